Background: an optimization exercise with open tools, aiming at small area, a short achievable clock period and few clock cycles. Do not read the settings as production practice. RTL that was checked went through simulation tests only; none was proved equivalent to the original. The runs stand in the order in which they began. Some may have run side by side, so a run need not build on the results above it, and the first need not be the original design. The series may have gaps, and a smaller design here may also do less where the tests do not look. No functional check of the RTL was part of runs 1 and 2. No activity file was given, so power comes from the tool's default toggle rates.

===== design/flow/run.sh =====
#!/bin/bash
# synth_recipe.tcl (not shown) runs the flow's synth.tcl, then flattens the netlist and writes it again
# the make line also repeats each setting of config.mk as NAME=value (left out here)
make -C /OpenROAD-flow-scripts/flow DESIGN_CONFIG=/design/flow/config.mk WORK_HOME=/design/flow/orfs CLKGATE_MAP_FILE= SYNTH_SCRIPT=/design/flow/synth_recipe.tcl finish

===== design/flow/constraint.sdc =====
create_clock -name core_clock -period 16.0 [get_ports {clk}]
set_input_delay 3.2000 -clock core_clock [delete_from_list [all_inputs] [get_ports {clk}]]
set_output_delay 3.2000 -clock core_clock [all_outputs]
set_load 0.01 [all_outputs]

===== design/flow/design.v =====
module pfc #(
    parameter PIX_CAP = 128,
    parameter AW      = 7
) (
    input  wire         clk,
    input  wire         rst,
    input  wire         in_valid,
    output wire         in_ready,
    input  wire [143:0] in_cmd,
    output wire         out_valid,
    input  wire         out_ready,
    output wire [143:0] out_rsp
);
    localparam [7:0] OP_NEW = 8'h01, OP_SET = 8'h02, OP_AT = 8'h03,
                     OP_FILL = 8'h04, OP_CLEAR = 8'h05, OP_BOUNDS = 8'h06,
                     OP_CMODEL = 8'h07, OP_GEOM = 8'h08, OP_PIXRD = 8'h09,
                     OP_CONV = 8'h0A;
    localparam [2:0] ST_OK = 3'd0, ST_ILLEGAL = 3'd1, ST_STATE = 3'd2,
                     ST_BYTEORDER = 3'd3, ST_DIM = 3'd4, ST_CAP = 3'd5,
                     ST_RANGE = 3'd6;
    localparam [3:0] M_MONO = 4'd0, M_GRAY2 = 4'd1, M_GRAY4 = 4'd2,
                     M_RGB15 = 4'd3, M_RGB16 = 4'd4, M_RGBA = 4'd5;
    localparam [2:0] F_MONO = 3'd0, F_MONOVLSB = 3'd1, F_GRAY2 = 3'd2,
                     F_GRAY4 = 3'd3, F_RGB15 = 3'd4, F_RGB16 = 3'd5;
    reg         valid_q;
    reg  [2:0]  fmt_q;
    reg         ord_q;
    reg         bo_q;
    reg  [30:0] w_q;
    reg  [30:0] h_q;
    reg  [31:0] stride_q;              
    reg  [31:0] rows_q;                
    reg  [AW:0] len_q;                 
    reg          p1_v;
    reg  [143:0] p1_cmd;
    reg          p2_v;
    reg  [1:0]   ob_n;                 
    wire adv = !ob_n[1];               
    assign in_ready  = adv || !p1_v;
    assign out_valid = (ob_n != 2'd0);
    wire acc  = in_valid && in_ready;
    function col_legal;
        input [71:0] c;
        reg [3:0]  m;
        reg        o;
        reg [63:0] p;
        begin
            m = c[71:68];
            o = c[67];
            p = c[63:0];
            case (m)
                M_MONO:  col_legal = !o && (p[63:1]  == 0);
                M_GRAY2: col_legal = !o && (p[63:2]  == 0);
                M_GRAY4: col_legal = !o && (p[63:4]  == 0);
                M_RGB15: col_legal = (p[63:15] == 0);
                M_RGB16: col_legal = (p[63:16] == 0);
                M_RGBA:  col_legal = !o;
                default: col_legal = 1'b0;
            endcase
            if (c[66:64] != 3'b000)
                col_legal = 1'b0;
        end
    endfunction
    function [15:0] exp5;
        input [4:0] f;
        exp5 = {f, f, f, f[4]};
    endfunction
    function [15:0] exp6;
        input [5:0] g;
        exp6 = {g, g, g[5:2]};
    endfunction
    function [63:0] to_rgba;
        input [3:0]  m;
        input        o;
        input [63:0] p;
        reg   [15:0] c;
        begin
            case (m)
                M_MONO: to_rgba = p[0] ? 64'hFFFF_FFFF_FFFF_FFFF
                                       : 64'h0000_0000_0000_FFFF;
                M_GRAY2: begin
                    c = {8{p[1:0]}};
                    to_rgba = {c, c, c, 16'hFFFF};
                end
                M_GRAY4: begin
                    c = {4{p[3:0]}};
                    to_rgba = {c, c, c, 16'hFFFF};
                end
                M_RGB15: to_rgba = o ? {exp5(p[4:0]), exp5(p[9:5]), exp5(p[14:10]), 16'hFFFF}
                                     : {exp5(p[14:10]), exp5(p[9:5]), exp5(p[4:0]), 16'hFFFF};
                M_RGB16: to_rgba = o ? {exp5(p[4:0]), exp6(p[10:5]), exp5(p[15:11]), 16'hFFFF}
                                     : {exp5(p[15:11]), exp6(p[10:5]), exp5(p[4:0]), 16'hFFFF};
                default: to_rgba = p;
            endcase
        end
    endfunction
    function [63:0] from_rgba;
        input [3:0]  m;
        input        o;
        input [63:0] c;
        reg   [15:0] r, g, b;
        reg   [31:0] s;
        begin
            r = c[63:48];
            g = c[47:32];
            b = c[31:16];
            s = 32'd19595 * r + 32'd38470 * g + 32'd7471 * b + 32'd32768;
            case (m)
                M_MONO:  from_rgba = {63'd0, s[31]};
                M_GRAY2: from_rgba = {62'd0, s[31:30]};
                M_GRAY4: from_rgba = {60'd0, s[31:28]};
                M_RGB15: from_rgba = o ? {49'd0, b[15:11], g[15:11], r[15:11]}
                                       : {49'd0, r[15:11], g[15:11], b[15:11]};
                M_RGB16: from_rgba = o ? {48'd0, b[15:11], g[15:10], r[15:11]}
                                       : {48'd0, r[15:11], g[15:10], b[15:11]};
                default: from_rgba = c;
            endcase
        end
    endfunction
    function [31:0] stride_of;
        input [2:0]  f;
        input [30:0] w;
        case (f)
            F_MONO:     stride_of = ({1'b0, w} + 32'd7) >> 3;
            F_MONOVLSB: stride_of = {1'b0, w};
            F_GRAY2:    stride_of = ({1'b0, w} + 32'd3) >> 2;
            F_GRAY4:    stride_of = ({1'b0, w} + 32'd1) >> 1;
            default:    stride_of = {w, 1'b0};
        endcase
    endfunction
    function [31:0] rows_of;
        input [2:0]  f;
        input [30:0] h;
        if (f == F_MONOVLSB)
            rows_of = ({1'b0, h} + 32'd7) >> 3;
        else
            rows_of = {1'b0, h};
    endfunction
    wire [7:0]  op  = p1_cmd[143:136];
    wire [31:0] fa  = p1_cmd[135:104];
    wire [31:0] fb  = p1_cmd[103:72];
    wire [71:0] fc  = p1_cmd[71:0];
    wire [3:0]  n_fmt = fc[71:68];
    wire        n_ord = fc[67];
    wire [1:0]  n_boc = fc[66:65];
    wire c_legal = col_legal(fc);
    reg  illegal;
    always @(*) begin
        case (op)
            OP_NEW:    illegal = (fc[64:0] != 0) || (n_fmt > 4'd5) ||
                                 ((n_fmt <= 4'd3) && (n_ord || (n_boc != 2'd0)));
            OP_SET:    illegal = !c_legal;
            OP_AT:     illegal = (fc != 0);
            OP_FILL:   illegal = (fa != 0) || (fb != 0) || !c_legal;
            OP_CLEAR, OP_BOUNDS, OP_CMODEL, OP_GEOM:
                       illegal = (fa != 0) || (fb != 0) || (fc != 0);
            OP_PIXRD:  illegal = (fa != 0) || (fb != 0) || (fc[71:64] != 0);
            OP_CONV:   illegal = (fa[31:5] != 0) || (fb != 0) || !c_legal ||
                                 (fa[3:0] > 4'd5) ||
                                 (fa[4] && (fa[3:0] != M_RGB15) && (fa[3:0] != M_RGB16));
            default:   illegal = 1'b1;
        endcase
    end
    wire [31:0] new_stride = stride_of(n_fmt[2:0], fa[30:0]);
    wire [31:0] new_rows   = rows_of(n_fmt[2:0], fb[30:0]);
    wire [AW+1:0] new_stride_c = (new_stride > PIX_CAP) ? PIX_CAP + 1 : new_stride[AW+1:0];
    wire [AW+1:0] new_rows_c   = (new_rows   > PIX_CAP) ? PIX_CAP + 1 : new_rows[AW+1:0];
    wire [2*AW+3:0] new_len    = new_stride_c * new_rows_c;
    reg  [3:0] native_model;
    always @(*) begin
        case (fmt_q)
            F_MONO, F_MONOVLSB: native_model = M_MONO;
            F_GRAY2:            native_model = M_GRAY2;
            F_GRAY4:            native_model = M_GRAY4;
            F_RGB15:            native_model = M_RGB15;
            default:            native_model = M_RGB16;
        endcase
    end
    wire        is_conv   = (op == OP_CONV);
    wire [3:0]  tgt_model = is_conv ? fa[3:0] : native_model;
    wire        tgt_ord   = is_conv ? fa[4]   : ord_q;
    wire [63:0] rgba      = to_rgba(fc[71:68], fc[67], fc[63:0]);
    wire [63:0] conv_val  = from_rgba(tgt_model, tgt_ord, rgba);
    wire [15:0] nv        = conv_val[15:0];
    wire [31:0] px = fa;
    wire [31:0] py = fb;
    wire in_bounds = !px[31] && !py[31] && (px[30:0] < w_q) && (py[30:0] < h_q);
    wire [AW-1:0] stride_a = stride_q[AW-1:0];
    reg  [AW-1:0] row, col;
    reg  [2:0]    sh;
    reg  [7:0]    lane_mask;
    always @(*) begin
        case (fmt_q)
            F_MONO: begin
                row = py[AW-1:0]; col = px[AW+2:3];
                sh  = px[2:0]; lane_mask = 8'h01;
            end
            F_MONOVLSB: begin
                row = py[AW+2:3]; col = px[AW-1:0];
                sh  = py[2:0]; lane_mask = 8'h01;
            end
            F_GRAY2: begin
                row = py[AW-1:0]; col = px[AW+1:2];
                sh  = 3'd6 - {px[1:0], 1'b0}; lane_mask = 8'h03;
            end
            F_GRAY4: begin
                row = py[AW-1:0]; col = px[AW:1];
                sh  = px[0] ? 3'd0 : 3'd4; lane_mask = 8'h0F;
            end
            default: begin
                row = py[AW-1:0]; col = {px[AW-2:0], 1'b0};
                sh  = 3'd0; lane_mask = 8'h00;
            end
        endcase
    end
    wire [AW-1:0] off = row * stride_a + col;
    wire          is_rgb   = (fmt_q == F_RGB15) || (fmt_q == F_RGB16);
    wire [7:0]    lane_val = (nv[7:0] & lane_mask) << sh;
    wire [7:0]    lane_msk = lane_mask << sh;
    wire [15:0]   word_nv  = (fmt_q == F_RGB15) ? {1'b0, nv[14:0]} : nv;
    wire [7:0]    wb0      = bo_q ? word_nv[7:0]  : word_nv[15:8];
    wire [7:0]    wb1      = bo_q ? word_nv[15:8] : word_nv[7:0];
    reg  [7:0] fill_byte;
    always @(*) begin
        case (fmt_q)
            F_MONO, F_MONOVLSB: fill_byte = nv[0] ? 8'hFF : 8'h00;
            F_GRAY2:            fill_byte = {4{nv[1:0]}};
            default:            fill_byte = {2{nv[3:0]}};
        endcase
    end
    wire [63:0] rd_addr = fc[63:0];
    wire        addr_ok = (rd_addr < {{(63-AW){1'b0}}, len_q});
    localparam [1:0] W_NONE = 2'd0, W_ALL = 2'd1, W_WORD = 2'd2, W_LANE = 2'd3;
    reg  [2:0]  a_st;
    reg  [1:0]  a_kind;                
    reg  [71:0] a_rc;
    reg  [1:0]  a_rd;                  
    reg  [1:0]  a_wk;
    reg  [AW-1:0] a_addr;
    reg  [7:0]  a_we, a_wo, a_wm;
    reg         do_new;
    always @(*) begin
        a_st   = ST_OK;
        a_kind = 2'd0;
        a_rc   = 72'd0;
        a_rd   = 2'd0;
        a_wk   = W_NONE;
        a_addr = off;
        a_we   = 8'd0;
        a_wo   = 8'd0;
        a_wm   = lane_msk;
        do_new = 1'b0;
        if (illegal) begin
            a_st = ST_ILLEGAL;
        end else if (is_conv) begin
            a_rc = {fa[3:0], fa[4], 3'b000, conv_val};
        end else if (op == OP_NEW) begin
            if (valid_q)
                a_st = ST_STATE;
            else if ((n_fmt == {1'b0, F_RGB15} || n_fmt == {1'b0, F_RGB16}) && n_boc[1])
                a_st = ST_BYTEORDER;
            else if (fa[31] || fb[31])
                a_st = ST_DIM;
            else if (new_len > PIX_CAP)
                a_st = ST_CAP;
            else begin
                do_new = 1'b1;
                a_wk   = W_ALL;
            end
        end else if (!valid_q) begin
            a_st = ST_STATE;
        end else begin
            case (op)
                OP_SET: if (in_bounds) begin
                    a_wk = is_rgb ? W_WORD : W_LANE;
                    a_we = is_rgb ? wb0 : lane_val;
                    a_wo = is_rgb ? wb1 : lane_val;
                end
                OP_AT: begin
                    a_rd = in_bounds ? 2'd1 : 2'd0;
                    if (!in_bounds)
                        a_rc = (fmt_q == F_MONO || fmt_q == F_MONOVLSB) ? 72'h0
                                                                     : {M_RGBA, 68'h0};
                    else if (fmt_q == F_RGB15)
                        a_rc = {M_RGB15, ord_q, 67'd0};
                    else if (fmt_q == F_RGB16)
                        a_rc = {M_RGB16, ord_q, 67'd0};
                    else
                        a_rc = {native_model, 68'd0};
                end
                OP_FILL: begin
                    a_wk = W_ALL;
                    a_we = is_rgb ? wb0 : fill_byte;
                    a_wo = is_rgb ? wb1 : fill_byte;
                end
                OP_CLEAR:  a_wk = W_ALL;
                OP_BOUNDS: a_kind = 2'd1;
                OP_CMODEL: a_rc = {native_model, ord_q, 67'd0};
                OP_GEOM: begin
                    a_kind = 2'd2;
                    a_rc = {1'b0, fmt_q, ord_q, 1'b0, bo_q, 1'b0, {(63-AW){1'b0}}, len_q};
                end
                OP_PIXRD: begin
                    if (addr_ok) begin
                        a_rd   = 2'd2;
                        a_addr = rd_addr[AW-1:0];
                    end else
                        a_st = ST_RANGE;
                end
                default: ;
            endcase
        end
    end
    reg  [2:0]  p2_st;
    reg  [1:0]  p2_kind;
    reg  [71:0] p2_rc;
    reg  [1:0]  p2_rd;
    reg  [1:0]  p2_wk;
    reg  [AW-1:0] p2_addr;
    reg  [7:0]  p2_we, p2_wo, p2_wm;
    reg  [2:0]  p2_sh;
    reg  [3:0]  p2_lm;
    reg         p2_rgb, p2_r15, p2_bo;
    always @(posedge clk) begin
        if (rst) begin
            p1_v    <= 1'b0;
            p2_v    <= 1'b0;
            valid_q <= 1'b0;
        end else begin
            if (in_ready)
                p1_v <= in_valid;
            if (adv) begin
                p2_v <= p1_v;
                if (p1_v && do_new) begin
                    valid_q  <= 1'b1;
                    fmt_q    <= n_fmt[2:0];
                    ord_q    <= n_ord;
                    bo_q     <= n_boc[0];
                    w_q      <= fa[30:0];
                    h_q      <= fb[30:0];
                    stride_q <= new_stride;
                    rows_q   <= new_rows;
                    len_q    <= new_len[AW:0];
                end
            end
        end
    end
    always @(posedge clk) begin
        if (in_ready)
            p1_cmd <= in_cmd;
        if (adv) begin
            p2_st   <= a_st;
            p2_kind <= a_kind;
            p2_rc   <= a_rc;
            p2_rd   <= a_rd;
            p2_wk   <= p1_v ? a_wk : W_NONE;
            p2_addr <= a_addr;
            p2_we   <= a_we;
            p2_wo   <= a_wo;
            p2_wm   <= a_wm;
            p2_sh   <= sh;
            p2_lm   <= lane_mask[3:0];
            p2_rgb  <= is_rgb;
            p2_r15  <= (fmt_q == F_RGB15);
            p2_bo   <= bo_q;
        end
    end
    reg  [8*PIX_CAP-1:0] pix;          
    wire [15:0] rword = pix[16*p2_addr[AW-1:1] +: 16];
    wire [7:0]  rbyte = p2_addr[0] ? rword[15:8] : rword[7:0];
    wire [7:0]  rmw   = (rbyte & ~p2_wm) | p2_we;
    wire        wr_any  = p2_v && (p2_wk != W_NONE);
    wire        wr_all  = (p2_wk == W_ALL);
    wire        wr_lane = (p2_wk == W_LANE);
    wire [7:0]  bus_e   = wr_lane ? rmw : p2_we;
    wire [7:0]  bus_o   = wr_lane ? rmw : p2_wo;
    genvar gi;
    generate
        for (gi = 0; gi < PIX_CAP; gi = gi + 1) begin : g_pix
            wire hit = (p2_addr[AW-1:1] == gi / 2) &&
                       ((p2_wk == W_WORD) || (p2_addr[0] == gi % 2));
            always @(posedge clk) begin
                if (wr_any && (wr_all || hit))
                    pix[8*gi +: 8] <= (gi % 2 == 0) ? bus_e : bus_o;
            end
        end
    endgenerate
    wire [15:0] at_word = p2_bo ? rword : {rword[7:0], rword[15:8]};
    wire [7:0]  at_lane = (rbyte >> p2_sh) & {4'd0, p2_lm};
    reg  [15:0] rdat;
    always @(*) begin
        case (p2_rd)
            2'd1:    rdat = p2_rgb ? {at_word[15] & !p2_r15, at_word[14:0]} : {8'd0, at_lane};
            2'd2:    rdat = {8'd0, rbyte};
            default: rdat = 16'd0;
        endcase
    end
    wire [71:0] b_rc = p2_rc | {56'd0, rdat};
    reg  [2:0]  ob0_st, ob1_st;
    reg  [1:0]  ob0_kind, ob1_kind;
    reg  [71:0] ob0_rc, ob1_rc;
    wire take = out_ready && (ob_n != 2'd0);
    wire push = adv && p2_v;
    always @(posedge clk) begin
        if (rst) begin
            ob_n <= 2'd0;
        end else begin
            ob_n <= ob_n + {1'b0, push} - {1'b0, take};
        end
    end
    always @(posedge clk) begin
        if (push && (ob_n == 2'd0 || (ob_n == 2'd1 && take))) begin
            ob0_st <= p2_st; ob0_kind <= p2_kind; ob0_rc <= b_rc;
        end else if (take) begin
            ob0_st <= ob1_st; ob0_kind <= ob1_kind; ob0_rc <= ob1_rc;
        end
        if (push && ob_n == 2'd1 && !take) begin
            ob1_st <= p2_st; ob1_kind <= p2_kind; ob1_rc <= b_rc;
        end
    end
    wire [31:0] o_ra = (ob0_kind == 2'd1) ? {1'b0, w_q} :
                       (ob0_kind == 2'd2) ? stride_q : 32'd0;
    wire [31:0] o_rb = (ob0_kind == 2'd1) ? {1'b0, h_q} :
                       (ob0_kind == 2'd2) ? rows_q : 32'd0;
    assign out_rsp = {5'd0, ob0_st, o_ra, o_rb, ob0_rc};
endmodule

===== design/flow/config.mk =====
export PLATFORM = sky130hd
export DESIGN_NAME = pfc
export DESIGN_NICKNAME = pfc
export VERILOG_FILES = /design/flow/design.v
export SDC_FILE = /design/flow/constraint.sdc
export NUM_CORES = 4
export LEC_CHECK = 0
export CAP_MARGIN = 20
export CORE_MARGIN = 2
export CORE_UTILIZATION = 40
export SLEW_MARGIN = 20

==> qor.yml, run 1 <==
finish:
  layout_commonest_cell: "edfxtp_1"
  area_growth_pct: 13.4
  final_cell_mix: "edfxtp_1 (1575), inv_1 (673), ha_1 (491)"
  nNetsFinal: 7606
  final_cell_count_no_fill: 9619
  drive_above_1_share_pct: 11.7
synth:
  avgSynthCellArea_um2: 13.6
  synth.cell_area_um2: 86800
  yosys.cell_types.count: 117
  synth_seq_cells: 1580
  synthArstFlopShare_pct: 0
  syn_inst: 6360
  synth_warnings: 1
  synth_edf_count: 1575
  synthFlopType: "edfxtp_1"
  yosys-top-cells-area: "edfxtp_1 (55%), fa_1 (7.6%), ha_1 (7.1%)"
  synth-seq-area-share_pct: 54.6
  synth_top_cell_area_share_pct: 54.5
  yosys.area.top_type: "edfxtp_1"
floorplan:
  die_area_um2: 221000
  start_util_pct: 40.3
  coreArea_um2: 215000
  pin_count: 294
  row_count: 170
  die-height_um: 470
  dieWidth_um: 470
clock_network:
  h-tree-depth: 4
  cts_hold_buf: 0
  cts_root_buffer: "clkbuf_16"
  tritoncts_num_sinks: 1580
  clockBufferDepth: 3
  cts_tree: "built"
  clk_pin_slew_ns: 0.06
  cts_setup_buffers: 0
  clock_latency_ns: 0.88
  numCtsBuffers: 167
  cts.repair.resized: 0
timing:
  fin_crit_sh_pct: 86.0
  timing.final.setup_violations: 0
  worst_slack_ns: 2.24
  rsz0062_at_grt: "false"
  layout_min_cycle_time_ns: 13.76
  fin_tns_setup_ns: 0
  maxSlewViolCount: 0
  finClkSkew_ns: 0.0942
  hold_viol: 0
  worst_slew_pin_slew_ns: 1.27
  max_slew_margin_pct: 15.4
  fmax_mhz: 72.7
detailed_routing:
  via_per_inst: 5.73
  routed_wl_mm: 257
  vias: 55100
  drc: 0
  wire_per_inst_um: 26.7
  firstDrtPassIters: 6
  drtAntennaViolNets: 0
  drt-initial-drc-count: 5852
placed_design:
  dp_cells: 9307
  dpl.hpwl_mm: 183
  gp_congestion: 0.937
  portBuffers: 285
  post-place-ws_ns: 2.32
setup_path:
  crit_path_start_kind: "flip-flop"
  cp_slowest_cell: "edfxtp_1"
  crit_type: "flip-flop to flip-flop"
  required_ns: 16.55
  end_kind: "flip-flop"
  crit_arrival_ns: 14.31
  path_max_fanout: 50
  slowest_delay_ns: 0.79
job:
  max_cap_viol_count: 0
global_routing:
  grt_max_degree: 117
  grt_pass1_wl_mm: 377
  antenna_found_initial: 5
  grtUsageTotal_pct: 22.9
  overflow: 0
  grt_pass1_vias: 55100
min_path:
  hp-class: "flip-flop to flip-flop"
outcome:
  status: "timing/DRC/antenna clean"
[metal layers]
metal	GRT usage, %	up-vias	wire [µm]
met5	0	-	0
met4	6.31	0	7080
met3	3.75	378	17900
met2	35.8	2297	118000
met1	33.1	28200	114000
li1	-	24300	-
[cell type report]
| class | count | area [µm²] |
|---|---|---|
| well taps | 2838 | 3550 |
| inverters | 679 | 2550 |
| fillers | 19100 | 117000 |
| repair buffers | 411 | 3860 |
| flip-flops and latches | 1580 | 47400 |
| clock buffers | 206 | 4350 |
| clock inverters | 104 | 1110 |
| diodes | 1 | 2.50 |
| multi-input cells | 3800 | 35500 |
[critical path: cells and delay by family, from the launching register on]
kind,cells,cell delay [ns]
XOR/XNOR,2,0.33
flip-flops,1,0.79
buffers and inverters,8,1.24
adder cells (fa/ha/maj),13,5.40
AO/OA/AOI/OAI,11,3.87
AND/OR/NAND/NOR,7,1.84
[synthesized netlist by cell type (35+ instances only)]
library cell	number
edfxtp_1	1575
inv_1	675
ha_1	491
nor2_1	417
fa_1	328
a21oi_1	307
nand2_1	263
mux4_2	223
clkbuf_1	168
mux2i_1	161
o21ai_0	147
mux2_2	100
nand3_1	91
a22oi_1	82
nor2b_1	76
xnor2_1	76
nor3_1	74
a22o_1	71
buf_2	67
nand4_1	56
a21o_1	53
nor4_1	51
o22ai_1	50
buf_4	41
nand2b_1	40
a221oi_1	36
a31oi_1	35
o211ai_1	35
[state kept, by name (all words and copies together), names as in the netlist, 7 cells and up]
| name | flops |
|---|---|
| p2_wo | 8 |
| p2_wm | 8 |
| ob0_rc | 70 |
| rows_q | 31 |
| w_q | 31 |
| p2_we | 8 |
| h_q | 31 |
| ob1_rc | 70 |
| p1_cmd | 144 |
| pix | 1024 |
| p2_addr | 7 |
| len_q | 8 |
| stride_q | 32 |
| p2_rc | 70 |
[stage by stage]
step | hold slack [ns] | util [%] | cell area [µm²]
3_3_place_gp | 0.429 | 43.2 | 92900
3_5_place_dp | 0.429 | 43.2 | 92900
6_report | 0.441 | 45.7 | 98300
4_1_cts | 0.436 | 45.7 | 98300
2_1_floorplan | 0.420 | - | 86800
5_1_grt | 0.456 | 45.7 | 98300
[final timing paths]
check	start	end	slack [ns]	cells past startpoint
worst max-delay path	p1_cmd[68]	p2_wo[6]	2.24	41
worst max register to register	p1_cmd[68]	p2_wo[6]	2.24	41
worst min register to register	p2_rc[54]	ob1_rc[54]	0.44	0
worst min-delay path	p2_rc[54]	ob1_rc[54]	0.44	0
[kinds of logic after synthesis]
group                    after synthesis  share of synthesized area, %
flip-flops                          1580                          54.6
XOR/XNOR                             104                          1.05
buffers and inverters               1004                          4.79
multiplexers                         489                          9.01
AND/OR/NAND/NOR                     1289                          7.54
AO/OA/AOI/OAI                       1073                          8.33
adder cells (fa/ha/maj)              819                          14.6
other                                  2                       0.00866
Power of run 1 is left out: the tool's default activity adds up to more than one toggle a clock period on the data nets, which glitch-free logic cannot reach.
==> inputs of run 2 (changes only) <==
==> design/flow/design.v (replaced) <==
module pfc #(
    parameter PIX_CAP = 128,
    parameter AW      = 7
) (
    input  wire         clk,
    input  wire         rst,
    input  wire         in_valid,
    output wire         in_ready,
    input  wire [143:0] in_cmd,
    output wire         out_valid,
    input  wire         out_ready,
    output wire [143:0] out_rsp
);
    localparam [7:0] OP_NEW = 8'h01, OP_SET = 8'h02, OP_AT = 8'h03,
                     OP_FILL = 8'h04, OP_CLEAR = 8'h05, OP_BOUNDS = 8'h06,
                     OP_CMODEL = 8'h07, OP_GEOM = 8'h08, OP_PIXRD = 8'h09,
                     OP_CONV = 8'h0A;
    localparam [2:0] ST_OK = 3'd0, ST_ILLEGAL = 3'd1, ST_STATE = 3'd2,
                     ST_BYTEORDER = 3'd3, ST_DIM = 3'd4, ST_CAP = 3'd5,
                     ST_RANGE = 3'd6;
    localparam [3:0] M_MONO = 4'd0, M_GRAY2 = 4'd1, M_GRAY4 = 4'd2,
                     M_RGB15 = 4'd3, M_RGB16 = 4'd4, M_RGBA = 4'd5;
    localparam [2:0] F_MONO = 3'd0, F_MONOVLSB = 3'd1, F_GRAY2 = 3'd2,
                     F_GRAY4 = 3'd3, F_RGB15 = 3'd4, F_RGB16 = 3'd5;
    function col_legal;
        input [71:0] c;
        reg [3:0]  m;
        reg        o;
        reg [63:0] p;
        begin
            m = c[71:68];
            o = c[67];
            p = c[63:0];
            case (m)
                M_MONO:  col_legal = !o && (p[63:1]  == 0);
                M_GRAY2: col_legal = !o && (p[63:2]  == 0);
                M_GRAY4: col_legal = !o && (p[63:4]  == 0);
                M_RGB15: col_legal = (p[63:15] == 0);
                M_RGB16: col_legal = (p[63:16] == 0);
                M_RGBA:  col_legal = !o;
                default: col_legal = 1'b0;
            endcase
            if (c[66:64] != 3'b000)
                col_legal = 1'b0;
        end
    endfunction
    function [15:0] exp5;
        input [4:0] f;
        exp5 = {f, f, f, f[4]};
    endfunction
    function [15:0] exp6;
        input [5:0] g;
        exp6 = {g, g, g[5:2]};
    endfunction
    function [63:0] to_rgba;
        input [3:0]  m;
        input        o;
        input [63:0] p;
        reg   [15:0] c;
        begin
            case (m)
                M_MONO: to_rgba = p[0] ? 64'hFFFF_FFFF_FFFF_FFFF
                                       : 64'h0000_0000_0000_FFFF;
                M_GRAY2: begin
                    c = {8{p[1:0]}};
                    to_rgba = {c, c, c, 16'hFFFF};
                end
                M_GRAY4: begin
                    c = {4{p[3:0]}};
                    to_rgba = {c, c, c, 16'hFFFF};
                end
                M_RGB15: to_rgba = o ? {exp5(p[4:0]), exp5(p[9:5]), exp5(p[14:10]), 16'hFFFF}
                                     : {exp5(p[14:10]), exp5(p[9:5]), exp5(p[4:0]), 16'hFFFF};
                M_RGB16: to_rgba = o ? {exp5(p[4:0]), exp6(p[10:5]), exp5(p[15:11]), 16'hFFFF}
                                     : {exp5(p[15:11]), exp6(p[10:5]), exp5(p[4:0]), 16'hFFFF};
                default: to_rgba = p;
            endcase
        end
    endfunction
    function [31:0] stride_of;
        input [2:0]  f;
        input [30:0] w;
        case (f)
            F_MONO:     stride_of = ({1'b0, w} + 32'd7) >> 3;
            F_MONOVLSB: stride_of = {1'b0, w};
            F_GRAY2:    stride_of = ({1'b0, w} + 32'd3) >> 2;
            F_GRAY4:    stride_of = ({1'b0, w} + 32'd1) >> 1;
            default:    stride_of = {w, 1'b0};
        endcase
    endfunction
    function [31:0] rows_of;
        input [2:0]  f;
        input [30:0] h;
        if (f == F_MONOVLSB)
            rows_of = ({1'b0, h} + 32'd7) >> 3;
        else
            rows_of = {1'b0, h};
    endfunction
    function [24:0] luma_cs;
        input [15:0] r, g, b;
        reg w1, w2, w3, w4, w5, w6, w7, w8, w9, w10, w11, w12, w13, w14, w15, w16, w17, w18, w19, w20, w21, w22, w23, w24, w25, w26, w27, w28, w29, w30, w31, w32, w33, w34, w35, w36, w37, w38, w39, w40, w41, w42, w43, w44, w45, w46, w47, w48, w49, w50, w51, w52, w53, w54, w55, w56, w57, w58, w59, w60, w61, w62, w63, w64, w65, w66, w67, w68, w69, w70, w71, w72, w73, w74, w75, w76, w77, w78, w79, w80, w81, w82, w83, w84, w85, w86, w87, w88, w89, w90, w91, w92, w93, w94, w95, w96, w97, w98, w99, w100, w101, w102, w103, w104, w105, w106, w107, w108, w109, w110, w111, w112, w113, w114, w115, w116, w117, w118, w119, w120, w121, w122, w123, w124, w125, w126, w127, w128, w129, w130, w131, w132, w133, w134, w135, w136, w137, w138, w139, w140, w141, w142, w143, w144, w145, w146, w147, w148, w149, w150, w151, w152, w153, w154, w155, w156, w157, w158, w159, w160, w161, w162, w163, w164, w165, w166, w167, w168, w169, w170, w171, w172, w173, w174, w175, w176, w177, w178, w179, w180, w181, w182, w183, w184, w185, w186, w187, w188, w189, w190, w191, w192, w193, w194, w195, w196, w197, w198, w199, w200, w201, w202, w203, w204, w205, w206, w207, w208, w209, w210, w211, w212, w213, w214, w215, w216, w217, w218, w219, w220, w221, w222, w223, w224, w225, w226, w227, w228, w229, w230, w231, w232, w233, w234, w235, w236, w237, w238, w239, w240, w241, w242, w243, w244, w245, w246, w247, w248, w249, w250, w251, w252, w253, w254, w255, w256, w257, w258, w259, w260, w261, w262, w263, w264, w265, w266, w267, w268, w269, w270, w271, w272, w273, w274, w275, w276, w277, w278, w279, w280, w281, w282, w283, w284, w285, w286, w287, w288, w289, w290, w291, w292, w293, w294, w295, w296, w297, w298, w299, w300, w301, w302, w303, w304, w305, w306, w307, w308, w309, w310, w311, w312, w313, w314, w315, w316, w317, w318, w319, w320, w321, w322, w323, w324, w325, w326, w327, w328, w329, w330, w331, w332, w333, w334, w335, w336, w337, w338, w339, w340, w341, w342, w343, w344, w345, w346, w347, w348, w349, w350, w351, w352, w353, w354, w355, w356, w357, w358, w359, w360, w361, w362, w363, w364, w365, w366, w367, w368, w369, w370, w371, w372, w373, w374, w375, w376, w377, w378, w379, w380, w381, w382, w383, w384, w385, w386, w387, w388, w389, w390, w391, w392, w393, w394, w395, w396, w397, w398, w399, w400, w401, w402, w403, w404, w405, w406, w407, w408, w409, w410, w411, w412, w413, w414, w415, w416, w417, w418, w419, w420, w421, w422, w423, w424, w425, w426, w427, w428, w429, w430, w431, w432, w433, w434, w435, w436, w437, w438, w439, w440, w441, w442, w443, w444, w445, w446, w447, w448, w449, w450, w451, w452, w453, w454, w455, w456, w457, w458, w459, w460, w461, w462, w463, w464, w465, w466, w467, w468, w469, w470, w471, w472, w473, w474, w475, w476, w477, w478, w479, w480, w481, w482, w483, w484, w485, w486, w487, w488, w489, w490, w491, w492, w493, w494, w495, w496, w497, w498, w499, w500, w501, w502, w503, w504, w505, w506, w507, w508, w509, w510, w511, w512, w513, w514, w515, w516, w517, w518, w519, w520, w521, w522, w523, w524, w525, w526, w527, w528, w529, w530, w531, w532, w533, w534, w535, w536, w537, w538, w539, w540, w541, w542, w543, w544, w545, w546, w547, w548, w549, w550, w551, w552, w553, w554, w555, w556, w557, w558, w559, w560, w561, w562, w563, w564, w565, w566, w567, w568, w569, w570, w571, w572, w573, w574, w575, w576, w577, w578, w579, w580, w581, w582, w583, w584, w585, w586;
        reg [31:0] ra, rb;
        reg [20:0] lo;
        begin
            w1 = r[1] ^ r[3] ^ ~r[5];
            w2 = (r[1] & r[3]) | (r[1] & ~r[5]) | (r[3] & ~r[5]);
            w3 = ~r[0] ^ r[3];
            w4 = ~r[0] & r[3];
            w5 = ~r[1] ^ r[4] ^ r[7];
            w6 = (~r[1] & r[4]) | (~r[1] & r[7]) | (r[4] & r[7]);
            w7 = ~r[9] ^ ~r[11];
            w8 = ~r[9] & ~r[11];
            w9 = r[0] ^ ~r[2] ^ r[5];
            w10 = (r[0] & ~r[2]) | (r[0] & r[5]) | (~r[2] & r[5]);
            w11 = r[8] ^ ~r[10] ^ ~r[12];
            w12 = (r[8] & ~r[10]) | (r[8] & ~r[12]) | (~r[10] & ~r[12]);
            w13 = ~g[1] ^ ~g[3] ^ g[6];
            w14 = (~g[1] & ~g[3]) | (~g[1] & g[6]) | (~g[3] & g[6]);
            w15 = r[1] ^ ~r[3] ^ r[6];
            w16 = (r[1] & ~r[3]) | (r[1] & r[6]) | (~r[3] & r[6]);
            w17 = r[9] ^ ~r[11] ^ ~r[13];
            w18 = (r[9] & ~r[11]) | (r[9] & ~r[13]) | (~r[11] & ~r[13]);
            w19 = g[0] ^ ~g[2] ^ ~g[4];
            w20 = (g[0] & ~g[2]) | (g[0] & ~g[4]) | (~g[2] & ~g[4]);
            w21 = g[7] ^ g[10] ^ ~g[12];
            w22 = (g[7] & g[10]) | (g[7] & ~g[12]) | (g[10] & ~g[12]);
            w23 = r[0] ^ r[2] ^ ~r[4];
            w24 = (r[0] & r[2]) | (r[0] & ~r[4]) | (r[2] & ~r[4]);
            w25 = r[7] ^ r[10] ^ ~r[12];
            w26 = (r[7] & r[10]) | (r[7] & ~r[12]) | (r[10] & ~r[12]);
            w27 = ~r[14] ^ g[1] ^ ~g[3];
            w28 = (~r[14] & g[1]) | (~r[14] & ~g[3]) | (g[1] & ~g[3]);
            w29 = ~g[5] ^ g[8] ^ g[11];
            w30 = (~g[5] & g[8]) | (~g[5] & g[11]) | (g[8] & g[11]);
            w31 = ~g[13] ^ b[1] ^ ~b[4];
            w32 = (~g[13] & b[1]) | (~g[13] & ~b[4]) | (b[1] & ~b[4]);
            w33 = r[8] ^ r[11] ^ ~r[13];
            w34 = (r[8] & r[11]) | (r[8] & ~r[13]) | (r[11] & ~r[13]);
            w35 = ~r[15] ^ g[0] ^ g[2];
            w36 = (~r[15] & g[0]) | (~r[15] & g[2]) | (g[0] & g[2]);
            w37 = ~g[4] ^ ~g[6] ^ g[9];
            w38 = (~g[4] & ~g[6]) | (~g[4] & g[9]) | (~g[6] & g[9]);
            w39 = g[12] ^ ~g[14] ^ b[2];
            w40 = (g[12] & ~g[14]) | (g[12] & b[2]) | (~g[14] & b[2]);
            w41 = ~b[5] ^ b[7] ^ b[10];
            w42 = (~b[5] & b[7]) | (~b[5] & b[10]) | (b[7] & b[10]);
            w43 = b[11] ^ ~b[15];
            w44 = b[11] & ~b[15];
            w45 = r[2] ^ r[4] ^ ~r[6];
            w46 = (r[2] & r[4]) | (r[2] & ~r[6]) | (r[4] & ~r[6]);
            w47 = r[9] ^ r[12] ^ ~r[14];
            w48 = (r[9] & r[12]) | (r[9] & ~r[14]) | (r[12] & ~r[14]);
            w49 = g[1] ^ g[3] ^ ~g[5];
            w50 = (g[1] & g[3]) | (g[1] & ~g[5]) | (g[3] & ~g[5]);
            w51 = ~g[7] ^ g[10] ^ g[13];
            w52 = (~g[7] & g[10]) | (~g[7] & g[13]) | (g[10] & g[13]);
            w53 = ~g[15] ^ b[3] ^ ~b[6];
            w54 = (~g[15] & b[3]) | (~g[15] & ~b[6]) | (b[3] & ~b[6]);
            w55 = b[8] ^ b[11] ^ b[12];
            w56 = (b[8] & b[11]) | (b[8] & b[12]) | (b[11] & b[12]);
            w57 = r[3] ^ r[5] ^ ~r[7];
            w58 = (r[3] & r[5]) | (r[3] & ~r[7]) | (r[5] & ~r[7]);
            w59 = r[10] ^ r[13] ^ ~r[15];
            w60 = (r[10] & r[13]) | (r[10] & ~r[15]) | (r[13] & ~r[15]);
            w61 = g[2] ^ g[4] ^ ~g[6];
            w62 = (g[2] & g[4]) | (g[2] & ~g[6]) | (g[4] & ~g[6]);
            w63 = ~g[8] ^ g[11] ^ g[14];
            w64 = (~g[8] & g[11]) | (~g[8] & g[14]) | (g[11] & g[14]);
            w65 = b[4] ^ ~b[7] ^ b[9];
            w66 = (b[4] & ~b[7]) | (b[4] & b[9]) | (~b[7] & b[9]);
            w67 = r[4] ^ r[6] ^ ~r[8];
            w68 = (r[4] & r[6]) | (r[4] & ~r[8]) | (r[6] & ~r[8]);
            w69 = r[11] ^ r[14] ^ g[3];
            w70 = (r[11] & r[14]) | (r[11] & g[3]) | (r[14] & g[3]);
            w71 = g[5] ^ ~g[7] ^ ~g[9];
            w72 = (g[5] & ~g[7]) | (g[5] & ~g[9]) | (~g[7] & ~g[9]);
            w73 = g[12] ^ g[15] ^ b[5];
            w74 = (g[12] & g[15]) | (g[12] & b[5]) | (g[15] & b[5]);
            w75 = r[5] ^ r[7] ^ ~r[9];
            w76 = (r[5] & r[7]) | (r[5] & ~r[9]) | (r[7] & ~r[9]);
            w77 = r[12] ^ r[15] ^ g[4];
            w78 = (r[12] & r[15]) | (r[12] & g[4]) | (r[15] & g[4]);
            w79 = g[6] ^ ~g[8] ^ ~g[10];
            w80 = (g[6] & ~g[8]) | (g[6] & ~g[10]) | (~g[8] & ~g[10]);
            w81 = g[13] ^ b[6];
            w82 = g[13] & b[6];
            w83 = r[6] ^ r[8] ^ ~r[10];
            w84 = (r[6] & r[8]) | (r[6] & ~r[10]) | (r[8] & ~r[10]);
            w85 = r[13] ^ g[5] ^ g[7];
            w86 = (r[13] & g[5]) | (r[13] & g[7]) | (g[5] & g[7]);
            w87 = ~g[9] ^ ~g[11];
            w88 = ~g[9] & ~g[11];
            w89 = r[7] ^ r[9] ^ ~r[11];
            w90 = (r[7] & r[9]) | (r[7] & ~r[11]) | (r[9] & ~r[11]);
            w91 = r[14] ^ g[6];
            w92 = r[14] & g[6];
            w93 = r[8] ^ r[10];
            w94 = r[8] & r[10];
            w95 = r[0] ^ r[3];
            w96 = r[0] & r[3];
            w97 = r[1] ^ r[4] ^ ~r[6];
            w98 = (r[1] & r[4]) | (r[1] & ~r[6]) | (r[4] & ~r[6]);
            w99 = ~r[8] ^ g[2];
            w100 = ~r[8] & g[2];
            w101 = r[2] ^ r[5] ^ ~r[7];
            w102 = (r[2] & r[5]) | (r[2] & ~r[7]) | (r[5] & ~r[7]);
            w103 = ~r[9] ^ ~g[0] ^ g[3];
            w104 = (~r[9] & ~g[0]) | (~r[9] & g[3]) | (~g[0] & g[3]);
            w105 = g[6] ^ ~g[8] ^ b[1];
            w106 = (g[6] & ~g[8]) | (g[6] & b[1]) | (~g[8] & b[1]);
            w107 = r[6] ^ ~r[8] ^ ~r[10];
            w108 = (r[6] & ~r[8]) | (r[6] & ~r[10]) | (~r[8] & ~r[10]);
            w109 = ~g[1] ^ g[4] ^ g[7];
            w110 = (~g[1] & g[4]) | (~g[1] & g[7]) | (g[4] & g[7]);
            w111 = ~g[9] ^ ~b[0] ^ b[2];
            w112 = (~g[9] & ~b[0]) | (~g[9] & b[2]) | (~b[0] & b[2]);
            w113 = b[5] ^ b[6];
            w114 = b[5] & b[6];
            w115 = ~g[0] ^ ~g[2] ^ g[5];
            w116 = (~g[0] & ~g[2]) | (~g[0] & g[5]) | (~g[2] & g[5]);
            w117 = g[8] ^ ~g[10] ^ ~b[1];
            w118 = (g[8] & ~g[10]) | (g[8] & ~b[1]) | (~g[10] & ~b[1]);
            w119 = b[3] ^ b[6] ^ b[7];
            w120 = (b[3] & b[6]) | (b[3] & b[7]) | (b[6] & b[7]);
            w121 = ~b[11] ^ w5 ^ w7;
            w122 = (~b[11] & w5) | (~b[11] & w7) | (w5 & w7);
            w123 = g[9] ^ ~g[11] ^ ~b[2];
            w124 = (g[9] & ~g[11]) | (g[9] & ~b[2]) | (~g[11] & ~b[2]);
            w125 = b[4] ^ b[7] ^ b[8];
            w126 = (b[4] & b[7]) | (b[4] & b[8]) | (b[7] & b[8]);
            w127 = ~b[12] ^ 1'b1 ^ w9;
            w128 = (~b[12] & 1'b1) | (~b[12] & w9) | (1'b1 & w9);
            w129 = w11 ^ w13 ^ w6;
            w130 = (w11 & w13) | (w11 & w6) | (w13 & w6);
            w131 = b[0] ^ ~b[3] ^ b[5];
            w132 = (b[0] & ~b[3]) | (b[0] & b[5]) | (~b[3] & b[5]);
            w133 = b[8] ^ b[9] ^ ~b[13];
            w134 = (b[8] & b[9]) | (b[8] & ~b[13]) | (b[9] & ~b[13]);
            w135 = w15 ^ w17 ^ w19;
            w136 = (w15 & w17) | (w15 & w19) | (w17 & w19);
            w137 = w21 ^ w10 ^ w12;
            w138 = (w21 & w10) | (w21 & w12) | (w10 & w12);
            w139 = b[6] ^ b[9] ^ b[10];
            w140 = (b[6] & b[9]) | (b[6] & b[10]) | (b[9] & b[10]);
            w141 = ~b[14] ^ w23 ^ w25;
            w142 = (~b[14] & w23) | (~b[14] & w25) | (w23 & w25);
            w143 = w27 ^ w29 ^ w31;
            w144 = (w27 & w29) | (w27 & w31) | (w29 & w31);
            w145 = w16 ^ w18 ^ w20;
            w146 = (w16 & w18) | (w16 & w20) | (w18 & w20);
            w147 = 1'b1 ^ w1 ^ w33;
            w148 = (1'b1 & w1) | (1'b1 & w33) | (w1 & w33);
            w149 = w35 ^ w37 ^ w39;
            w150 = (w35 & w37) | (w35 & w39) | (w37 & w39);
            w151 = w41 ^ w43 ^ w24;
            w152 = (w41 & w43) | (w41 & w24) | (w43 & w24);
            w153 = w26 ^ w28 ^ w30;
            w154 = (w26 & w28) | (w26 & w30) | (w28 & w30);
            w155 = w2 ^ w45 ^ w47;
            w156 = (w2 & w45) | (w2 & w47) | (w45 & w47);
            w157 = w49 ^ w51 ^ w53;
            w158 = (w49 & w51) | (w49 & w53) | (w51 & w53);
            w159 = w55 ^ w34 ^ w36;
            w160 = (w55 & w34) | (w55 & w36) | (w34 & w36);
            w161 = w38 ^ w40 ^ w42;
            w162 = (w38 & w40) | (w38 & w42) | (w40 & w42);
            w163 = b[12] ^ b[13] ^ w57;
            w164 = (b[12] & b[13]) | (b[12] & w57) | (b[13] & w57);
            w165 = w59 ^ w61 ^ w63;
            w166 = (w59 & w61) | (w59 & w63) | (w61 & w63);
            w167 = w65 ^ w46 ^ w48;
            w168 = (w65 & w46) | (w65 & w48) | (w46 & w48);
            w169 = w50 ^ w52 ^ w54;
            w170 = (w50 & w52) | (w50 & w54) | (w52 & w54);
            w171 = ~b[8] ^ b[10] ^ b[13];
            w172 = (~b[8] & b[10]) | (~b[8] & b[13]) | (b[10] & b[13]);
            w173 = b[14] ^ w67 ^ w69;
            w174 = (b[14] & w67) | (b[14] & w69) | (w67 & w69);
            w175 = w71 ^ w73 ^ w58;
            w176 = (w71 & w73) | (w71 & w58) | (w73 & w58);
            w177 = w60 ^ w62 ^ w64;
            w178 = (w60 & w62) | (w60 & w64) | (w62 & w64);
            w179 = ~b[9] ^ b[11] ^ b[14];
            w180 = (~b[9] & b[11]) | (~b[9] & b[14]) | (b[11] & b[14]);
            w181 = b[15] ^ 1'b1 ^ w75;
            w182 = (b[15] & 1'b1) | (b[15] & w75) | (1'b1 & w75);
            w183 = w77 ^ w79 ^ w81;
            w184 = (w77 & w79) | (w77 & w81) | (w79 & w81);
            w185 = w68 ^ w70 ^ w72;
            w186 = (w68 & w70) | (w68 & w72) | (w70 & w72);
            w187 = g[14] ^ b[7] ^ ~b[10];
            w188 = (g[14] & b[7]) | (g[14] & ~b[10]) | (b[7] & ~b[10]);
            w189 = b[12] ^ b[15] ^ 1'b1;
            w190 = (b[12] & b[15]) | (b[12] & 1'b1) | (b[15] & 1'b1);
            w191 = w83 ^ w85 ^ w87;
            w192 = (w83 & w85) | (w83 & w87) | (w85 & w87);
            w193 = w76 ^ w78 ^ w80;
            w194 = (w76 & w78) | (w76 & w80) | (w78 & w80);
            w195 = g[8] ^ ~g[10] ^ ~g[12];
            w196 = (g[8] & ~g[10]) | (g[8] & ~g[12]) | (~g[10] & ~g[12]);
            w197 = g[15] ^ b[8] ^ ~b[11];
            w198 = (g[15] & b[8]) | (g[15] & ~b[11]) | (b[8] & ~b[11]);
            w199 = b[13] ^ 1'b1 ^ w89;
            w200 = (b[13] & 1'b1) | (b[13] & w89) | (1'b1 & w89);
            w201 = w91 ^ w84 ^ w86;
            w202 = (w91 & w84) | (w91 & w86) | (w84 & w86);
            w203 = ~r[12] ^ r[15] ^ g[7];
            w204 = (~r[12] & r[15]) | (~r[12] & g[7]) | (r[15] & g[7]);
            w205 = g[9] ^ ~g[11] ^ ~g[13];
            w206 = (g[9] & ~g[11]) | (g[9] & ~g[13]) | (~g[11] & ~g[13]);
            w207 = b[9] ^ ~b[12] ^ b[14];
            w208 = (b[9] & ~b[12]) | (b[9] & b[14]) | (~b[12] & b[14]);
            w209 = 1'b1 ^ w93 ^ w90;
            w210 = (1'b1 & w93) | (1'b1 & w90) | (w93 & w90);
            w211 = r[9] ^ r[11] ^ ~r[13];
            w212 = (r[9] & r[11]) | (r[9] & ~r[13]) | (r[11] & ~r[13]);
            w213 = g[8] ^ g[10] ^ ~g[12];
            w214 = (g[8] & g[10]) | (g[8] & ~g[12]) | (g[10] & ~g[12]);
            w215 = ~g[14] ^ b[10] ^ ~b[13];
            w216 = (~g[14] & b[10]) | (~g[14] & ~b[13]) | (b[10] & ~b[13]);
            w217 = b[15] ^ 1'b1;
            w218 = b[15] & 1'b1;
            w219 = r[10] ^ r[12] ^ ~r[14];
            w220 = (r[10] & r[12]) | (r[10] & ~r[14]) | (r[12] & ~r[14]);
            w221 = g[9] ^ g[11] ^ ~g[13];
            w222 = (g[9] & g[11]) | (g[9] & ~g[13]) | (g[11] & ~g[13]);
            w223 = ~g[15] ^ b[11];
            w224 = ~g[15] & b[11];
            w225 = r[11] ^ r[13] ^ ~r[15];
            w226 = (r[11] & r[13]) | (r[11] & ~r[15]) | (r[13] & ~r[15]);
            w227 = r[0] ^ ~r[2];
            w228 = r[0] & ~r[2];
            w229 = r[1] ^ ~r[3] ^ ~r[5];
            w230 = (r[1] & ~r[3]) | (r[1] & ~r[5]) | (~r[3] & ~r[5]);
            w231 = g[2] ^ ~g[4];
            w232 = g[2] & ~g[4];
            w233 = r[2] ^ ~r[4] ^ ~r[6];
            w234 = (r[2] & ~r[4]) | (r[2] & ~r[6]) | (~r[4] & ~r[6]);
            w235 = g[0] ^ g[3] ^ ~g[5];
            w236 = (g[0] & g[3]) | (g[0] & ~g[5]) | (g[3] & ~g[5]);
            w237 = b[1] ^ b[2];
            w238 = b[1] & b[2];
            w239 = ~r[5] ^ ~r[7] ^ g[1];
            w240 = (~r[5] & ~r[7]) | (~r[5] & g[1]) | (~r[7] & g[1]);
            w241 = g[4] ^ ~g[6] ^ b[2];
            w242 = (g[4] & ~g[6]) | (g[4] & b[2]) | (~g[6] & b[2]);
            w243 = b[3] ^ ~b[7] ^ w95;
            w244 = (b[3] & ~b[7]) | (b[3] & w95) | (~b[7] & w95);
            w245 = g[5] ^ ~g[7] ^ b[0];
            w246 = (g[5] & ~g[7]) | (g[5] & b[0]) | (~g[7] & b[0]);
            w247 = b[3] ^ b[4] ^ ~b[8];
            w248 = (b[3] & b[4]) | (b[3] & ~b[8]) | (b[4] & ~b[8]);
            w249 = w97 ^ w99 ^ w96;
            w250 = (w97 & w99) | (w97 & w96) | (w99 & w96);
            w251 = b[4] ^ b[5] ^ ~b[9];
            w252 = (b[4] & b[5]) | (b[4] & ~b[9]) | (b[5] & ~b[9]);
            w253 = 1'b1 ^ w101 ^ w103;
            w254 = (1'b1 & w101) | (1'b1 & w103) | (w101 & w103);
            w255 = w105 ^ w98 ^ w100;
            w256 = (w105 & w98) | (w105 & w100) | (w98 & w100);
            w257 = ~b[10] ^ w3 ^ w107;
            w258 = (~b[10] & w3) | (~b[10] & w107) | (w3 & w107);
            w259 = w109 ^ w111 ^ w113;
            w260 = (w109 & w111) | (w109 & w113) | (w111 & w113);
            w261 = w102 ^ w104 ^ w106;
            w262 = (w102 & w104) | (w102 & w106) | (w104 & w106);
            w263 = w4 ^ w115 ^ w117;
            w264 = (w4 & w115) | (w4 & w117) | (w115 & w117);
            w265 = w119 ^ w121 ^ w108;
            w266 = (w119 & w121) | (w119 & w108) | (w121 & w108);
            w267 = w110 ^ w112 ^ w114;
            w268 = (w110 & w112) | (w110 & w114) | (w112 & w114);
            w269 = w8 ^ w123 ^ w125;
            w270 = (w8 & w123) | (w8 & w125) | (w123 & w125);
            w271 = w127 ^ w129 ^ w116;
            w272 = (w127 & w129) | (w127 & w116) | (w129 & w116);
            w273 = w118 ^ w120 ^ w122;
            w274 = (w118 & w120) | (w118 & w122) | (w120 & w122);
            w275 = w14 ^ w131 ^ w133;
            w276 = (w14 & w131) | (w14 & w133) | (w131 & w133);
            w277 = w135 ^ w137 ^ w124;
            w278 = (w135 & w137) | (w135 & w124) | (w137 & w124);
            w279 = w126 ^ w128 ^ w130;
            w280 = (w126 & w128) | (w126 & w130) | (w128 & w130);
            w281 = w22 ^ w139 ^ w141;
            w282 = (w22 & w139) | (w22 & w141) | (w139 & w141);
            w283 = w143 ^ w145 ^ w132;
            w284 = (w143 & w145) | (w143 & w132) | (w145 & w132);
            w285 = w134 ^ w136 ^ w138;
            w286 = (w134 & w136) | (w134 & w138) | (w136 & w138);
            w287 = w32 ^ w147 ^ w149;
            w288 = (w32 & w147) | (w32 & w149) | (w147 & w149);
            w289 = w151 ^ w153 ^ w140;
            w290 = (w151 & w153) | (w151 & w140) | (w153 & w140);
            w291 = w142 ^ w144 ^ w146;
            w292 = (w142 & w144) | (w142 & w146) | (w144 & w146);
            w293 = w44 ^ w155 ^ w157;
            w294 = (w44 & w155) | (w44 & w157) | (w155 & w157);
            w295 = w159 ^ w161 ^ w148;
            w296 = (w159 & w161) | (w159 & w148) | (w161 & w148);
            w297 = w150 ^ w152 ^ w154;
            w298 = (w150 & w152) | (w150 & w154) | (w152 & w154);
            w299 = w56 ^ w163 ^ w165;
            w300 = (w56 & w163) | (w56 & w165) | (w163 & w165);
            w301 = w167 ^ w169 ^ w156;
            w302 = (w167 & w169) | (w167 & w156) | (w169 & w156);
            w303 = w158 ^ w160 ^ w162;
            w304 = (w158 & w160) | (w158 & w162) | (w160 & w162);
            w305 = w66 ^ w171 ^ w173;
            w306 = (w66 & w171) | (w66 & w173) | (w171 & w173);
            w307 = w175 ^ w177 ^ w164;
            w308 = (w175 & w177) | (w175 & w164) | (w177 & w164);
            w309 = w166 ^ w168 ^ w170;
            w310 = (w166 & w168) | (w166 & w170) | (w168 & w170);
            w311 = w74 ^ w179 ^ w181;
            w312 = (w74 & w179) | (w74 & w181) | (w179 & w181);
            w313 = w183 ^ w185 ^ w172;
            w314 = (w183 & w185) | (w183 & w172) | (w185 & w172);
            w315 = w174 ^ w176 ^ w178;
            w316 = (w174 & w176) | (w174 & w178) | (w176 & w178);
            w317 = w82 ^ w187 ^ w189;
            w318 = (w82 & w187) | (w82 & w189) | (w187 & w189);
            w319 = w191 ^ w193 ^ w180;
            w320 = (w191 & w193) | (w191 & w180) | (w193 & w180);
            w321 = w182 ^ w184 ^ w186;
            w322 = (w182 & w184) | (w182 & w186) | (w184 & w186);
            w323 = w88 ^ w195 ^ w197;
            w324 = (w88 & w195) | (w88 & w197) | (w195 & w197);
            w325 = w199 ^ w201 ^ w188;
            w326 = (w199 & w201) | (w199 & w188) | (w201 & w188);
            w327 = w190 ^ w192 ^ w194;
            w328 = (w190 & w192) | (w190 & w194) | (w192 & w194);
            w329 = w92 ^ w203 ^ w205;
            w330 = (w92 & w203) | (w92 & w205) | (w203 & w205);
            w331 = w207 ^ w209 ^ w196;
            w332 = (w207 & w209) | (w207 & w196) | (w209 & w196);
            w333 = w198 ^ w200 ^ w202;
            w334 = (w198 & w200) | (w198 & w202) | (w200 & w202);
            w335 = w94 ^ w211 ^ w213;
            w336 = (w94 & w211) | (w94 & w213) | (w211 & w213);
            w337 = w215 ^ w217 ^ w204;
            w338 = (w215 & w217) | (w215 & w204) | (w217 & w204);
            w339 = w206 ^ w208 ^ w210;
            w340 = (w206 & w208) | (w206 & w210) | (w208 & w210);
            w341 = ~b[14] ^ 1'b1 ^ w219;
            w342 = (~b[14] & 1'b1) | (~b[14] & w219) | (1'b1 & w219);
            w343 = w221 ^ w223 ^ w212;
            w344 = (w221 & w223) | (w221 & w212) | (w223 & w212);
            w345 = w214 ^ w216 ^ w218;
            w346 = (w214 & w216) | (w214 & w218) | (w216 & w218);
            w347 = g[10] ^ g[12] ^ ~g[14];
            w348 = (g[10] & g[12]) | (g[10] & ~g[14]) | (g[12] & ~g[14]);
            w349 = b[12] ^ ~b[15] ^ w225;
            w350 = (b[12] & ~b[15]) | (b[12] & w225) | (~b[15] & w225);
            w351 = w220 ^ w222 ^ w224;
            w352 = (w220 & w222) | (w220 & w224) | (w222 & w224);
            w353 = r[12] ^ r[14] ^ g[11];
            w354 = (r[12] & r[14]) | (r[12] & g[11]) | (r[14] & g[11]);
            w355 = g[13] ^ ~g[15] ^ b[13];
            w356 = (g[13] & ~g[15]) | (g[13] & b[13]) | (~g[15] & b[13]);
            w357 = 1'b1 ^ w226;
            w358 = 1'b1 & w226;
            w359 = r[13] ^ r[15] ^ g[12];
            w360 = (r[13] & r[15]) | (r[13] & g[12]) | (r[15] & g[12]);
            w361 = g[14] ^ b[14];
            w362 = g[14] & b[14];
            w363 = ~r[1] ^ ~r[3] ^ g[0];
            w364 = (~r[1] & ~r[3]) | (~r[1] & g[0]) | (~r[3] & g[0]);
            w365 = ~r[4] ^ g[1] ^ ~g[3];
            w366 = (~r[4] & g[1]) | (~r[4] & ~g[3]) | (g[1] & ~g[3]);
            w367 = b[0] ^ ~b[4];
            w368 = b[0] & ~b[4];
            w369 = b[0] ^ b[1] ^ ~b[5];
            w370 = (b[0] & b[1]) | (b[0] & ~b[5]) | (b[1] & ~b[5]);
            w371 = w229 ^ w231 ^ w228;
            w372 = (w229 & w231) | (w229 & w228) | (w231 & w228);
            w373 = ~b[6] ^ w233 ^ w235;
            w374 = (~b[6] & w233) | (~b[6] & w235) | (w233 & w235);
            w375 = w237 ^ w230 ^ w232;
            w376 = (w237 & w230) | (w237 & w232) | (w230 & w232);
            w377 = w239 ^ w241 ^ w243;
            w378 = (w239 & w241) | (w239 & w243) | (w241 & w243);
            w379 = w234 ^ w236 ^ w238;
            w380 = (w234 & w236) | (w234 & w238) | (w236 & w238);
            w381 = w245 ^ w247 ^ w249;
            w382 = (w245 & w247) | (w245 & w249) | (w247 & w249);
            w383 = w240 ^ w242 ^ w244;
            w384 = (w240 & w242) | (w240 & w244) | (w242 & w244);
            w385 = w251 ^ w253 ^ w255;
            w386 = (w251 & w253) | (w251 & w255) | (w253 & w255);
            w387 = w246 ^ w248 ^ w250;
            w388 = (w246 & w248) | (w246 & w250) | (w248 & w250);
            w389 = w257 ^ w259 ^ w261;
            w390 = (w257 & w259) | (w257 & w261) | (w259 & w261);
            w391 = w252 ^ w254 ^ w256;
            w392 = (w252 & w254) | (w252 & w256) | (w254 & w256);
            w393 = w263 ^ w265 ^ w267;
            w394 = (w263 & w265) | (w263 & w267) | (w265 & w267);
            w395 = w258 ^ w260 ^ w262;
            w396 = (w258 & w260) | (w258 & w262) | (w260 & w262);
            w397 = w269 ^ w271 ^ w273;
            w398 = (w269 & w271) | (w269 & w273) | (w271 & w273);
            w399 = w264 ^ w266 ^ w268;
            w400 = (w264 & w266) | (w264 & w268) | (w266 & w268);
            w401 = w275 ^ w277 ^ w279;
            w402 = (w275 & w277) | (w275 & w279) | (w277 & w279);
            w403 = w270 ^ w272 ^ w274;
            w404 = (w270 & w272) | (w270 & w274) | (w272 & w274);
            w405 = w281 ^ w283 ^ w285;
            w406 = (w281 & w283) | (w281 & w285) | (w283 & w285);
            w407 = w276 ^ w278 ^ w280;
            w408 = (w276 & w278) | (w276 & w280) | (w278 & w280);
            w409 = w287 ^ w289 ^ w291;
            w410 = (w287 & w289) | (w287 & w291) | (w289 & w291);
            w411 = w282 ^ w284 ^ w286;
            w412 = (w282 & w284) | (w282 & w286) | (w284 & w286);
            w413 = w293 ^ w295 ^ w297;
            w414 = (w293 & w295) | (w293 & w297) | (w295 & w297);
            w415 = w288 ^ w290 ^ w292;
            w416 = (w288 & w290) | (w288 & w292) | (w290 & w292);
            w417 = w299 ^ w301 ^ w303;
            w418 = (w299 & w301) | (w299 & w303) | (w301 & w303);
            w419 = w294 ^ w296 ^ w298;
            w420 = (w294 & w296) | (w294 & w298) | (w296 & w298);
            w421 = w305 ^ w307 ^ w309;
            w422 = (w305 & w307) | (w305 & w309) | (w307 & w309);
            w423 = w300 ^ w302 ^ w304;
            w424 = (w300 & w302) | (w300 & w304) | (w302 & w304);
            w425 = w311 ^ w313 ^ w315;
            w426 = (w311 & w313) | (w311 & w315) | (w313 & w315);
            w427 = w306 ^ w308 ^ w310;
            w428 = (w306 & w308) | (w306 & w310) | (w308 & w310);
            w429 = w317 ^ w319 ^ w321;
            w430 = (w317 & w319) | (w317 & w321) | (w319 & w321);
            w431 = w312 ^ w314 ^ w316;
            w432 = (w312 & w314) | (w312 & w316) | (w314 & w316);
            w433 = w323 ^ w325 ^ w327;
            w434 = (w323 & w325) | (w323 & w327) | (w325 & w327);
            w435 = w318 ^ w320 ^ w322;
            w436 = (w318 & w320) | (w318 & w322) | (w320 & w322);
            w437 = w329 ^ w331 ^ w333;
            w438 = (w329 & w331) | (w329 & w333) | (w331 & w333);
            w439 = w324 ^ w326 ^ w328;
            w440 = (w324 & w326) | (w324 & w328) | (w326 & w328);
            w441 = w335 ^ w337 ^ w339;
            w442 = (w335 & w337) | (w335 & w339) | (w337 & w339);
            w443 = w330 ^ w332 ^ w334;
            w444 = (w330 & w332) | (w330 & w334) | (w332 & w334);
            w445 = w341 ^ w343 ^ w345;
            w446 = (w341 & w343) | (w341 & w345) | (w343 & w345);
            w447 = w336 ^ w338 ^ w340;
            w448 = (w336 & w338) | (w336 & w340) | (w338 & w340);
            w449 = w347 ^ w349 ^ w351;
            w450 = (w347 & w349) | (w347 & w351) | (w349 & w351);
            w451 = w342 ^ w344 ^ w346;
            w452 = (w342 & w344) | (w342 & w346) | (w344 & w346);
            w453 = w353 ^ w355 ^ w357;
            w454 = (w353 & w355) | (w353 & w357) | (w355 & w357);
            w455 = w348 ^ w350 ^ w352;
            w456 = (w348 & w350) | (w348 & w352) | (w350 & w352);
            w457 = 1'b1 ^ w359 ^ w361;
            w458 = (1'b1 & w359) | (1'b1 & w361) | (w359 & w361);
            w459 = w354 ^ w356 ^ w358;
            w460 = (w354 & w356) | (w354 & w358) | (w356 & w358);
            w461 = r[14] ^ g[13] ^ g[15];
            w462 = (r[14] & g[13]) | (r[14] & g[15]) | (g[13] & g[15]);
            w463 = b[15] ^ w360 ^ w362;
            w464 = (b[15] & w360) | (b[15] & w362) | (w360 & w362);
            w465 = r[15] ^ g[14];
            w466 = r[15] & g[14];
            w467 = ~r[0] ^ ~r[2];
            w468 = ~r[0] & ~r[2];
            w469 = ~g[2] ^ ~b[3] ^ 1'b1;
            w470 = (~g[2] & ~b[3]) | (~g[2] & 1'b1) | (~b[3] & 1'b1);
            w471 = w227 ^ w365 ^ w367;
            w472 = (w227 & w365) | (w227 & w367) | (w365 & w367);
            w473 = w369 ^ w371 ^ w366;
            w474 = (w369 & w371) | (w369 & w366) | (w371 & w366);
            w475 = w373 ^ w375 ^ w370;
            w476 = (w373 & w375) | (w373 & w370) | (w375 & w370);
            w477 = w377 ^ w379 ^ w374;
            w478 = (w377 & w379) | (w377 & w374) | (w379 & w374);
            w479 = w381 ^ w383 ^ w378;
            w480 = (w381 & w383) | (w381 & w378) | (w383 & w378);
            w481 = w385 ^ w387 ^ w382;
            w482 = (w385 & w387) | (w385 & w382) | (w387 & w382);
            w483 = w389 ^ w391 ^ w386;
            w484 = (w389 & w391) | (w389 & w386) | (w391 & w386);
            w485 = w393 ^ w395 ^ w390;
            w486 = (w393 & w395) | (w393 & w390) | (w395 & w390);
            w487 = w397 ^ w399 ^ w394;
            w488 = (w397 & w399) | (w397 & w394) | (w399 & w394);
            w489 = w401 ^ w403 ^ w398;
            w490 = (w401 & w403) | (w401 & w398) | (w403 & w398);
            w491 = w405 ^ w407 ^ w402;
            w492 = (w405 & w407) | (w405 & w402) | (w407 & w402);
            w493 = w409 ^ w411 ^ w406;
            w494 = (w409 & w411) | (w409 & w406) | (w411 & w406);
            w495 = w413 ^ w415 ^ w410;
            w496 = (w413 & w415) | (w413 & w410) | (w415 & w410);
            w497 = w417 ^ w419 ^ w414;
            w498 = (w417 & w419) | (w417 & w414) | (w419 & w414);
            w499 = w421 ^ w423 ^ w418;
            w500 = (w421 & w423) | (w421 & w418) | (w423 & w418);
            w501 = w425 ^ w427 ^ w422;
            w502 = (w425 & w427) | (w425 & w422) | (w427 & w422);
            w503 = w429 ^ w431 ^ w426;
            w504 = (w429 & w431) | (w429 & w426) | (w431 & w426);
            w505 = w433 ^ w435 ^ w430;
            w506 = (w433 & w435) | (w433 & w430) | (w435 & w430);
            w507 = w437 ^ w439 ^ w434;
            w508 = (w437 & w439) | (w437 & w434) | (w439 & w434);
            w509 = w441 ^ w443 ^ w438;
            w510 = (w441 & w443) | (w441 & w438) | (w443 & w438);
            w511 = w445 ^ w447 ^ w442;
            w512 = (w445 & w447) | (w445 & w442) | (w447 & w442);
            w513 = w449 ^ w451 ^ w446;
            w514 = (w449 & w451) | (w449 & w446) | (w451 & w446);
            w515 = w453 ^ w455 ^ w450;
            w516 = (w453 & w455) | (w453 & w450) | (w455 & w450);
            w517 = w457 ^ w459 ^ w454;
            w518 = (w457 & w459) | (w457 & w454) | (w459 & w454);
            w519 = w461 ^ w463 ^ w458;
            w520 = (w461 & w463) | (w461 & w458) | (w463 & w458);
            w521 = 1'b1 ^ w465 ^ w462;
            w522 = (1'b1 & w465) | (1'b1 & w462) | (w465 & w462);
            w523 = g[15] ^ 1'b1;
            w524 = g[15] & 1'b1;
            w525 = ~r[1] ^ ~g[0];
            w526 = ~r[1] & ~g[0];
            w527 = ~g[1] ^ ~b[2] ^ w467;
            w528 = (~g[1] & ~b[2]) | (~g[1] & w467) | (~b[2] & w467);
            w529 = w363 ^ w469 ^ w468;
            w530 = (w363 & w469) | (w363 & w468) | (w469 & w468);
            w531 = w364 ^ w471 ^ w470;
            w532 = (w364 & w471) | (w364 & w470) | (w471 & w470);
            w533 = w368 ^ w473 ^ w472;
            w534 = (w368 & w473) | (w368 & w472) | (w473 & w472);
            w535 = w372 ^ w475 ^ w474;
            w536 = (w372 & w475) | (w372 & w474) | (w475 & w474);
            w537 = w376 ^ w477 ^ w476;
            w538 = (w376 & w477) | (w376 & w476) | (w477 & w476);
            w539 = w380 ^ w479 ^ w478;
            w540 = (w380 & w479) | (w380 & w478) | (w479 & w478);
            w541 = w384 ^ w481 ^ w480;
            w542 = (w384 & w481) | (w384 & w480) | (w481 & w480);
            w543 = w388 ^ w483 ^ w482;
            w544 = (w388 & w483) | (w388 & w482) | (w483 & w482);
            w545 = w392 ^ w485 ^ w484;
            w546 = (w392 & w485) | (w392 & w484) | (w485 & w484);
            w547 = w396 ^ w487 ^ w486;
            w548 = (w396 & w487) | (w396 & w486) | (w487 & w486);
            w549 = w400 ^ w489 ^ w488;
            w550 = (w400 & w489) | (w400 & w488) | (w489 & w488);
            w551 = w404 ^ w491 ^ w490;
            w552 = (w404 & w491) | (w404 & w490) | (w491 & w490);
            w553 = w408 ^ w493 ^ w492;
            w554 = (w408 & w493) | (w408 & w492) | (w493 & w492);
            w555 = w412 ^ w495 ^ w494;
            w556 = (w412 & w495) | (w412 & w494) | (w495 & w494);
            w557 = w416 ^ w497 ^ w496;
            w558 = (w416 & w497) | (w416 & w496) | (w497 & w496);
            w559 = w420 ^ w499 ^ w498;
            w560 = (w420 & w499) | (w420 & w498) | (w499 & w498);
            w561 = w424 ^ w501 ^ w500;
            w562 = (w424 & w501) | (w424 & w500) | (w501 & w500);
            w563 = w428 ^ w503 ^ w502;
            w564 = (w428 & w503) | (w428 & w502) | (w503 & w502);
            w565 = w432 ^ w505 ^ w504;
            w566 = (w432 & w505) | (w432 & w504) | (w505 & w504);
            w567 = w436 ^ w507 ^ w506;
            w568 = (w436 & w507) | (w436 & w506) | (w507 & w506);
            w569 = w440 ^ w509 ^ w508;
            w570 = (w440 & w509) | (w440 & w508) | (w509 & w508);
            w571 = w444 ^ w511 ^ w510;
            w572 = (w444 & w511) | (w444 & w510) | (w511 & w510);
            w573 = w448 ^ w513 ^ w512;
            w574 = (w448 & w513) | (w448 & w512) | (w513 & w512);
            w575 = w452 ^ w515 ^ w514;
            w576 = (w452 & w515) | (w452 & w514) | (w515 & w514);
            w577 = w456 ^ w517 ^ w516;
            w578 = (w456 & w517) | (w456 & w516) | (w517 & w516);
            w579 = w460 ^ w519 ^ w518;
            w580 = (w460 & w519) | (w460 & w518) | (w519 & w518);
            w581 = w464 ^ w521 ^ w520;
            w582 = (w464 & w521) | (w464 & w520) | (w521 & w520);
            w583 = w466 ^ w523 ^ w522;
            w584 = (w466 & w523) | (w466 & w522) | (w523 & w522);
            w585 = 1'b1 ^ w524;
            w586 = 1'b1 & w524;
            ra = {w585, w583, w581, w579, w577, w575, w573, w571, w569, w567, w565, w563, w561, w559, w557, w555, w553, w551, w549, w547, w545, w543, w541, w539, w537, w535, w533, w531, w529, w527, ~b[1], ~r[0]};
            rb = {w584, w582, w580, w578, w576, w574, w572, w570, w568, w566, w564, w562, w560, w558, w556, w554, w552, w550, w548, w546, w544, w542, w540, w538, w536, w534, w532, w530, w528, w526, w525, ~b[0]};
            lo = {1'b0, ra[19:0]} + {1'b0, rb[19:0]};
            luma_cs = {ra[31:20], rb[31:20], lo[20]};
        end
    endfunction
    reg         valid_q;
    reg  [2:0]  fmt_q;
    reg         ord_q;
    reg         bo_q;
    reg  [30:0] w_q;
    reg  [30:0] h_q;
    reg  [31:0] stride_q;              
    reg  [31:0] rows_q;                
    reg  [AW:0] len_q;                 
    reg          p1_v;
    reg          p2_v;
    reg          p2_np;                
    reg  [1:0]   ob_n;                 
    reg          rdy_q;                
    reg          ov_q;                 
    wire adv   = !ob_n[1];             
    wire a_adv = adv && !(p2_v && p2_np);
    assign in_ready  = rdy_q;
    assign out_valid = ov_q;
    wire [7:0]  i_op = in_cmd[143:136];
    wire [31:0] i_a  = in_cmd[135:104];
    wire [31:0] i_b  = in_cmd[103:72];
    wire [71:0] i_c  = in_cmd[71:0];
    wire [3:0]  i_nf = i_c[71:68];
    wire i_legal_c = col_legal(i_c);
    reg  i_ill;
    always @(*) begin
        case (i_op)
            OP_NEW:    i_ill = (i_c[64:0] != 0) || (i_nf > 4'd5) ||
                               ((i_nf <= 4'd3) && (i_c[67] || (i_c[66:65] != 2'd0)));
            OP_SET:    i_ill = !i_legal_c;
            OP_AT:     i_ill = (i_c != 0);
            OP_FILL:   i_ill = (i_a != 0) || (i_b != 0) || !i_legal_c;
            OP_CLEAR, OP_BOUNDS, OP_CMODEL, OP_GEOM:
                       i_ill = (i_a != 0) || (i_b != 0) || (i_c != 0);
            OP_PIXRD:  i_ill = (i_a != 0) || (i_b != 0) || (i_c[71:64] != 0);
            OP_CONV:   i_ill = (i_a[31:5] != 0) || (i_b != 0) || !i_legal_c ||
                               (i_a[3:0] > 4'd5) ||
                               (i_a[4] && (i_a[3:0] != M_RGB15) && (i_a[3:0] != M_RGB16));
            default:   i_ill = 1'b1;
        endcase
    end
    wire [63:0] i_rgba0 = to_rgba(i_c[71:68], i_c[67], i_c[63:0]);
    wire        i_pixrd = (i_op == OP_PIXRD);
    wire [63:0] i_rgba  = {i_rgba0[63:8], i_pixrd ? i_c[7:0] : i_rgba0[7:0]};
    wire        i_hinz  = (i_c[63:8] != 0);
    reg         p1_new, p1_set, p1_at, p1_fill, p1_clear, p1_bounds,
                p1_cmodel, p1_geom, p1_pixrd, p1_conv, p1_ill, p1_hinz;
    reg  [31:0] p1_a, p1_b;
    reg  [6:0]  p1_cm;                 
    reg  [63:0] p1_rgba;
    always @(posedge clk) begin
        if (in_ready) begin
            p1_new    <= (i_op == OP_NEW);
            p1_set    <= (i_op == OP_SET);
            p1_at     <= (i_op == OP_AT);
            p1_fill   <= (i_op == OP_FILL);
            p1_clear  <= (i_op == OP_CLEAR);
            p1_bounds <= (i_op == OP_BOUNDS);
            p1_cmodel <= (i_op == OP_CMODEL);
            p1_geom   <= (i_op == OP_GEOM);
            p1_pixrd  <= i_pixrd;
            p1_conv   <= (i_op == OP_CONV);
            p1_ill    <= i_ill;
            p1_hinz   <= i_hinz;
            p1_a      <= i_a;
            p1_b      <= i_b;
            p1_cm     <= i_c[71:65];
            p1_rgba   <= i_rgba;
        end
    end
    wire [3:0]  n_fmt = p1_cm[6:3];
    wire        n_ord = p1_cm[2];
    wire [1:0]  n_boc = p1_cm[1:0];
    wire [31:0] new_stride = stride_of(n_fmt[2:0], p1_a[30:0]);
    wire [31:0] new_rows   = rows_of(n_fmt[2:0], p1_b[30:0]);
    wire [AW+1:0] new_stride_c = (new_stride > PIX_CAP) ? PIX_CAP + 1 : new_stride[AW+1:0];
    wire [AW+1:0] new_rows_c   = (new_rows   > PIX_CAP) ? PIX_CAP + 1 : new_rows[AW+1:0];
    reg  [3:0] native_model;
    always @(*) begin
        case (fmt_q)
            F_MONO, F_MONOVLSB: native_model = M_MONO;
            F_GRAY2:            native_model = M_GRAY2;
            F_GRAY4:            native_model = M_GRAY4;
            F_RGB15:            native_model = M_RGB15;
            default:            native_model = M_RGB16;
        endcase
    end
    wire [15:0] cr = p1_rgba[63:48];
    wire [15:0] cg = p1_rgba[47:32];
    wire [15:0] cb = p1_rgba[31:16];
    wire [24:0] a_lcs = luma_cs(cr, cg, cb);    
    wire [3:0]  tgt_model = p1_conv ? p1_a[3:0] : native_model;
    wire        tgt_ord   = p1_conv ? p1_a[4]   : ord_q;
    reg  [63:0] conv_hi;               
    reg  [1:0]  tgt_gk;                
    always @(*) begin
        conv_hi = 64'd0;
        tgt_gk  = 2'd0;
        case (tgt_model)
            M_MONO:  tgt_gk = 2'd1;
            M_GRAY2: tgt_gk = 2'd2;
            M_GRAY4: tgt_gk = 2'd3;
            M_RGB15: conv_hi = tgt_ord ? {49'd0, cb[15:11], cg[15:11], cr[15:11]}
                                       : {49'd0, cr[15:11], cg[15:11], cb[15:11]};
            M_RGB16: conv_hi = tgt_ord ? {48'd0, cb[15:11], cg[15:10], cr[15:11]}
                                       : {48'd0, cr[15:11], cg[15:10], cb[15:11]};
            default: conv_hi = p1_rgba;
        endcase
    end
    wire [15:0] nv = conv_hi[15:0];    
    wire [31:0] px = p1_a;
    wire [31:0] py = p1_b;
    wire in_bounds = !px[31] && !py[31] && (px[30:0] < w_q) && (py[30:0] < h_q);
    wire [AW-1:0] stride_a = stride_q[AW-1:0];
    reg  [AW-1:0] row, col;
    reg  [2:0]    sh;
    reg  [3:0]    lm;
    always @(*) begin
        case (fmt_q)
            F_MONO: begin
                row = py[AW-1:0]; col = px[AW+2:3];
                sh  = px[2:0]; lm = 4'h1;
            end
            F_MONOVLSB: begin
                row = py[AW+2:3]; col = px[AW-1:0];
                sh  = py[2:0]; lm = 4'h1;
            end
            F_GRAY2: begin
                row = py[AW-1:0]; col = px[AW+1:2];
                sh  = 3'd6 - {px[1:0], 1'b0}; lm = 4'h3;
            end
            F_GRAY4: begin
                row = py[AW-1:0]; col = px[AW:1];
                sh  = px[0] ? 3'd0 : 3'd4; lm = 4'hF;
            end
            default: begin
                row = py[AW-1:0]; col = {px[AW-2:0], 1'b0};
                sh  = 3'd0; lm = 4'h0;
            end
        endcase
    end
    wire [AW-1:0] off = row * stride_a + col;
    wire          is_rgb   = (fmt_q == F_RGB15) || (fmt_q == F_RGB16);
    wire [7:0]    lane_msk = {4'd0, lm} << sh;
    wire [15:0]   word_nv  = (fmt_q == F_RGB15) ? {1'b0, nv[14:0]} : nv;
    wire [7:0]    wb0      = bo_q ? word_nv[7:0]  : word_nv[15:8];
    wire [7:0]    wb1      = bo_q ? word_nv[15:8] : word_nv[7:0];
    wire          addr_ok  = !p1_hinz && ({1'b0, p1_rgba[7:0]} < {1'b0, len_q});
    reg  [2:0]  a_st;
    reg  [1:0]  a_kind;                
    reg  [71:0] a_d;
    reg         a_dz;                  
    reg  [1:0]  a_rd;                  
    reg         a_all, a_word, a_lane;
    reg         a_np;
    reg         a_lconv;               
    reg  [1:0]  a_gk;
    reg  [AW-1:0] a_addr;
    always @(*) begin
        a_st    = ST_OK;
        a_kind  = 2'd0;
        a_d     = 72'd0;
        a_dz    = 1'b0;
        a_rd    = 2'd0;
        a_all   = 1'b0;
        a_word  = 1'b0;
        a_lane  = 1'b0;
        a_np    = 1'b0;
        a_lconv = 1'b0;
        a_gk    = tgt_gk;
        a_addr  = off;
        if (p1_ill) begin
            a_st = ST_ILLEGAL;
        end else if (p1_conv) begin
            a_d     = {p1_a[3:0], p1_a[4], 3'b000, conv_hi};
            a_lconv = 1'b1;
        end else if (p1_new) begin
            if (valid_q)
                a_st = ST_STATE;
            else if ((n_fmt == {1'b0, F_RGB15} || n_fmt == {1'b0, F_RGB16}) && n_boc[1])
                a_st = ST_BYTEORDER;
            else if (p1_a[31] || p1_b[31])
                a_st = ST_DIM;
            else begin
                a_np  = 1'b1;
                a_all = 1'b1;
                a_dz  = 1'b1;
                a_d   = {30'd0, new_rows_c, new_stride_c, 24'd0};
            end
        end else if (!valid_q) begin
            a_st = ST_STATE;
        end else begin
            if (p1_set) begin
                a_dz = 1'b1;
                if (in_bounds) begin
                    a_word = is_rgb;
                    a_lane = !is_rgb;
                    a_d    = {48'd0, lane_msk, wb1, wb0};
                end
            end
            if (p1_at) begin
                a_rd = in_bounds ? 2'd1 : 2'd0;
                if (!in_bounds)
                    a_d = (fmt_q == F_MONO || fmt_q == F_MONOVLSB) ? 72'h0
                                                                : {M_RGBA, 68'h0};
                else if (is_rgb)
                    a_d = {native_model, ord_q, 67'd0};
                else
                    a_d = {native_model, 68'd0};
            end
            if (p1_fill) begin
                a_all = 1'b1;
                a_dz  = 1'b1;
                a_d   = {48'd0, 8'hFF, wb1, wb0};
            end
            if (p1_clear) begin
                a_all = 1'b1;
                a_dz  = 1'b1;
            end
            if (p1_bounds)
                a_kind = 2'd1;
            if (p1_cmodel)
                a_d = {native_model, ord_q, 67'd0};
            if (p1_geom) begin
                a_kind = 2'd2;
                a_d = {1'b0, fmt_q, ord_q, 1'b0, bo_q, 1'b0, {(63-AW){1'b0}}, len_q};
            end
            if (p1_pixrd) begin
                if (addr_ok) begin
                    a_rd   = 2'd2;
                    a_addr = p1_rgba[AW-1:0];
                end else
                    a_st = ST_RANGE;
            end
        end
    end
    reg  [2:0]  p2_st;
    reg  [1:0]  p2_kind;
    reg  [71:0] p2_d;
    reg         p2_dz;
    reg  [1:0]  p2_rd;
    reg         p2_all, p2_word, p2_lane, p2_lconv, p2_fsub;
    reg  [1:0]  p2_gk;
    reg  [24:0] p2_lcs;
    reg  [AW-1:0] p2_addr;
    reg  [2:0]  p2_sh;
    reg  [3:0]  p2_lm;
    reg         p2_rgb, p2_r15, p2_bo;
    wire a_load = a_adv && p1_v;
    wire p1_v_n  = in_ready ? in_valid : p1_v;
    wire p2_v_n  = adv ? a_load : p2_v;
    wire p2_np_n = adv ? (a_load && a_np) : p2_np;
    always @(posedge clk) begin
        if (rst) begin
            p1_v    <= 1'b0;
            p2_v    <= 1'b0;
            p2_np   <= 1'b0;
            rdy_q   <= 1'b1;
            valid_q <= 1'b0;
        end else begin
            p1_v  <= p1_v_n;
            p2_v  <= p2_v_n;
            p2_np <= p2_np_n;
            rdy_q <= (!ob_n_n[1] && !(p2_v_n && p2_np_n)) || !p1_v_n;
            if (a_load && a_np) begin
                fmt_q    <= n_fmt[2:0];
                ord_q    <= n_ord;
                bo_q     <= n_boc[0];
                w_q      <= p1_a[30:0];
                h_q      <= p1_b[30:0];
                stride_q <= new_stride;
                rows_q   <= new_rows;
            end
            if (adv && p2_v && p2_np && !b_cap) begin
                valid_q <= 1'b1;
                len_q   <= b_len[AW:0];
            end
        end
    end
    always @(posedge clk) begin
        if (a_adv) begin
            p2_st    <= a_st;
            p2_kind  <= a_kind;
            p2_d     <= a_d;
            p2_dz    <= a_dz;
            p2_rd    <= a_rd;
            p2_all   <= a_all;
            p2_word  <= a_word;
            p2_lane  <= a_lane;
            p2_lconv <= a_lconv;
            p2_fsub  <= p1_fill && !is_rgb;
            p2_gk    <= a_gk;
            p2_lcs   <= a_lcs;
            p2_addr  <= a_addr;
            p2_sh    <= sh;
            p2_lm    <= lm;
            p2_rgb   <= is_rgb;
            p2_r15   <= (fmt_q == F_RGB15);
            p2_bo    <= bo_q;
        end
    end
    wire [2*AW+3:0] b_len = p2_d[AW+25:24] * p2_d[2*AW+27:AW+26];
    wire            b_cap = (b_len > PIX_CAP);
    wire [11:0] l_hi  = p2_lcs[24:13] + p2_lcs[12:1] + {11'd0, p2_lcs[0]};
    wire [3:0]  p2_l4 = l_hi[11:8];
    reg  [7:0] pat;                    
    reg  [3:0] lv;                     
    always @(*) begin
        case (p2_gk)
            2'd1:    begin pat = {8{p2_l4[3]}};   lv = {3'd0, p2_l4[3]};   end
            2'd2:    begin pat = {4{p2_l4[3:2]}}; lv = {2'd0, p2_l4[3:2]}; end
            2'd3:    begin pat = {2{p2_l4}};      lv = p2_l4;              end
            default: begin pat = 8'd0;            lv = 4'd0;               end
        endcase
    end
    reg  [8*PIX_CAP-1:0] pix;          
    wire [15:0] rword = pix[16*p2_addr[AW-1:1] +: 16];
    wire [7:0]  rbyte = p2_addr[0] ? rword[15:8] : rword[7:0];
    wire [7:0]  wm    = p2_d[23:16];
    wire [7:0]  sub   = (rbyte & ~wm) | (pat & wm);
    wire        bsub  = p2_lane || p2_fsub;
    wire [7:0]  bus_e = bsub ? sub : p2_d[7:0];
    wire [7:0]  bus_o = bsub ? sub : p2_d[15:8];
    genvar gi;
    generate
        for (gi = 0; gi < PIX_CAP; gi = gi + 1) begin : g_pix
            wire hit = (p2_addr[AW-1:1] == gi / 2) &&
                       (p2_word || (p2_addr[0] == gi % 2));
            always @(posedge clk) begin
                if (p2_v && (p2_all || ((p2_word || p2_lane) && hit)))
                    pix[8*gi +: 8] <= (gi % 2 == 0) ? bus_e : bus_o;
            end
        end
    endgenerate
    wire [15:0] at_word = p2_bo ? rword : {rword[7:0], rword[15:8]};
    wire [7:0]  at_lane = (rbyte >> p2_sh) & {4'd0, p2_lm};
    reg  [15:0] rdat;
    always @(*) begin
        case (p2_rd)
            2'd1:    rdat = p2_rgb ? {at_word[15] & !p2_r15, at_word[14:0]} : {8'd0, at_lane};
            2'd2:    rdat = {8'd0, rbyte};
            default: rdat = 16'd0;
        endcase
    end
    wire [71:0] b_rc = (p2_dz ? 72'd0 : p2_d) | {56'd0, rdat} |
                       {68'd0, p2_lconv ? lv : 4'd0};
    wire [2:0]  b_st = (p2_np && b_cap) ? ST_CAP : p2_st;
    reg  [2:0]  ob0_st, ob1_st;
    reg  [1:0]  ob1_kind;
    reg  [71:0] ob0_rc, ob1_rc;
    reg  [31:0] ob0_ra, ob0_rb;        
    wire take = out_ready && ov_q;
    wire push = adv && p2_v;
    wire [1:0] ob_n_n = ob_n + {1'b0, push} - {1'b0, take};
    always @(posedge clk) begin
        if (rst) begin
            ob_n <= 2'd0;
            ov_q <= 1'b0;
        end else begin
            ob_n <= ob_n_n;
            ov_q <= (ob_n_n != 2'd0);
        end
    end
    function [63:0] rarb;
        input [1:0] k;
        case (k)
            2'd1:    rarb = {1'b0, w_q, 1'b0, h_q};
            2'd2:    rarb = {stride_q, rows_q};
            default: rarb = 64'd0;
        endcase
    endfunction
    wire [1:0] b_kind = p2_np ? 2'd0 : p2_kind;
    always @(posedge clk) begin
        if (push && (ob_n == 2'd0 || (ob_n == 2'd1 && take))) begin
            ob0_st <= b_st; {ob0_ra, ob0_rb} <= rarb(b_kind); ob0_rc <= b_rc;
        end else if (take) begin
            ob0_st <= ob1_st; {ob0_ra, ob0_rb} <= rarb(ob1_kind); ob0_rc <= ob1_rc;
        end
        if (push && ob_n == 2'd1 && !take) begin
            ob1_st <= b_st; ob1_kind <= b_kind; ob1_rc <= b_rc;
        end
    end
    assign out_rsp = {5'd0, ob0_st, ob0_ra, ob0_rb, ob0_rc};
endmodule
==> design/flow/flow/run.sh (new file) <==
#!/bin/bash
set -euo pipefail
MARGIN=10.5
sed "s|CLKGATE_MAP_FILE= |CLKGATE_MAP_FILE= SETUP_SLACK_MARGIN=$MARGIN |" standard.sh > standard_margin.sh
bash standard_margin.sh > flow_make.log 2>&1
==> design/flow/standard.sh (new file) <==
#!/bin/bash
# synth_recipe.tcl (not shown) runs the flow's synth.tcl, then flattens the netlist and writes it again
# the make line also repeats each setting of config.mk as NAME=value (left out here)
make -C /OpenROAD-flow-scripts/flow DESIGN_CONFIG=/design/flow/config.mk WORK_HOME=/design/flow/orfs CLKGATE_MAP_FILE= SYNTH_SCRIPT=/design/flow/synth_recipe.tcl "${@:-finish}"
removed: design/flow/run.sh
==> qor.yml, run 2 <==
synth:
  ys_top_cells_by_count: "edfxtp_1 (1646), inv_1 (510), fa_1 (321), nand2_1 (310), nor2_1 (307)"
  synth-seq-area-share_pct: 59.3  # +4.7 points
  syn_inst: 5881  # -7.5%
  synthArstFlopShare_pct: 0  # unchanged
  synth_warnings: 1  # unchanged
  yosys.area.top_type: "edfxtp_1"
  yosysMostFrequentCell: "edfxtp_1"
  synth_edf_count: 1646  # +4.5%
  yosys-top-cells-area: "edfxtp_1 (59%), fa_1 (7.7%), mux4_2 (5.2%)"
  synthFlopType: "edfxtp_1"
  synth.cell_area_um2: 83600  # -3.7%
  yosys.cell_types.count: 96  # -18%
  synth_top_cell_area_share_pct: 59.2  # +4.6 points
  synth_seq_cells: 1654  # +4.7%
  avgSynthCellArea_um2: 14.2  # +4.2%
floorplan:
  die_area_um2: 213000  # -3.7%
  pin_count: 294  # unchanged
  die-height_um: 461  # -1.8%
  coreArea_um2: 207000  # -3.6%
  dieWidth_um: 461  # -1.8%
  start_util_pct: 40.3  # about the same
  row_count: 167  # -1.8%
power_and_ir_drop:
  power-per-cell-area_nw_per_um2: 210
  switching_share_pct: 39.8
  p_total_mw: 20.2
  leakage_nw: 35.0
  p_clk_share_pct: 19.9
  p_switching_mw: 8.06
  power_frac_comb_pct: 49.1
  max-vdd-ir-drop_uv: 796
  p_seq_share_pct: 31.0
  p_int_mw: 12.2
finish:
  drive_above_1_share_pct: 13.8  # +2.2 points
  nNetsFinal: 6890  # -9.4%
  layout_commonest_cell: "edfxtp_1"
  largest_register_ffs: 1024  # unchanged
  area_growth_pct: 15.3
  final_cell_mix: "edfxtp_1 (1646), inv_1 (499), fa_1 (318)"
  top_register: "pix"
min_path:
  min_from: "p1_cm[0]"
  hp-class: "flip-flop to flip-flop"
  worstHoldEndpoint: "bo_q"
  whs_path_depth: 0  # unchanged
setup_path:
  r2r_cells: 17  # -59%
  end_kind: "flip-flop"
  r2r_start: "p2_d[36]"
  r2r_end: "len_q[7]"
  path_max_fanout: 63  # +26%
  crit_type: "input pin to flip-flop"
  crit_arrival_ns: 6.02  # -8.29 ns
  required_ns: 16.44  # -0.11 ns
  r2r_setup_slack_ns: 10.54  # +8.30 ns
  crit_path_start_kind: "input pin"
detailed_routing:
  drtAntennaViolNets: 0  # unchanged
  drt-initial-drc-count: 6216  # +6.2%
  routed_wl_mm: 245  # -4.6%
  wire_per_inst_um: 26.8  # +0.16%
  vias: 52600  # -4.6%
  via_per_inst: 5.74  # +0.16%
  firstDrtPassIters: 8  # +2
  drc: 0  # unchanged
timing:
  maxSlewViolCount: 0  # unchanged
  fmax_mhz: 179  # +150%
  fin_crit_sh_pct: 34.9  # -51 points
  rsz0062_at_grt: "true"
  timing.final.setup_violations: 0  # unchanged
  hold_viol: 0  # unchanged
  layout_min_cycle_time_ns: 5.58  # -8.18 ns
  max_slew_margin_pct: 23.5  # +8.1 points
  finClkSkew_ns: 0.0421  # -0.0521 ns
  worst_slew_pin_slew_ns: 1.14  # -0.132 ns
  fin_tns_setup_ns: 0  # unchanged
outcome:
  status: "timing/DRC/antenna clean"
clock_network:
  clk_pin_slew_ns: 0.07  # about the same
  clock_latency_ns: 0.83  # -0.05 ns
  numCtsBuffers: 174  # +4.2%
  h-tree-depth: 4  # unchanged
  cts_tree: "built"
  tritoncts_num_sinks: 1654  # +4.7%
  cts_root_buffer: "clkbuf_16"
  clockBufferDepth: 3  # unchanged
job:
  max_cap_viol_count: 0  # unchanged
global_routing:
  antenna_found_initial: 14  # +9
  grt_pass1_vias: 51100  # -7.3%
  overflow: 0  # unchanged
  grtUsageTotal_pct: 22.8  # -0.16 points
  grt_pass1_wl_mm: 355  # -5.9%
  grt_max_degree: 123  # +5.1%
placed_design:
  portBuffers: 285  # unchanged
  gp_congestion: 0.936  # about the same
  dpl.hpwl_mm: 170  # -7.3%
==> run 2: cell count changes after synthesis, sizes merged, moves of 35 or more <==
cell    change
mux2i      +38
a21oi     -134
buf        -39
nand2      +47
o21a      +119
ha        -298
inv       -164
edfxtp     +71
nor2      -110
and2       +35
clkbuf     +57
a211o      +35
==> run 2: final cells by class <==
cell class                 instances  area [µm²]
clock buffer                     203        4490
multi-input combinational       3378       31000
antenna                            2        5.00
timing repair buffer             506        4680
fill                           18300      111000
clock inverter                   117        1150
tap                             2788        3490
inverter                         514        1950
sequential                      1654       49600
==> run 2: worst max path at each step <==
stage	slack, ns	to	cells past startpoint	from
floorplan	9.29	bo_q	1	rst
global placement	9.41	ob0_ra[11]	6	out_ready
detailed placement	9.39	ob0_ra[16]	6	out_ready
CTS	10.50	len_q[1]	19	p2_d[35]
global route	10.31	ob0_ra[13]	6	out_ready
finish	10.42	ob0_ra[13]	6	out_ready
==> run 2: power groups by stage <==
stage	registers, mW	logic (mW)	clock network [mW]
after floorplan	6.24	6.19	0
after global placement	6.41	9.07	0
after detailed placement	6.42	9.26	0
after CTS	6.27	9.54	4.09
after global routing	6.29	11.1	4.25
final	6.27	9.94	4.03
==> run 2: critical path, cell delays in order <==
cell and delay (ns):
clkdlybuf4s50_1 0.46, nand2_1 0.37, nand2_1 0.31, nand2_1 0.52, nand2_8 0.53, buf_8 0.48
==> run 2: cell families (layout without fill, tap and decap cells) <==
kind of cell | after synthesis | in the layout | synth area share (%)
muxes | 472 | 472 | 8.66
adders and majority gates | 514 | 514 | 10.6
xor gates and xnor gates | 100 | 100 | 1.05
other | 1 | 10 | 0.00449
DFF | 1654 | 1654 | 59.3
and+or+nand+nor | 1253 | 1254 | 7.56
buffers and inverters | 857 | 1340 | 4.11
AOI/OAI and AO/OA | 1030 | 1030 | 8.69
==> run 2: metal layers <==
| layer | track usage (%) | routed length, µm |
|---|---|---|
| met1 | 34.4 | 110000 |
| met2 | 34.0 | 109000 |
| met3 | 3.63 | 20100 |
| met4 | 6.08 | 6820 |
| met5 | 0 | 21 |
==> run 2: timing repair <==
action	in CTS	in global routing
resized for setup	28	56
pin swaps	2	38
setup buffers	78	41
hold buffers	0	0
gates cloned	0	2
endpoints found under the setup margin	947	273
==> run 2: metrics by stage <==
| stage | instance area, µm² | util (%) | hold slack (ns) | std cells | setup slack (ns) |
|---|---|---|---|---|---|
| final | 96300 | 46.5 | 0.437 | 9162 | 10.42 |
| after global placement | 89400 | 43.1 | 0.408 | 8718 | 9.41 |
| after global routing | 96300 | 46.5 | 0.454 | 9160 | 10.31 |
| after detailed placement | 89400 | 43.1 | 0.433 | 8719 | 9.39 |
| after CTS | 95700 | 46.2 | 0.448 | 9117 | 10.50 |
| after floorplan | 83600 | - | 0.400 | 5888 | 9.29 |
==> inputs of run 3 (changes only) <==
--- a/design/flow/design.v
+++ b/design/flow/design.v
@@ -96,11 +96,10 @@
         else
             rows_of = {1'b0, h};
     endfunction
-    function [24:0] luma_cs;
+    function [63:0] luma_cs;
         input [15:0] r, g, b;
         reg w1, w2, w3, w4, w5, w6, w7, w8, w9, w10, w11, w12, w13, w14, w15, w16, w17, w18, w19, w20, w21, w22, w23, w24, w25, w26, w27, w28, w29, w30, w31, w32, w33, w34, w35, w36, w37, w38, w39, w40, w41, w42, w43, w44, w45, w46, w47, w48, w49, w50, w51, w52, w53, w54, w55, w56, w57, w58, w59, w60, w61, w62, w63, w64, w65, w66, w67, w68, w69, w70, w71, w72, w73, w74, w75, w76, w77, w78, w79, w80, w81, w82, w83, w84, w85, w86, w87, w88, w89, w90, w91, w92, w93, w94, w95, w96, w97, w98, w99, w100, w101, w102, w103, w104, w105, w106, w107, w108, w109, w110, w111, w112, w113, w114, w115, w116, w117, w118, w119, w120, w121, w122, w123, w124, w125, w126, w127, w128, w129, w130, w131, w132, w133, w134, w135, w136, w137, w138, w139, w140, w141, w142, w143, w144, w145, w146, w147, w148, w149, w150, w151, w152, w153, w154, w155, w156, w157, w158, w159, w160, w161, w162, w163, w164, w165, w166, w167, w168, w169, w170, w171, w172, w173, w174, w175, w176, w177, w178, w179, w180, w181, w182, w183, w184, w185, w186, w187, w188, w189, w190, w191, w192, w193, w194, w195, w196, w197, w198, w199, w200, w201, w202, w203, w204, w205, w206, w207, w208, w209, w210, w211, w212, w213, w214, w215, w216, w217, w218, w219, w220, w221, w222, w223, w224, w225, w226, w227, w228, w229, w230, w231, w232, w233, w234, w235, w236, w237, w238, w239, w240, w241, w242, w243, w244, w245, w246, w247, w248, w249, w250, w251, w252, w253, w254, w255, w256, w257, w258, w259, w260, w261, w262, w263, w264, w265, w266, w267, w268, w269, w270, w271, w272, w273, w274, w275, w276, w277, w278, w279, w280, w281, w282, w283, w284, w285, w286, w287, w288, w289, w290, w291, w292, w293, w294, w295, w296, w297, w298, w299, w300, w301, w302, w303, w304, w305, w306, w307, w308, w309, w310, w311, w312, w313, w314, w315, w316, w317, w318, w319, w320, w321, w322, w323, w324, w325, w326, w327, w328, w329, w330, w331, w332, w333, w334, w335, w336, w337, w338, w339, w340, w341, w342, w343, w344, w345, w346, w347, w348, w349, w350, w351, w352, w353, w354, w355, w356, w357, w358, w359, w360, w361, w362, w363, w364, w365, w366, w367, w368, w369, w370, w371, w372, w373, w374, w375, w376, w377, w378, w379, w380, w381, w382, w383, w384, w385, w386, w387, w388, w389, w390, w391, w392, w393, w394, w395, w396, w397, w398, w399, w400, w401, w402, w403, w404, w405, w406, w407, w408, w409, w410, w411, w412, w413, w414, w415, w416, w417, w418, w419, w420, w421, w422, w423, w424, w425, w426, w427, w428, w429, w430, w431, w432, w433, w434, w435, w436, w437, w438, w439, w440, w441, w442, w443, w444, w445, w446, w447, w448, w449, w450, w451, w452, w453, w454, w455, w456, w457, w458, w459, w460, w461, w462, w463, w464, w465, w466, w467, w468, w469, w470, w471, w472, w473, w474, w475, w476, w477, w478, w479, w480, w481, w482, w483, w484, w485, w486, w487, w488, w489, w490, w491, w492, w493, w494, w495, w496, w497, w498, w499, w500, w501, w502, w503, w504, w505, w506, w507, w508, w509, w510, w511, w512, w513, w514, w515, w516, w517, w518, w519, w520, w521, w522, w523, w524, w525, w526, w527, w528, w529, w530, w531, w532, w533, w534, w535, w536, w537, w538, w539, w540, w541, w542, w543, w544, w545, w546, w547, w548, w549, w550, w551, w552, w553, w554, w555, w556, w557, w558, w559, w560, w561, w562, w563, w564, w565, w566, w567, w568, w569, w570, w571, w572, w573, w574, w575, w576, w577, w578, w579, w580, w581, w582, w583, w584, w585, w586;
         reg [31:0] ra, rb;
-        reg [20:0] lo;
         begin
             w1 = r[1] ^ r[3] ^ ~r[5];
             w2 = (r[1] & r[3]) | (r[1] & ~r[5]) | (r[3] & ~r[5]);
@@ -690,8 +689,7 @@
             w586 = 1'b1 & w524;
             ra = {w585, w583, w581, w579, w577, w575, w573, w571, w569, w567, w565, w563, w561, w559, w557, w555, w553, w551, w549, w547, w545, w543, w541, w539, w537, w535, w533, w531, w529, w527, ~b[1], ~r[0]};
             rb = {w584, w582, w580, w578, w576, w574, w572, w570, w568, w566, w564, w562, w560, w558, w556, w554, w552, w550, w548, w546, w544, w542, w540, w538, w536, w534, w532, w530, w528, w526, w525, ~b[0]};
-            lo = {1'b0, ra[19:0]} + {1'b0, rb[19:0]};
-            luma_cs = {ra[31:20], rb[31:20], lo[20]};
+            luma_cs = {ra, rb};
         end
     endfunction
     reg         valid_q;
@@ -700,8 +698,7 @@
     reg         bo_q;
     reg  [30:0] w_q;
     reg  [30:0] h_q;
-    reg  [31:0] stride_q;              
-    reg  [31:0] rows_q;                
+    reg  [AW-1:0] strd_q;              
     reg  [AW:0] len_q;                 
     reg          p1_v;
     reg          p2_v;
@@ -738,16 +735,20 @@
     end
     wire [63:0] i_rgba0 = to_rgba(i_c[71:68], i_c[67], i_c[63:0]);
     wire        i_pixrd = (i_op == OP_PIXRD);
-    wire [63:0] i_rgba  = {i_rgba0[63:8], i_pixrd ? i_c[7:0] : i_rgba0[7:0]};
+    wire        i_new   = (i_op == OP_NEW);
+    wire [63:0] i_rgba  = i_new ? {i_a, i_b} :
+                          {i_rgba0[63:8], i_pixrd ? i_c[7:0] : i_rgba0[7:0]};
+    wire [11:0] i_xs    = {(i_a[31:11] == 0), i_a[10:0]};
+    wire [11:0] i_ys    = {(i_b[31:11] == 0), i_b[10:0]};
     wire        i_hinz  = (i_c[63:8] != 0);
     reg         p1_new, p1_set, p1_at, p1_fill, p1_clear, p1_bounds,
                 p1_cmodel, p1_geom, p1_pixrd, p1_conv, p1_ill, p1_hinz;
-    reg  [31:0] p1_a, p1_b;
+    reg  [11:0] p1_a, p1_b;            
     reg  [6:0]  p1_cm;                 
     reg  [63:0] p1_rgba;
     always @(posedge clk) begin
         if (in_ready) begin
-            p1_new    <= (i_op == OP_NEW);
+            p1_new    <= i_new;
             p1_set    <= (i_op == OP_SET);
             p1_at     <= (i_op == OP_AT);
             p1_fill   <= (i_op == OP_FILL);
@@ -759,8 +760,8 @@
             p1_conv   <= (i_op == OP_CONV);
             p1_ill    <= i_ill;
             p1_hinz   <= i_hinz;
-            p1_a      <= i_a;
-            p1_b      <= i_b;
+            p1_a      <= i_xs;
+            p1_b      <= i_ys;
             p1_cm     <= i_c[71:65];
             p1_rgba   <= i_rgba;
         end
@@ -768,10 +769,14 @@
     wire [3:0]  n_fmt = p1_cm[6:3];
     wire        n_ord = p1_cm[2];
     wire [1:0]  n_boc = p1_cm[1:0];
-    wire [31:0] new_stride = stride_of(n_fmt[2:0], p1_a[30:0]);
-    wire [31:0] new_rows   = rows_of(n_fmt[2:0], p1_b[30:0]);
-    wire [AW+1:0] new_stride_c = (new_stride > PIX_CAP) ? PIX_CAP + 1 : new_stride[AW+1:0];
-    wire [AW+1:0] new_rows_c   = (new_rows   > PIX_CAP) ? PIX_CAP + 1 : new_rows[AW+1:0];
+    wire [31:0] n_w = p1_rgba[63:32];
+    wire [31:0] n_h = p1_rgba[31:0];
+    wire [31:0] new_stride = stride_of(n_fmt[2:0], {20'd0, n_w[10:0]});
+    wire [31:0] new_rows   = rows_of(n_fmt[2:0], {20'd0, n_h[10:0]});
+    wire [AW+1:0] new_stride_c = ((n_w[30:11] != 0) || (new_stride > PIX_CAP)) ? PIX_CAP + 1
+                                                                              : new_stride[AW+1:0];
+    wire [AW+1:0] new_rows_c   = ((n_h[30:11] != 0) || (new_rows > PIX_CAP)) ? PIX_CAP + 1
+                                                                            : new_rows[AW+1:0];
     reg  [3:0] native_model;
     always @(*) begin
         case (fmt_q)
@@ -785,7 +790,7 @@
     wire [15:0] cr = p1_rgba[63:48];
     wire [15:0] cg = p1_rgba[47:32];
     wire [15:0] cb = p1_rgba[31:16];
-    wire [24:0] a_lcs = luma_cs(cr, cg, cb);    
+    wire [63:0] a_lcs = luma_cs(cr, cg, cb);    
     wire [3:0]  tgt_model = p1_conv ? p1_a[3:0] : native_model;
     wire        tgt_ord   = p1_conv ? p1_a[4]   : ord_q;
     reg  [63:0] conv_hi;               
@@ -805,10 +810,10 @@
         endcase
     end
     wire [15:0] nv = conv_hi[15:0];    
-    wire [31:0] px = p1_a;
-    wire [31:0] py = p1_b;
-    wire in_bounds = !px[31] && !py[31] && (px[30:0] < w_q) && (py[30:0] < h_q);
-    wire [AW-1:0] stride_a = stride_q[AW-1:0];
+    wire [10:0] px = p1_a[10:0];
+    wire [10:0] py = p1_b[10:0];
+    wire in_bounds = p1_a[11] && p1_b[11] && (px < w_q[10:0]) && (py < h_q[10:0]);
+    wire [AW-1:0] stride_a = strd_q;
     reg  [AW-1:0] row, col;
     reg  [2:0]    sh;
     reg  [3:0]    lm;
@@ -876,7 +881,7 @@
                 a_st = ST_STATE;
             else if ((n_fmt == {1'b0, F_RGB15} || n_fmt == {1'b0, F_RGB16}) && n_boc[1])
                 a_st = ST_BYTEORDER;
-            else if (p1_a[31] || p1_b[31])
+            else if (n_w[31] || n_h[31])
                 a_st = ST_DIM;
             else begin
                 a_np  = 1'b1;
@@ -938,7 +943,7 @@
     reg  [1:0]  p2_rd;
     reg         p2_all, p2_word, p2_lane, p2_lconv, p2_fsub;
     reg  [1:0]  p2_gk;
-    reg  [24:0] p2_lcs;
+    reg  [63:0] p2_lcs;
     reg  [AW-1:0] p2_addr;
     reg  [2:0]  p2_sh;
     reg  [3:0]  p2_lm;
@@ -963,10 +968,9 @@
                 fmt_q    <= n_fmt[2:0];
                 ord_q    <= n_ord;
                 bo_q     <= n_boc[0];
-                w_q      <= p1_a[30:0];
-                h_q      <= p1_b[30:0];
-                stride_q <= new_stride;
-                rows_q   <= new_rows;
+                w_q      <= n_w[30:0];
+                h_q      <= n_h[30:0];
+                strd_q   <= new_stride[AW-1:0];
             end
             if (adv && p2_v && p2_np && !b_cap) begin
                 valid_q <= 1'b1;
@@ -998,8 +1002,8 @@
     end
     wire [2*AW+3:0] b_len = p2_d[AW+25:24] * p2_d[2*AW+27:AW+26];
     wire            b_cap = (b_len > PIX_CAP);
-    wire [11:0] l_hi  = p2_lcs[24:13] + p2_lcs[12:1] + {11'd0, p2_lcs[0]};
-    wire [3:0]  p2_l4 = l_hi[11:8];
+    wire [31:0] l_s   = p2_lcs[63:32] + p2_lcs[31:0];
+    wire [3:0]  p2_l4 = l_s[31:28];
     reg  [7:0] pat;                    
     reg  [3:0] lv;                     
     always @(*) begin
@@ -1062,7 +1066,7 @@
         input [1:0] k;
         case (k)
             2'd1:    rarb = {1'b0, w_q, 1'b0, h_q};
-            2'd2:    rarb = {stride_q, rows_q};
+            2'd2:    rarb = {stride_of(fmt_q, w_q), rows_of(fmt_q, h_q)};
             default: rarb = 64'd0;
         endcase
     endfunction
==> qor.yml, run 3 <==
outcome:
  status: "timing/DRC/antenna clean"
setup_path:
  slowest_delay_ns: 0.70  # +0.17 ns
  r2r_start: "p2_d[33]"
  crit_arrival_ns: 2.23  # -3.79 ns
  crit_type: "flip-flop to output port"
  r2r_end: "len_q[4]"
  worst-path-buf-inv: 1  # -1
  required_ns: 12.80  # -3.64 ns
  path_max_fanout: 31  # -51%
  r2r_cells: 18  # +1
  path_cells: "clkdlybuf4s50_1"
  end_kind: "output port"
  r2r_setup_slack_ns: 10.69  # +0.15 ns
  critical_path_depth: 1  # -5
  cp_slowest_cell: "clkdlybuf4s50_1"
  endpoint: "in_ready"
  setup.worst_path.start: "rdy_q"
  crit_family: "buffers and inverters"
  crit_path_start_kind: "flip-flop"
synth:
  synth_warnings: 1  # unchanged
  yosys.cell_types.count: 81  # -16%
  yosys-top-cells-area: "edfxtp_1 (59%), fa_1 (7.9%), mux4_2 (6.6%)"
  synth_comb_area_leader: "adder cells"
  yosys.area.top_type: "edfxtp_1"
  yosys.area_share.simple_pct: 7.75  # +0.19 points
  synthArstFlopShare_pct: 0  # unchanged
  synth_top_cell_area_share_pct: 58.8  # -0.39 points
  synthAdderAreaFrac_pct: 10.3  # -0.23 points
  synth.cell_area_um2: 81200  # -2.8%
  synth_seq_cells: 1597  # -3.4%
  avgSynthCellArea_um2: 14.1  # -0.59%
  syn_inst: 5749  # -2.2%
  synth_compound_area_share_pct: 8.00  # -0.69 points
  synth_edf_count: 1589  # -3.5%
  synthMuxAreaShare_pct: 9.53  # +0.87 points
  ys_top_cells_by_count: "edfxtp_1 (1589), inv_1 (437), nor2_1 (368), nand2_1 (355), fa_1 (321)"
  synth-seq-area-share_pct: 59.0  # -0.38 points
  synth_xor_area_share_pct: 1.52  # +0.47 points
  synthFlopType: "edfxtp_1"
  yosysMostFrequentCell: "edfxtp_1"
job:
  max_cap_viol_count: 0  # unchanged
placed_design:
  gp_congestion: 0.945  # +0.90%
  portBuffers: 285  # unchanged
  dpl.hpwl_mm: 175  # +3.1%
  dp_cells: 8490  # -2.6%
  placed_area_um2: 87100  # -2.6%
timing:
  fin_crit_sh_pct: 34.0  # -0.92 points
  layout_min_cycle_time_ns: 5.43  # -0.147 ns
  timing.final.setup_violations: 0  # unchanged
  fmax_mhz: 184  # +2.7%
  maxSlewViolCount: 0  # unchanged
  fin_tns_setup_ns: 0  # unchanged
  rsz0062_at_grt: "false"
  worst_slew_pin_slew_ns: 1.15  # +0.0114 ns
  hold_ws_ns: 0.432  # -0.00534 ns
  finClkSkew_ns: 0.0646  # +0.0224 ns
  hold_viol: 0  # unchanged
  max_slew_margin_pct: 23.4  # -0.062 points
global_routing:
  overflow: 0  # unchanged
  grtUsageTotal_pct: 24.2  # +1.5 points
  grt_pass1_vias: 50800  # -0.54%
  antenna_found_initial: 23  # +9
  grt_pass1_wl_mm: 362  # +1.9%
  grt_max_degree: 144  # +17%
finish:
  area_growth_pct: 14.8
  design_area_um2: 93200  # -3.3%
  layout_commonest_cell: "edfxtp_1"
  top_register: "pix"
  final_cell_count_no_fill: 8850  # -3.4%
  nNetsFinal: 6650  # -3.5%
  largest_register_ffs: 1024  # unchanged
  drive_above_1_share_pct: 12.6  # -1.3 points
  final_cell_mix: "edfxtp_1 (1589), inv_1 (435), nor2_1 (363)"
detailed_routing:
  drt-initial-drc-count: 6314  # +1.6%
  via_per_inst: 5.83  # +1.5%
  routed_wl_mm: 254  # +3.4%
  drc: 0  # unchanged
  drtAntennaViolNets: 0  # unchanged
  wire_per_inst_um: 28.7  # +7.1%
  firstDrtPassIters: 8  # unchanged
  vias: 51600  # -2.0%
clock_network:
  cts_tree: "built"
  cts_root_buffer: "clkbuf_16"
  h-tree-depth: 4  # unchanged
  clock_latency_ns: 0.85  # +0.02 ns
  clk_pin_slew_ns: 0.06  # about the same
  tritoncts_num_sinks: 1597  # -3.4%
  numCtsBuffers: 166  # -4.6%
  clockBufferDepth: 3  # unchanged
floorplan:
  die-height_um: 455  # -1.4%
  pin_count: 294  # unchanged
  coreArea_um2: 202000  # -2.6%
  row_count: 165  # -1.2%
  die_area_um2: 207000  # -2.8%
  dieWidth_um: 455  # -1.4%
  start_util_pct: 40.2  # -0.095 points
power_and_ir_drop:
  p_total_mw: 17.9  # -12%
  leakage_nw: 33.0  # -5.7%
  power-per-cell-area_nw_per_um2: 192  # -8.5%
  max-vdd-ir-drop_uv: 203  # -75%
min_path:
  hp-class: "flip-flop to flip-flop"
## run 3: cell families (layout without fill, tap and decap cells)
kind of cell	after synthesis	count (layout)
DFF	1597	1597
and+or+nand+nor	1316	1318
AOI/OAI and AO/OA	976	977
buffers and inverters	773	1173
adders and majority gates	479	479
muxes	466	466
xor gates and xnor gates	141	141
other	1	27
## run 3: final cells by class
class,instances,area (µm²)
clock inverter,95,971
tap,2672,3340
clock buffer,209,4390
sequential,1597,47900
fill,17800,109000
inverter,444,1670
multi-input combinational,3389,30700
timing repair buffer,425,4170
antenna,19,47.5
## run 3: worst min-delay path by stage
stage | start | to | slack [ns] | cells past startpoint
global placement | p1_cm[2] | ord_q | 0.41 | 0
floorplan | p1_cm[0] | bo_q | 0.40 | 0
detailed placement | p1_cm[2] | ord_q | 0.42 | 0
finish | p1_cm[2] | ord_q | 0.43 | 0
CTS | p1_cm[2] | ord_q | 0.43 | 0
global route | p1_cm[2] | ord_q | 0.45 | 0
## run 3: power by group
part / internal [mW] / leakage [nW] / switching, mW
clock network: 2.15 / 2.59 / 1.67
registers: 6.04 / 15.1 / 0.288
logic: 2.86 / 15.3 / 4.90
## run 3: per-layer routing
metal | track usage (%) | vias to the layer above | share of wire (%)
met5 | 0 | - | 0.026
met4 | 11.2 | 10 | 4.8
met3 | 4.78 | 472 | 8.5
met2 | 37.8 | 2643 | 46
met1 | 32.7 | 26500 | 40
li1 | - | 22000 | -
## run 3: stage by stage
stage / worst slack (ns) / util, %
after CTS: 10.48 / 45.9
after global routing: 10.47 / 46.1
final: 10.57 / 46.2
after global placement: 8.86 / 43.1
after floorplan: 10.58 / -
after detailed placement: 9.03 / 43.1
## run 3: what timing repair did
item                                   CTS  global route
endpoints found under the hold margin    0             0
setup buffers                           19             9
resized for setup                       31            48
pin swaps                                1            11
hold buffers                             0             0
gates cloned                             3             5
setup endpoints to repair              839           620
Testbench counts for the RTL of run 3, summed over its fixed seeds: cycles 13,299.
==> inputs of run 4 (changes only) <==
--- a/design/flow/design.v
+++ b/design/flow/design.v
@@ -96,10 +96,11 @@
         else
             rows_of = {1'b0, h};
     endfunction
-    function [63:0] luma_cs;
+    function [32:0] luma_cs;
         input [15:0] r, g, b;
         reg w1, w2, w3, w4, w5, w6, w7, w8, w9, w10, w11, w12, w13, w14, w15, w16, w17, w18, w19, w20, w21, w22, w23, w24, w25, w26, w27, w28, w29, w30, w31, w32, w33, w34, w35, w36, w37, w38, w39, w40, w41, w42, w43, w44, w45, w46, w47, w48, w49, w50, w51, w52, w53, w54, w55, w56, w57, w58, w59, w60, w61, w62, w63, w64, w65, w66, w67, w68, w69, w70, w71, w72, w73, w74, w75, w76, w77, w78, w79, w80, w81, w82, w83, w84, w85, w86, w87, w88, w89, w90, w91, w92, w93, w94, w95, w96, w97, w98, w99, w100, w101, w102, w103, w104, w105, w106, w107, w108, w109, w110, w111, w112, w113, w114, w115, w116, w117, w118, w119, w120, w121, w122, w123, w124, w125, w126, w127, w128, w129, w130, w131, w132, w133, w134, w135, w136, w137, w138, w139, w140, w141, w142, w143, w144, w145, w146, w147, w148, w149, w150, w151, w152, w153, w154, w155, w156, w157, w158, w159, w160, w161, w162, w163, w164, w165, w166, w167, w168, w169, w170, w171, w172, w173, w174, w175, w176, w177, w178, w179, w180, w181, w182, w183, w184, w185, w186, w187, w188, w189, w190, w191, w192, w193, w194, w195, w196, w197, w198, w199, w200, w201, w202, w203, w204, w205, w206, w207, w208, w209, w210, w211, w212, w213, w214, w215, w216, w217, w218, w219, w220, w221, w222, w223, w224, w225, w226, w227, w228, w229, w230, w231, w232, w233, w234, w235, w236, w237, w238, w239, w240, w241, w242, w243, w244, w245, w246, w247, w248, w249, w250, w251, w252, w253, w254, w255, w256, w257, w258, w259, w260, w261, w262, w263, w264, w265, w266, w267, w268, w269, w270, w271, w272, w273, w274, w275, w276, w277, w278, w279, w280, w281, w282, w283, w284, w285, w286, w287, w288, w289, w290, w291, w292, w293, w294, w295, w296, w297, w298, w299, w300, w301, w302, w303, w304, w305, w306, w307, w308, w309, w310, w311, w312, w313, w314, w315, w316, w317, w318, w319, w320, w321, w322, w323, w324, w325, w326, w327, w328, w329, w330, w331, w332, w333, w334, w335, w336, w337, w338, w339, w340, w341, w342, w343, w344, w345, w346, w347, w348, w349, w350, w351, w352, w353, w354, w355, w356, w357, w358, w359, w360, w361, w362, w363, w364, w365, w366, w367, w368, w369, w370, w371, w372, w373, w374, w375, w376, w377, w378, w379, w380, w381, w382, w383, w384, w385, w386, w387, w388, w389, w390, w391, w392, w393, w394, w395, w396, w397, w398, w399, w400, w401, w402, w403, w404, w405, w406, w407, w408, w409, w410, w411, w412, w413, w414, w415, w416, w417, w418, w419, w420, w421, w422, w423, w424, w425, w426, w427, w428, w429, w430, w431, w432, w433, w434, w435, w436, w437, w438, w439, w440, w441, w442, w443, w444, w445, w446, w447, w448, w449, w450, w451, w452, w453, w454, w455, w456, w457, w458, w459, w460, w461, w462, w463, w464, w465, w466, w467, w468, w469, w470, w471, w472, w473, w474, w475, w476, w477, w478, w479, w480, w481, w482, w483, w484, w485, w486, w487, w488, w489, w490, w491, w492, w493, w494, w495, w496, w497, w498, w499, w500, w501, w502, w503, w504, w505, w506, w507, w508, w509, w510, w511, w512, w513, w514, w515, w516, w517, w518, w519, w520, w521, w522, w523, w524, w525, w526, w527, w528, w529, w530, w531, w532, w533, w534, w535, w536, w537, w538, w539, w540, w541, w542, w543, w544, w545, w546, w547, w548, w549, w550, w551, w552, w553, w554, w555, w556, w557, w558, w559, w560, w561, w562, w563, w564, w565, w566, w567, w568, w569, w570, w571, w572, w573, w574, w575, w576, w577, w578, w579, w580, w581, w582, w583, w584, w585, w586;
         reg [31:0] ra, rb;
+        reg [16:0] lo;
         begin
             w1 = r[1] ^ r[3] ^ ~r[5];
             w2 = (r[1] & r[3]) | (r[1] & ~r[5]) | (r[3] & ~r[5]);
@@ -689,11 +690,13 @@
             w586 = 1'b1 & w524;
             ra = {w585, w583, w581, w579, w577, w575, w573, w571, w569, w567, w565, w563, w561, w559, w557, w555, w553, w551, w549, w547, w545, w543, w541, w539, w537, w535, w533, w531, w529, w527, ~b[1], ~r[0]};
             rb = {w584, w582, w580, w578, w576, w574, w572, w570, w568, w566, w564, w562, w560, w558, w556, w554, w552, w550, w548, w546, w544, w542, w540, w538, w536, w534, w532, w530, w528, w526, w525, ~b[0]};
-            luma_cs = {ra, rb};
+            lo = {1'b0, ra[15:0]} + {1'b0, rb[15:0]};
+            luma_cs = {ra[31:16], rb[31:16], lo[16]};
         end
     endfunction
     reg         valid_q;
     reg  [2:0]  fmt_q;
+    reg         fm_mono, fm_vlsb, fm_g2, fm_g4, fm_rgb;    
     reg         ord_q;
     reg         bo_q;
     reg  [30:0] w_q;
@@ -702,12 +705,12 @@
     reg  [AW:0] len_q;                 
     reg          p1_v;
     reg          p2_v;
-    reg          p2_np;                
+    reg          p2_nw;                
     reg  [1:0]   ob_n;                 
     reg          rdy_q;                
     reg          ov_q;                 
     wire adv   = !ob_n[1];             
-    wire a_adv = adv && !(p2_v && p2_np);
+    wire a_adv = adv;
     assign in_ready  = rdy_q;
     assign out_valid = ov_q;
     wire [7:0]  i_op = in_cmd[143:136];
@@ -777,6 +780,142 @@
                                                                               : new_stride[AW+1:0];
     wire [AW+1:0] new_rows_c   = ((n_h[30:11] != 0) || (new_rows > PIX_CAP)) ? PIX_CAP + 1
                                                                             : new_rows[AW+1:0];
+    function [8:0] max_rows;
+        input [8:0] sc;
+        case (sc)
+            9'd1: max_rows = 9'd128;
+            9'd2: max_rows = 9'd64;
+            9'd3: max_rows = 9'd42;
+            9'd4: max_rows = 9'd32;
+            9'd5: max_rows = 9'd25;
+            9'd6: max_rows = 9'd21;
+            9'd7: max_rows = 9'd18;
+            9'd8: max_rows = 9'd16;
+            9'd9: max_rows = 9'd14;
+            9'd10: max_rows = 9'd12;
+            9'd11: max_rows = 9'd11;
+            9'd12: max_rows = 9'd10;
+            9'd13: max_rows = 9'd9;
+            9'd14: max_rows = 9'd9;
+            9'd15: max_rows = 9'd8;
+            9'd16: max_rows = 9'd8;
+            9'd17: max_rows = 9'd7;
+            9'd18: max_rows = 9'd7;
+            9'd19: max_rows = 9'd6;
+            9'd20: max_rows = 9'd6;
+            9'd21: max_rows = 9'd6;
+            9'd22: max_rows = 9'd5;
+            9'd23: max_rows = 9'd5;
+            9'd24: max_rows = 9'd5;
+            9'd25: max_rows = 9'd5;
+            9'd26: max_rows = 9'd4;
+            9'd27: max_rows = 9'd4;
+            9'd28: max_rows = 9'd4;
+            9'd29: max_rows = 9'd4;
+            9'd30: max_rows = 9'd4;
+            9'd31: max_rows = 9'd4;
+            9'd32: max_rows = 9'd4;
+            9'd33: max_rows = 9'd3;
+            9'd34: max_rows = 9'd3;
+            9'd35: max_rows = 9'd3;
+            9'd36: max_rows = 9'd3;
+            9'd37: max_rows = 9'd3;
+            9'd38: max_rows = 9'd3;
+            9'd39: max_rows = 9'd3;
+            9'd40: max_rows = 9'd3;
+            9'd41: max_rows = 9'd3;
+            9'd42: max_rows = 9'd3;
+            9'd43: max_rows = 9'd2;
+            9'd44: max_rows = 9'd2;
+            9'd45: max_rows = 9'd2;
+            9'd46: max_rows = 9'd2;
+            9'd47: max_rows = 9'd2;
+            9'd48: max_rows = 9'd2;
+            9'd49: max_rows = 9'd2;
+            9'd50: max_rows = 9'd2;
+            9'd51: max_rows = 9'd2;
+            9'd52: max_rows = 9'd2;
+            9'd53: max_rows = 9'd2;
+            9'd54: max_rows = 9'd2;
+            9'd55: max_rows = 9'd2;
+            9'd56: max_rows = 9'd2;
+            9'd57: max_rows = 9'd2;
+            9'd58: max_rows = 9'd2;
+            9'd59: max_rows = 9'd2;
+            9'd60: max_rows = 9'd2;
+            9'd61: max_rows = 9'd2;
+            9'd62: max_rows = 9'd2;
+            9'd63: max_rows = 9'd2;
+            9'd64: max_rows = 9'd2;
+            9'd65: max_rows = 9'd1;
+            9'd66: max_rows = 9'd1;
+            9'd67: max_rows = 9'd1;
+            9'd68: max_rows = 9'd1;
+            9'd69: max_rows = 9'd1;
+            9'd70: max_rows = 9'd1;
+            9'd71: max_rows = 9'd1;
+            9'd72: max_rows = 9'd1;
+            9'd73: max_rows = 9'd1;
+            9'd74: max_rows = 9'd1;
+            9'd75: max_rows = 9'd1;
+            9'd76: max_rows = 9'd1;
+            9'd77: max_rows = 9'd1;
+            9'd78: max_rows = 9'd1;
+            9'd79: max_rows = 9'd1;
+            9'd80: max_rows = 9'd1;
+            9'd81: max_rows = 9'd1;
+            9'd82: max_rows = 9'd1;
+            9'd83: max_rows = 9'd1;
+            9'd84: max_rows = 9'd1;
+            9'd85: max_rows = 9'd1;
+            9'd86: max_rows = 9'd1;
+            9'd87: max_rows = 9'd1;
+            9'd88: max_rows = 9'd1;
+            9'd89: max_rows = 9'd1;
+            9'd90: max_rows = 9'd1;
+            9'd91: max_rows = 9'd1;
+            9'd92: max_rows = 9'd1;
+            9'd93: max_rows = 9'd1;
+            9'd94: max_rows = 9'd1;
+            9'd95: max_rows = 9'd1;
+            9'd96: max_rows = 9'd1;
+            9'd97: max_rows = 9'd1;
+            9'd98: max_rows = 9'd1;
+            9'd99: max_rows = 9'd1;
+            9'd100: max_rows = 9'd1;
+            9'd101: max_rows = 9'd1;
+            9'd102: max_rows = 9'd1;
+            9'd103: max_rows = 9'd1;
+            9'd104: max_rows = 9'd1;
+            9'd105: max_rows = 9'd1;
+            9'd106: max_rows = 9'd1;
+            9'd107: max_rows = 9'd1;
+            9'd108: max_rows = 9'd1;
+            9'd109: max_rows = 9'd1;
+            9'd110: max_rows = 9'd1;
+            9'd111: max_rows = 9'd1;
+            9'd112: max_rows = 9'd1;
+            9'd113: max_rows = 9'd1;
+            9'd114: max_rows = 9'd1;
+            9'd115: max_rows = 9'd1;
+            9'd116: max_rows = 9'd1;
+            9'd117: max_rows = 9'd1;
+            9'd118: max_rows = 9'd1;
+            9'd119: max_rows = 9'd1;
+            9'd120: max_rows = 9'd1;
+            9'd121: max_rows = 9'd1;
+            9'd122: max_rows = 9'd1;
+            9'd123: max_rows = 9'd1;
+            9'd124: max_rows = 9'd1;
+            9'd125: max_rows = 9'd1;
+            9'd126: max_rows = 9'd1;
+            9'd127: max_rows = 9'd1;
+            9'd128: max_rows = 9'd1;
+            9'd129: max_rows = 9'd0;
+            default: max_rows = 9'd511;
+        endcase
+    endfunction
+    wire a_cap = (new_rows_c > max_rows(new_stride_c));
     reg  [3:0] native_model;
     always @(*) begin
         case (fmt_q)
@@ -790,7 +929,7 @@
     wire [15:0] cr = p1_rgba[63:48];
     wire [15:0] cg = p1_rgba[47:32];
     wire [15:0] cb = p1_rgba[31:16];
-    wire [63:0] a_lcs = luma_cs(cr, cg, cb);    
+    wire [32:0] a_lcs = luma_cs(cr, cg, cb);    
     wire [3:0]  tgt_model = p1_conv ? p1_a[3:0] : native_model;
     wire        tgt_ord   = p1_conv ? p1_a[4]   : ord_q;
     reg  [63:0] conv_hi;               
@@ -814,47 +953,30 @@
     wire [10:0] py = p1_b[10:0];
     wire in_bounds = p1_a[11] && p1_b[11] && (px < w_q[10:0]) && (py < h_q[10:0]);
     wire [AW-1:0] stride_a = strd_q;
-    reg  [AW-1:0] row, col;
-    reg  [2:0]    sh;
-    reg  [3:0]    lm;
-    always @(*) begin
-        case (fmt_q)
-            F_MONO: begin
-                row = py[AW-1:0]; col = px[AW+2:3];
-                sh  = px[2:0]; lm = 4'h1;
-            end
-            F_MONOVLSB: begin
-                row = py[AW+2:3]; col = px[AW-1:0];
-                sh  = py[2:0]; lm = 4'h1;
-            end
-            F_GRAY2: begin
-                row = py[AW-1:0]; col = px[AW+1:2];
-                sh  = 3'd6 - {px[1:0], 1'b0}; lm = 4'h3;
-            end
-            F_GRAY4: begin
-                row = py[AW-1:0]; col = px[AW:1];
-                sh  = px[0] ? 3'd0 : 3'd4; lm = 4'hF;
-            end
-            default: begin
-                row = py[AW-1:0]; col = {px[AW-2:0], 1'b0};
-                sh  = 3'd0; lm = 4'h0;
-            end
-        endcase
-    end
+    wire [AW-1:0] row = fm_vlsb ? py[AW+2:3] : py[AW-1:0];
+    wire [AW-1:0] col = ({AW{fm_mono}} & px[AW+2:3]) |
+                        ({AW{fm_vlsb}} & px[AW-1:0]) |
+                        ({AW{fm_g2}}   & px[AW+1:2]) |
+                        ({AW{fm_g4}}   & px[AW:1])   |
+                        ({AW{fm_rgb}}  & {px[AW-2:0], 1'b0});
+    wire [2:0]    sh  = ({3{fm_mono}} & px[2:0]) |
+                        ({3{fm_vlsb}} & py[2:0]) |
+                        ({3{fm_g2}}   & {~px[1:0], 1'b0}) |
+                        ({3{fm_g4}}   & {~px[0], 2'b00});
+    wire [3:0]    lm  = {fm_g4, fm_g4, fm_g4 | fm_g2, !fm_rgb};
     wire [AW-1:0] off = row * stride_a + col;
-    wire          is_rgb   = (fmt_q == F_RGB15) || (fmt_q == F_RGB16);
+    wire          is_rgb   = fm_rgb;
     wire [7:0]    lane_msk = {4'd0, lm} << sh;
     wire [15:0]   word_nv  = (fmt_q == F_RGB15) ? {1'b0, nv[14:0]} : nv;
     wire [7:0]    wb0      = bo_q ? word_nv[7:0]  : word_nv[15:8];
     wire [7:0]    wb1      = bo_q ? word_nv[15:8] : word_nv[7:0];
-    wire          addr_ok  = !p1_hinz && ({1'b0, p1_rgba[7:0]} < {1'b0, len_q});
     reg  [2:0]  a_st;
     reg  [1:0]  a_kind;                
     reg  [71:0] a_d;
     reg         a_dz;                  
     reg  [1:0]  a_rd;                  
     reg         a_all, a_word, a_lane;
-    reg         a_np;
+    reg         a_try, a_nw;
     reg         a_lconv;               
     reg  [1:0]  a_gk;
     reg  [AW-1:0] a_addr;
@@ -867,7 +989,8 @@
         a_all   = 1'b0;
         a_word  = 1'b0;
         a_lane  = 1'b0;
-        a_np    = 1'b0;
+        a_try   = 1'b0;
+        a_nw    = 1'b0;
         a_lconv = 1'b0;
         a_gk    = tgt_gk;
         a_addr  = off;
@@ -884,10 +1007,14 @@
             else if (n_w[31] || n_h[31])
                 a_st = ST_DIM;
             else begin
-                a_np  = 1'b1;
+                a_try = 1'b1;
                 a_all = 1'b1;
                 a_dz  = 1'b1;
                 a_d   = {30'd0, new_rows_c, new_stride_c, 24'd0};
+                if (a_cap)
+                    a_st = ST_CAP;
+                else
+                    a_nw = 1'b1;
             end
         end else if (!valid_q) begin
             a_st = ST_STATE;
@@ -925,14 +1052,11 @@
                 a_d = {native_model, ord_q, 67'd0};
             if (p1_geom) begin
                 a_kind = 2'd2;
-                a_d = {1'b0, fmt_q, ord_q, 1'b0, bo_q, 1'b0, {(63-AW){1'b0}}, len_q};
+                a_d = {1'b0, fmt_q, ord_q, 1'b0, bo_q, 1'b0, 64'd0};    
             end
-            if (p1_pixrd) begin
-                if (addr_ok) begin
-                    a_rd   = 2'd2;
-                    a_addr = p1_rgba[AW-1:0];
-                end else
-                    a_st = ST_RANGE;
+            if (p1_pixrd) begin                        
+                a_rd   = 2'd2;
+                a_addr = p1_rgba[AW-1:0];
             end
         end
     end
@@ -943,39 +1067,45 @@
     reg  [1:0]  p2_rd;
     reg         p2_all, p2_word, p2_lane, p2_lconv, p2_fsub;
     reg  [1:0]  p2_gk;
-    reg  [63:0] p2_lcs;
+    reg  [32:0] p2_lcs;
     reg  [AW-1:0] p2_addr;
     reg  [2:0]  p2_sh;
     reg  [3:0]  p2_lm;
     reg         p2_rgb, p2_r15, p2_bo;
+    reg         p2_hinz, p2_a7, p2_geom;
     wire a_load = a_adv && p1_v;
     wire p1_v_n  = in_ready ? in_valid : p1_v;
     wire p2_v_n  = adv ? a_load : p2_v;
-    wire p2_np_n = adv ? (a_load && a_np) : p2_np;
     always @(posedge clk) begin
         if (rst) begin
             p1_v    <= 1'b0;
             p2_v    <= 1'b0;
-            p2_np   <= 1'b0;
+            p2_nw   <= 1'b0;
             rdy_q   <= 1'b1;
             valid_q <= 1'b0;
         end else begin
             p1_v  <= p1_v_n;
             p2_v  <= p2_v_n;
-            p2_np <= p2_np_n;
-            rdy_q <= (!ob_n_n[1] && !(p2_v_n && p2_np_n)) || !p1_v_n;
-            if (a_load && a_np) begin
+            if (adv)
+                p2_nw <= a_load && a_nw;
+            rdy_q <= !ob_n_n[1] || !p1_v_n;
+            if (a_load && a_nw)
+                valid_q <= 1'b1;
+            if (a_load && a_try) begin
                 fmt_q    <= n_fmt[2:0];
+                fm_mono  <= (n_fmt[2:0] == F_MONO);
+                fm_vlsb  <= (n_fmt[2:0] == F_MONOVLSB);
+                fm_g2    <= (n_fmt[2:0] == F_GRAY2);
+                fm_g4    <= (n_fmt[2:0] == F_GRAY4);
+                fm_rgb   <= (n_fmt[2:0] == F_RGB15) || (n_fmt[2:0] == F_RGB16);
                 ord_q    <= n_ord;
                 bo_q     <= n_boc[0];
                 w_q      <= n_w[30:0];
                 h_q      <= n_h[30:0];
                 strd_q   <= new_stride[AW-1:0];
             end
-            if (adv && p2_v && p2_np && !b_cap) begin
-                valid_q <= 1'b1;
+            if (adv && p2_v && p2_nw)
                 len_q   <= b_len[AW:0];
-            end
         end
     end
     always @(posedge clk) begin
@@ -998,12 +1128,14 @@
             p2_rgb   <= is_rgb;
             p2_r15   <= (fmt_q == F_RGB15);
             p2_bo    <= bo_q;
+            p2_hinz  <= p1_hinz;
+            p2_a7    <= p1_rgba[7];
+            p2_geom  <= p1_geom;
         end
     end
     wire [2*AW+3:0] b_len = p2_d[AW+25:24] * p2_d[2*AW+27:AW+26];
-    wire            b_cap = (b_len > PIX_CAP);
-    wire [31:0] l_s   = p2_lcs[63:32] + p2_lcs[31:0];
-    wire [3:0]  p2_l4 = l_s[31:28];
+    wire [15:0] l_hi  = p2_lcs[32:17] + p2_lcs[16:1] + {15'd0, p2_lcs[0]};
+    wire [3:0]  p2_l4 = l_hi[15:12];
     reg  [7:0] pat;                    
     reg  [3:0] lv;                     
     always @(*) begin
@@ -1033,19 +1165,21 @@
             end
         end
     endgenerate
+    wire        b_aok   = !p2_hinz && ({p2_a7, p2_addr} < len_q);
     wire [15:0] at_word = p2_bo ? rword : {rword[7:0], rword[15:8]};
     wire [7:0]  at_lane = (rbyte >> p2_sh) & {4'd0, p2_lm};
     reg  [15:0] rdat;
     always @(*) begin
         case (p2_rd)
             2'd1:    rdat = p2_rgb ? {at_word[15] & !p2_r15, at_word[14:0]} : {8'd0, at_lane};
-            2'd2:    rdat = {8'd0, rbyte};
+            2'd2:    rdat = {8'd0, b_aok ? rbyte : 8'd0};
             default: rdat = 16'd0;
         endcase
     end
     wire [71:0] b_rc = (p2_dz ? 72'd0 : p2_d) | {56'd0, rdat} |
-                       {68'd0, p2_lconv ? lv : 4'd0};
-    wire [2:0]  b_st = (p2_np && b_cap) ? ST_CAP : p2_st;
+                       {68'd0, p2_lconv ? lv : 4'd0} |
+                       {64'd0, p2_geom && (p2_st == ST_OK) ? len_q : 8'd0};
+    wire [2:0]  b_st = (p2_rd == 2'd2 && !b_aok) ? ST_RANGE : p2_st;
     reg  [2:0]  ob0_st, ob1_st;
     reg  [1:0]  ob1_kind;
     reg  [71:0] ob0_rc, ob1_rc;
@@ -1070,14 +1204,15 @@
             default: rarb = 64'd0;
         endcase
     endfunction
-    wire [1:0] b_kind = p2_np ? 2'd0 : p2_kind;
+    wire [1:0] b_kind = p2_kind;
+    wire from1 = ob_n[1];
     always @(posedge clk) begin
-        if (push && (ob_n == 2'd0 || (ob_n == 2'd1 && take))) begin
-            ob0_st <= b_st; {ob0_ra, ob0_rb} <= rarb(b_kind); ob0_rc <= b_rc;
-        end else if (take) begin
-            ob0_st <= ob1_st; {ob0_ra, ob0_rb} <= rarb(ob1_kind); ob0_rc <= ob1_rc;
+        if (!ob_n[0] && !ob_n[1] || out_ready) begin
+            ob0_st <= from1 ? ob1_st : b_st;
+            {ob0_ra, ob0_rb} <= rarb(from1 ? ob1_kind : b_kind);
+            ob0_rc <= from1 ? ob1_rc : b_rc;
         end
-        if (push && ob_n == 2'd1 && !take) begin
+        if (ob_n == 2'd1) begin
             ob1_st <= b_st; ob1_kind <= b_kind; ob1_rc <= b_rc;
         end
     end
==> design/flow/flow/run.sh (replaced) <==
#!/bin/bash
# The standard layout, with these changes to how it is made:
#  - ORFS's repair_timing steps (floorplan, CTS, global route) aim for setup
#    slack of MARGIN ns at the design's clock, so they also shorten paths
#    that already meet it;
#  - CTS clusters more sinks per leaf buffer, with smaller buffers and no
#    dummy loads (a balanced tree, as before);
#  - every port still gets a buffer, but a plain buf_2 rather than the
#    delay cell buffer_ports picks by default.
set -euo pipefail
MARGIN=10.5
CTS="-sink_clustering_enable -repair_clock_nets -sink_clustering_size 16 -sink_clustering_max_diameter 60 -buf_list sky130_fd_sc_hd__clkbuf_8 -dont_use_dummy_load"
BUFP="-buffer_cell sky130_fd_sc_hd__buf_2"
sed "s|CLKGATE_MAP_FILE= |CLKGATE_MAP_FILE= SETUP_SLACK_MARGIN=$MARGIN 'CTS_ARGS=$CTS' 'BUFFER_PORTS_ARGS=$BUFP' |" standard.sh > standard_margin.sh
bash standard_margin.sh > flow_make.log 2>&1
--- a/design/flow/config.mk
+++ b/design/flow/config.mk
@@ -7,5 +7,5 @@
 export LEC_CHECK = 0
 export CAP_MARGIN = 20
 export CORE_MARGIN = 2
-export CORE_UTILIZATION = 40
+export CORE_UTILIZATION = 55
 export SLEW_MARGIN = 20
==> qor.yml, run 4 <==
outcome:
  status: "timing/DRC/antenna clean"
setup_path:
  end_kind: "flip-flop"
  crit_path_start_kind: "flip-flop"
  crit_type: "flip-flop to flip-flop"
  crit_top_cell: "o21a_1"
  required_ns: 16.60  # +3.80 ns
  r2r_end: "p2_st[0]"
  r2r_start: "p1_rgba[32]"
  crit_arrival_ns: 6.19  # +3.96 ns
  r2r_setup_slack_ns: 10.41  # -0.28 ns
  r2r_cells: 27  # +9
  cp_slowest_cell: "edfxtp_1"
  path_max_fanout: 7  # -77%
  slowest_delay_ns: 0.48  # -0.22 ns
finish:
  final_cell_mix: "edfxtp_1 (1566), inv_1 (371), nand2_1 (350)"
  fill_cells: 11400  # -36%
  top_register: "pix"
  design_area_um2: 86600  # -7.0%
  post-route-util_pct: 59.6  # +13 points
  final_cell_count_no_fill: 7915  # -11%
  nNetsFinal: 6562  # -1.3%
  drive_above_1_share_pct: 17.7  # +5.2 points
  layout_commonest_cell: "edfxtp_1"
  area_growth_pct: 7.84
  largest_register_ffs: 1024  # unchanged
global_routing:
  grt_pass1_wl_mm: 367  # +1.5%
  overflow: 0  # unchanged
  met2_usage_pct: 47.9  # +10 points
  top_usage_layer: "met1"
  grtUsageTotal_pct: 34.8  # +11 points
  antenna_found_initial: 43  # +87%
  grtUsageMet3_pct: 11.7  # +6.9 points
  grt_pass1_vias: 50400  # -0.79%
  grt_use_met1_pct: 52.6  # +20 points
  grt_max_degree: 96  # -33%
detailed_routing:
  drc: 0  # unchanged
  drtAntennaViolNets: 0  # unchanged
  wire_per_inst_um: 32.8  # +14%
  drt-initial-drc-count: 7683  # +22%
  via_per_inst: 6.59  # +13%
  routed_wl_mm: 259  # +2.2%
  firstDrtPassIters: 8  # unchanged
  vias: 52200  # +1.2%
timing:
  hold_ws_ns: 0.439  # +0.00725 ns
  fin_tns_setup_ns: 0  # unchanged
  max_slew_margin_pct: 22.8  # -0.67 points
  worst_slew_pin_slew_ns: 1.16  # +0.00998 ns
  worst_slack_ns: 10.41  # -0.157 ns
  rsz0062_at_grt: "true"
  maxSlewViolCount: 0  # unchanged
  fin_crit_sh_pct: 34.9  # +0.98 points
  fmax_mhz: 179  # -2.8%
  finClkSkew_ns: 0.141  # +0.0763 ns
  layout_min_cycle_time_ns: 5.59  # +0.157 ns
  timing.final.setup_violations: 0  # unchanged
  hold_viol: 0  # unchanged
placed_design:
  dp_cells: 7711  # -9.2%
  portBuffers: 285  # unchanged
  gp_congestion: 1.01  # +6.7%
  placed_area_um2: 83800  # -3.8%
  dpl.hpwl_mm: 183  # +4.9%
  post-place-ws_ns: 8.97  # -0.0618 ns
min_path:
  min_from: "p1_cm[2]"
  worstHoldEndpoint: "ord_q"
  whs_path_depth: 0  # unchanged
  hp-class: "flip-flop to flip-flop"
job:
  max_cap_viol_count: 0  # unchanged
synth:
  synth-seq-area-share_pct: 58.7  # -0.22 points
  yosys.cell_types.count: 94  # +16%
  synth_seq_cells: 1574  # -1.4%
  yosys-top-cells-area: "edfxtp_1 (59%), fa_1 (7.1%), mux4_2 (6.4%)"
  synth_top_cell_area_share_pct: 58.5  # -0.22 points
  synth_edf_count: 1566  # -1.4%
  synth_warnings: 1  # unchanged
  avgSynthCellArea_um2: 14.1  # -0.26%
  synthFlopType: "edfxtp_1"
  ys_top_cells_by_count: "edfxtp_1 (1566), inv_1 (380), nand2_1 (355), nor2_1 (314), fa_1 (283)"
  yosysMostFrequentCell: "edfxtp_1"
  yosys.area.top_type: "edfxtp_1"
  synth.cell_area_um2: 80300  # -1.1%
  synthArstFlopShare_pct: 0  # unchanged
  syn_inst: 5702  # -0.82%
power_and_ir_drop:
  p_total_mw: 17.9  # about the same
  power-per-cell-area_nw_per_um2: 207  # +7.6%
  leakage_nw: 31.1  # -5.7%
  max-vdd-ir-drop_uv: 479  # +140%
floorplan:
  row_count: 140  # -15%
  pin_count: 294  # unchanged
  dieWidth_um: 386  # -15%
  coreArea_um2: 145000  # -28%
  start_util_pct: 55.3  # +15 points
  die_area_um2: 149000  # -28%
  die-height_um: 386  # -15%
clock_network:
  h-tree-depth: 4  # unchanged
  cts_root_buffer: "clkbuf_8"
  cts_hold_buf: 0  # unchanged
  clock_latency_ns: 0.92  # +0.07 ns
  tritoncts_num_sinks: 1574  # -1.4%
  clockBufferDepth: 3  # unchanged
  cts_tree: "built"
  numCtsBuffers: 136  # -18%
  clk_pin_slew_ns: 0.10  # +0.04 ns
==> run 4: cell types whose count changed after synthesis, sizes merged, moves of 18 or more <==
cell	change
a21o	-19
a21oi	+21
a22oi	+46
and2	-38
and3	+21
edfxtp	-23
fa	-38
inv	-55
mux2	+18
nor2	-51
nor2b	+36
o21ai	+20
o22ai	-38
==> run 4: layer usage <==
metal,vias up,routed length [µm]
met3,500,34000
li1,21900,-
met4,32,8670
met5,-,225
met2,3108,108000
met1,26600,109000
==> run 4: cell families (layout without fill, tap and decap cells) <==
kind of cell	Yosys count	in the layout	share of synthesized area (%)
XOR/XNOR	149	149	1.62
AND/OR/NAND/NOR	1294	1294	7.86
multiplexers	489	489	9.82
AO/OA/AOI/OAI	1042	1042	8.75
buffers and inverters	722	993	3.84
other	1	26	0.00467
adder cells (fa/ha/maj)	431	431	9.36
flip-flops	1574	1574	58.7
==> run 4: layout make-up <==
class | instances | area, µm² | share of cell area, %
Clock buffer | 136 | 1870 | 2.16
Timing Repair Buffer | 466 | 2990 | 3.45
Sequential cell | 1574 | 47200 | 54.5
Antenna cell | 17 | 42.5 | 0.0491
Multi-Input combinational cell | 3414 | 30600 | 35.4
Tap cell | 1917 | 2400 | 2.77
Inverter | 391 | 1510 | 1.74
==> run 4: power breakdown <==
group	switching [mW]	internal (mW)	total, mW
Combinational	6.03	3.49	9.52
Clock	1.28	0.760	2.04
Sequential	0.278	6.07	6.35
==> run 4: worst max-delay path, delay by kind of cell, from the launching register on <==
family	cells	cell delay [ns]
muxes	1	0.09
buffers and inverters	2	0.29
and+or+nand+nor	7	0.98
AOI/OAI and AO/OA	14	2.81
DFF	1	0.48
adders and majority gates	3	0.70
==> run 4: repair_timing <==
action | 4_1_cts | 5_1_grt
resized for setup | 46 | 61
endpoints found under the setup margin | 931 | 913
setup buffers | 30 | 20
gates cloned | 1 | 0
pin swaps | 10 | 20
==> run 4: how the worst max path moves through the flow <==
| stage | slack, ns | endpoint | cells past startpoint | from |
|---|---|---|---|---|
| 2_1_floorplan | 10.49 | bo_q | 1 | rst |
| 3_3_place_gp | 9.03 | p2_st[0] | 27 | p1_rgba[32] |
| 3_5_place_dp | 8.97 | p2_st[0] | 27 | p1_rgba[32] |
| 4_1_cts | 10.47 | p2_st[0] | 28 | p1_rgba[33] |
| 5_1_grt | 10.27 | p2_st[0] | 27 | p1_rgba[32] |
| 6_report | 10.41 | p2_st[0] | 27 | p1_rgba[32] |
Testbench counts for the RTL of run 4, summed over its fixed seeds: cycles 13,219.
==> inputs of run 5 (changes only) <==
--- a/design/flow/flow/run.sh
+++ b/design/flow/flow/run.sh
@@ -9,7 +9,7 @@
 #    delay cell buffer_ports picks by default.
 set -euo pipefail
 MARGIN=10.5
-CTS="-sink_clustering_enable -repair_clock_nets -sink_clustering_size 16 -sink_clustering_max_diameter 60 -buf_list sky130_fd_sc_hd__clkbuf_8 -dont_use_dummy_load"
+CTS="-sink_clustering_enable -repair_clock_nets -sink_clustering_size 24 -sink_clustering_max_diameter 80 -buf_list sky130_fd_sc_hd__clkbuf_16 -dont_use_dummy_load"
 BUFP="-buffer_cell sky130_fd_sc_hd__buf_2"
 sed "s|CLKGATE_MAP_FILE= |CLKGATE_MAP_FILE= SETUP_SLACK_MARGIN=$MARGIN 'CTS_ARGS=$CTS' 'BUFFER_PORTS_ARGS=$BUFP' |" standard.sh > standard_margin.sh
 bash standard_margin.sh > flow_make.log 2>&1
==> qor.yml, run 5 <==
finish:
  area_growth_pct: 8.25
  nNetsFinal: 6516  # -0.70%
  largest_register_ffs: 1024  # unchanged
  layout_commonest_cell: "edfxtp_1"
  post-route-util_pct: 59.8  # +0.22 points
  final_cell_mix: "edfxtp_1 (1566), inv_1 (372), nand2_1 (350)"
  design_area_um2: 87000  # +0.38%
  drive_above_1_share_pct: 17.1  # -0.69 points
  final_cell_count_no_fill: 7866  # -0.62%
  top_register: "pix"
  fill_cells: 11300  # -0.85%
synth:
  synth_compound_area_share_pct: 8.75  # unchanged
  yosys.area_share.simple_pct: 7.86  # unchanged
  synth_edf_count: 1566  # unchanged
  avgSynthCellArea_um2: 14.1  # unchanged
  yosys.area.top_type: "edfxtp_1"
  synthFlopType: "edfxtp_1"
  yosysMostFrequentCell: "edfxtp_1"
  synth.cell_area_um2: 80300  # unchanged
  synth_comb_area_leader: "multiplexers"
  synthAdderAreaFrac_pct: 9.36  # unchanged
  synth_xor_area_share_pct: 1.62  # unchanged
  synth-seq-area-share_pct: 58.7  # unchanged
  ys_top_cells_by_count: "edfxtp_1 (1566), inv_1 (380), nand2_1 (355), nor2_1 (314), fa_1 (283)"
  synthArstFlopShare_pct: 0  # unchanged
  synth_warnings: 1  # unchanged
  synth_seq_cells: 1574  # unchanged
  synth_top_cell_area_share_pct: 58.5  # unchanged
  yosys.cell_types.count: 94  # unchanged
  syn_inst: 5702  # unchanged
  yosys-top-cells-area: "edfxtp_1 (59%), fa_1 (7.1%), mux4_2 (6.4%)"
  synthMuxAreaShare_pct: 9.82  # unchanged
placed_design:
  dpl.hpwl_mm: 183  # unchanged
  portBuffers: 285  # unchanged
  dp_cells: 7711  # unchanged
  gp_congestion: 1.01  # unchanged
  placed_area_um2: 83800  # unchanged
  post-place-ws_ns: 8.97  # unchanged
setup_path:
  crit_arrival_ns: 5.97  # -0.22 ns
  cp_slowest_cell: "edfxtp_1"
  crit_path_start_kind: "flip-flop"
  end_kind: "flip-flop"
  crit_type: "flip-flop to flip-flop"
  path_max_fanout: 7  # unchanged
  required_ns: 16.48  # -0.12 ns
  slowest_delay_ns: 0.43  # -0.05 ns
  crit_top_cell: "o21a_1"
  r2r_setup_slack_ns: 10.51  # +0.10 ns
  crit_family: "compound AO/OA/AOI/OAI gates"
  worst-path-buf-inv: 4  # +2
timing:
  timing.final.setup_violations: 0  # unchanged
  maxSlewViolCount: 0  # unchanged
  fmax_mhz: 182  # +1.8%
  rsz0062_at_grt: "true"
  layout_min_cycle_time_ns: 5.49  # -0.101 ns
  worst_slew_pin_slew_ns: 1.20  # +0.0405 ns
  finClkSkew_ns: 0.114  # -0.0267 ns
  hold_ws_ns: 0.378  # -0.0603 ns
  fin_crit_sh_pct: 34.3  # -0.63 points
  fin_tns_setup_ns: 0  # unchanged
  worst_slack_ns: 10.51  # +0.101 ns
  hold_viol: 0  # unchanged
  max_slew_margin_pct: 20.1  # -2.7 points
job:
  max_cap_viol_count: 0  # unchanged
clock_network:
  clockBufferDepth: 3  # unchanged
  clock_latency_ns: 0.74  # -0.18 ns
  tritoncts_num_sinks: 1574  # unchanged
  h-tree-depth: 3  # -1
  cts_hold_buf: 0  # unchanged
  numCtsBuffers: 88  # -35%
  clk_pin_slew_ns: 0.09  # about the same
  cts_root_buffer: "clkbuf_16"
  cts_tree: "built"
floorplan:
  dieWidth_um: 386  # unchanged
  pin_count: 294  # unchanged
  die_area_um2: 149000  # unchanged
  row_count: 140  # unchanged
  start_util_pct: 55.3  # unchanged
  coreArea_um2: 145000  # unchanged
  die-height_um: 386  # unchanged
global_routing:
  grt_max_degree: 96  # unchanged
  overflow: 0  # unchanged
  grt_pass1_wl_mm: 365  # -0.54%
  grt_pass1_vias: 49900  # -1.0%
  antenna_found_initial: 39  # -9.3%
  grtUsageTotal_pct: 34.5  # -0.26 points
detailed_routing:
  wire_per_inst_um: 32.8  # +0.25%
  drc: 0  # unchanged
  drtAntennaViolNets: 0  # unchanged
  via_per_inst: 6.61  # +0.31%
  vias: 52000  # -0.31%
  drt-initial-drc-count: 7341  # -4.5%
  routed_wl_mm: 258  # -0.37%
  firstDrtPassIters: 9  # +1
power_and_ir_drop:
  p_seq_share_pct: 35.1  # -0.4 points
  p_int_mw: 10.5  # +2.1%
  power-per-cell-area_nw_per_um2: 208  # +0.75%
  leakage_nw: 31.2  # +0.38%
  switching_share_pct: 41.9  # -0.53 points
  max-vdd-ir-drop_uv: 479  # about the same
  power_frac_comb_pct: 52.5  # -0.6 points
  p_switching_mw: 7.58  # -0.14%
  p_total_mw: 18.1  # +1.1%
  p_clk_share_pct: 12.4  # +1.0 points
min_path:
  hp-class: "flip-flop to flip-flop"
outcome:
  status: "timing/DRC/antenna clean"
[run 5: cell families (layout without fill, tap and decap cells)]
family,Yosys count,in the layout
flip-flops,1574,1574
buffers and inverters,722,947
XOR/XNOR,149,149
AND/OR/NAND/NOR,1294,1294
multiplexers,489,489
adder cells (fa/ha/maj),431,431
other,1,23
AO/OA/AOI/OAI,1042,1042
[run 5: area by class of cell]
class	count	area [µm²]	area share, %
clock buffer	88	2200	2.53
tap	1917	2400	2.76
timing repair buffer	467	2990	3.44
antenna	14	35.0	0.0403
inverter	391	1510	1.74
timing repair inverter	1	5.00	0.00576
sequential	1574	47200	54.3
multi-input combinational	3414	30600	35.2
[run 5: power by group through the flow]
stage | Clock [mW] | Sequential, mW | Combinational, mW
CTS | 2.28 | 6.35 | 9.43
global placement | 0 | 6.44 | 9.06
detailed placement | 0 | 6.45 | 9.22
floorplan | 0 | 6.46 | 5.93
global route | 2.41 | 6.39 | 10.5
finish | 2.25 | 6.35 | 9.51
[run 5: worst paths after layout]
| path | cells after the start | from | endpoint |
|---|---|---|---|
| max | 28 | p1_rgba[33] | p2_st[0] |
| min | 0 | p1_cm[2] | ord_q |
| max reg2reg | 28 | p1_rgba[33] | p2_st[0] |
| min reg2reg | 0 | p1_cm[2] | ord_q |
[run 5: routing by layer]
layer	routed length, µm	global-route usage (%)	vias to the layer above
li1	-	-	21800
met1	109000	52.5	26600
met2	108000	47.8	3122
met3	33800	11.2	433
met4	8030	9.35	32
met5	201	0	-
[run 5: timing repair]
action | CTS | global route
pin swaps | 9 | 14
gates resized for setup | 48 | 54
cloned | 1 | 1
setup buffers | 26 | 25
setup endpoints to repair | 956 | 905
==> inputs of run 6 (changes only) <==
--- a/design/flow/design.v
+++ b/design/flow/design.v
@@ -705,12 +705,12 @@
     reg  [AW:0] len_q;                 
     reg          p1_v;
     reg          p2_v;
-    reg          p2_nw;                
+    reg          p2_np;                
     reg  [1:0]   ob_n;                 
     reg          rdy_q;                
     reg          ov_q;                 
     wire adv   = !ob_n[1];             
-    wire a_adv = adv;
+    wire a_adv = adv && !(p2_v && p2_np);    
     assign in_ready  = rdy_q;
     assign out_valid = ov_q;
     wire [7:0]  i_op = in_cmd[143:136];
@@ -719,33 +719,34 @@
     wire [71:0] i_c  = in_cmd[71:0];
     wire [3:0]  i_nf = i_c[71:68];
     wire i_legal_c = col_legal(i_c);
-    reg  i_ill;
-    always @(*) begin
-        case (i_op)
-            OP_NEW:    i_ill = (i_c[64:0] != 0) || (i_nf > 4'd5) ||
-                               ((i_nf <= 4'd3) && (i_c[67] || (i_c[66:65] != 2'd0)));
-            OP_SET:    i_ill = !i_legal_c;
-            OP_AT:     i_ill = (i_c != 0);
-            OP_FILL:   i_ill = (i_a != 0) || (i_b != 0) || !i_legal_c;
-            OP_CLEAR, OP_BOUNDS, OP_CMODEL, OP_GEOM:
-                       i_ill = (i_a != 0) || (i_b != 0) || (i_c != 0);
-            OP_PIXRD:  i_ill = (i_a != 0) || (i_b != 0) || (i_c[71:64] != 0);
-            OP_CONV:   i_ill = (i_a[31:5] != 0) || (i_b != 0) || !i_legal_c ||
-                               (i_a[3:0] > 4'd5) ||
-                               (i_a[4] && (i_a[3:0] != M_RGB15) && (i_a[3:0] != M_RGB16));
-            default:   i_ill = 1'b1;
-        endcase
-    end
+    wire [8:0] i_fl;
+    assign i_fl[0] = (i_a != 0);
+    assign i_fl[1] = (i_a[31:5] != 0);
+    assign i_fl[2] = (i_b != 0);
+    assign i_fl[3] = (i_c != 0);
+    assign i_fl[4] = (i_c[71:64] != 0);
+    assign i_fl[5] = !i_legal_c;
+    assign i_fl[6] = (i_c[64:0] != 0) || (i_nf > 4'd5) ||                  
+                     ((i_nf <= 4'd3) && (i_c[67] || (i_c[66:65] != 2'd0)));
+    assign i_fl[7] = (i_a[3:0] > 4'd5) ||                                   
+                     (i_a[4] && (i_a[3:0] != M_RGB15) && (i_a[3:0] != M_RGB16));
+    assign i_fl[8] = (i_op == 8'd0) || (i_op > OP_CONV);                     
     wire [63:0] i_rgba0 = to_rgba(i_c[71:68], i_c[67], i_c[63:0]);
     wire        i_pixrd = (i_op == OP_PIXRD);
     wire        i_new   = (i_op == OP_NEW);
-    wire [63:0] i_rgba  = i_new ? {i_a, i_b} :
-                          {i_rgba0[63:8], i_pixrd ? i_c[7:0] : i_rgba0[7:0]};
+    wire        s_new   = (i_op[3:0] == OP_NEW[3:0]);
+    wire        s_pixrd = (i_op[3:0] == OP_PIXRD[3:0]);
+    wire [63:0] i_rgba  = s_new ? {i_a, i_b} :
+                          {i_rgba0[63:8], s_pixrd ? i_c[7:0] : i_rgba0[7:0]};
     wire [11:0] i_xs    = {(i_a[31:11] == 0), i_a[10:0]};
     wire [11:0] i_ys    = {(i_b[31:11] == 0), i_b[10:0]};
+    wire        i_wbig  = (i_a[30:11] != 0);
+    wire        i_hbig  = (i_b[30:11] != 0);
     wire        i_hinz  = (i_c[63:8] != 0);
     reg         p1_new, p1_set, p1_at, p1_fill, p1_clear, p1_bounds,
-                p1_cmodel, p1_geom, p1_pixrd, p1_conv, p1_ill, p1_hinz;
+                p1_cmodel, p1_geom, p1_pixrd, p1_conv, p1_hinz;
+    reg  [8:0]  p1_fl;
+    reg         p1_wbig, p1_hbig;
     reg  [11:0] p1_a, p1_b;            
     reg  [6:0]  p1_cm;                 
     reg  [63:0] p1_rgba;
@@ -761,7 +762,9 @@
             p1_geom   <= (i_op == OP_GEOM);
             p1_pixrd  <= i_pixrd;
             p1_conv   <= (i_op == OP_CONV);
-            p1_ill    <= i_ill;
+            p1_fl     <= i_fl;
+            p1_wbig   <= i_wbig;
+            p1_hbig   <= i_hbig;
             p1_hinz   <= i_hinz;
             p1_a      <= i_xs;
             p1_b      <= i_ys;
@@ -776,10 +779,19 @@
     wire [31:0] n_h = p1_rgba[31:0];
     wire [31:0] new_stride = stride_of(n_fmt[2:0], {20'd0, n_w[10:0]});
     wire [31:0] new_rows   = rows_of(n_fmt[2:0], {20'd0, n_h[10:0]});
-    wire [AW+1:0] new_stride_c = ((n_w[30:11] != 0) || (new_stride > PIX_CAP)) ? PIX_CAP + 1
-                                                                              : new_stride[AW+1:0];
-    wire [AW+1:0] new_rows_c   = ((n_h[30:11] != 0) || (new_rows > PIX_CAP)) ? PIX_CAP + 1
-                                                                            : new_rows[AW+1:0];
+    wire [AW+1:0] new_stride_c = (p1_wbig || (new_stride > PIX_CAP)) ? PIX_CAP + 1
+                                                                     : new_stride[AW+1:0];
+    wire [AW+1:0] new_rows_c   = (p1_hbig || (new_rows > PIX_CAP)) ? PIX_CAP + 1
+                                                                   : new_rows[AW+1:0];
+    wire p1_ill = (p1_new    && p1_fl[6]) ||
+                  (p1_set    && p1_fl[5]) ||
+                  (p1_at     && p1_fl[3]) ||
+                  (p1_fill   && (p1_fl[0] || p1_fl[2] || p1_fl[5])) ||
+                  ((p1_clear || p1_bounds || p1_cmodel || p1_geom) &&
+                               (p1_fl[0] || p1_fl[2] || p1_fl[3])) ||
+                  (p1_pixrd  && (p1_fl[0] || p1_fl[2] || p1_fl[4])) ||
+                  (p1_conv   && (p1_fl[1] || p1_fl[2] || p1_fl[5] || p1_fl[7])) ||
+                  p1_fl[8];
     function [8:0] max_rows;
         input [8:0] sc;
         case (sc)
@@ -915,7 +927,6 @@
             default: max_rows = 9'd511;
         endcase
     endfunction
-    wire a_cap = (new_rows_c > max_rows(new_stride_c));
     reg  [3:0] native_model;
     always @(*) begin
         case (fmt_q)
@@ -976,7 +987,7 @@
     reg         a_dz;                  
     reg  [1:0]  a_rd;                  
     reg         a_all, a_word, a_lane;
-    reg         a_try, a_nw;
+    reg         a_try;
     reg         a_lconv;               
     reg  [1:0]  a_gk;
     reg  [AW-1:0] a_addr;
@@ -990,7 +1001,6 @@
         a_word  = 1'b0;
         a_lane  = 1'b0;
         a_try   = 1'b0;
-        a_nw    = 1'b0;
         a_lconv = 1'b0;
         a_gk    = tgt_gk;
         a_addr  = off;
@@ -1010,11 +1020,7 @@
                 a_try = 1'b1;
                 a_all = 1'b1;
                 a_dz  = 1'b1;
-                a_d   = {30'd0, new_rows_c, new_stride_c, 24'd0};
-                if (a_cap)
-                    a_st = ST_CAP;
-                else
-                    a_nw = 1'b1;
+                a_d   = {30'd0, new_rows_c, new_stride_c, 24'd0};    
             end
         end else if (!valid_q) begin
             a_st = ST_STATE;
@@ -1076,21 +1082,19 @@
     wire a_load = a_adv && p1_v;
     wire p1_v_n  = in_ready ? in_valid : p1_v;
     wire p2_v_n  = adv ? a_load : p2_v;
+    wire p2_np_n = adv ? (a_load && a_try) : p2_np;
     always @(posedge clk) begin
         if (rst) begin
             p1_v    <= 1'b0;
             p2_v    <= 1'b0;
-            p2_nw   <= 1'b0;
+            p2_np   <= 1'b0;
             rdy_q   <= 1'b1;
             valid_q <= 1'b0;
         end else begin
             p1_v  <= p1_v_n;
             p2_v  <= p2_v_n;
-            if (adv)
-                p2_nw <= a_load && a_nw;
-            rdy_q <= !ob_n_n[1] || !p1_v_n;
-            if (a_load && a_nw)
-                valid_q <= 1'b1;
+            p2_np <= p2_np_n;
+            rdy_q <= (!ob_n_n[1] && !(p2_v_n && p2_np_n)) || !p1_v_n;
             if (a_load && a_try) begin
                 fmt_q    <= n_fmt[2:0];
                 fm_mono  <= (n_fmt[2:0] == F_MONO);
@@ -1102,10 +1106,12 @@
                 bo_q     <= n_boc[0];
                 w_q      <= n_w[30:0];
                 h_q      <= n_h[30:0];
-                strd_q   <= new_stride[AW-1:0];
+                strd_q   <= new_stride_c[AW-1:0];
             end
-            if (adv && p2_v && p2_nw)
+            if (adv && p2_v && p2_np && !b_cap) begin
+                valid_q <= 1'b1;
                 len_q   <= b_len[AW:0];
+            end
         end
     end
     always @(posedge clk) begin
@@ -1134,6 +1140,7 @@
         end
     end
     wire [2*AW+3:0] b_len = p2_d[AW+25:24] * p2_d[2*AW+27:AW+26];
+    wire            b_cap = (p2_d[2*AW+27:AW+26] > max_rows(p2_d[AW+25:24]));
     wire [15:0] l_hi  = p2_lcs[32:17] + p2_lcs[16:1] + {15'd0, p2_lcs[0]};
     wire [3:0]  p2_l4 = l_hi[15:12];
     reg  [7:0] pat;                    
@@ -1179,7 +1186,8 @@
     wire [71:0] b_rc = (p2_dz ? 72'd0 : p2_d) | {56'd0, rdat} |
                        {68'd0, p2_lconv ? lv : 4'd0} |
                        {64'd0, p2_geom && (p2_st == ST_OK) ? len_q : 8'd0};
-    wire [2:0]  b_st = (p2_rd == 2'd2 && !b_aok) ? ST_RANGE : p2_st;
+    wire [2:0]  b_st = (p2_np && b_cap) ? ST_CAP :
+                       (p2_rd == 2'd2 && !b_aok) ? ST_RANGE : p2_st;
     reg  [2:0]  ob0_st, ob1_st;
     reg  [1:0]  ob1_kind;
     reg  [71:0] ob0_rc, ob1_rc;
--- a/design/flow/flow/run.sh
+++ b/design/flow/flow/run.sh
@@ -8,7 +8,7 @@
 #  - every port still gets a buffer, but a plain buf_2 rather than the
 #    delay cell buffer_ports picks by default.
 set -euo pipefail
-MARGIN=10.5
+MARGIN=11
 CTS="-sink_clustering_enable -repair_clock_nets -sink_clustering_size 24 -sink_clustering_max_diameter 80 -buf_list sky130_fd_sc_hd__clkbuf_16 -dont_use_dummy_load"
 BUFP="-buffer_cell sky130_fd_sc_hd__buf_2"
 sed "s|CLKGATE_MAP_FILE= |CLKGATE_MAP_FILE= SETUP_SLACK_MARGIN=$MARGIN 'CTS_ARGS=$CTS' 'BUFFER_PORTS_ARGS=$BUFP' |" standard.sh > standard_margin.sh
==> qor.yml, run 6 <==
outcome:
  status: "timing/DRC/antenna clean"
clock_network:
  tritoncts_num_sinks: 1593  # +1.2%
  h-tree-depth: 3  # unchanged
  clockBufferDepth: 3  # unchanged
  numCtsBuffers: 93  # +5.7%
  cts_root_buffer: "clkbuf_16"
  clock_latency_ns: 0.75  # about the same
  cts_tree: "built"
  clk_pin_slew_ns: 0.08  # about the same
detailed_routing:
  drc: 0  # unchanged
  drtAntennaViolNets: 0  # unchanged
  wire_per_inst_um: 31.8  # -3.2%
  drt-initial-drc-count: 7235  # -1.4%
  vias: 51500  # -0.90%
  routed_wl_mm: 251  # -2.9%
  via_per_inst: 6.53  # -1.2%
  firstDrtPassIters: 8  # -1
timing:
  maxSlewViolCount: 0  # unchanged
  timing.final.setup_violations: 0  # unchanged
  max_slew_margin_pct: 21.9  # +1.8 points
  fin_crit_sh_pct: 31.1  # -3.2 points
  worst_slew_pin_slew_ns: 1.17  # -0.0291 ns
  fmax_mhz: 201  # +10%
  finClkSkew_ns: 0.0981  # -0.0161 ns
  layout_min_cycle_time_ns: 4.98  # -0.513 ns
  hold_viol: 0  # unchanged
  fin_tns_setup_ns: 0  # unchanged
  rsz0062_at_grt: "true"
setup_path:
  path_max_fanout: 5  # -2
  end_kind: "flip-flop"
  required_ns: 16.41  # -0.07 ns
  crit_path_start_kind: "flip-flop"
  crit_arrival_ns: 5.39  # -0.58 ns
  crit_type: "flip-flop to flip-flop"
job:
  max_cap_viol_count: 0  # unchanged
global_routing:
  grt_pass1_wl_mm: 360  # -1.5%
  grt_max_degree: 111  # +16%
  grtUsageTotal_pct: 33.4  # -1.1 points
  grt_pass1_vias: 49700  # -0.43%
  overflow: 0  # unchanged
  antenna_found_initial: 17  # -56%
finish:
  seq_area_um2: 47700  # +1.0%
  layout_commonest_cell: "edfxtp_1"
  top_register: "pix"
  multi_input_area_um2: 30400  # -0.68%
  final_cell_mix: "edfxtp_1 (1576), nor2_1 (421), nand2_1 (356)"
  nNetsFinal: 6541  # +0.38%
  drive_above_1_share_pct: 17.6  # +0.59 points
  fill_cells: 11300  # unchanged
  largest_register_ffs: 1024  # unchanged
  post-route-util_pct: 60.2  # +0.41 points
  area_growth_pct: 8.87
power_and_ir_drop:
  power-per-cell-area_nw_per_um2: 203  # -2.5%
  max-vdd-ir-drop_uv: 522  # +8.9%
  leakage_nw: 31.4  # +0.46%
  p_total_mw: 17.8  # -1.7%
floorplan:
  row_count: 140  # unchanged
  coreArea_um2: 146000  # +0.12%
  pin_count: 294  # unchanged
  die_area_um2: 149000  # +0.22%
  die-height_um: 387  # +0.11%
  start_util_pct: 55.3  # +0.056 points
  dieWidth_um: 387  # +0.11%
synth:
  yosys.cell_types.count: 86  # -8.5%
  ys_top_cells_by_count: "edfxtp_1 (1576), nor2_1 (425), inv_1 (372), nand2_1 (359), fa_1 (283)"
  synthFlopType: "edfxtp_1"
  syn_inst: 5683  # -0.33%
  yosys.area.top_type: "edfxtp_1"
  synth_seq_cells: 1593  # +1.2%
  synth_top_cell_area_share_pct: 58.8  # +0.24 points
  yosysMostFrequentCell: "edfxtp_1"
  synthArstFlopShare_pct: 0  # unchanged
  yosys-top-cells-area: "edfxtp_1 (59%), mux4_2 (7.3%), fa_1 (7.0%)"
  avgSynthCellArea_um2: 14.2  # +0.56%
  synth_edf_count: 1576  # +0.64%
  synth-seq-area-share_pct: 59.2  # +0.47 points
  synth.cell_area_um2: 80500  # +0.22%
  synth_warnings: 1  # unchanged
min_path:
  hp-class: "flip-flop to flip-flop"
placed_design:
  dpl.hpwl_mm: 176  # -4.1%
  gp_congestion: 1.05  # +4.1%
  portBuffers: 285  # unchanged
[run 6: changes by cell type after synthesis, sizes merged, moves of 19 or more]
cell,previous run,this run
a22oi,149,85
o21ai,202,146
o21a,122,103
mux4,229,276
a21oi,201,279
nor2,317,425
mux2i,165,114
o22ai,61,81
[run 6: power by group]
group          switching (mW)  internal, mW  total, mW
registers               0.311          5.99       6.30
logic                    5.57          3.59       9.16
clock network            1.31          1.03       2.34
total                    7.19          10.6       17.8
[run 6: final timing paths]
path              slack (ns)        end   startpoint  depth (start not counted)
setup / recovery       11.02  p2_lcs[0]  p1_rgba[52]                         17
hold / removal          0.43       bo_q     p1_cm[0]                          0
setup reg to reg       11.02  p2_lcs[0]  p1_rgba[52]                         17
hold reg to reg         0.43       bo_q     p1_cm[0]                          0
[run 6: repair_timing]
action | 4_1_cts | 5_1_grt
hold buffers | 0 | 0
gates cloned | 1 | 0
pin swaps | 3 | 22
gates resized for setup | 50 | 60
setup buffers | 56 | 37
endpoints found under the setup margin | 1053 | 352
[run 6: cell type report]
type / instances / share of cell area, %
Antenna cell: 7 / 0.0200
Clock buffer: 93 / 2.66
Inverter: 382 / 1.74
Multi-Input combinational cell: 3398 / 34.7
Sequential cell: 1593 / 54.4
Tap cell: 1917 / 2.74
Timing Repair Buffer: 497 / 3.76
[run 6: kinds of logic (layout without fill, tap and decap cells)]
family / count (synthesis) / in the layout / synth area share [%]
DFF: 1593 / 1593 / 59.2
and+or+nand+nor: 1357 / 1357 / 7.95
AOI/OAI and AO/OA: 984 / 984 / 8.00
buffers and inverters: 699 / 972 / 3.59
muxes: 468 / 468 / 10.3
adders and majority gates: 428 / 428 / 9.29
xor gates and xnor gates: 153 / 153 / 1.66
other: 1 / 15 / 0.00466
[run 6: worst max-delay path, cell delays in order (launching register included)]
cell and delay [ns]:
edfxtp_1 0.33, buf_4 0.19, clkinvlp_4 0.17, buf_6 0.19
fa_1 0.50, inv_1 0.05, fa_1 0.42, fa_1 0.55
inv_1 0.05, fa_1 0.51, fa_1 0.54, inv_1 0.05
ha_1 0.26, o21a_1 0.21, o2111ai_2 0.20, a21oi_2 0.07
a2111oi_4 0.27, o21bai_1 0.12
[run 6: per-layer routing]
layer  GRT usage (%)  vias to the layer above  wire (µm)
met4            9.11                        6       7320
met1            52.2                    26500     109000
met3            8.83                      355      29900
li1                -                    21700          -
met2            46.2                     2943     105000
met5               0                        -         45
[run 6: per-stage QoR]
stage / area [µm²] / cells / hold slack (ns) / setup slack (ns)
after detailed placement: 84100 / 7692 / 0.408 / 9.98
after global routing: 87600 / 7884 / 0.448 / 10.79
after floorplan: 80600 / 5690 / 0.400 / 11.00
after CTS: 87000 / 7842 / 0.426 / 11.00
after global placement: 84000 / 7691 / 0.407 / 10.08
final: 87600 / 7887 / 0.426 / 11.02
Testbench counts for the RTL of run 6, summed over its fixed seeds: cycles 13,299.
==> inputs of run 7 (changes only) <==
--- a/design/flow/flow/run.sh
+++ b/design/flow/flow/run.sh
@@ -8,7 +8,7 @@
 #  - every port still gets a buffer, but a plain buf_2 rather than the
 #    delay cell buffer_ports picks by default.
 set -euo pipefail
-MARGIN=11
+MARGIN=11.5
 CTS="-sink_clustering_enable -repair_clock_nets -sink_clustering_size 24 -sink_clustering_max_diameter 80 -buf_list sky130_fd_sc_hd__clkbuf_16 -dont_use_dummy_load"
 BUFP="-buffer_cell sky130_fd_sc_hd__buf_2"
 sed "s|CLKGATE_MAP_FILE= |CLKGATE_MAP_FILE= SETUP_SLACK_MARGIN=$MARGIN 'CTS_ARGS=$CTS' 'BUFFER_PORTS_ARGS=$BUFP' |" standard.sh > standard_margin.sh
==> qor.yml, run 7 <==
finish:
  design_area_um2: 89000  # +1.6%
  nNetsFinal: 6600  # +0.90%
  area_growth_pct: 10.6
  post-route-util_pct: 61.2  # +0.96 points
  largest_register_ffs: 1024  # unchanged
  layout_commonest_cell: "edfxtp_1"
  final_cell_mix: "edfxtp_1 (1576), nor2_1 (414), nand2_1 (353)"
  drive_above_1_share_pct: 19.9  # +2.2 points
  top_register: "pix"
timing:
  worst_slack_ns: 11.05  # +0.0235 ns
  fmax_mhz: 202  # +0.48%
  maxSlewViolCount: 12  # +12
  layout_min_cycle_time_ns: 4.95  # -0.0235 ns
  fin_crit_sh_pct: 31.0  # -0.15 points
  worst_slew_pin_slew_ns: 2.04  # +0.875 ns
  max_slew_margin_pct: -36.8  # -59 points
  timing.final.setup_violations: 0  # unchanged
  hold_viol: 0  # unchanged
  hold_ws_ns: 0.431  # +0.00574 ns
  rsz0062_at_grt: "true"
  fin_tns_setup_ns: 0  # unchanged
  finClkSkew_ns: 0.113  # +0.0148 ns
clock_network:
  numCtsBuffers: 94  # +1.1%
  cts_hold_buf: 0  # unchanged
  cts_tree: "built"
  clockBufferDepth: 3  # unchanged
  clk_pin_slew_ns: 0.09  # about the same
  h-tree-depth: 3  # unchanged
  tritoncts_num_sinks: 1593  # unchanged
  clock_latency_ns: 0.76  # about the same
  cts_root_buffer: "clkbuf_16"
detailed_routing:
  wire_per_inst_um: 33.1  # +4.1%
  vias: 52500  # +2.0%
  routed_wl_mm: 263  # +4.9%
  firstDrtPassIters: 7  # -1
  via_per_inst: 6.61  # +1.2%
  drt-initial-drc-count: 7587  # +4.9%
  drtAntennaViolNets: 0  # unchanged
  drc: 0  # unchanged
power_and_ir_drop:
  power-per-cell-area_nw_per_um2: 203  # -0.26%
  leakage_nw: 31.9  # +1.7%
  max-vdd-ir-drop_uv: 526  # +0.82%
floorplan:
  coreArea_um2: 146000  # unchanged
  start_util_pct: 55.3  # unchanged
  pin_count: 294  # unchanged
  die-height_um: 387  # unchanged
  row_count: 140  # unchanged
  die_area_um2: 149000  # unchanged
  dieWidth_um: 387  # unchanged
synth:
  yosys-top-cells-area: "edfxtp_1 (59%), mux4_2 (7.3%), fa_1 (7.0%)"
  synth.cell_area_um2: 80500  # unchanged
  synthFlopType: "edfxtp_1"
  synth_seq_cells: 1593  # unchanged
  yosys.area.top_type: "edfxtp_1"
  ys_top_cells_by_count: "edfxtp_1 (1576), nor2_1 (425), inv_1 (372), nand2_1 (359), fa_1 (283)"
  yosysMostFrequentCell: "edfxtp_1"
  synth-seq-area-share_pct: 59.2  # unchanged
  synthArstFlopShare_pct: 0  # unchanged
  synth_top_cell_area_share_pct: 58.8  # unchanged
  synth_edf_count: 1576  # unchanged
  yosys.cell_types.count: 86  # unchanged
  syn_inst: 5683  # unchanged
  avgSynthCellArea_um2: 14.2  # unchanged
  synth_warnings: 1  # unchanged
global_routing:
  grt_pass1_wl_mm: 368  # +2.4%
  grt_max_degree: 107  # -3.6%
  grtUsageTotal_pct: 34.5  # +1.1 points
  grt_pass1_vias: 50000  # +0.62%
  antenna_found_initial: 25  # +8
  overflow: 0  # unchanged
placed_design:
  gp_congestion: 1.00  # -4.6%
  placed_area_um2: 84200  # +0.22%
  portBuffers: 285  # unchanged
  dpl.hpwl_mm: 178  # +1.2%
  post-place-ws_ns: 9.99  # +0.0125 ns
setup_path:
  crit_arrival_ns: 5.41  # +0.02 ns
  path_max_fanout: 5  # unchanged
  crit_path_start_kind: "flip-flop"
  required_ns: 16.45  # +0.04 ns
  crit_type: "flip-flop to flip-flop"
  end_kind: "flip-flop"
outcome:
  status: "failed layout checks"
  failed_checks: "max-capacitance violations, max-slew violations"
min_path:
  hp-class: "flip-flop to flip-flop"
job:
  max_cap_viol_count: 1  # +1
[run 7: cell counts after synthesis]
No cell type changed its count.
[run 7: worst max-delay path: stages (launching register included)]
cell      delay [ns]
edfxtp_1        0.68
inv_1           0.37
fa_1            0.64
fa_1            0.46
fa_1            0.48
fa_1            0.56
fa_1            0.47
fa_1            0.52
inv_1           0.05
ha_1            0.27
o21ai_0         0.08
o21bai_1        0.09
[run 7: where the power goes]
group | internal (mW) | switching [mW] | leakage (nW)
sequential | 5.99 | 0.272 | 15.3
combinational | 3.71 | 5.72 | 15.4
clock | 1.04 | 1.31 | 1.16
total | 10.7 | 7.30 | 31.9
[run 7: final timing paths]
path | start | to | slack, ns | cells past startpoint
max reg2reg | p1_rgba[23] | p2_lcs[0] | 11.05 | 11
max | p1_rgba[23] | p2_lcs[0] | 11.05 | 11
min reg2reg | p1_cm[2] | ord_q | 0.43 | 0
min | p1_cm[2] | ord_q | 0.43 | 0
[run 7: final cells by class]
cell class / count / area (µm²)
antenna: 8 / 20.0
inverter: 382 / 1530
timing repair buffer: 549 / 4100
multi-input combinational: 3404 / 31000
fill: 11200 / 56500
sequential: 1593 / 47700
tap: 1917 / 2400
clock buffer: 94 / 2350
[run 7: per-stage QoR]
| step | power, mW | instances |
|---|---|---|
| 3_5_place_dp | 15.0 | 7691 |
| 2_1_floorplan | 12.0 | 5690 |
| 3_3_place_gp | 14.9 | 7689 |
| 4_1_cts | 17.6 | 7884 |
| 6_report | 18.0 | 7947 |
| 5_1_grt | 19.1 | 7943 |
[run 7: repair_timing]
action,in CTS,in global routing
gates resized for setup,115,94
setup buffers,90,45
pin swaps,15,35
gates cloned,9,10
endpoints found under the setup margin,1298,821
[run 7: metal layers]
| layer | wire, µm | track usage [%] | vias to the layer above |
|---|---|---|---|
| met5 | 32 | 0 | - |
| met3 | 33900 | 8.67 | 406 |
| met4 | 7750 | 9.13 | 6 |
| li1 | - | - | 21900 |
| met1 | 110000 | 53.9 | 27000 |
| met2 | 111000 | 48.1 | 3289 |
[run 7: kinds of logic (layout without fill, tap and decap cells)]
group / Yosys count / count (layout) / synth area share (%)
AOI/OAI and AO/OA: 984 / 989 / 8.00
xor gates and xnor gates: 153 / 153 / 1.66
adders and majority gates: 428 / 428 / 9.29
buffers and inverters: 699 / 1025 / 3.59
DFF: 1593 / 1593 / 59.2
muxes: 468 / 468 / 10.3
other: 1 / 16 / 0.00466
and+or+nand+nor: 1357 / 1358 / 7.95

-- what the ideal ports hide --
The flow's constraints put no driver on any port. The routed layouts listed below were extracted and timed again, unchanged, in two steps.
Step 1, drivers: a clkbuf_16 drives clk and a buf_2 each remaining input, both assumed.
Step 2 also shifts input and output timing later by t, the mid clock arrival at the registers, as if the neighbouring blocks saw the same clock.
a / b / c = no drivers / after step 1 / after step 2; a / b = the first two.
run | t, ns | setup slack, ns | worst register clock-pin slew, ns | worst data-port slew with drivers (ns)
run 1 | 0.920 | 2.241 / 2.241 / 2.241 | 0.07 / 0.07 | 0.13
run 2 | 0.903 | 10.419 / 10.486 / 9.583 | 0.07 / 0.07 | 0.07
run 3 | 0.908 | 10.566 / 10.472 / 9.664 | 0.07 / 0.07 | 0.19
run 4 | 0.938 | 10.409 / 10.409 / 9.625 | 0.11 / 0.11 | 0.11
run 5 | 0.772 | 10.510 / 10.510 / 9.852 | 0.10 / 0.10 | 0.11
run 6 | 0.790 | 11.023 / 11.023 / 10.302 | 0.10 / 0.10 | 0.15
run 7 | 0.797 | 11.047 / 11.047 / 10.482 | 0.10 / 0.10 | 0.15
The setup slack of run 3, which loses most, moves by -0.094 ns with the drivers and by -0.902 ns with both steps.
